Context: an optimization exercise on an open-source flow, tuned for small area, a short achievable clock period and few clock cycles per item. The choices shown serve that exercise and are no tape-out recipe.
The RTL was checked by simulation tests, not by an equivalence proof against the original design.
Order is by start time. A run may have started before the one above it ended, and the first run may already hold edits.
The series may have gaps, and a smaller design here may also do less where the tests do not look.
Power figures rest on the tool's default switching activity, not on a simulated workload.

## design/flow/design.v

```verilog
module vesc_cmd_encoder (
    input  wire        clk,
    input  wire        rst,          
    input  wire        in_valid,
    output wire        in_ready,
    input  wire [2:0]  in_cmd,       
    input  wire [63:0] in_arg,       
    output reg         out_valid,
    input  wire        out_ready,
    output reg  [1:0]  out_status,   
    output reg  [3:0]  out_len,      
    output reg  [79:0] out_frame     
);
    reg v0, v1, v2, xv;
    reg rdy;                               
    wire adv = ~xv;                        
    wire ld  = ~out_valid | out_ready;     
    assign in_ready = rdy;
    reg [2:0]  c0;
    reg [63:0] a0;
    always @(posedge clk) begin
        if (adv) begin
            c0 <= in_cmd;
            a0 <= in_arg;
        end
    end
    wire        has_arg0 = c0[2] | c0[1];
    reg  [4:0]  at0;               
    reg         k1_0;              
    always @(*) begin
        k1_0 = 1'b1;
        case (c0)
            3'd2:    at0 = 5'd16;       
            3'd3:    at0 = 5'd9;        
            3'd4:    at0 = 5'd9;
            3'd6:    at0 = 5'd19;       
            3'd7:    at0 = 5'd9;
            default: begin at0 = 5'd0; k1_0 = 1'b0; end
        endcase
    end
    wire        s0     = a0[63];
    wire [10:0] e0     = a0[62:52];
    wire [51:0] f0     = a0[51:0];
    wire        enz0   = |e0;
    wire [52:0] m0     = {enz0, f0};
    wire [10:0] eeff0  = {e0[10:1], e0[0] | ~enz0};
    wire        nonfin0 = &e0;
    wire        fnz0   = |f0;
    wire        gt_one0 = e0[10] | ((e0 == 11'h3FF) & fnz0);
    wire        dom0   = (c0 == 3'd2) ? gt_one0 :
                         (c0 == 3'd7) ? (gt_one0 | (s0 & (enz0 | fnz0))) : 1'b0;
    wire [12:0] sh0    = 13'd1054 - {2'b0, eeff0} - {8'd0, at0};
    wire        shneg0 = sh0[12];
    wire        zero0  = ~has_arg0 | (~sh0[12] & (sh0[11:0] > 12'd34));
    wire [59:0] ya  = k1_0 ? {m0, 7'd0} : {1'b0, m0, 6'd0};
    wire [59:0] yb  = k1_0 ? ~{5'd0, m0, 2'd0} : 60'd0;
    wire [59:0] yc  = k1_0 ? {7'd0, m0} : 60'd0;
    wire [59:0] ys  = ya ^ yb ^ yc;
    wire [59:0] yk  = {((ya & yb) | (ya & yc) | (yb & yc)), 1'b0} ;
    wire [59:0] y0  = ys + yk[59:0] + {59'd0, k1_0};
    reg [59:0] y1;
    reg [2:0]  c1;
    reg        s1, shneg1, zero1, nonfin1, dom1;
    reg [5:0]  sh1;
    always @(posedge clk) begin
        if (adv) begin
            y1 <= y0; c1 <= c0; s1 <= s0; sh1 <= sh0[5:0];
            shneg1 <= shneg0; zero1 <= zero0; nonfin1 <= nonfin0 & has_arg0; dom1 <= dom0;
        end
    end
    wire k3125_1  = (c1 == 3'd2);
    wire k15625_1 = (c1 == 3'd6);
    wire [66:0] za = k3125_1 ? {1'b0, y1, 6'd0} : {y1, 7'd0};
    wire [66:0] zb = k3125_1 ? {2'd0, y1, 5'd0} : k15625_1 ? ~{5'd0, y1, 2'd0} : 67'd0;
    wire [66:0] zc = k3125_1 ? {5'd0, y1, 2'd0} : k15625_1 ? {7'd0, y1} : 67'd0;
    wire [66:0] zs = za ^ zb ^ zc;
    wire [66:0] zk = {((za & zb) | (za & zc) | (zb & zc)), 1'b0};
    wire [66:0] pp = zs + zk + {66'd0, k15625_1};
    wire        dp     = pp[66];
    wire        rb     = dp ? pp[13] : pp[12];
    wire        sticky = dp ? (|pp[12:0]) : (|pp[11:0]);
    wire        lsb    = dp ? pp[14] : pp[13];
    wire        inc    = rb & (sticky | lsb);
    wire        c20    = inc & (&pp[32:14]) & (dp | pp[13]);
    wire [34:0] r1     = {1'b0, pp[66:33]} + {34'd0, c20};    
    reg [34:0] r2, rx;
    reg [2:0]  c2, cx;
    reg        s2, shneg2, zero2, nonfin2, dom2;
    reg        sx, shnegx, zerox, nonfinx, domx;
    reg [5:0]  sh2, shx;
    always @(posedge clk) begin
        if (adv) begin
            r2 <= r1; c2 <= c1; s2 <= s1; sh2 <= sh1;
            shneg2 <= shneg1; zero2 <= zero1; nonfin2 <= nonfin1; dom2 <= dom1;
        end
        if (adv && !ld) begin
            rx <= r2; cx <= c2; sx <= s2; shx <= sh2;
            shnegx <= shneg2; zerox <= zero2; nonfinx <= nonfin2; domx <= dom2;
        end
    end
    wire [34:0] r3     = xv ? rx : r2;
    wire [2:0]  c3     = xv ? cx : c2;
    wire        s3     = xv ? sx : s2;
    wire [5:0]  sh3    = xv ? shx : sh2;
    wire        shneg3 = xv ? shnegx : shneg2;
    wire        zero3  = xv ? zerox : zero2;
    wire        nonfin3 = xv ? nonfinx : nonfin2;
    wire        dom3   = xv ? domx : dom2;
    wire        has_arg3 = c3[2] | c3[1];
    wire        w2_3     = (c3 == 3'd7);
    wire        w4_3     = has_arg3 & ~w2_3;
    reg  [7:0]  cmd_id3;
    always @(*) begin
        case (c3)
            3'd0: cmd_id3 = 8'h00;
            3'd1: cmd_id3 = 8'h04;
            3'd2: cmd_id3 = 8'h05;
            3'd3: cmd_id3 = 8'h06;
            3'd4: cmd_id3 = 8'h07;
            3'd5: cmd_id3 = 8'h08;
            3'd6: cmd_id3 = 8'h09;
            default: cmd_id3 = 8'h0C;
        endcase
    end
    wire [34:0] h    = zero3 ? 35'd0 : (r3 >> sh3);
    wire [33:0] phi  = h[34:1];
    wire        ovf  = shneg3 | (|phi[33:32]);
    wire [32:0] q33  = ({1'b0, phi[31:0]} ^ {33{s3}}) + {32'd0, h[0] ^ s3};
    wire [31:0] q    = q33[31:0];
    wire        werr = ovf | (q33[32] ^ q33[31]);
    wire [1:0]  status = nonfin3 ? 2'd1 : (has_arg3 & (dom3 | werr)) ? 2'd2 : 2'd0;
    wire        ok     = (status == 2'd0);
    function [15:0] crc16_byte(input [15:0] crc_in, input [7:0] data);
        integer b;
        reg [15:0] cc;
        begin
            cc = crc_in ^ {data, 8'h00};
            for (b = 0; b < 8; b = b + 1)
                cc = cc[15] ? ((cc << 1) ^ 16'h1021) : (cc << 1);
            crc16_byte = cc;
        end
    endfunction
    function [15:0] crc_q(input [31:0] qq);
        crc_q = crc16_byte(crc16_byte(crc16_byte(crc16_byte(16'h0, qq[31:24]), qq[23:16]),
                                      qq[15:8]), qq[7:0]);
    endfunction
    reg [15:0] crc_c;
    always @(*) begin
        case (c3)
            3'd0:    crc_c = crc16_byte(16'h0, 8'h00);
            3'd1:    crc_c = crc16_byte(16'h0, 8'h04);
            3'd7:    crc_c = crc16_byte(crc16_byte(crc16_byte(16'h0, 8'h0C), 8'h00), 8'h00);
            default: crc_c = crc16_byte(crc16_byte(crc16_byte(crc16_byte(crc16_byte(16'h0,
                                 cmd_id3), 8'h00), 8'h00), 8'h00), 8'h00);
        endcase
    end
    wire [15:0] crc = crc_c ^ crc_q(q);
    reg [79:0] frame;
    reg [3:0]  flen;
    always @(*) begin
        frame = 80'd0;
        flen  = 4'd0;
        if (ok) begin
            if (w4_3) begin
                flen  = 4'd10;
                frame = {8'h02, 8'h05, cmd_id3, q, crc, 8'h03};
            end else if (w2_3) begin
                flen  = 4'd8;
                frame = {8'h02, 8'h03, 8'h0C, q[15:0], crc, 8'h03, 16'd0};
            end else begin
                flen  = 4'd6;
                frame = {8'h02, 8'h01, cmd_id3, crc, 8'h03, 32'd0};
            end
        end
    end
    wire src_v = xv | (v2 & adv);
    always @(posedge clk) begin
        if (rst) begin
            v0 <= 1'b0; v1 <= 1'b0; v2 <= 1'b0; xv <= 1'b0; out_valid <= 1'b0;
        end else begin
            if (adv) begin
                v0 <= in_valid;
                v1 <= v0;
                v2 <= v1;
            end
            out_valid <= ld ? src_v : 1'b1;
            xv        <= xv_n;
        end
    end
    wire xv_n = ~rst & (ld ? 1'b0 : (xv | v2));
    always @(posedge clk)
        rdy <= ~xv_n;
    always @(posedge clk) begin
        if (ld && src_v) begin
            out_status <= status;
            out_len    <= flen;
            out_frame  <= frame;
        end
    end
endmodule
```

## design/flow/run.sh

```bash
#!/bin/bash
# synth_recipe.tcl (not shown) runs the flow's synth.tcl, then flattens the netlist and writes it again
# the make line also repeats each setting of config.mk as NAME=value (left out here)
make -C /OpenROAD-flow-scripts/flow DESIGN_CONFIG=/design/flow/config.mk WORK_HOME=/design/flow/orfs CLKGATE_MAP_FILE= SYNTH_SCRIPT=/design/flow/synth_recipe.tcl finish
```

## design/flow/constraint.sdc

```tcl
create_clock -name core_clock -period 36.0 [get_ports {clk}]
set_input_delay 7.2000 -clock core_clock [delete_from_list [all_inputs] [get_ports {clk}]]
set_output_delay 7.2000 -clock core_clock [all_outputs]
set_load 0.01 [all_outputs]
```

## design/flow/config.mk

```make
export PLATFORM = sky130hd
export DESIGN_NAME = vesc_cmd_encoder
export DESIGN_NICKNAME = vesc_cmd_encoder
export VERILOG_FILES = /design/flow/design.v
export SDC_FILE = /design/flow/constraint.sdc
export NUM_CORES = 4
export LEC_CHECK = 0
export CAP_MARGIN = 20
export CORE_MARGIN = 2
export CORE_UTILIZATION = 40
export SETUP_SLACK_MARGIN = 2
export SLEW_MARGIN = 20
```

==> out/summary.txt, run 1 <==
final critical-path required period: 8.97 ns
Distinct cells, synth: 113
CP Data Required Time: 36.27 ns
area of the multi-input gates: 20200 um2
Post-CTS Setup Inserts: 0
I/O pins: 159
# rows: 102
Die X: 282 um
hold_buf cts: 0
Final Hold Viols: 0
drt total wl: 80.8 mm
worst r2r src: c1[0]
internal cell power: 1.40 mW
VDD IR max: 0.0000644 V
CP max-delay cell: nor4_1
Cell Area, Placed: 33200 um2
Clock Sinks: 305
fin nets: 3766
dominant cells by area after synthesis: edfxtp_1 29%, fa_1 6.7%, ha_1 6.0%
min-delay src: nonfin1
critical path launch point type: flip-flop
Max Fanout on Critical Path: 41
WS Path Type: reg -> reg
outcome: no timing/DRC/antenna violations
total vias in the final route: 24629
n_diodes: 0
clk buf depth: 3
Worst Path Arrival: 9.24 ns
area leader, netlist: edfxtp_1
clk slew on worst S/H paths: 0.06 ns
Yosys top cell area share: 0.290
part of the power in combinational logic: 0.634
Initial Util: 0.402
post-cts sizing count: 0
CP peak stage delay: 0.68 ns
commonest cells after routing, fill and taps aside: 299 x edfxtp_1, 260 x inv_1, 232 x nand2_1, 232 x nor2_1, 211 x o21ai_0
CTS tree: built
clock root cell: clkbuf_16
Lkg Pwr: 14.0 nW
initial antenna violation count: 0
# DRC: 0
I/O Buffers: 135
RSZ-0062 raised after global routing: no
post-DP HPWL: 64.2 mm
vias in the first global route: 23582
Syn Inst Count: 3388
fin crit share: 0.249
Hold Path Class: reg -> reg
CP endpoint kind: flip-flop
CTS H-tree lvls: 2
Layout Cells excl Fill: 4512
P&R area growth vs syn: 11.1%
sw frac: 0.468
RePlAce Congestion: 0.953
final setup fails: 0
YS warnings: 1
Clock power frac: 0.143
crit path launch: c1[0]
register area share after synthesis: 0.294
Crit path max-delay family: compound AO/OA/AOI/OAI gates
syn_area_per_cell: 9.14 um2
sw power: 1.23 mW
vias per cell: 5.46
final slew viol count: 0
max-cap violation count: 0
Fmax: 0.112 GHz
post-route cell area: 34400 um2
Post-synth EDFFs: 299
synthesized cell area: 31000 um2
TritonCTS buffer count: 38
Routed Antenna Nets: 0
GRT overflow: 0
Post-synth ARST share: 0
final setup skew: 0.0263 ns
Primary FF master, synth: edfxtp_1
relative slew slack: 0.293
commonest non-fill, non-tap cell in the layout: edfxtp_1
largest net degree at the start of global routing: 114
area occupied by registers: 9100 um2
share of cells above drive strength 1: 0.0599
die area: 79700 um2
Chip Height: 282 um
fillers: 7662
WL per Instance: 17.9 um
first-pass GRT wire length: 129 mm
DR pass1 iterations: 7
Crit path buffers/inverters: 3
pwr/cell area: 76.2 nW/um2
cell count after placement: 4442
#FFs+latches synth: 305
clock latency (worst-skew pair): 0.57 ns
Seq pwr share: 0.223
All-Layer GR Usage: 0.202
Initial DRC Count: 1935
final setup TNS: 0 ns
total power: 2.62 mW
core area: 77100 um2
slew at the pin with the worst max-slew slack: 1.05 ns
[worst reg2reg max path, delay by kind of cell, from the launching register on]
family	cells	cell delay, ns
compound gates	14	2.94
simple gates	8	2.83
fa+ha+maj	3	1.25
buf+inv	3	0.91
flops	1	0.43
mux	1	0.23
xor+xnor	1	0.10
[state kept, by name (all words and copies together), names as in the netlist, 2 cells and up]
name / flops
out_status: 2
shx: 6
r2: 35
rx: 35
c1: 3
a0: 64
c0: 3
out_frame: 55
out_len: 3
y1: 60
sh2: 6
sh1: 6
cx: 3
c2: 3
[stage by stage]
stage | setup slack (ns) | util | hold WS (ns)
4_1_cts | 27.02 | 0.446 | 0.409
5_1_grt | 26.06 | 0.446 | 0.416
2_1_floorplan | 26.10 | - | 0.400
3_5_place_dp | 26.93 | 0.430 | 0.405
6_report | 27.03 | 0.446 | 0.408
3_3_place_gp | 26.93 | 0.430 | 0.403
[cell usage after synthesis (all sizes together), types with 8 or more instances]
| master | count |
|---|---|
| nor3b | 8 |
| o2bb2ai | 12 |
| a2111oi | 11 |
| a22oi | 11 |
| buf | 66 |
| nand3 | 79 |
| nor3 | 68 |
| nand4 | 37 |
| a21oi | 195 |
| a21o | 81 |
| a21boi | 49 |
| xnor2 | 186 |
| a22o | 11 |
| mux2 | 58 |
| nor2b | 118 |
| a31oi | 15 |
| or3 | 17 |
| mux2i | 162 |
| and3 | 18 |
| xor3 | 8 |
| a211o | 11 |
| nand2 | 236 |
| xnor3 | 16 |
| nand3b | 9 |
| o211ai | 25 |
| o21a | 25 |
| xor2 | 60 |
| edfxtp | 299 |
| nor4 | 52 |
| ha | 149 |
| a221oi | 10 |
| fa | 104 |
| o22ai | 24 |
| clkbuf | 109 |
| nand2b | 78 |
| o21bai | 30 |
| nor2 | 234 |
| inv | 261 |
| o21ai | 220 |
| a211oi | 22 |
| o31ai | 17 |
| and2 | 82 |
[cell families after synthesis]
group | count (synthesis) | synth area share
other | 1 | 0.000121
XOR/XNOR | 270 | 0.0895
adder cells (fa/ha/maj) | 253 | 0.127
buffers and inverters | 436 | 0.0596
multiplexers | 227 | 0.0790
AO/OA/AOI/OAI | 835 | 0.176
AND/OR/NAND/NOR | 1061 | 0.175
flip-flops | 305 | 0.294
[per-layer routing]
layer | wire length, um | track usage
met1 | 37600 | 0.284
met2 | 36900 | 0.327
met3 | 4370 | 0.0259
met4 | 1890 | 0.0543
met5 | 0 | 0
[power by group through the flow]
stage | Clock [mW] | Combinational [mW] | Sequential (mW)
final | 0.374 | 1.66 | 0.584
after global placement | 0 | 1.64 | 0.589
after detailed placement | 0 | 1.63 | 0.591
after floorplan | 0 | 1.26 | 0.551
after CTS | 0.386 | 1.64 | 0.583
after global routing | 0.400 | 1.83 | 0.594
[worst paths after layout]
path         cells after the start       to  slack (ns)
max                             30   r2[33]       27.03
min                              0  nonfin2        0.41
max reg2reg                     30   r2[33]       27.03
min reg2reg                      0  nonfin2        0.41
[area by class of cell]
| cell class | instances | share of cell area |
|---|---|---|
| clock buffers | 38 | 0.0276 |
| well taps | 1040 | 0.0378 |
| multi-input cells | 2669 | 0.587 |
| inverters | 261 | 0.0287 |
| flip-flops and latches | 305 | 0.265 |
| clock inverters | 32 | 0.00829 |
| repair buffers | 167 | 0.0463 |
Testbench counts, summed over its fixed seeds: cycles 8,032, items 8,000.
==> run 2, diff against run 1 <==
==> design/flow/design.v (replaced) <==
module vesc_cmd_encoder (
    input  wire        clk,
    input  wire        rst,          
    input  wire        in_valid,
    output wire        in_ready,
    input  wire [2:0]  in_cmd,       
    input  wire [63:0] in_arg,       
    output reg         out_valid,
    input  wire        out_ready,
    output reg  [1:0]  out_status,   
    output reg  [3:0]  out_len,      
    output reg  [79:0] out_frame     
);
    reg v0, v1, xv;
    reg rdy;                               
    wire adv = ~xv;                        
    wire ld  = ~out_valid | out_ready;     
    assign in_ready = rdy;
    reg [2:0]  c0;
    reg [63:0] a0;
    always @(posedge clk) begin
        if (adv) begin
            c0 <= in_cmd;
            a0 <= in_arg;
        end
    end
    wire has_arg0 = c0[2] | c0[1];
    wire kA = ~has_arg0 | (c0 == 3'd5);            
    wire kB = (c0 == 3'd3) | (c0 == 3'd4) | (c0 == 3'd7);  
    wire kC = (c0 == 3'd2);                        
    wire kD = (c0 == 3'd6);                        
    wire [4:0] at0 = {kC | kD, kB, 1'b0, kD, kB | kD};
    wire        s0      = a0[63];
    wire [10:0] e0      = a0[62:52];
    wire [51:0] f0      = a0[51:0];
    wire        enz0    = |e0;
    wire [52:0] m0      = {enz0, f0};
    wire [10:0] eeff0   = {e0[10:1], e0[0] | ~enz0};
    wire        nonfin0 = &e0;
    wire        fnz0    = |f0;
    wire        gt_one0 = e0[10] | ((e0 == 11'h3FF) & fnz0);
    wire        dom0    = kC ? gt_one0 :
                          (c0 == 3'd7) ? (gt_one0 | (s0 & (enz0 | fnz0))) : 1'b0;
    wire [12:0] sh0    = 13'd1054 - {2'b0, eeff0} - {8'd0, at0};
    wire        shneg0 = sh0[12];
    wire        zero0  = ~has_arg0 | (~sh0[12] & (sh0[11:0] > 12'd34));
    wire        dp = (kB & (m0 >= 53'd4611686018427388)) |
                     (kC & (m0 >= 53'd5902958103587057)) |
                     (kD & (m0 >= 53'd4722366482869646));
    wire [67:0] mw = {15'd0, m0};
    wire [67:0] t1 = (kA ? (mw << 13) : (mw << 14)) | {54'd0, dp, ~dp, 12'd0};
    wire [67:0] t2 = ~((kB ? (mw << 9) : 68'd0) | (kC ? (mw << 12) : 68'd0) |
                       (kD ? (mw << 10) : 68'd0)) & {68{~kA}};
    wire [67:0] t3 = (kB ? (mw << 7) : 68'd0) | ((kC | kD) ? (mw << 8) : 68'd0);
    wire [67:0] t4 = kC ? ~(mw << 6) : kD ? (mw << 3) : 68'd0;
    wire [67:0] t5 = (kC ? (mw << 4) : 68'd0) | (kD ? mw : 68'd0);
    wire [67:0] t6 = kC ? (mw << 2) : 68'd0;
    wire [67:0] sa = t1 ^ t2 ^ t3;
    wire [67:0] ca = {((t1 & t2) | (t1 & t3) | (t2 & t3)), ~kA};
    wire [67:0] sb = t4 ^ t5 ^ t6;
    wire [67:0] cb = {((t4 & t5) | (t4 & t6) | (t5 & t6)), kC};
    wire [67:0] sc = sa ^ ca ^ sb;
    wire [67:0] cc = {((sa & ca) | (sa & sb) | (ca & sb)), 1'b0};
    wire [67:0] sd = sc ^ cc ^ cb;
    wire [67:0] cd = {((sc & cc) | (sc & cb) | (cc & cb)), 1'b0};
    wire [67:0] pp = sd + cd;                   
    wire [34:0] r0 = pp[67:33];                 
    reg [34:0] r1, rx;
    reg [2:0]  c1, cx;
    reg        s1, shneg1, zero1, nonfin1, dom1;
    reg        sx, shnegx, zerox, nonfinx, domx;
    reg [5:0]  sh1, shx;
    always @(posedge clk) begin
        if (adv) begin
            r1 <= r0; c1 <= c0; s1 <= s0; sh1 <= sh0[5:0];
            shneg1 <= shneg0; zero1 <= zero0; nonfin1 <= nonfin0 & has_arg0; dom1 <= dom0;
        end
        if (adv && !ld) begin
            rx <= r1; cx <= c1; sx <= s1; shx <= sh1;
            shnegx <= shneg1; zerox <= zero1; nonfinx <= nonfin1; domx <= dom1;
        end
    end
    wire [34:0] r3      = xv ? rx : r1;
    wire [2:0]  c3      = xv ? cx : c1;
    wire        s3      = xv ? sx : s1;
    wire [5:0]  sh3     = xv ? shx : sh1;
    wire        shneg3  = xv ? shnegx : shneg1;
    wire        zero3   = xv ? zerox : zero1;
    wire        nonfin3 = xv ? nonfinx : nonfin1;
    wire        dom3    = xv ? domx : dom1;
    wire        has_arg3 = c3[2] | c3[1];
    wire        w2_3     = (c3 == 3'd7);
    wire        w4_3     = has_arg3 & ~w2_3;
    reg  [7:0]  cmd_id3;
    always @(*) begin
        case (c3)
            3'd0: cmd_id3 = 8'h00;
            3'd1: cmd_id3 = 8'h04;
            3'd2: cmd_id3 = 8'h05;
            3'd3: cmd_id3 = 8'h06;
            3'd4: cmd_id3 = 8'h07;
            3'd5: cmd_id3 = 8'h08;
            3'd6: cmd_id3 = 8'h09;
            default: cmd_id3 = 8'h0C;
        endcase
    end
    wire [34:0] h    = zero3 ? 35'd0 : (r3 >> sh3);
    wire [33:0] phi  = h[34:1];
    wire        ovf  = shneg3 | (|phi[33:32]);
    wire [32:0] q33  = ({1'b0, phi[31:0]} ^ {33{s3}}) + {32'd0, h[0] ^ s3};
    wire [31:0] q    = q33[31:0];
    wire        werr = ovf | (q33[32] ^ q33[31]);
    wire [1:0]  status = nonfin3 ? 2'd1 : (has_arg3 & (dom3 | werr)) ? 2'd2 : 2'd0;
    wire        ok     = (status == 2'd0);
    function [15:0] crc16_byte(input [15:0] crc_in, input [7:0] data);
        integer b;
        reg [15:0] cc;
        begin
            cc = crc_in ^ {data, 8'h00};
            for (b = 0; b < 8; b = b + 1)
                cc = cc[15] ? ((cc << 1) ^ 16'h1021) : (cc << 1);
            crc16_byte = cc;
        end
    endfunction
    function [15:0] crc_q(input [31:0] qq);
        crc_q = crc16_byte(crc16_byte(crc16_byte(crc16_byte(16'h0, qq[31:24]), qq[23:16]),
                                      qq[15:8]), qq[7:0]);
    endfunction
    reg [15:0] crc_c;
    always @(*) begin
        case (c3)
            3'd0:    crc_c = crc16_byte(16'h0, 8'h00);
            3'd1:    crc_c = crc16_byte(16'h0, 8'h04);
            3'd7:    crc_c = crc16_byte(crc16_byte(crc16_byte(16'h0, 8'h0C), 8'h00), 8'h00);
            default: crc_c = crc16_byte(crc16_byte(crc16_byte(crc16_byte(crc16_byte(16'h0,
                                 cmd_id3), 8'h00), 8'h00), 8'h00), 8'h00);
        endcase
    end
    wire [15:0] crc = crc_c ^ crc_q(q);
    reg [79:0] frame;
    reg [3:0]  flen;
    always @(*) begin
        frame = 80'd0;
        flen  = 4'd0;
        if (ok) begin
            if (w4_3) begin
                flen  = 4'd10;
                frame = {8'h02, 8'h05, cmd_id3, q, crc, 8'h03};
            end else if (w2_3) begin
                flen  = 4'd8;
                frame = {8'h02, 8'h03, 8'h0C, q[15:0], crc, 8'h03, 16'd0};
            end else begin
                flen  = 4'd6;
                frame = {8'h02, 8'h01, cmd_id3, crc, 8'h03, 32'd0};
            end
        end
    end
    wire src_v = xv | (v1 & adv);
    wire xv_n  = ~rst & ~ld & (xv | v1);
    always @(posedge clk) begin
        if (rst) begin
            v0 <= 1'b0; v1 <= 1'b0; out_valid <= 1'b0;
        end else begin
            if (adv) begin
                v0 <= in_valid;
                v1 <= v0;
            end
            out_valid <= ld ? src_v : 1'b1;
        end
        xv  <= xv_n;
        rdy <= ~xv_n;
    end
    always @(posedge clk) begin
        if (ld && src_v) begin
            out_status <= status;
            out_len    <= flen;
            out_frame  <= frame;
        end
    end
endmodule
==> run 2 against run 1 <==
  * Still clean on timing, DRC and antenna
  * Routed wire length shrank 2.5%
  * Highest routed layer unchanged
  * Synthesized area shrank 14%
  * Critical path type unchanged
  * Largest power group unchanged
  * Power shrank 24%
  * First-iteration DRC count grew 23%
  * Cell count shrank 17%
  * Maximum frequency shrank 6.7%
  * Global-route usage grew 2.4 points
  * Via count shrank 12%
  * Non-clock buffer count is the same
==> out/summary.txt, run 2 <==
total power: 2.00 mW
adder-cell area share of the yosys netlist: 0.212
Crit path buffers/inverters: 1
VDD IR max: 0.000115 V
max reg flops: 64
core area: 66000 um2
critical path launch point type: flip-flop
final setup TNS: 0 ns
I/O pins: 159
cell count after placement: 3712
CP Data Required Time: 36.28 ns
DP Worst Slack: 26.53 ns
syn_area_per_cell: 9.33 um2
share of cells above drive strength 1: 0.0690
largest net degree at the start of global routing: 90
DR pass1 iterations: 8
post-route setup slack: 26.39 ns
die area: 69000 um2
post-synthesis mux area share: 0.0970
Post-synth ARST share: 0
clock root cell: clkbuf_16
CTS H-tree lvls: 1
worst reg2reg setup slack: 26.39 ns
final setup skew: 0.0465 ns
relative slew slack: 0.280
Layout Cells excl Fill: 3761
fillers: 6278
fin crit share: 0.267
outcome: no timing/DRC/antenna violations
vias in the first global route: 22187
synthesized cell area: 26800 um2
biggest regs: a0: 64 flops, out_frame: 55 flops
Max Fanout on Critical Path: 14
crit path launch: a0[7]
post-DP HPWL: 59.6 mm
Syn Inst Count: 2868
drt total wl: 78.7 mm
max-cap violation count: 0
# DRC: 0
Chip Height: 263 um
CP peak stage delay: 0.63 ns
#FFs+latches synth: 230
TritonCTS buffer count: 27
hold_buf cts: 0
Final Hold Viols: 0
Crit path max-delay family: compound AO/OA/AOI/OAI gates
clock latency (worst-skew pair): 0.57 ns
first-pass GRT wire length: 125 mm
area leader, netlist: edfxtp_1
Hold Path Class: reg -> reg
n_diodes: 0
Primary FF master, synth: edfxtp_1
synth cell count leaders: 293 x nor2_1, 232 x inv_1, 232 x nand2_1
P&R area growth vs syn: 9.79%
Lkg Pwr: 12.2 nW
Die X: 263 um
register area share after synthesis: 0.256
fin nets: 3271
CP max-delay cell: edfxtp_1
WL per Instance: 20.9 um
final slew viol count: 0
clk slew on worst S/H paths: 0.06 ns
min-delay src: r1[21]
Initial Util: 0.406
most used cell, CP: a21oi_1
complex-gate fraction of the synthesized area: 0.136
vias per cell: 5.77
total vias in the final route: 21691
Yosys top cell area share: 0.252
dominant cells by area after synthesis: edfxtp_1 25%, fa_1 16%, mux2i_1 6.5%
final critical-path required period: 9.61 ns
CP endpoint kind: flip-flop
Post-synth EDFFs: 225
clk buf depth: 3
Post-CTS Setup Inserts: 0
xor/xnor share of the synthesized area: 0.0749
RSZ-0062 raised after global routing: no
RePlAce Congestion: 0.938
Clock Sinks: 230
commonest cells after routing, fill and taps aside: 292 x nor2_1, 232 x nand2_1, 231 x inv_1, 225 x edfxtp_1, 217 x a21oi_1
worst r2r src: a0[7]
final core occ: 0.445
largest family of logic cells by synthesized area: adder cells
pwr/cell area: 68.0 nW/um2
Worst Path Arrival: 9.89 ns
commonest non-fill, non-tap cell in the layout: nor2_1
YS warnings: 1
# rows: 94
Initial DRC Count: 2374
post-cts sizing count: 0
final setup fails: 0
I/O Buffers: 135
WS Path Type: reg -> reg
register with the most flip-flops: a0
Routed Antenna Nets: 0
Simple-Gate Fraction of Synth Area: 0.153
initial antenna violation count: 0
count leader, synth: nor2_1
Fmax: 0.104 GHz
All-Layer GR Usage: 0.226
GRT overflow: 0
CTS tree: built
slew at the pin with the worst max-slew slack: 1.08 ns
Distinct cells, synth: 111
run 2: cell count changes after synthesis, moves of 58 or more:
| cell | change |
|---|---|
| o21ai_0 | -107 |
| a21o_1 | -58 |
| nor2b_1 | -97 |
| fa_1 | +112 |
| edfxtp_1 | -74 |
| xnor2_1 | -63 |
| nor2_1 | +59 |
run 2: kinds of logic after synthesis:
group,after synthesis
simple gates,863
compound gates,576
buf+inv,446
fa+ha+maj,323
mux,239
flops,230
xor+xnor,189
other cells,2
run 2: metrics by stage:
step	instance area [um2]	hold WS, ns
after floorplan	26800	0.420
after global placement	28600	0.435
after detailed placement	28600	0.439
after CTS	29400	0.424
after global routing	29400	0.447
final	29400	0.422
run 2: worst register-to-register path: cells and delay by family (launching register included):
kind,cells,cell delay [ns]
compound gates,27,5.65
fa+ha+maj,4,1.76
simple gates,7,1.15
flops,1,0.63
xor+xnor,1,0.09
buf+inv,1,0.06
run 2: cell type report:
cell class,count,area (um2),area share
clock inverters,17,139,0.00473
well taps,864,1080,0.0368
repair buffers,167,1590,0.0542
multi-input cells,2214,18100,0.617
inverters,237,895,0.0304
clock buffers,32,694,0.0236
flip-flops and latches,230,6860,0.233
run 2: metal layers:
layer,vias to the layer above,part of all wire,track usage
li1,9978,-,-
met1,10598,0.41,0.288
met2,928,0.50,0.394
met3,187,0.058,0.0218
met4,0,0.039,0.0878
met5,-,0,0
run 2: power by group:
group          internal, mW  total, mW  leakage (nW)  switching (mW)
Combinational         0.538       1.34          9.51           0.798
Sequential            0.370      0.403          2.28          0.0334
Clock                 0.146      0.259         0.410           0.113
run 2: worst paths after layout:
check        endpoint  cells past startpoint
max            r1[32]                     40
max reg2reg    r1[32]                     40
min reg2reg    rx[21]                      0
min            rx[21]                      0
Testbench counts for the RTL of run 2, summed over its fixed seeds: cycles 8,024, items 8,000.
==> run 3, diff against run 2 <==
--- a/design/flow/design.v
+++ b/design/flow/design.v
@@ -29,7 +29,6 @@
     wire kB = (c0 == 3'd3) | (c0 == 3'd4) | (c0 == 3'd7);  
     wire kC = (c0 == 3'd2);                        
     wire kD = (c0 == 3'd6);                        
-    wire [4:0] at0 = {kC | kD, kB, 1'b0, kD, kB | kD};
     wire        s0      = a0[63];
     wire [10:0] e0      = a0[62:52];
     wire [51:0] f0      = a0[51:0];
@@ -41,31 +40,40 @@
     wire        gt_one0 = e0[10] | ((e0 == 11'h3FF) & fnz0);
     wire        dom0    = kC ? gt_one0 :
                           (c0 == 3'd7) ? (gt_one0 | (s0 & (enz0 | fnz0))) : 1'b0;
-    wire [12:0] sh0    = 13'd1054 - {2'b0, eeff0} - {8'd0, at0};
+    wire [12:0] sh0    = (kA ? 13'd1055 : kB ? 13'd1045 : kC ? 13'd1038 : 13'd1035) - {2'b0, eeff0};
     wire        shneg0 = sh0[12];
     wire        zero0  = ~has_arg0 | (~sh0[12] & (sh0[11:0] > 12'd34));
-    wire        dp = (kB & (m0 >= 53'd4611686018427388)) |
+    wire        dp = kA | (kB & (m0 >= 53'd4611686018427388)) |
                      (kC & (m0 >= 53'd5902958103587057)) |
                      (kD & (m0 >= 53'd4722366482869646));
-    wire [67:0] mw = {15'd0, m0};
-    wire [67:0] t1 = (kA ? (mw << 13) : (mw << 14)) | {54'd0, dp, ~dp, 12'd0};
-    wire [67:0] t2 = ~((kB ? (mw << 9) : 68'd0) | (kC ? (mw << 12) : 68'd0) |
-                       (kD ? (mw << 10) : 68'd0)) & {68{~kA}};
-    wire [67:0] t3 = (kB ? (mw << 7) : 68'd0) | ((kC | kD) ? (mw << 8) : 68'd0);
-    wire [67:0] t4 = kC ? ~(mw << 6) : kD ? (mw << 3) : 68'd0;
-    wire [67:0] t5 = (kC ? (mw << 4) : 68'd0) | (kD ? mw : 68'd0);
-    wire [67:0] t6 = kC ? (mw << 2) : 68'd0;
-    wire [67:0] sa = t1 ^ t2 ^ t3;
-    wire [67:0] ca = {((t1 & t2) | (t1 & t3) | (t2 & t3)), ~kA};
-    wire [67:0] sb = t4 ^ t5 ^ t6;
-    wire [67:0] cb = {((t4 & t5) | (t4 & t6) | (t5 & t6)), kC};
-    wire [67:0] sc = sa ^ ca ^ sb;
-    wire [67:0] cc = {((sa & ca) | (sa & sb) | (ca & sb)), 1'b0};
-    wire [67:0] sd = sc ^ cc ^ cb;
-    wire [67:0] cd = {((sc & cc) | (sc & cb) | (cc & cb)), 1'b0};
-    wire [67:0] pp = sd + cd;                   
-    wire [34:0] r0 = pp[67:33];                 
-    reg [34:0] r1, rx;
+    wire [69:0] mw = {17'd0, m0};
+    wire [69:0] t1 = mw << 14;
+    wire [69:0] t2 = ~((kB ? (mw << 9) : 70'd0) | (kC ? (mw << 12) : 70'd0) |
+                       (kD ? (mw << 10) : 70'd0)) & {70{~kA}};
+    wire [69:0] t3 = (kB ? (mw << 7) : 70'd0) | ((kC | kD) ? (mw << 8) : 70'd0);
+    wire [69:0] t4 = kC ? ~(mw << 6) : kD ? (mw << 3) : 70'd0;
+    wire [69:0] t5 = (kC ? (mw << 4) : 70'd0) | (kD ? mw : 70'd0);
+    wire [69:0] t6 = kC ? (mw << 2) : 70'd0;
+    reg  [69:0] th;
+    integer j;
+    always @(*) begin
+        th = {56'd0, dp, ~dp, 12'd0};
+        for (j = 33; j < 70; j = j + 1)
+            th[j] = s0 ? (j - 33 >= sh0[5:0]) : (j - 33 == sh0[5:0]);
+    end
+    wire [69:0] sa = t1 ^ t2 ^ t3;
+    wire [69:0] ca = {((t1 & t2) | (t1 & t3) | (t2 & t3)), ~kA};
+    wire [69:0] sb = t4 ^ t5 ^ t6;
+    wire [69:0] cb = {((t4 & t5) | (t4 & t6) | (t5 & t6)), kC};
+    wire [69:0] sc = sa ^ ca ^ sb;
+    wire [69:0] cc = {((sa & ca) | (sa & sb) | (ca & sb)), 1'b0};
+    wire [69:0] sd = sc ^ cc ^ cb;
+    wire [69:0] cd = {((sc & cc) | (sc & cb) | (cc & cb)), 1'b0};
+    wire [69:0] se = sd ^ cd ^ th;
+    wire [69:0] ce = {((sd & cd) | (sd & th) | (cd & th)), 1'b0};
+    wire [69:0] ww = se + ce;                   
+    wire [35:0] r0 = ww[69:34];
+    reg [35:0] r1, rx;
     reg [2:0]  c1, cx;
     reg        s1, shneg1, zero1, nonfin1, dom1;
     reg        sx, shnegx, zerox, nonfinx, domx;
@@ -80,7 +88,7 @@
             shnegx <= shneg1; zerox <= zero1; nonfinx <= nonfin1; domx <= dom1;
         end
     end
-    wire [34:0] r3      = xv ? rx : r1;
+    wire [35:0] r3      = xv ? rx : r1;
     wire [2:0]  c3      = xv ? cx : c1;
     wire        s3      = xv ? sx : s1;
     wire [5:0]  sh3     = xv ? shx : sh1;
@@ -104,12 +112,9 @@
             default: cmd_id3 = 8'h0C;
         endcase
     end
-    wire [34:0] h    = zero3 ? 35'd0 : (r3 >> sh3);
-    wire [33:0] phi  = h[34:1];
-    wire        ovf  = shneg3 | (|phi[33:32]);
-    wire [32:0] q33  = ({1'b0, phi[31:0]} ^ {33{s3}}) + {32'd0, h[0] ^ s3};
-    wire [31:0] q    = q33[31:0];
-    wire        werr = ovf | (q33[32] ^ q33[31]);
+    wire [35:0] f    = $signed(r3) >>> sh3;
+    wire [31:0] q    = zero3 ? 32'd0 : (f[31:0] ^ {32{s3}});
+    wire        werr = ~zero3 & (shneg3 | (~r3[35] & (|f[35:31])));
     wire [1:0]  status = nonfin3 ? 2'd1 : (has_arg3 & (dom3 | werr)) ? 2'd2 : 2'd0;
     wire        ok     = (status == 2'd0);
     function [15:0] crc16_byte(input [15:0] crc_in, input [7:0] data);
==> run 3 against run 2 <==
  * Still clean on timing, DRC and antenna
  * Synthesized area rose by 3.4%
  * Clock skew about the same
  * Non-clock buffer count down 3
  * Sequential share of layout area fell by 0.69 points
  * Critical path type unchanged
  * Highest routed layer is now met5
==> out/summary.txt, run 3 <==
n_diodes: 0
register with the most flip-flops: a0
clock root cell: clkbuf_16
Clock Sinks: 232
R2R depth: 27
Distinct cells, synth: 102
initial antenna violation count: 1
# DRC: 0
register area share after synthesis: 0.250
P&R area growth vs syn: 10.4%
Post-synth ARST share: 0
final slew viol count: 0
sw power: 1.31 mW
Initial Util: 0.404
CP max-delay cell: edfxtp_1
slew at the pin with the worst max-slew slack: 1.16 ns
relative slew slack: 0.217
biggest regs: a0: 64 flops, out_frame: 55 flops
I/O pins: 159
Seq pwr share: 0.166
final critical-path required period: 8.83 ns
first-pass GRT wire length: 133 mm
hold path depth: 0
final setup skew: 0.0463 ns
Hold Path Class: reg -> reg
area leader, netlist: edfxtp_1
final core occ: 0.445
RePlAce Congestion: 0.956
Die X: 267 um
Yosys top cell area share: 0.246
CP endpoint kind: flip-flop
hold path endpoint: rx[13]
Chip Height: 267 um
#FFs+latches synth: 232
Worst Path Arrival: 9.15 ns
All-Layer GR Usage: 0.240
vias per cell: 5.65
Max Fanout on Critical Path: 20
Syn Inst Count: 3023
GRT overflow: 0
RR Endpoint: r1[33]
post-DP HPWL: 67.3 mm
DR pass1 iterations: 5
Primary FF master, synth: edfxtp_1
critical path launch point type: flip-flop
CTS tree: built
VDD IR max: 0.000129 V
vias in the first global route: 22766
final setup TNS: 0 ns
clk buf depth: 3
core area: 68600 um2
max reg flops: 64
WL per Instance: 21.5 um
# rows: 96
RSZ-0062 raised after global routing: no
Lkg Pwr: 12.9 nW
Clock power frac: 0.104
CP Data Required Time: 36.32 ns
max-cap violation count: 0
worst reg2reg setup slack: 27.17 ns
largest net degree at the start of global routing: 109
hold_buf cts: 0
Fmax: 0.113 GHz
Post-synth EDFFs: 227
CP peak stage delay: 0.64 ns
TritonCTS buffer count: 28
Final Hold Viols: 0
commonest non-fill, non-tap cell in the layout: inv_1
fin crit share: 0.245
commonest cells after routing, fill and taps aside: 347 x inv_1, 288 x nor2_1, 278 x nand2_1, 250 x fa_1, 227 x edfxtp_1
drt total wl: 85.7 mm
I/O Buffers: 135
min-delay src: r1[13]
worst r2r src: c0[1]
synth cell count leaders: 348 x inv_1, 290 x nor2_1, 278 x nand2_1
Routed Antenna Nets: 0
part of the power in combinational logic: 0.731
synthesized cell area: 27700 um2
share of cells above drive strength 1: 0.0580
CTS H-tree lvls: 1
WS Path Type: reg -> reg
outcome: no timing/DRC/antenna violations
die area: 71300 um2
post-cts sizing count: 0
clock latency (worst-skew pair): 0.61 ns
internal cell power: 1.39 mW
total vias in the final route: 22497
crit path launch: c0[1]
Post-CTS Setup Inserts: 0
count leader, synth: inv_1
fin nets: 3495
final setup fails: 0
sw frac: 0.485
pwr/cell area: 88.5 nW/um2
Initial DRC Count: 2268
clk slew on worst S/H paths: 0.06 ns
syn_area_per_cell: 9.16 um2
dominant cells by area after synthesis: edfxtp_1 25%, fa_1 18%, ha_1 6.5%
YS warnings: 1
-- run 3: cell types whose count changed after synthesis, moves of 29 or more --
cell	before	now
nand2_1	232	278
o21ai_0	104	163
and3_1	56	23
xnor2_1	117	88
mux2i_1	173	109
fa_1	216	250
ha_1	107	143
inv_1	232	348
-- run 3: cell type report --
class                   instances  area [um2]
multi-input cells            2250       18600
flip-flops and latches        232        6920
fillers                      6608       38000
inverters                     355        1340
well taps                     931        1160
clock buffers                  30         708
clock inverters                20         214
repair buffers                164        1580
-- run 3: metal layers --
| metal | GRT usage | vias to the layer above | wire length [um] | share of wire |
|---|---|---|---|---|
| met5 | 0 | - | 13 | 0.00015 |
| met4 | 0.110 | 2 | 4100 | 0.048 |
| met3 | 0.0228 | 224 | 4920 | 0.057 |
| met2 | 0.403 | 906 | 41100 | 0.48 |
| met1 | 0.313 | 10930 | 35600 | 0.42 |
| li1 | - | 10435 | - | - |
-- run 3: worst max-delay path by stage --
stage / to / slack [ns] / cells after the start
floorplan: out_frame[10] / 25.49 / 2
global route: r1[33] / 26.56 / 29
finish: r1[33] / 27.17 / 27
global placement: out_frame[25] / 27.01 / 4
detailed placement: out_frame[41] / 26.97 / 4
CTS: r1[33] / 27.03 / 25
-- run 3: cell families (layout without fill, tap and decap cells) --
| family | Yosys count | count (layout) | synth area share |
|---|---|---|---|
| compound gates | 657 | 657 | 0.151 |
| simple gates | 860 | 860 | 0.141 |
| mux | 165 | 165 | 0.0700 |
| xor+xnor | 152 | 152 | 0.0601 |
| buf+inv | 563 | 569 | 0.0827 |
| flops | 232 | 232 | 0.250 |
| other cells | 1 | 23 | 0.000135 |
| fa+ha+maj | 393 | 393 | 0.245 |
-- run 3: metrics by stage --
stage / total power, mW / std cells / setup slack (ns) / hold WS (ns) / instance area, um2
3_3_place_gp: 2.38 / 3932 / 27.01 / 0.437 / 29600
2_1_floorplan: 1.90 / 3045 / 25.49 / 0.418 / 27800
6_report: 2.70 / 3982 / 27.17 / 0.453 / 30500
5_1_grt: 2.92 / 3982 / 26.56 / 0.464 / 30500
3_5_place_dp: 2.40 / 3932 / 26.97 / 0.446 / 29600
4_1_cts: 2.70 / 3982 / 27.03 / 0.448 / 30500
-- run 3: power groups by stage --
stage                     Clock [mW]  Sequential, mW  Combinational (mW)
after floorplan                    0           0.437                1.46
after global placement             0           0.452                1.93
after detailed placement           0           0.454                1.95
after CTS                      0.290           0.448                1.96
after global routing           0.301           0.454                2.16
final                          0.280           0.448                1.97
-- run 3: worst max-delay path, delay by kind of cell (launching register included) --
family	cells	cell delay, ns
simple gates	8	2.49
buf+inv	2	0.97
fa+ha+maj	3	1.36
xor+xnor	2	0.44
flops	1	0.64
compound gates	12	2.62
Testbench counts for the RTL of run 3, summed over its fixed seeds: cycles 8,024, items 8,000.
==> run 4, diff against run 3 <==
--- a/design/flow/design.v
+++ b/design/flow/design.v
@@ -73,29 +73,32 @@
     wire [69:0] ce = {((sd & cd) | (sd & th) | (cd & th)), 1'b0};
     wire [69:0] ww = se + ce;                   
     wire [35:0] r0 = ww[69:34];
-    reg [35:0] r1, rx;
-    reg [2:0]  c1, cx;
+    reg [35:0] r1;
+    reg [2:0]  c1;
     reg        s1, shneg1, zero1, nonfin1, dom1;
-    reg        sx, shnegx, zerox, nonfinx, domx;
-    reg [5:0]  sh1, shx;
+    reg [5:0]  sh1;
     always @(posedge clk) begin
         if (adv) begin
             r1 <= r0; c1 <= c0; s1 <= s0; sh1 <= sh0[5:0];
             shneg1 <= shneg0; zero1 <= zero0; nonfin1 <= nonfin0 & has_arg0; dom1 <= dom0;
         end
-        if (adv && !ld) begin
-            rx <= r1; cx <= c1; sx <= s1; shx <= sh1;
-            shnegx <= shneg1; zerox <= zero1; nonfinx <= nonfin1; domx <= dom1;
+    end
+    wire [35:0] f     = $signed(r1) >>> sh1;
+    wire [31:0] q1    = zero1 ? 32'd0 : (f[31:0] ^ {32{s1}});
+    wire        werr1 = ~zero1 & (shneg1 | (~r1[35] & (|f[35:31])));
+    wire [1:0]  st1   = nonfin1 ? 2'd1 : ((c1[2] | c1[1]) & (dom1 | werr1)) ? 2'd2 : 2'd0;
+    reg [31:0] qx;
+    reg [1:0]  stx;
+    reg [2:0]  cx;
+    always @(posedge clk) begin
+        if (adv) begin
+            qx <= q1; stx <= st1; cx <= c1;
         end
     end
-    wire [35:0] r3      = xv ? rx : r1;
-    wire [2:0]  c3      = xv ? cx : c1;
-    wire        s3      = xv ? sx : s1;
-    wire [5:0]  sh3     = xv ? shx : sh1;
-    wire        shneg3  = xv ? shnegx : shneg1;
-    wire        zero3   = xv ? zerox : zero1;
-    wire        nonfin3 = xv ? nonfinx : nonfin1;
-    wire        dom3    = xv ? domx : dom1;
+    wire [31:0] q      = xv ? qx : q1;
+    wire [1:0]  status = xv ? stx : st1;
+    wire [2:0]  c3     = xv ? cx : c1;
+    wire        ok     = (status == 2'd0);
     wire        has_arg3 = c3[2] | c3[1];
     wire        w2_3     = (c3 == 3'd7);
     wire        w4_3     = has_arg3 & ~w2_3;
@@ -112,11 +115,6 @@
             default: cmd_id3 = 8'h0C;
         endcase
     end
-    wire [35:0] f    = $signed(r3) >>> sh3;
-    wire [31:0] q    = zero3 ? 32'd0 : (f[31:0] ^ {32{s3}});
-    wire        werr = ~zero3 & (shneg3 | (~r3[35] & (|f[35:31])));
-    wire [1:0]  status = nonfin3 ? 2'd1 : (has_arg3 & (dom3 | werr)) ? 2'd2 : 2'd0;
-    wire        ok     = (status == 2'd0);
     function [15:0] crc16_byte(input [15:0] crc_in, input [7:0] data);
         integer b;
         reg [15:0] cc;
@@ -176,7 +174,7 @@
         rdy <= ~xv_n;
     end
     always @(posedge clk) begin
-        if (ld && src_v) begin
+        if (ld) begin
             out_status <= status;
             out_len    <= flen;
             out_frame  <= frame;
==> run 4 against run 3 <==
  * Synthesized cell count decreased by 3.9%
  * Power increased by 4.7%
  * Via count decreased by 3.6%
  * Largest power group unchanged
==> out/summary.txt, run 4 <==
outcome: no timing/DRC/antenna violations
relative slew slack: 0.285
dominant cells by area after synthesis: edfxtp_1 20%, fa_1 19%, ha_1 6.6%
sw frac: 0.488
Final Hold Viols: 0
WL per Instance: 21.1 um
DR pass1 iterations: 6
die area: 69000 um2
Seq pwr share: 0.165
pwr/cell area: 96.5 nW/um2
All-Layer GR Usage: 0.228
Post-CTS Setup Inserts: 0
synthesized cell area: 26800 um2
share of cells above drive strength 1: 0.0685
YS warnings: 1
WS Path Type: reg -> reg
fin crit share: 0.271
commonest cells after routing, fill and taps aside: 361 x inv_1, 283 x nor2_1, 253 x nand2_1, 251 x fa_1, 177 x edfxtp_1
max-cap violation count: 0
first-pass GRT wire length: 126 mm
Clock power frac: 0.096
Lkg Pwr: 12.8 nW
I/O pins: 159
Die X: 263 um
Cell Area, Placed: 28500 um2
post-DP HPWL: 61.7 mm
vias in the first global route: 22068
count leader, synth: inv_1
Primary FF master, synth: edfxtp_1
Routed Antenna Nets: 0
final critical-path required period: 9.75 ns
final setup TNS: 0 ns
CTS tree: built
core area: 66000 um2
largest net degree at the start of global routing: 116
# DRC: 0
final setup fails: 0
GRT overflow: 0
Initial Util: 0.406
internal cell power: 1.45 mW
Worst Path Arrival: 10.07 ns
clock latency (worst-skew pair): 0.59 ns
Distinct cells, synth: 108
Post-synth ARST share: 0
syn_area_per_cell: 9.22 um2
synth cell count leaders: 363 x inv_1, 283 x nor2_1, 253 x nand2_1
post-route cell area: 29300 um2
Initial DRC Count: 2212
#FFs+latches synth: 219
part of the power in combinational logic: 0.739
commonest non-fill, non-tap cell in the layout: inv_1
final setup skew: 0.0235 ns
final slew viol count: 0
clk slew on worst S/H paths: 0.06 ns
Syn Inst Count: 2906
slew at the pin with the worst max-slew slack: 1.07 ns
TritonCTS buffer count: 26
CP Data Required Time: 36.32 ns
register with the most flip-flops: a0
RePlAce Congestion: 0.918
register area share after synthesis: 0.230
fillers: 6397
Max Fanout on Critical Path: 115
RSZ-0062 raised after global routing: no
critical path launch point type: flip-flop
CTS H-tree lvls: 1
VDD IR max: 0.000199 V
clock root cell: clkbuf_16
hold_buf cts: 0
n_diodes: 0
sw power: 1.38 mW
P&R area growth vs syn: 9.50%
biggest regs: a0: 64 flops, out_frame: 55 flops, r1: 36 flops
initial antenna violation count: 0
I/O Buffers: 135
clk buf depth: 3
vias per cell: 5.73
Hold Path Class: reg -> reg
Post-synth EDFFs: 177
CP endpoint kind: flip-flop
Chip Height: 263 um
Clock Sinks: 219
Yosys top cell area share: 0.198
post-cts sizing count: 0
area leader, netlist: edfxtp_1
# rows: 94
total vias in the final route: 21679
Fmax: 0.103 GHz
fin nets: 3362
max reg flops: 64
drt total wl: 79.8 mm
-- run 4: changes by cell type in the layout (fill, tap and decap cells not counted), moves of 23 or more --
| cell | before | now |
|---|---|---|
| dfxtp_1 | 4 | 41 |
| edfxtp_1 | 227 | 177 |
| mux2i_1 | 106 | 54 |
| mux4_2 | 12 | 40 |
| nand2_1 | 278 | 253 |
| xnor2_1 | 88 | 65 |
-- run 4: kinds of logic (layout without fill, tap and decap cells) --
kind of cell,after synthesis,after routing,share of synthesized area
flops,219,219,0.230
compound gates,602,602,0.144
fa+ha+maj,393,393,0.254
other cells,2,24,0.000280
xor+xnor,137,137,0.0620
mux,134,134,0.0763
buf+inv,591,581,0.0920
simple gates,828,828,0.141
-- run 4: power by group through the flow --
| stage | combinational [mW] | sequential (mW) | clock (mW) |
|---|---|---|---|
| after CTS | 2.06 | 0.465 | 0.280 |
| after floorplan | 1.54 | 0.443 | 0 |
| after detailed placement | 2.05 | 0.470 | 0 |
| after global routing | 2.26 | 0.473 | 0.288 |
| final | 2.09 | 0.466 | 0.273 |
| after global placement | 2.04 | 0.468 | 0 |
-- run 4: through the flow --
step,util,total power [mW],instances,setup slack [ns],hold WS (ns)
5_1_grt,0.444,3.02,3782,25.59,0.517
4_1_cts,0.444,2.81,3782,26.42,0.489
2_1_floorplan,-,1.98,2928,26.80,0.424
3_5_place_dp,0.431,2.52,3734,26.45,0.475
3_3_place_gp,0.431,2.50,3734,26.78,0.471
6_report,0.444,2.83,3782,26.25,0.486
-- run 4: metal layers --
| layer | up-vias | part of all wire | GRT usage | wire length, um |
|---|---|---|---|---|
| met5 | - | 0 | 0 | 0 |
| met4 | 0 | 0.038 | 0.0820 | 3050 |
| met3 | 201 | 0.058 | 0.0245 | 4610 |
| met2 | 923 | 0.49 | 0.391 | 38900 |
| met1 | 10641 | 0.42 | 0.298 | 33200 |
| li1 | 9914 | - | - | - |
-- run 4: area by class of cell --
cell class	instances	area, um2	share of cell area
Clock buffer	34	701	0.0239
Clock inverter	14	165	0.00563
Inverter	370	1390	0.0475
Multi-Input combinational cell	2118	18300	0.623
Sequential cell	219	6160	0.210
Tap cell	864	1080	0.0369
Timing Repair Buffer	163	1560	0.0532
-- run 4: worst max-delay path: stages, from the launching register on --
cell      delay (ns)
edfxtp_1        0.55
nor2b_4         0.79
inv_4           0.58
buf_4           0.50
nor2_1          0.29
inv_1           0.24
ha_1            0.37
nor2b_1         0.14
o21ai_0         0.16
nand2b_1        0.10
xnor2_1         0.83
inv_1           0.45
nor3_1          0.54
nand2_1         0.28
nor2_1          0.19
fa_1            0.43
ha_1            0.21
a21oi_1         0.17
nand2b_1        0.10
or4_1           0.40
a21oi_1         0.20
a21oi_1         0.15
o41a_1          0.46
a31oi_1         0.37
o31ai_1         0.21
a211oi_1        0.35
o21bai_1        0.12
xnor2_1         0.13
-- run 4: path summary, 6_finish.rpt --
kind / end / slack (ns) / depth (start not counted) / start
setup / recovery: r1[35] / 26.25 / 27 / c0[1]
hold / removal: stx[1] / 0.49 / 2 / stx[1]
setup reg to reg: r1[35] / 26.25 / 27 / c0[1]
hold reg to reg: stx[1] / 0.49 / 2 / stx[1]
Testbench counts for the RTL of run 4, summed over its fixed seeds: cycles 8,024, items 8,000.
==> run 5, diff against run 4 <==
==> design/flow/flow/run.sh (new file) <==
#!/bin/bash
set -euo pipefail
bash standard.sh finish 'BUFFER_PORTS_ARGS=-buffer_cell sky130_fd_sc_hd__buf_2' > standard_finish.log 2>&1
==> design/flow/standard.sh (new file) <==
#!/bin/bash
# synth_recipe.tcl (not shown) runs the flow's synth.tcl, then flattens the netlist and writes it again
# the make line also repeats each setting of config.mk as NAME=value (left out here)
make -C /OpenROAD-flow-scripts/flow DESIGN_CONFIG=/design/flow/config.mk WORK_HOME=/design/flow/orfs CLKGATE_MAP_FILE= SYNTH_SCRIPT=/design/flow/synth_recipe.tcl "${@:-finish}"
removed: design/flow/run.sh
==> run 5 against run 4 <==
  * Non-clock buffer count shrank 2
  * Critical path depth shrank 1
  * Power grew 0.13%
  * Maximum frequency grew 0.95%
  * Clock skew shrank 0.0052 ns
  * Synthesized area is the same
  * Critical endpoint unchanged
  * Largest cell class unchanged
==> out/summary.txt, run 5 <==
outcome: no timing/DRC/antenna violations
CTS H-tree lvls: 1
largest net degree at the start of global routing: 89
Yosys top cell area share: 0.198
YS warnings: 1
dominant cells by area after synthesis: edfxtp_1 20%, fa_1 19%, ha_1 6.6%
first-pass GRT wire length: 126 mm
commonest cells after routing, fill and taps aside: 360 x inv_1, 283 x nor2_1, 253 x nand2_1, 251 x fa_1, 177 x edfxtp_1
DR pass1 iterations: 6
Lkg Pwr: 12.9 nW
Clock Sinks: 219
Die X: 263 um
register area share after synthesis: 0.230
vias in the first global route: 22385
Worst Path Arrival: 9.98 ns
cell count after placement: 3732
P&R area growth vs syn: 7.23%
final setup skew: 0.0183 ns
CP Data Required Time: 36.33 ns
syn_area_per_cell: 9.22 um2
relative slew slack: 0.338
synth cell count leaders: 363 x inv_1, 283 x nor2_1, 253 x nand2_1
final slew viol count: 0
#FFs+latches synth: 219
Distinct cells, synth: 108
clock root cell: clkbuf_16
CTS tree: built
slew at the pin with the worst max-slew slack: 0.986 ns
Final Hold Viols: 0
register with the most flip-flops: a0
VDD IR max: 0.000145 V
I/O pins: 159
max reg flops: 64
Syn Inst Count: 2906
biggest regs: a0: 64 flops, out_frame: 55 flops, r1: 36 flops
Crit path buffers/inverters: 4
I/O Buffers: 135
hold_ws: 0.488 ns
All-Layer GR Usage: 0.228
Chip Height: 263 um
Cell Area, Placed: 27800 um2
RSZ-0062 raised after global routing: no
DP Worst Slack: 26.57 ns
Routed Antenna Nets: 0
clock latency (worst-skew pair): 0.59 ns
# DRC: 0
CP max-delay cell: nor2b_4
CP peak stage delay: 0.81 ns
post-route setup slack: 26.34 ns
Max Fanout on Critical Path: 88
Initial DRC Count: 2267
TritonCTS buffer count: 27
clk slew on worst S/H paths: 0.06 ns
Crit path max-delay family: simple AND/OR/NAND/NOR gates
WL per Instance: 21.1 um
total vias in the final route: 21676
Post-synth EDFFs: 177
area leader, netlist: edfxtp_1
final critical-path required period: 9.66 ns
final setup TNS: 0 ns
hold_buf cts: 0
Post-synth ARST share: 0
Layout Cells excl Fill: 3782
Hold Path Class: reg -> reg
fin nets: 3361
fin crit share: 0.268
post-route cell area: 28700 um2
critical path launch point type: flip-flop
GRT overflow: 0
synthesized cell area: 26800 um2
initial antenna violation count: 1
# rows: 94
final setup fails: 0
share of cells above drive strength 1: 0.115
Initial Util: 0.406
commonest non-fill, non-tap cell in the layout: inv_1
Fmax: 0.104 GHz
post-cts sizing count: 0
RePlAce Congestion: 0.919
CP endpoint kind: flip-flop
n_diodes: 0
drt total wl: 79.9 mm
clk buf depth: 3
pwr/cell area: 98.6 nW/um2
Primary FF master, synth: edfxtp_1
vias per cell: 5.73
most used cell, CP: a21oi_1
total power: 2.83 mW
Post-CTS Setup Inserts: 0
WS Path Type: reg -> reg
core area: 66000 um2
post-DP HPWL: 61.7 mm
count leader, synth: inv_1
max-cap violation count: 0
final core occ: 0.435
die area: 69000 um2
==> run 5: cell counts after synthesis <==
No cell type changed its count.
==> run 5: per-layer routing <==
layer | track usage | up-vias | share of wire
met1 | 0.295 | 10668 | 0.41
met2 | 0.387 | 896 | 0.49
met4 | 0.0983 | 2 | 0.043
met3 | 0.0271 | 202 | 0.060
li1 | - | 9908 | -
met5 | 0 | - | 0.00020
==> run 5: logic make-up (layout without fill, tap and decap cells) <==
kind of cell / count (synthesis) / count (layout) / synth area share
AO/OA/AOI/OAI: 602 / 602 / 0.144
XOR/XNOR: 137 / 137 / 0.0620
adder cells (fa/ha/maj): 393 / 393 / 0.254
buffers and inverters: 591 / 581 / 0.0920
flip-flops: 219 / 219 / 0.230
multiplexers: 134 / 134 / 0.0763
other: 2 / 24 / 0.000280
AND/OR/NAND/NOR: 828 / 828 / 0.141
==> run 5: report_power, final <==
group	switching [mW]	internal (mW)
registers	0.0687	0.398
clock network	0.117	0.175
logic	1.21	0.864
==> run 5: area by class of cell <==
class                   count  area [um2]
clock buffers              31         691
clock inverters            19         259
fillers                  6433       37300
inverters                 370        1390
multi-input cells        2118       18300
flip-flops and latches    219        6160
well taps                 864        1080
repair buffers            161         871
==> run 5: worst paths after layout <==
check | to | slack (ns) | startpoint | depth (start not counted)
worst max register to register | r1[35] | 26.34 | c0[1] | 26
worst min-delay path | stx[0] | 0.49 | stx[0] | 1
worst max-delay path | r1[35] | 26.34 | c0[1] | 26
worst min register to register | stx[0] | 0.49 | stx[0] | 1
==> run 6, diff against run 5 <==
--- a/design/flow/design.v
+++ b/design/flow/design.v
@@ -18,17 +18,19 @@
     assign in_ready = rdy;
     reg [2:0]  c0;
     reg [63:0] a0;
+    reg        kA, kB, kC, kD, sv0;
     always @(posedge clk) begin
         if (adv) begin
-            c0 <= in_cmd;
-            a0 <= in_arg;
+            c0  <= in_cmd;
+            a0  <= in_arg;
+            kA  <= (in_cmd == 3'd0) | (in_cmd == 3'd1) | (in_cmd == 3'd5);    
+            kB  <= (in_cmd == 3'd3) | (in_cmd == 3'd4) | (in_cmd == 3'd7);    
+            kC  <= (in_cmd == 3'd2);                                          
+            kD  <= (in_cmd == 3'd6);                                          
+            sv0 <= (in_cmd == 3'd7);
         end
     end
     wire has_arg0 = c0[2] | c0[1];
-    wire kA = ~has_arg0 | (c0 == 3'd5);            
-    wire kB = (c0 == 3'd3) | (c0 == 3'd4) | (c0 == 3'd7);  
-    wire kC = (c0 == 3'd2);                        
-    wire kD = (c0 == 3'd6);                        
     wire        s0      = a0[63];
     wire [10:0] e0      = a0[62:52];
     wire [51:0] f0      = a0[51:0];
@@ -39,7 +41,7 @@
     wire        fnz0    = |f0;
     wire        gt_one0 = e0[10] | ((e0 == 11'h3FF) & fnz0);
     wire        dom0    = kC ? gt_one0 :
-                          (c0 == 3'd7) ? (gt_one0 | (s0 & (enz0 | fnz0))) : 1'b0;
+                          sv0 ? (gt_one0 | (s0 & (enz0 | fnz0))) : 1'b0;
     wire [12:0] sh0    = (kA ? 13'd1055 : kB ? 13'd1045 : kC ? 13'd1038 : 13'd1035) - {2'b0, eeff0};
     wire        shneg0 = sh0[12];
     wire        zero0  = ~has_arg0 | (~sh0[12] & (sh0[11:0] > 12'd34));
@@ -61,32 +63,23 @@
         for (j = 33; j < 70; j = j + 1)
             th[j] = s0 ? (j - 33 >= sh0[5:0]) : (j - 33 == sh0[5:0]);
     end
-    wire [69:0] sa = t1 ^ t2 ^ t3;
-    wire [69:0] ca = {((t1 & t2) | (t1 & t3) | (t2 & t3)), ~kA};
-    wire [69:0] sb = t4 ^ t5 ^ t6;
-    wire [69:0] cb = {((t4 & t5) | (t4 & t6) | (t5 & t6)), kC};
-    wire [69:0] sc = sa ^ ca ^ sb;
-    wire [69:0] cc = {((sa & ca) | (sa & sb) | (ca & sb)), 1'b0};
-    wire [69:0] sd = sc ^ cc ^ cb;
-    wire [69:0] cd = {((sc & cc) | (sc & cb) | (cc & cb)), 1'b0};
-    wire [69:0] se = sd ^ cd ^ th;
-    wire [69:0] ce = {((sd & cd) | (sd & th) | (cd & th)), 1'b0};
-    wire [69:0] ww = se + ce;                   
+    wire [69:0] ww = t1 + t2 + t3 + t4 + t5 + t6 + th + {68'd0, kC, ~kA};    
     wire [35:0] r0 = ww[69:34];
     reg [35:0] r1;
     reg [2:0]  c1;
-    reg        s1, shneg1, zero1, nonfin1, dom1;
+    reg        s1, zero1, nonfin1, rng1;
     reg [5:0]  sh1;
     always @(posedge clk) begin
         if (adv) begin
             r1 <= r0; c1 <= c0; s1 <= s0; sh1 <= sh0[5:0];
-            shneg1 <= shneg0; zero1 <= zero0; nonfin1 <= nonfin0 & has_arg0; dom1 <= dom0;
+            zero1 <= zero0; nonfin1 <= nonfin0 & has_arg0; rng1 <= has_arg0 & (dom0 | shneg0);
         end
     end
-    wire [35:0] f     = $signed(r1) >>> sh1;
-    wire [31:0] q1    = zero1 ? 32'd0 : (f[31:0] ^ {32{s1}});
-    wire        werr1 = ~zero1 & (shneg1 | (~r1[35] & (|f[35:31])));
-    wire [1:0]  st1   = nonfin1 ? 2'd1 : ((c1[2] | c1[1]) & (dom1 | werr1)) ? 2'd2 : 2'd0;
+    wire        zq1   = zero1 | r1[35];
+    wire [35:0] f     = r1 >> sh1;
+    wire [31:0] q1    = zq1 ? 32'd0 : (f[31:0] ^ {32{s1}});
+    wire        ovf1  = ~zq1 & (|f[35:31]);
+    wire [1:0]  st1   = nonfin1 ? 2'd1 : (rng1 | ovf1) ? 2'd2 : 2'd0;
     reg [31:0] qx;
     reg [1:0]  stx;
     reg [2:0]  cx;
==> design/flow/run.sh (new file) <==
#!/bin/bash
# synth_recipe.tcl (not shown) runs the flow's synth.tcl, then flattens the netlist and writes it again
# the make line also repeats each setting of config.mk as NAME=value (left out here)
make -C /OpenROAD-flow-scripts/flow DESIGN_CONFIG=/design/flow/config.mk WORK_HOME=/design/flow/orfs CLKGATE_MAP_FILE= SYNTH_SCRIPT=/design/flow/synth_recipe.tcl finish
removed: design/flow/flow/run.sh
removed: design/flow/standard.sh
==> run 6 against run 5 <==
  * Power down 12%
  * Die area down 4.6%
  * Combinational power down 14%
  * Cell count down 7.4%
  * Register-to-register slack better by 0.74 ns
  * Sequential power down 3%
  * Routed wire length down 1.5%
  * Utilization up 1.2 points
  * Sequential share of layout area up 0.81 points
  * Hold slack worse by 0.050 ns
  * Clock power down 7.5%
  * Synthesized cell count down 10%
  * Critical path type unchanged
  * Highest routed layer unchanged
==> out/summary.txt, run 6 <==
Chip Height: 257 um
CP endpoint kind: flip-flop
Layout Cells excl Fill: 3503
biggest regs: a0: 64 flops, out_frame: 55 flops, r1: 36 flops
total power: 2.49 mW
area occupied by registers: 6280 um2
hold_buf cts: 0
RSZ-0062 raised after global routing: no
outcome: no timing/DRC/antenna violations
commonest cells after routing, fill and taps aside: 320 x nand2_1, 247 x fa_1, 233 x inv_1, 181 x edfxtp_1, 145 x a21oi_1
GRT overflow: 0
pwr/cell area: 88.2 nW/um2
Initial DRC Count: 2307
final core occ: 0.447
clock latency (worst-skew pair): 0.60 ns
max-cap violation count: 0
Hold Path Class: reg -> reg
sw frac: 0.482
I/O Buffers: 135
vias in the first global route: 20703
synthesized cell area: 25500 um2
Routed Antenna Nets: 0
R2R depth: 31
Yosys top cell area share: 0.213
internal cell power: 1.29 mW
fin nets: 3095
RePlAce Congestion: 0.940
post-DP HPWL: 62.1 mm
Post-CTS Setup Inserts: 0
post-cts sizing count: 0
syn_area_per_cell: 9.79 um2
initial antenna violation count: 1
part of the power in combinational logic: 0.710
register with the most flip-flops: a0
final slew viol count: 0
Seq pwr share: 0.182
sw power: 1.20 mW
Post-synth ARST share: 0
Clock power frac: 0.108
hold path depth: 0
clk slew on worst S/H paths: 0.06 ns
Worst Path Arrival: 9.26 ns
Lkg Pwr: 12.8 nW
CP peak stage delay: 0.65 ns
n_diodes: 0
area of the multi-input gates: 17500 um2
DR pass1 iterations: 8
total vias in the final route: 20518
Distinct cells, synth: 101
TritonCTS buffer count: 28
area leader, netlist: edfxtp_1
synth cell count leaders: 320 x nand2_1, 247 x fa_1, 234 x inv_1
Post-synth EDFFs: 181
CTS tree: built
slew at the pin with the worst max-slew slack: 1.01 ns
clk buf depth: 3
WS Path Type: reg -> reg
final setup fails: 0
first-pass GRT wire length: 124 mm
largest net degree at the start of global routing: 67
drt total wl: 78.7 mm
P&R area growth vs syn: 10.5%
core area: 63100 um2
Primary FF master, synth: edfxtp_1
CTS H-tree lvls: 1
cell count after placement: 3451
relative slew slack: 0.323
Die X: 257 um
dominant cells by area after synthesis: edfxtp_1 21%, fa_1 19%, ha_1 7.0%
I/O pins: 159
fillers: 6143
max reg flops: 64
CP max-delay cell: fa_1
fin crit share: 0.248
DP Worst Slack: 27.21 ns
post-route setup slack: 27.08 ns
CP Data Required Time: 36.34 ns
share of cells above drive strength 1: 0.0715
Initial Util: 0.405
commonest non-fill, non-tap cell in the layout: nand2_1
critical path launch point type: flip-flop
Clock Sinks: 223
clock root cell: clkbuf_16
VDD IR max: 0.0000826 V
vias per cell: 5.86
Fmax: 0.112 GHz
# DRC: 0
die area: 65800 um2
final setup TNS: 0 ns
#FFs+latches synth: 223
Syn Inst Count: 2608
count leader, synth: nand2_1
final critical-path required period: 8.92 ns
Max Fanout on Critical Path: 10
YS warnings: 1
Final Hold Viols: 0
register area share after synthesis: 0.246
# rows: 92
All-Layer GR Usage: 0.237
final setup skew: 0.0335 ns
WL per Instance: 22.5 um
-- run 6: cell count changes after synthesis, sizes merged, moves of 20 or more --
cell and delta:
a21o +20, a21oi -30, a22o +29, clkbuf -23, inv -127, mux2i +34, nand2 +67, nor2 -166
o21ai -73, xnor2 +21
-- run 6: logic make-up after synthesis --
logic type,Yosys count,share of synthesized area
and+or+nand+nor,744,0.137
muxes,160,0.0872
AOI/OAI and AO/OA,511,0.135
xor gates and xnor gates,143,0.0569
other,1,0.000147
DFF,223,0.246
buffers and inverters,437,0.0737
adders and majority gates,389,0.263
-- run 6: layer usage --
layer  routed length, um  track usage
met3                6220       0.0381
met4                1610       0.0507
met1               34500        0.335
met2               36400        0.383
met5                  18            0
-- run 6: power by group through the flow --
stage / sequential (mW) / combinational [mW] / clock, mW
finish: 0.453 / 1.77 / 0.270
global placement: 0.455 / 1.71 / 0
CTS: 0.451 / 1.74 / 0.279
detailed placement: 0.457 / 1.72 / 0
floorplan: 0.433 / 1.29 / 0
global route: 0.459 / 1.94 / 0.287
-- run 6: worst paths after layout --
path	to	slack, ns	startpoint
worst min-delay path	c1[0]	0.44	c0[0]
worst min register to register	c1[0]	0.44	c0[0]
worst max register to register	r1[17]	27.08	a0[0]
worst max-delay path	r1[17]	27.08	a0[0]
-- run 6: area by class of cell --
| cell class | count | share of cell area |
|---|---|---|
| clock buffers | 33 | 0.0255 |
| clock inverters | 19 | 0.00590 |
| inverters | 242 | 0.0323 |
| multi-input cells | 1970 | 0.619 |
| flip-flops and latches | 223 | 0.223 |
| well taps | 846 | 0.0375 |
| repair buffers | 170 | 0.0572 |
-- run 6: critical path, delay by kind of cell (launching register included) --
kind                     cells  cell delay [ns]
AO/OA/AOI/OAI               20             4.92
XOR/XNOR                     1             0.09
adder cells (fa/ha/maj)      5             2.26
buffers and inverters        1             0.04
flip-flops                   1             0.57
AND/OR/NAND/NOR              4             0.77
-- run 6: stage by stage --
step	instance area [um2]	hold WS (ns)
3_5_place_dp	27300	0.428
2_1_floorplan	25600	0.400
4_1_cts	28200	0.441
6_report	28200	0.438
5_1_grt	28200	0.454
3_3_place_gp	27300	0.409
Testbench counts for the RTL of run 6, summed over its fixed seeds: cycles 8,024, items 8,000.
==> run 7, diff against run 6 <==
==> design/flow/flow/run.sh (new file) <==
#!/bin/bash
set -euo pipefail
bash standard.sh finish 'BUFFER_PORTS_ARGS=-buffer_cell sky130_fd_sc_hd__buf_2' > standard_finish.log 2>&1
==> design/flow/standard.sh (new file) <==
#!/bin/bash
# synth_recipe.tcl (not shown) runs the flow's synth.tcl, then flattens the netlist and writes it again
# the make line also repeats each setting of config.mk as NAME=value (left out here)
make -C /OpenROAD-flow-scripts/flow DESIGN_CONFIG=/design/flow/config.mk WORK_HOME=/design/flow/orfs CLKGATE_MAP_FILE= SYNTH_SCRIPT=/design/flow/synth_recipe.tcl "${@:-finish}"
removed: design/flow/run.sh
==> run 7 against run 6 <==
  * Highest routed layer is now met4
  * Power shrank 0.16%
  * Sequential share of layout area rose by 0.50 points
  * Combinational power about the same
  * Register-to-register slack about the same
  * Sequential power down 0.9%
  * Hold slack better by 0.018 ns
  * Largest power group unchanged
  * Clock power up 9.3%
  * Routed wire length is 0.44% lower
  * Synthesized area did not move
  * Utilization fell by 0.99 points
==> out/summary.txt, run 7 <==
outcome: no timing/DRC/antenna violations
register with the most flip-flops: a0
syn_area_per_cell: 9.79 um2
fin nets: 3094
All-Layer GR Usage: 0.235
I/O Buffers: 135
I/O pins: 159
final setup fails: 0
Fmax: 0.112 GHz
clock root cell: clkbuf_16
worst reg2reg setup slack: 27.09 ns
core area: 63100 um2
drt total wl: 78.4 mm
Post-synth ARST share: 0
YS warnings: 1
die area: 65800 um2
Initial Util: 0.405
TritonCTS buffer count: 28
Post-synth EDFFs: 181
CP endpoint kind: flip-flop
total power: 2.49 mW
synth cell count leaders: 320 x nand2_1, 247 x fa_1, 234 x inv_1
sw frac: 0.481
internal cell power: 1.29 mW
Max Fanout on Critical Path: 10
biggest regs: a0: 64 flops, out_frame: 55 flops, r1: 36 flops
#FFs+latches synth: 223
register area share after synthesis: 0.246
Die X: 257 um
count leader, synth: nand2_1
final setup skew: 0.0307 ns
area occupied by registers: 6280 um2
commonest cells after routing, fill and taps aside: 320 x nand2_1, 247 x fa_1, 233 x inv_1, 181 x edfxtp_1, 145 x a21oi_1
Lkg Pwr: 12.9 nW
post-DP HPWL: 61.6 mm
slew at the pin with the worst max-slew slack: 0.984 ns
VDD IR max: 0.000104 V
area of the multi-input gates: 17500 um2
Routed Antenna Nets: 0
sw power: 1.20 mW
commonest non-fill, non-tap cell in the layout: nand2_1
CP max-delay cell: fa_1
CP Data Required Time: 36.33 ns
CTS H-tree lvls: 1
Worst Path Arrival: 9.24 ns
Chip Height: 257 um
WL per Instance: 22.4 um
max-cap violation count: 0
Clock Sinks: 223
CTS tree: built
GRT overflow: 0
P&R area growth vs syn: 8.09%
part of the power in combinational logic: 0.701
final critical-path required period: 8.91 ns
final slew viol count: 0
DR pass1 iterations: 6
clk slew on worst S/H paths: 0.06 ns
pwr/cell area: 90.1 nW/um2
Seq pwr share: 0.181
Post-CTS Setup Inserts: 0
area leader, netlist: edfxtp_1
Initial DRC Count: 2166
relative slew slack: 0.342
n_diodes: 0
final setup TNS: 0 ns
CP peak stage delay: 0.63 ns
clock latency (worst-skew pair): 0.61 ns
clk buf depth: 3
initial antenna violation count: 0
post-cts sizing count: 0
max reg flops: 64
hold_buf cts: 0
largest net degree at the start of global routing: 68
total vias in the final route: 20535
first-pass GRT wire length: 123 mm
Yosys top cell area share: 0.213
vias in the first global route: 20678
Distinct cells, synth: 101
vias per cell: 5.87
Primary FF master, synth: edfxtp_1
# rows: 92
Hold Path Class: reg -> reg
WS Path Type: reg -> reg
dominant cells by area after synthesis: edfxtp_1 21%, fa_1 19%, ha_1 7.0%
share of cells above drive strength 1: 0.122
Syn Inst Count: 2608
Clock power frac: 0.119
critical path launch point type: flip-flop
RSZ-0062 raised after global routing: no
# DRC: 0
RePlAce Congestion: 0.979
Final Hold Viols: 0
fillers: 6183
fin crit share: 0.247
synthesized cell area: 25500 um2
## run 7: cell counts after synthesis
Identical to the previous run, type by type.
## run 7: area by class of cell
type	count	area share
clock inverters	17	0.00839
well taps	846	0.0384
multi-input cells	1970	0.633
clock buffers	32	0.0259
inverters	242	0.0330
flip-flops and latches	223	0.228
repair buffers	169	0.0337
## run 7: layer usage
layer	GRT usage	routed length [um]	vias to the layer above
li1	-	-	9208
met1	0.328	33500	10135
met2	0.373	35600	1016
met3	0.0419	6560	176
met4	0.0725	2670	0
met5	0	0	-
## run 7: power groups by stage
stage	logic [mW]	registers, mW	clock network (mW)
floorplan	1.29	0.433	0
global placement	1.68	0.451	0
detailed placement	1.70	0.454	0
CTS	1.72	0.448	0.303
global route	1.91	0.456	0.312
finish	1.74	0.449	0.295
## run 7: critical path: cells and delay by family (launching register included)
kind | cells | cell delay [ns]
adders and majority gates | 5 | 2.22
buffers and inverters | 1 | 0.04
and+or+nand+nor | 4 | 0.85
AOI/OAI and AO/OA | 20 | 4.85
DFF | 1 | 0.57
xor gates and xnor gates | 1 | 0.10
## run 7: cell families (layout without fill, tap and decap cells)
family          Yosys count  count (layout)  synth area share
xor+xnor                143             143            0.0569
simple gates            744             744             0.137
mux                     160             160            0.0872
fa+ha+maj               389             389             0.263
compound gates          511             511             0.135
buf+inv                 437             460            0.0737
other cells               1              23          0.000147
flops                   223             223             0.246
## run 7: worst paths after layout
kind	startpoint	to	cells after the start
worst max-delay path	a0[0]	r1[17]	31
worst min-delay path	c0[0]	c1[0]	0
worst max register to register	a0[0]	r1[17]	31
worst min register to register	c0[0]	c1[0]	0
## run 7: per-stage QoR
step           utilization  instances  setup slack (ns)  cell area, um2  hold slack, ns
2_1_floorplan            -       2630             26.80           25600           0.400
3_3_place_gp         0.422       3450             27.46           26600           0.456
3_5_place_dp         0.422       3450             27.25           26600           0.453
4_1_cts              0.437       3499             27.21           27600           0.470
5_1_grt              0.437       3499             26.47           27600           0.489
6_report             0.437       3499             27.09           27600           0.456
==> run 8, diff against run 7 <==
--- a/design/flow/design.v
+++ b/design/flow/design.v
@@ -30,6 +30,24 @@
             sv0 <= (in_cmd == 3'd7);
         end
     end
+    function geq_t(input [52:0] mv, input [52:0] tv);
+        reg [63:0] g, e;
+        integer i, l;
+        begin
+            g = 64'd0;
+            e = {64{1'b1}};
+            for (i = 0; i < 53; i = i + 1) begin
+                g[i] = mv[i] & ~tv[i];
+                e[i] = ~(mv[i] ^ tv[i]);
+            end
+            for (l = 1; l < 64; l = l * 2)
+                for (i = 0; i < 64; i = i + 2 * l) begin
+                    g[i] = g[i + l] | (e[i + l] & g[i]);
+                    e[i] = e[i + l] & e[i];
+                end
+            geq_t = g[0] | e[0];
+        end
+    endfunction
     wire has_arg0 = c0[2] | c0[1];
     wire        s0      = a0[63];
     wire [10:0] e0      = a0[62:52];
@@ -45,9 +63,9 @@
     wire [12:0] sh0    = (kA ? 13'd1055 : kB ? 13'd1045 : kC ? 13'd1038 : 13'd1035) - {2'b0, eeff0};
     wire        shneg0 = sh0[12];
     wire        zero0  = ~has_arg0 | (~sh0[12] & (sh0[11:0] > 12'd34));
-    wire        dp = kA | (kB & (m0 >= 53'd4611686018427388)) |
-                     (kC & (m0 >= 53'd5902958103587057)) |
-                     (kD & (m0 >= 53'd4722366482869646));
+    wire        dp = kA | (kB & geq_t(m0, 53'd4611686018427388)) |
+                     (kC & geq_t(m0, 53'd5902958103587057)) |
+                     (kD & geq_t(m0, 53'd4722366482869646));
     wire [69:0] mw = {17'd0, m0};
     wire [69:0] t1 = mw << 14;
     wire [69:0] t2 = ~((kB ? (mw << 9) : 70'd0) | (kC ? (mw << 12) : 70'd0) |
==> design/flow/flow/run.sh (replaced) <==
#!/bin/bash
set -euo pipefail
bash standard.sh finish 'BUFFER_PORTS_ARGS=-buffer_cell sky130_fd_sc_hd__buf_2' SETUP_SLACK_MARGIN=27.6 TNS_END_PERCENT=100 > standard_finish.log 2>&1
==> run 8 against run 7 <==
  * Register-to-register slack improved by 0.93 ns
  * Sequential power about the same
  * Non-clock buffer count grew 19
  * Sequential share of layout area up 0.089 points
  * Highest routed layer unchanged
==> out/summary.txt, run 8 <==
Worst Path Arrival: 1.16 ns
#FFs+latches synth: 223
grt met3 use: 0.0448
final critical-path required period: 8.36 ns
R2R depth: 33
Syn Inst Count: 2531
Lkg Pwr: 12.9 nW
vias per cell: 5.74
Routed Antenna Nets: 0
DR pass1 iterations: 6
CP peak stage delay: 0.42 ns
RR Endpoint: r1[16]
WL per Instance: 22.1 um
vias in the first global route: 19475
final setup fails: 0
I/O pins: 159
worst reg2reg setup slack: 28.02 ns
hold_buf cts: 0
clock latency (worst-skew pair): 0.59 ns
clk slew on worst S/H paths: 0.06 ns
commonest cells after routing, fill and taps aside: 366 x nand2_1, 247 x fa_1, 182 x inv_1, 181 x edfxtp_1, 156 x a21oi_1
final slew viol count: 0
final setup skew: 0.0149 ns
worst r2r src: a0[0]
core area: 61900 um2
dominant cells by area after synthesis: edfxtp_1 22%, fa_1 20%, ha_1 7.1%
Fmax: 0.120 GHz
outcome: no timing/DRC/antenna violations
TritonCTS buffer count: 26
synth cell count leaders: 366 x nand2_1, 247 x fa_1, 184 x inv_1
RePlAce Congestion: 0.958
area leader, netlist: edfxtp_1
All-Layer GR Usage: 0.232
met1 usage: 0.329
commonest non-fill, non-tap cell in the layout: nand2_1
# rows: 91
max reg flops: 64
post-DP HPWL: 60.4 mm
Initial DRC Count: 2230
slew at the pin with the worst max-slew slack: 1.04 ns
YS warnings: 1
WS Path Type: reg -> out
initial antenna violation count: 0
share of cells above drive strength 1: 0.142
final core occ: 0.444
fin crit share: 0.232
Post-synth ARST share: 0
clock root cell: clkbuf_16
P&R area growth vs syn: 9.26%
clk buf depth: 3
drt total wl: 76.0 mm
CP Data Required Time: 28.80 ns
RSZ-0062 raised after global routing: yes
register area share after synthesis: 0.250
CP max-delay cell: edfxtp_1
Die X: 255 um
I/O Buffers: 135
critical path launch point type: flip-flop
hold path depth: 0
total vias in the final route: 19761
Clock Sinks: 223
biggest regs: a0: 64 flops, out_frame: 55 flops, r1: 36 flops
CP endpoint kind: output pin
CTS H-tree lvls: 1
register with the most flip-flops: a0
Crit path max-delay family: flip-flops
CTS tree: built
fin nets: 3048
VDD IR max: 0.000156 V
count leader, synth: nand2_1
Distinct cells, synth: 94
Most Crowded Layer GR: met2
crit path cell chain: buf_2
met2 GRT Util: 0.363
n_diodes: 0
Critical Path Sink: out_frame[73]
fillers: 5998
crit path launch: out_frame[64]
Yosys top cell area share: 0.216
critical path depth: 1
largest net degree at the start of global routing: 66
Post-synth EDFFs: 181
syn_area_per_cell: 9.94 um2
Primary FF master, synth: edfxtp_1
Max Fanout on Critical Path: 2
Final Hold Viols: 0
GRT overflow: 0
final setup TNS: 0 ns
synthesized cell area: 25200 um2
max-cap violation count: 0
relative slew slack: 0.302
Hold Path Class: reg -> reg
Chip Height: 255 um
die area: 64900 um2
first-pass GRT wire length: 116 mm
# DRC: 0
Initial Util: 0.406
Crit path buffers/inverters: 1
pwr/cell area: 100 nW/um2
==> run 8: cell types whose count changed after synthesis, sizes merged, moves of 8 or more <==
| cell | change |
|---|---|
| mux4 | +11 |
| xnor2 | -14 |
| a21oi | +10 |
| nor2 | +15 |
| a21o | -13 |
| o221ai | -10 |
| o211ai | +9 |
| inv | -50 |
| a31oi | -8 |
| clkbuf | -10 |
| nor3 | -8 |
| and3 | -9 |
| nand3 | -12 |
| nand2 | +46 |
==> run 8: through the flow <==
stage / cell area, um2 / hold slack, ns / worst slack, ns / power, mW / cells
after global placement: 26300 / 0.408 / 27.50 / 2.40 / 3373
after floorplan: 25200 / 0.400 / 27.78 / 1.91 / 2553
final: 27500 / 0.422 / 27.64 / 2.76 / 3445
after global routing: 27500 / 0.437 / 27.58 / 2.94 / 3445
after detailed placement: 26300 / 0.409 / 27.40 / 2.42 / 3373
after CTS: 27300 / 0.424 / 27.61 / 2.72 / 3421
==> run 8: area by class of cell <==
| type | count | area [um2] | share of cell area |
|---|---|---|---|
| Clock inverter | 14 | 155 | 0.00565 |
| Timing Repair Buffer | 188 | 1070 | 0.0391 |
| Inverter | 189 | 718 | 0.0261 |
| Clock buffer | 34 | 763 | 0.0278 |
| Tap cell | 837 | 1050 | 0.0381 |
| Multi-Input combinational cell | 1960 | 17400 | 0.635 |
| Sequential cell | 223 | 6280 | 0.228 |
==> run 8: layer usage <==
| metal | routed length [um] | up-vias |
|---|---|---|
| met5 | 0 | - |
| met1 | 32900 | 9712 |
| met4 | 2290 | 0 |
| met3 | 6400 | 124 |
| li1 | - | 8985 |
| met2 | 34400 | 940 |
==> run 8: kinds of logic (layout without fill, tap and decap cells) <==
family / count (synthesis) / in the layout / share of synthesized area
simple gates: 777 / 777 / 0.142
compound gates: 474 / 474 / 0.126
fa+ha+maj: 389 / 389 / 0.267
buf+inv: 370 / 425 / 0.0623
flops: 223 / 223 / 0.250
mux: 166 / 166 / 0.0961
xor+xnor: 131 / 131 / 0.0571
other cells: 1 / 23 / 0.000149
==> run 8: how the worst min path moves through the flow <==
stage | start | endpoint | slack, ns
finish | c0[0] | c1[0] | 0.42
global route | c0[0] | c1[0] | 0.44
CTS | c0[0] | c1[0] | 0.42
detailed placement | c0[0] | c1[0] | 0.41
global placement | c0[0] | c1[0] | 0.41
floorplan | c0[0] | c1[0] | 0.40
==> run 8: report_power, final <==
group          leakage [nW]  internal [mW]  total [mW]  switching (mW)
logic                  10.1          0.841        2.03            1.19
registers              2.33          0.392       0.451          0.0582
clock network         0.437          0.165       0.280           0.115
total                  12.9           1.40        2.76            1.36
==> run 8: timing repair <==
| action | in CTS | in global routing |
|---|---|---|
| setup buffers | 0 | 24 |
| pin swaps | 0 | 3 |
| setup endpoints to repair | 6 | 22 |
| resized for setup | 3 | 12 |
Testbench counts for the RTL of run 8, summed over its fixed seeds: cycles 8,024, items 8,000.
==> run 9, diff against run 8 <==
==> design/flow/flow/run.sh (replaced) <==
#!/bin/bash
set -euo pipefail
bash standard.sh finish 'BUFFER_PORTS_ARGS=-buffer_cell sky130_fd_sc_hd__buf_2' > standard_finish.log 2>&1
==> run 9 against run 8 <==
  * Highest routed layer unchanged
  * Global-route usage increased by 0.086 points
  * Clock skew up 0.016 ns
  * Clock power decreased by 13%
  * Critical endpoint is now r1[35]
  * Routed wire length fell by 0.86%
  * Largest power group unchanged
  * Die area unchanged
  * Hold slack gained 0.0039 ns
==> out/summary.txt, run 9 <==
pwr/cell area: 99.8 nW/um2
n_diodes: 0
Post-synth ARST share: 0
Post-CTS Setup Inserts: 0
critical path launch point type: flip-flop
drt total wl: 75.3 mm
met1 wire length: 33.3 mm
Max Fanout on Critical Path: 17
clock root cell: clkbuf_16
Initial DRC Count: 1718
Lkg Pwr: 12.7 nW
area leader, netlist: edfxtp_1
initial antenna violation count: 0
first-pass GRT wire length: 117 mm
commonest cells after routing, fill and taps aside: 366 x nand2_1, 247 x fa_1, 183 x inv_1, 181 x edfxtp_1, 157 x a21oi_1
register with the most flip-flops: a0
Max Used Layer: met4
vias per cell: 5.70
YS warnings: 1
die area: 64900 um2
count leader, synth: nand2_1
Syn Inst Count: 2531
Distinct cells, synth: 94
I/O pins: 159
clk buf depth: 3
Layout Cells excl Fill: 3419
CTS H-tree lvls: 1
TritonCTS buffer count: 25
CP max-delay cell: a2111oi_0
Hold Path Class: reg -> reg
I/O Buffers: 135
RSZ-0062 raised after global routing: no
worst reg2reg setup slack: 27.41 ns
Fmax: 0.116 GHz
Chip Height: 255 um
Seq pwr share: 0.167
final setup TNS: 0 ns
CP peak stage delay: 0.72 ns
biggest regs: a0: 64 flops, out_frame: 55 flops, r1: 36 flops
share of cells above drive strength 1: 0.127
largest net degree at the start of global routing: 64
fin crit share: 0.239
WS Path Type: reg -> reg
# DRC: 0
slew at the pin with the worst max-slew slack: 1.01 ns
post-cts sizing count: 0
internal cell power: 1.36 mW
vias in the first global route: 19649
GRT overflow: 0
CP Data Required Time: 36.31 ns
relative slew slack: 0.327
Final Hold Viols: 0
syn_area_per_cell: 9.94 um2
final setup skew: 0.0310 ns
sw power: 1.34 mW
Worst Path Arrival: 8.90 ns
Crit path buffers/inverters: 3
cell count after placement: 3376
register area share after synthesis: 0.250
clk slew on worst S/H paths: 0.06 ns
final setup fails: 0
DR pass1 iterations: 6
Initial Util: 0.406
synthesized cell area: 25200 um2
final slew viol count: 0
P&R area growth vs syn: 7.73%
hold_buf cts: 0
core area: 61900 um2
Clock Sinks: 223
commonest non-fill, non-tap cell in the layout: nand2_1
total power: 2.70 mW
hold_ws: 0.426 ns
DR WL met2: 34.9 mm
#FFs+latches synth: 223
sw frac: 0.496
Yosys top cell area share: 0.216
fin nets: 3026
max reg flops: 64
CTS tree: built
Primary FF master, synth: edfxtp_1
final critical-path required period: 8.59 ns
clock latency (worst-skew pair): 0.60 ns
met3 wire length: 5.60 mm
Post-synth EDFFs: 181
post-DP HPWL: 60.0 mm
max-cap violation count: 0
part of the power in combinational logic: 0.743
Crit path max-delay family: compound AO/OA/AOI/OAI gates
dominant cells by area after synthesis: edfxtp_1 22%, fa_1 20%, ha_1 7.1%
Routed Antenna Nets: 0
All-Layer GR Usage: 0.233
RePlAce Congestion: 0.964
Die X: 255 um
# rows: 91
CP endpoint kind: flip-flop
outcome: no timing/DRC/antenna violations
synth cell count leaders: 366 x nand2_1, 247 x fa_1, 184 x inv_1
total vias in the final route: 19493
Clock power frac: 0.090
WL per Instance: 22.0 um
VDD IR max: 0.000143 V
==> run 9: cell count changes in the layout (fill, tap and decap cells not counted), sizes merged <==
cell / before / now
inv: 187 / 188
clkbuf: 34 / 31
clkinv: 8 / 10
clkinvlp: 6 / 2
buf: 188 / 167
bufinv: 2 / 1
==> run 9: final timing paths <==
| check | from | end | cells after the start |
|---|---|---|---|
| min | c0[0] | c1[0] | 0 |
| max | a0[57] | r1[35] | 31 |
| min reg2reg | c0[0] | c1[0] | 0 |
| max reg2reg | a0[57] | r1[35] | 31 |
==> run 9: power by group through the flow <==
| stage | registers [mW] | clock network [mW] | logic, mW |
|---|---|---|---|
| 5_1_grt | 0.459 | 0.260 | 2.19 |
| 3_3_place_gp | 0.452 | 0 | 1.94 |
| 2_1_floorplan | 0.436 | 0 | 1.47 |
| 6_report | 0.451 | 0.243 | 2.01 |
| 3_5_place_dp | 0.455 | 0 | 1.96 |
| 4_1_cts | 0.450 | 0.252 | 1.97 |
==> run 9: logic make-up after synthesis <==
kind of cell | after synthesis | synth area share
mux | 166 | 0.0961
fa+ha+maj | 389 | 0.267
buf+inv | 370 | 0.0623
other cells | 1 | 0.000149
flops | 223 | 0.250
simple gates | 777 | 0.142
compound gates | 474 | 0.126
xor+xnor | 131 | 0.0571
==> run 9: stage by stage <==
step | utilization | setup slack (ns) | instance area (um2)
final | 0.437 | 27.41 | 27100
after global routing | 0.437 | 26.75 | 27100
after CTS | 0.437 | 27.37 | 27100
after detailed placement | 0.425 | 27.43 | 26300
after global placement | 0.425 | 27.50 | 26300
after floorplan | - | 26.80 | 25200
==> run 9: per-layer routing <==
layer,vias up,track usage
met3,86,0.0381
met2,806,0.373
li1,8935,-
met1,9666,0.333
met4,0,0.0501
met5,-,0
==> run 9: cell type report <==
| cell class | count | area, um2 |
|---|---|---|
| sequential | 223 | 6280 |
| timing repair buffer | 167 | 916 |
| tap | 837 | 1050 |
| inverter | 189 | 712 |
| multi-input combinational | 1960 | 17400 |
| clock buffer | 31 | 648 |
| fill | 6022 | 34800 |
| clock inverter | 12 | 101 |
==> run 10, diff against run 9 <==
--- a/design/flow/design.v
+++ b/design/flow/design.v
@@ -30,24 +30,6 @@
             sv0 <= (in_cmd == 3'd7);
         end
     end
-    function geq_t(input [52:0] mv, input [52:0] tv);
-        reg [63:0] g, e;
-        integer i, l;
-        begin
-            g = 64'd0;
-            e = {64{1'b1}};
-            for (i = 0; i < 53; i = i + 1) begin
-                g[i] = mv[i] & ~tv[i];
-                e[i] = ~(mv[i] ^ tv[i]);
-            end
-            for (l = 1; l < 64; l = l * 2)
-                for (i = 0; i < 64; i = i + 2 * l) begin
-                    g[i] = g[i + l] | (e[i + l] & g[i]);
-                    e[i] = e[i + l] & e[i];
-                end
-            geq_t = g[0] | e[0];
-        end
-    endfunction
     wire has_arg0 = c0[2] | c0[1];
     wire        s0      = a0[63];
     wire [10:0] e0      = a0[62:52];
@@ -63,9 +45,6 @@
     wire [12:0] sh0    = (kA ? 13'd1055 : kB ? 13'd1045 : kC ? 13'd1038 : 13'd1035) - {2'b0, eeff0};
     wire        shneg0 = sh0[12];
     wire        zero0  = ~has_arg0 | (~sh0[12] & (sh0[11:0] > 12'd34));
-    wire        dp = kA | (kB & geq_t(m0, 53'd4611686018427388)) |
-                     (kC & geq_t(m0, 53'd5902958103587057)) |
-                     (kD & geq_t(m0, 53'd4722366482869646));
     wire [69:0] mw = {17'd0, m0};
     wire [69:0] t1 = mw << 14;
     wire [69:0] t2 = ~((kB ? (mw << 9) : 70'd0) | (kC ? (mw << 12) : 70'd0) |
@@ -74,30 +53,34 @@
     wire [69:0] t4 = kC ? ~(mw << 6) : kD ? (mw << 3) : 70'd0;
     wire [69:0] t5 = (kC ? (mw << 4) : 70'd0) | (kD ? mw : 70'd0);
     wire [69:0] t6 = kC ? (mw << 2) : 70'd0;
-    reg  [69:0] th;
-    integer j;
-    always @(*) begin
-        th = {56'd0, dp, ~dp, 12'd0};
-        for (j = 33; j < 70; j = j + 1)
-            th[j] = s0 ? (j - 33 >= sh0[5:0]) : (j - 33 == sh0[5:0]);
-    end
-    wire [69:0] ww = t1 + t2 + t3 + t4 + t5 + t6 + th + {68'd0, kC, ~kA};    
-    wire [35:0] r0 = ww[69:34];
-    reg [35:0] r1;
+    wire [69:0] ww  = t1 + t2 + t3 + t4 + t5 + t6 + {57'd0, 1'b1, 10'd0, kC, ~kA};
+    wire [34:0] r0  = ww[67:33];               
+    wire        ci0 = ww[66] & (&ww[32:12]);   
+    reg [34:0] r1;
     reg [2:0]  c1;
-    reg        s1, zero1, nonfin1, rng1;
+    reg        s1, zero1, nonfin1, rng1, ci1;
     reg [5:0]  sh1;
     always @(posedge clk) begin
         if (adv) begin
-            r1 <= r0; c1 <= c0; s1 <= s0; sh1 <= sh0[5:0];
+            r1 <= r0; ci1 <= ci0; c1 <= c0; s1 <= s0; sh1 <= sh0[5:0];
             zero1 <= zero0; nonfin1 <= nonfin0 & has_arg0; rng1 <= has_arg0 & (dom0 | shneg0);
         end
     end
-    wire        zq1   = zero1 | r1[35];
-    wire [35:0] f     = r1 >> sh1;
-    wire [31:0] q1    = zq1 ? 32'd0 : (f[31:0] ^ {32{s1}});
-    wire        ovf1  = ~zq1 & (|f[35:31]);
-    wire [1:0]  st1   = nonfin1 ? 2'd1 : (rng1 | ovf1) ? 2'd2 : 2'd0;
+    wire [34:0] g     = zero1 ? 35'd0 : (r1 >> sh1);
+    reg  [34:0] pa;                            
+    integer k;
+    always @(*) begin
+        pa[0] = r1[0];
+        for (k = 1; k < 35; k = k + 1)
+            pa[k] = pa[k - 1] & r1[k];
+    end
+    wire        low1  = (sh1 == 6'd0) | pa[sh1 - 6'd1];
+    wire        c2    = ci1 & low1 & ~zero1;
+    wire [33:0] phi   = g[34:1];
+    wire [32:0] q33   = ({1'b0, phi[31:0]} ^ {33{s1}}) + {32'd0, (g[0] | c2) ^ s1};
+    wire [31:0] q1    = q33[31:0];
+    wire        werr1 = (|phi[33:32]) | (q33[32] ^ q33[31]);
+    wire [1:0]  st1   = nonfin1 ? 2'd1 : (rng1 | werr1) ? 2'd2 : 2'd0;
     reg [31:0] qx;
     reg [1:0]  stx;
     reg [2:0]  cx;
==> design/flow/flow/run.sh (replaced) <==
#!/bin/bash
set -euo pipefail
bash standard.sh finish 'BUFFER_PORTS_ARGS=-buffer_cell sky130_fd_sc_hd__buf_2' SETUP_SLACK_MARGIN=28.2 TNS_END_PERCENT=100 > standard_finish.log 2>&1
==> run 10 against run 9 <==
  * Still clean
  * Cell count increased by 0.35%
  * Utilization about the same
  * Clock skew decreased by 0.0024 ns
  * Highest routed layer unchanged
==> out/summary.txt, run 10 <==
CP endpoint kind: output pin
hold path endpoint: c1[0]
Final Hold Viols: 0
Max Used Layer: met4
Fmax: 0.120 GHz
post-DP HPWL: 58.6 mm
GRT overflow: 0
WL per Instance: 22.1 um
CP peak stage delay: 0.42 ns
Seq pwr share: 0.214
final critical-path required period: 8.36 ns
register with the most flip-flops: a0
Primary FF master, synth: edfxtp_1
# rows: 91
initial antenna violation count: 1
internal cell power: 1.13 mW
#FFs+latches synth: 223
max reg flops: 64
worst r2r src: kC
YS warnings: 1
I/O Buffers: 135
area occupied by registers: 6280 um2
clock latency (worst-skew pair): 0.59 ns
syn_area_per_cell: 9.66 um2
RePlAce Congestion: 0.921
count leader, synth: inv_1
total vias in the final route: 19958
fin nets: 3006
pwr/cell area: 79.9 nW/um2
part of the power in combinational logic: 0.660
met3 wire length: 5.82 mm
DR pass1 iterations: 7
fin crit share: 0.232
die area: 64000 um2
Initial Util: 0.403
first-pass GRT wire length: 118 mm
critical path launch point type: flip-flop
commonest cells after routing, fill and taps aside: 284 x inv_1, 261 x nand2_1, 209 x fa_1, 181 x edfxtp_1, 144 x nor2_1
I/O pins: 159
Hold Path Class: reg -> reg
relative slew slack: 0.365
crit path cell chain: buf_2
sw frac: 0.472
Worst Path Arrival: 1.16 ns
CTS H-tree lvls: 1
CP Data Required Time: 28.80 ns
Max Fanout on Critical Path: 1
hold_ws: 0.430 ns
hold path depth: 0
Clock Sinks: 223
synth cell count leaders: 285 x inv_1, 262 x nand2_1, 209 x fa_1
sw power: 1.02 mW
met1 wire length: 31.0 mm
RSZ-0062 raised after global routing: yes
area leader, netlist: edfxtp_1
TritonCTS buffer count: 26
outcome: no timing/DRC/antenna violations
Syn Inst Count: 2568
synthesized cell area: 24800 um2
Post-synth EDFFs: 181
area of the multi-input gates: 16700 um2
CP max-delay cell: edfxtp_1
Initial DRC Count: 2118
Crit path buffers/inverters: 1
DR WL met2: 36.5 mm
clk buf depth: 3
fillers: 5980
Yosys top cell area share: 0.219
final slew viol count: 0
Chip Height: 253 um
register area share after synthesis: 0.253
vias per cell: 5.82
drt total wl: 76.0 mm
Clock power frac: 0.126
post-route cell area: 26900 um2
Lkg Pwr: 12.3 nW
Crit path max-delay family: flip-flops
commonest non-fill, non-tap cell in the layout: inv_1
Routed Antenna Nets: 0
P&R area growth vs syn: 8.49%
min-delay src: c0[0]
share of cells above drive strength 1: 0.134
WS Path Type: reg -> out
VDD IR max: 0.0000951 V
CTS tree: built
clk slew on worst S/H paths: 0.06 ns
Cell Area, Placed: 25900 um2
final setup skew: 0.0286 ns
vias in the first global route: 20203
R2R depth: 28
core area: 61500 um2
# DRC: 0
max-cap violation count: 0
biggest regs: a0: 64 flops, out_frame: 55 flops, r1: 35 flops
clock root cell: clkbuf_16
Distinct cells, synth: 112
Die X: 253 um
All-Layer GR Usage: 0.235
largest net degree at the start of global routing: 95
RR Endpoint: ci1
worst reg2reg setup slack: 28.53 ns
final setup TNS: 0 ns
dominant cells by area after synthesis: edfxtp_1 22%, fa_1 17%, ha_1 5.3%
Post-synth ARST share: 0
slew at the pin with the worst max-slew slack: 0.943 ns
total power: 2.15 mW
final setup fails: 0
==> run 10: layout make-up <==
cell class                 instances  area share
clock buffer                      32      0.0283
tap                              790      0.0367
antenna                            1   0.0000930
sequential                       223       0.233
inverter                         289      0.0408
clock inverter                    16     0.00437
multi-input combinational       1913       0.621
timing repair buffer             167      0.0350
==> run 10: per-stage QoR <==
| stage | std cells | utilization | setup slack, ns |
|---|---|---|---|
| after floorplan | 2590 | - | 27.78 |
| after global placement | 3376 | 0.421 | 27.50 |
| after detailed placement | 3376 | 0.421 | 27.47 |
| after CTS | 3426 | 0.436 | 27.61 |
| after global routing | 3431 | 0.438 | 27.61 |
| final | 3431 | 0.438 | 27.64 |
==> run 10: worst max path at each step <==
stage               endpoint  slack [ns]  cells past startpoint           from
4_1_cts        out_status[1]       27.61                      1  out_status[1]
3_5_place_dp             rdy       27.47                      3      out_ready
3_3_place_gp             rdy       27.50                      3      out_ready
5_1_grt        out_frame[22]       27.61                      1  out_frame[22]
6_report       out_frame[14]       27.64                      1  out_frame[14]
2_1_floorplan            rdy       27.78                      2      out_ready
==> run 10: per-layer routing <==
layer  GRT usage  vias up
met5           0        -
met4      0.0771        0
met3      0.0359      165
met2       0.396      958
met1       0.309     9767
li1            -     9068
==> run 10: logic make-up (layout without fill, tap and decap cells) <==
group	Yosys count	after routing	synth area share
adder cells (fa/ha/maj)	315	315	0.222
AO/OA/AOI/OAI	519	519	0.147
XOR/XNOR	193	193	0.0808
AND/OR/NAND/NOR	693	694	0.133
multiplexers	169	169	0.0854
flip-flops	223	223	0.253
other	1	24	0.000151
buffers and inverters	455	504	0.0789
==> run 10: power groups by stage <==
stage | registers, mW | logic, mW | clock network (mW)
global route | 0.464 | 1.54 | 0.287
global placement | 0.460 | 1.37 | 0
finish | 0.459 | 1.42 | 0.271
CTS | 0.456 | 1.39 | 0.278
floorplan | 0.425 | 1.07 | 0
detailed placement | 0.461 | 1.38 | 0
==> run 10: timing repair <==
| item | CTS | global route |
|---|---|---|
| setup endpoints to repair | 93 | 120 |
| gates cloned | 1 | 0 |
| endpoints found under the hold margin | 0 | 0 |
| hold buffers | 0 | 0 |
| gates resized for setup | 8 | 12 |
| setup buffers | 1 | 4 |
Testbench counts for the RTL of run 10, summed over its fixed seeds: cycles 8,024, items 8,000.
==> run 11, diff against run 10 <==
==> design/flow/flow/run.sh (replaced) <==
#!/bin/bash
set -euo pipefail
bash standard.sh finish 'BUFFER_PORTS_ARGS=-buffer_cell sky130_fd_sc_hd__buf_2' SETUP_SLACK_MARGIN=27.6 TNS_END_PERCENT=100 > standard_finish.log 2>&1
==> run 11 against run 10 <==
  * Still clean on timing, DRC and antenna
  * Routed wire length is 0.75% higher
  * Global-route usage is 0.42 points higher
  * Power is 0.71% lower
  * Clock skew increased by 0.0028 ns
  * Worst setup slack worse by 0.015 ns
  * Sequential share of layout area grew 0.088 points
  * Non-clock buffer count fell by 5
  * Clock power about the same
  * First-iteration DRC count shrank 4.8%
==> out/summary.txt, run 11 <==
post-cts sizing count: 0
RePlAce Congestion: 0.933
total power: 2.14 mW
RSZ-0062 raised after global routing: yes
syn_area_per_cell: 9.66 um2
RR Endpoint: out_frame[32]
hold path depth: 0
total vias in the final route: 19901
All-Layer GR Usage: 0.239
Yosys top cell area share: 0.219
Post-synth ARST share: 0
DR pass1 iterations: 6
Distinct cells, synth: 112
crit path cell chain: buf_2
Initial DRC Count: 2017
Worst Path Arrival: 1.18 ns
crit path launch: out_frame[22]
fin crit share: 0.233
CP Data Required Time: 28.80 ns
share of cells above drive strength 1: 0.129
#FFs+latches synth: 223
final setup fails: 0
outcome: no timing/DRC/antenna violations
CTS H-tree lvls: 1
Initial Util: 0.403
Hold Path Class: reg -> reg
WL per Instance: 22.4 um
min-delay src: c0[0]
# DRC: 0
fin nets: 3000
GRT overflow: 0
max reg flops: 64
Final Hold Viols: 0
Die X: 253 um
dominant cells by area after synthesis: edfxtp_1 22%, fa_1 17%, ha_1 5.3%
clk slew on worst S/H paths: 0.07 ns
final slew viol count: 0
die area: 64000 um2
worst reg2reg setup slack: 28.11 ns
slew at the pin with the worst max-slew slack: 0.976 ns
P&R area growth vs syn: 8.04%
fillers: 6002
first-pass GRT wire length: 119 mm
Clock Sinks: 223
commonest non-fill, non-tap cell in the layout: inv_1
CP max-delay cell: edfxtp_1
Primary FF master, synth: edfxtp_1
commonest cells after routing, fill and taps aside: 284 x inv_1, 261 x nand2_1, 209 x fa_1, 181 x edfxtp_1, 144 x nor2_1
Crit path buffers/inverters: 1
synth cell count leaders: 285 x inv_1, 262 x nand2_1, 209 x fa_1
VDD IR max: 0.0000697 V
YS warnings: 1
# rows: 91
Chip Height: 253 um
post-DP HPWL: 59.6 mm
Crit path max-delay family: flip-flops
Fmax: 0.119 GHz
CP endpoint kind: output pin
largest net degree at the start of global routing: 81
worst r2r src: sh1[0]
max-cap violation count: 0
drt total wl: 76.5 mm
I/O Buffers: 135
final setup skew: 0.0314 ns
count leader, synth: inv_1
final setup TNS: 0 ns
clock latency (worst-skew pair): 0.59 ns
initial antenna violation count: 0
register with the most flip-flops: a0
vias per cell: 5.81
Syn Inst Count: 2568
hold path endpoint: c1[0]
biggest regs: a0: 64 flops, out_frame: 55 flops, r1: 35 flops
CP peak stage delay: 0.43 ns
final critical-path required period: 8.38 ns
Routed Antenna Nets: 0
vias in the first global route: 20258
Lkg Pwr: 12.3 nW
hold_buf cts: 0
relative slew slack: 0.330
synthesized cell area: 24800 um2
Post-CTS Setup Inserts: 0
Max Fanout on Critical Path: 1
I/O pins: 159
clk buf depth: 3
CTS tree: built
pwr/cell area: 79.7 nW/um2
Post-synth EDFFs: 181
register area share after synthesis: 0.253
core area: 61500 um2
area leader, netlist: edfxtp_1
TritonCTS buffer count: 26
critical path launch point type: flip-flop
R2R depth: 27
n_diodes: 0
clock root cell: clkbuf_16
WS Path Type: reg -> out
-- run 11: cell types whose count changed in the layout (fill, tap and decap cells not counted), sizes merged --
cell / delta
buf: -5
clkbuf: +3
clkinvlp: -3
inv: -3
bufinv: +2
clkinv: +1
diode: -1
nand2b: -1
-- run 11: final cells by class --
class	count	area, um2	share of cell area
Multi-Input combinational cell	1912	16700	0.623
Inverter	289	1090	0.0407
Clock buffer	35	724	0.0270
Clock inverter	13	143	0.00532
Sequential cell	223	6280	0.234
Timing Repair Buffer	162	886	0.0331
Tap cell	790	988	0.0369
-- run 11: routing by layer --
layer,global-route usage,vias to the layer above,wire (um)
met3,0.0293,161,4750
met4,0.0859,0,2770
met5,0,-,0
li1,-,9054,-
met2,0.401,837,37000
met1,0.318,9849,32100
-- run 11: worst max path at each step --
stage                         end  slack, ns  cells after the start
floorplan                     rdy      27.78                      2
global placement              rdy      27.50                      3
detailed placement            rdy      27.48                      3
CTS                 out_frame[14]      27.59                      1
global route        out_frame[14]      27.57                      1
finish              out_frame[22]      27.62                      1
-- run 11: report_power, final --
part / internal (mW) / switching (mW) / leakage [nW]
registers: 0.379 / 0.0792 / 2.33
logic: 0.600 / 0.806 / 9.51
clock network: 0.156 / 0.115 / 0.425
-- run 11: through the flow --
step	hold slack (ns)	std cells	worst slack [ns]	utilization	instance area [um2]
3_5_place_dp	0.416	3376	27.48	0.421	25900
4_1_cts	0.431	3424	27.59	0.436	26800
5_1_grt	0.443	3424	27.57	0.436	26800
2_1_floorplan	0.400	2590	27.78	-	24900
6_report	0.429	3424	27.62	0.436	26800
3_3_place_gp	0.405	3376	27.50	0.421	25900
-- run 11: kinds of logic after synthesis --
family / Yosys count / synth area share
simple gates: 693 / 0.133
compound gates: 519 / 0.147
buf+inv: 455 / 0.0789
fa+ha+maj: 315 / 0.222
flops: 223 / 0.253
xor+xnor: 193 / 0.0808
mux: 169 / 0.0854
other cells: 1 / 0.000151
==> run 12, diff against run 11 <==
==> design/flow/flow/run.sh (replaced) <==
#!/bin/bash
set -euo pipefail
bash standard.sh finish 'BUFFER_PORTS_ARGS=-buffer_cell sky130_fd_sc_hd__buf_2' \
    SETUP_SLACK_MARGIN=27.6 TNS_END_PERCENT=100 \
    CTS_BUF_LIST=sky130_fd_sc_hd__clkbuf_8 \
    > standard_finish.log 2>&1
==> run 12 against run 11 <==
  * Critical endpoint is now out_frame[14]
  * Power up 0.97%
  * Clock skew up 0.019 ns
  * Critical path type unchanged
  * Flip-flop and latch count unchanged
  * Register-to-register slack better by 0.05 ns
  * Routed wire length up 0.41%
  * Hold slack worse by 0.0038 ns
  * Cell count up 0.88%
  * Combinational power about the same
  * Sequential power about the same
  * Worst setup slack worse by 0.060 ns
  * Critical path depth unchanged
==> out/summary.txt, run 12 <==
outcome: no timing/DRC/antenna violations
synth cell count leaders: 285 x inv_1, 262 x nand2_1, 209 x fa_1
commonest non-fill, non-tap cell in the layout: inv_1
final critical-path required period: 8.44 ns
Max Fanout on Critical Path: 1
Chip Height: 253 um
post-DP HPWL: 59.6 mm
Crit path buffers/inverters: 1
critical path depth: 1
final setup skew: 0.0500 ns
CP Data Required Time: 28.80 ns
Final Hold Viols: 0
clk slew on worst S/H paths: 0.06 ns
drt total wl: 76.9 mm
Initial Util: 0.403
CP endpoint kind: output pin
synthesized cell area: 24800 um2
Layout Cells excl Fill: 3454
Lkg Pwr: 12.3 nW
#FFs+latches synth: 223
DR pass1 iterations: 6
Post-synth EDFFs: 181
CTS tree: built
I/O Buffers: 135
area leader, netlist: edfxtp_1
crit path launch: out_frame[14]
Syn Inst Count: 2568
initial antenna violation count: 1
WL per Instance: 22.2 um
biggest regs: a0: 64 flops, out_frame: 55 flops, r1: 35 flops
crit path cell chain: buf_2
total power: 2.16 mW
largest net degree at the start of global routing: 81
register with the most flip-flops: a0
worst r2r src: sh1[0]
RSZ-0062 raised after global routing: yes
dominant cells by area after synthesis: edfxtp_1 22%, fa_1 17%, ha_1 5.3%
RePlAce Congestion: 0.933
CP max-delay cell: edfxtp_1
Yosys top cell area share: 0.219
fin crit share: 0.234
clk buf depth: 3
RR Endpoint: out_frame[32]
vias in the first global route: 20337
max-cap violation count: 0
# rows: 91
YS warnings: 1
# DRC: 0
WS Path Type: reg -> out
Crit path max-delay family: flip-flops
clock root cell: clkbuf_8
Clock Sinks: 223
P&R area growth vs syn: 8.38%
syn_area_per_cell: 9.66 um2
TritonCTS buffer count: 43
Worst Path Arrival: 1.24 ns
All-Layer GR Usage: 0.241
vias per cell: 5.82
pwr/cell area: 80.2 nW/um2
Post-CTS Setup Inserts: 0
VDD IR max: 0.0000761 V
core area: 61500 um2
Distinct cells, synth: 112
Routed Antenna Nets: 0
worst reg2reg setup slack: 28.16 ns
Primary FF master, synth: edfxtp_1
GRT overflow: 0
CP peak stage delay: 0.44 ns
post-cts sizing count: 1
Critical Path Sink: out_frame[14]
total vias in the final route: 20116
cell count after placement: 3376
Die X: 253 um
Post-synth ARST share: 0
hold_buf cts: 0
Hold Path Class: reg -> reg
I/O pins: 159
slew at the pin with the worst max-slew slack: 0.975 ns
Initial DRC Count: 1967
first-pass GRT wire length: 119 mm
Fmax: 0.119 GHz
commonest cells after routing, fill and taps aside: 289 x inv_1, 261 x nand2_1, 209 x fa_1, 181 x edfxtp_1, 144 x nor2_1
final setup fails: 0
R2R depth: 26
critical path launch point type: flip-flop
count leader, synth: inv_1
final slew viol count: 0
register area share after synthesis: 0.253
fin nets: 3017
relative slew slack: 0.332
max reg flops: 64
clock latency (worst-skew pair): 0.63 ns
CTS H-tree lvls: 2
share of cells above drive strength 1: 0.137
final setup TNS: 0 ns
die area: 64000 um2
run 12: final cells by class:
class                           count  area [um2]
Clock inverter                     32         328
Fill cell                        6010       34600
Clock buffer                       45         619
Inverter                          289        1090
Timing Repair Buffer              162         886
Sequential cell                   223        6280
Tap cell                          790         988
Antenna cell                        1        2.50
Multi-Input combinational cell   1912       16700
run 12: logic make-up (layout without fill, tap and decap cells):
| group | Yosys count | count (layout) | share of synthesized area |
|---|---|---|---|
| other cells | 1 | 24 | 0.000151 |
| mux | 169 | 169 | 0.0854 |
| simple gates | 693 | 693 | 0.133 |
| buf+inv | 455 | 528 | 0.0789 |
| xor+xnor | 193 | 193 | 0.0808 |
| compound gates | 519 | 519 | 0.147 |
| flops | 223 | 223 | 0.253 |
| fa+ha+maj | 315 | 315 | 0.222 |
run 12: worst reg2reg max path, delay by kind of cell (launching register included):
family          cells  cell delay, ns
fa+ha+maj           2            0.87
flops               1            0.34
compound gates     14            3.20
buf+inv             2            0.80
xor+xnor            6            2.17
simple gates        2            0.21
run 12: routing by layer:
metal  up-vias  wire, um  track usage  share of wire
li1       9099         -            -              -
met3       167      4960       0.0317          0.064
met2       874     36800        0.401           0.48
met5         -         0            0              0
met1      9976     32200        0.319           0.42
met4         0      2900       0.0904          0.038
run 12: metrics by stage:
| step | setup slack [ns] | instance area (um2) | utilization | hold slack (ns) |
|---|---|---|---|---|
| floorplan | 27.78 | 24900 | - | 0.400 |
| global placement | 27.50 | 25900 | 0.421 | 0.405 |
| detailed placement | 27.48 | 25900 | 0.421 | 0.416 |
| CTS | 27.54 | 26900 | 0.437 | 0.421 |
| global route | 27.52 | 26900 | 0.437 | 0.431 |
| finish | 27.56 | 26900 | 0.437 | 0.425 |
run 12: report_power, final:
part	leakage, nW	total [mW]	switching [mW]	internal (mW)
clock	0.503	0.283	0.122	0.162
sequential	2.33	0.459	0.0800	0.379
combinational	9.51	1.41	0.814	0.600
total	12.3	2.16	1.02	1.14
run 12: worst min-delay path by stage:
stage                from  endpoint  slack [ns]  cells after the start
floorplan           c0[0]     c1[0]        0.40                      0
finish              c0[0]     c1[0]        0.42                      0
global placement    c0[0]     c1[0]        0.41                      0
detailed placement  c0[0]     c1[0]        0.42                      0
global route        c0[0]     c1[0]        0.43                      0
CTS                 c0[0]     c1[0]        0.42                      0
==> run 13, diff against run 12 <==
==> design/flow/flow/run.sh (replaced) <==
#!/bin/bash
set -euo pipefail
bash standard.sh finish 'BUFFER_PORTS_ARGS=-buffer_cell sky130_fd_sc_hd__buf_2' \
    SETUP_SLACK_MARGIN=27.6 TNS_END_PERCENT=100 \
    "CTS_BUF_LIST=sky130_fd_sc_hd__clkbuf_4 sky130_fd_sc_hd__clkbuf_8" \
    > standard_finish.log 2>&1
==> run 13 against run 12 <==
  * Still clean
  * Combinational power barely moved
  * Via count fell by 0.29%
  * Sequential power barely moved
  * Cell count did not move
  * Clock power rose by 2%
  * Global-route usage barely moved
  * Clock-buffer cell count rose by 5
  * Sequential share of layout area barely moved
==> out/summary.txt, run 13 <==
Fmax: 0.119 GHz
Distinct cells, synth: 112
# DRC: 0
GRT overflow: 0
# rows: 91
CTS tree: built
max reg flops: 64
sw power: 1.01 mW
Primary FF master, synth: edfxtp_1
register with the most flip-flops: a0
adder-cell area share of the yosys netlist: 0.222
drt total wl: 76.9 mm
clock latency (worst-skew pair): 0.63 ns
synthesized cell area: 24800 um2
critical path launch point type: flip-flop
clock root cell: clkbuf_8
share of cells above drive strength 1: 0.139
vias in the first global route: 20351
DR pass1 iterations: 8
Syn Inst Count: 2568
syn_area_per_cell: 9.66 um2
RSZ-0062 raised after global routing: yes
dominant cells by area after synthesis: edfxtp_1 22%, fa_1 17%, ha_1 5.3%
final setup fails: 0
clk slew on worst S/H paths: 0.07 ns
met2 GRT Util: 0.401
Final Hold Viols: 0
CP max-delay cell: edfxtp_1
final slew viol count: 0
sw frac: 0.470
die area: 64000 um2
I/O Buffers: 135
synth cell count leaders: 285 x inv_1, 262 x nand2_1, 209 x fa_1
grt met3 use: 0.0318
Post-synth ARST share: 0
largest net degree at the start of global routing: 81
CP endpoint kind: output pin
Layout Cells excl Fill: 3454
Die X: 253 um
VDD IR max: 0.0000756 V
CTS H-tree lvls: 2
relative slew slack: 0.329
final setup skew: 0.0439 ns
final critical-path required period: 8.44 ns
first-pass GRT wire length: 119 mm
Clock Sinks: 223
P&R area growth vs syn: 8.46%
TritonCTS buffer count: 43
CP peak stage delay: 0.44 ns
part of the power in combinational logic: 0.655
I/O pins: 159
vias per cell: 5.81
Initial DRC Count: 2024
Max Fanout on Critical Path: 1
clk buf depth: 3
slew at the pin with the worst max-slew slack: 0.978 ns
post-synthesis mux area share: 0.0854
commonest cells after routing, fill and taps aside: 284 x inv_1, 261 x nand2_1, 209 x fa_1, 181 x edfxtp_1, 144 x nor2_1
complex-gate fraction of the synthesized area: 0.147
Clock power frac: 0.133
Crit path max-delay family: flip-flops
total vias in the final route: 20057
Hold Path Class: reg -> reg
met1 usage: 0.319
commonest non-fill, non-tap cell in the layout: inv_1
biggest regs: a0: 64 flops, out_frame: 55 flops, r1: 35 flops
hold_buf cts: 0
Post-synth EDFFs: 181
Initial Util: 0.403
fin crit share: 0.234
Chip Height: 253 um
post-route cell area: 26900 um2
Simple-Gate Fraction of Synth Area: 0.133
area leader, netlist: edfxtp_1
Cell Area, Placed: 25900 um2
Most Crowded Layer GR: met2
cell count after placement: 3376
initial antenna violation count: 1
YS warnings: 1
WL per Instance: 22.3 um
Worst Path Arrival: 1.24 ns
RePlAce Congestion: 0.933
outcome: no timing/DRC/antenna violations
final core occ: 0.438
post-DP HPWL: 59.6 mm
pwr/cell area: 80.3 nW/um2
Yosys top cell area share: 0.219
internal cell power: 1.15 mW
crit path cell chain: buf_2
Crit path buffers/inverters: 1
Lkg Pwr: 12.3 nW
All-Layer GR Usage: 0.241
largest family of logic cells by synthesized area: adder cells
register area share after synthesis: 0.253
Routed Antenna Nets: 0
count leader, synth: inv_1
Seq pwr share: 0.212
WS Path Type: reg -> out
post-route setup slack: 27.56 ns
max-cap violation count: 0
core area: 61500 um2
final setup TNS: 0 ns
CP Data Required Time: 28.80 ns
fin nets: 3017
#FFs+latches synth: 223
DP Worst Slack: 27.48 ns
xor/xnor share of the synthesized area: 0.0808
==> run 13: cell types whose count changed in the layout (fill, tap and decap cells not counted), sizes merged <==
cell    delta
inv        -5
clkbuf     +5
==> run 13: per-stage QoR <==
| stage | total power [mW] | hold WS (ns) |
|---|---|---|
| 2_1_floorplan | 1.49 | 0.400 |
| 3_3_place_gp | 1.82 | 0.405 |
| 3_5_place_dp | 1.85 | 0.416 |
| 4_1_cts | 2.14 | 0.421 |
| 5_1_grt | 2.31 | 0.431 |
| 6_report | 2.16 | 0.424 |
==> run 13: worst paths after layout <==
path / start / end / slack [ns] / cells past startpoint
max: out_frame[14] / out_frame[14] / 27.56 / 1
min: c0[0] / c1[0] / 0.42 / 0
max reg2reg: kC / ci1 / 28.16 / 27
min reg2reg: c0[0] / c1[0] / 0.42 / 0
==> run 13: final cells by class <==
class / instances / area [um2]
inverters: 289 / 1090
diodes: 1 / 2.50
clock buffers: 50 / 657
repair buffers: 162 / 886
clock inverters: 27 / 309
flip-flops and latches: 223 / 6280
multi-input cells: 1912 / 16700
well taps: 790 / 988
fillers: 6010 / 34600
==> run 13: what timing repair did <==
action                                  in CTS  in global routing
gates cloned                                 0                  0
endpoints found under the setup margin      27                 73
gates resized for setup                      1                  6
setup buffers                                0                  0
==> run 13: cell families (layout without fill, tap and decap cells) <==
group	count (synthesis)	after routing
AND/OR/NAND/NOR	693	693
buffers and inverters	455	528
XOR/XNOR	193	193
multiplexers	169	169
AO/OA/AOI/OAI	519	519
other	1	24
flip-flops	223	223
adder cells (fa/ha/maj)	315	315
==> run 13: power groups by stage <==
stage | logic (mW) | clock network [mW] | registers, mW
global route | 1.54 | 0.307 | 0.464
CTS | 1.39 | 0.296 | 0.456
global placement | 1.36 | 0 | 0.461
floorplan | 1.07 | 0 | 0.425
detailed placement | 1.38 | 0 | 0.461
finish | 1.41 | 0.288 | 0.458
==> run 13: metal layers <==
layer,vias up,part of all wire,wire length [um]
li1,9102,-,-
met1,9925,0.42,32300
met2,866,0.48,37000
met3,164,0.062,4780
met4,0,0.036,2760
met5,-,0,0
==> run 14, diff against run 13 <==
==> design/flow/flow/run.sh (replaced) <==
#!/bin/bash
set -euo pipefail
bash standard.sh finish 'BUFFER_PORTS_ARGS=-buffer_cell sky130_fd_sc_hd__buf_2' \
    SETUP_SLACK_MARGIN=27.6 TNS_END_PERCENT=100 CORE_UTILIZATION=55 \
    > standard_finish.log 2>&1
==> run 14 against run 13 <==
  * Still clean on timing, DRC and antenna
  * Sequential share of layout area increased by 0.45 points
  * Synthesized area did not move
  * Maximum frequency is 1.2% higher
  * Cell count down 6.8%
  * Clock-buffer cell count is 15 lower
  * Largest cell class unchanged
==> out/summary.txt, run 14 <==
Routed Antenna Nets: 0
CP Data Required Time: 28.80 ns
relative slew slack: 0.333
Initial DRC Count: 2286
crit path cell chain: buf_2
clock latency (worst-skew pair): 0.55 ns
Crit path buffers/inverters: 1
drt total wl: 72.2 mm
Post-synth EDFFs: 181
GRT overflow: 0
final critical-path required period: 8.33 ns
Crit path max-delay family: flip-flops
Worst Path Arrival: 1.13 ns
final setup TNS: 0 ns
Die X: 216 um
final setup fails: 0
area of the multi-input gates: 16700 um2
# DRC: 0
synth cell count leaders: 285 x inv_1, 262 x nand2_1, 209 x fa_1
Final Hold Viols: 0
CTS H-tree lvls: 1
TritonCTS buffer count: 24
CTS tree: built
min-delay src: c0[0]
CP max-delay cell: edfxtp_1
final slew viol count: 0
die area: 46800 um2
# rows: 77
post-route setup slack: 27.67 ns
first-pass GRT wire length: 113 mm
max-cap violation count: 0
Yosys top cell area share: 0.219
DP Worst Slack: 27.49 ns
post-DP HPWL: 55.3 mm
biggest regs: a0: 64 flops, out_frame: 55 flops, r1: 35 flops
Lkg Pwr: 12.2 nW
clock root cell: clkbuf_16
Distinct cells, synth: 112
clk slew on worst S/H paths: 0.07 ns
RePlAce Congestion: 0.949
fillers: 3892
register area share after synthesis: 0.253
#FFs+latches synth: 223
slew at the pin with the worst max-slew slack: 1.00 ns
CP endpoint kind: output pin
YS warnings: 1
All-Layer GR Usage: 0.309
I/O Buffers: 135
hold_buf cts: 0
CP peak stage delay: 0.42 ns
clk buf depth: 3
count leader, synth: inv_1
commonest cells after routing, fill and taps aside: 284 x inv_1, 261 x nand2_1, 209 x fa_1, 181 x edfxtp_1, 143 x nor2_1
Clock Sinks: 223
Fmax: 0.120 GHz
initial antenna violation count: 3
outcome: no timing/DRC/antenna violations
Primary FF master, synth: edfxtp_1
dominant cells by area after synthesis: edfxtp_1 22%, fa_1 17%, ha_1 5.3%
max reg flops: 64
commonest non-fill, non-tap cell in the layout: inv_1
critical path launch point type: flip-flop
fin crit share: 0.231
share of cells above drive strength 1: 0.125
vias per cell: 6.10
worst r2r src: sh1[0]
syn_area_per_cell: 9.66 um2
fin nets: 2991
Initial Util: 0.559
Hold Path Class: reg -> reg
crit path launch: out_frame[64]
register with the most flip-flops: a0
final setup skew: 0.0135 ns
post-cts sizing count: 0
pwr/cell area: 79.2 nW/um2
area occupied by registers: 6280 um2
Chip Height: 216 um
vias in the first global route: 19657
I/O pins: 159
WS Path Type: reg -> out
P&R area growth vs syn: 6.38%
Post-CTS Setup Inserts: 0
Syn Inst Count: 2568
Max Fanout on Critical Path: 2
synthesized cell area: 24800 um2
total vias in the final route: 19638
RSZ-0062 raised after global routing: no
largest net degree at the start of global routing: 84
Post-synth ARST share: 0
VDD IR max: 0.0000800 V
area leader, netlist: edfxtp_1
DR pass1 iterations: 8
WL per Instance: 22.4 um
core area: 44400 um2
[run 14: cell counts after synthesis]
Identical to the previous run, type by type.
[run 14: final timing paths]
path / to / slack [ns] / cells past startpoint
min: c1[0] / 0.43 / 0
min reg2reg: c1[0] / 0.43 / 0
max reg2reg: out_frame[55] / 28.26 / 27
max: out_frame[73] / 27.67 / 1
[run 14: layer usage]
metal,GRT usage,vias to the layer above,share of wire
met2,0.502,861,0.47
met1,0.434,9588,0.43
met3,0.0408,137,0.069
met5,0,-,0
li1,-,9052,-
met4,0.0947,0,0.033
[run 14: cell type report]
cell class / count / share of cell area
Inverter: 289 / 0.0415
Timing Repair Buffer: 155 / 0.0316
Clock inverter: 9 / 0.00228
Antenna cell: 3 / 0.000284
Multi-Input combinational cell: 1912 / 0.632
Tap cell: 592 / 0.0281
Sequential cell: 223 / 0.238
Clock buffer: 35 / 0.0260
[run 14: cell families after synthesis]
| group | count (synthesis) | synth area share |
|---|---|---|
| flip-flops | 223 | 0.253 |
| other | 1 | 0.000151 |
| AND/OR/NAND/NOR | 693 | 0.133 |
| adder cells (fa/ha/maj) | 315 | 0.222 |
| multiplexers | 169 | 0.0854 |
| AO/OA/AOI/OAI | 519 | 0.147 |
| buffers and inverters | 455 | 0.0789 |
| XOR/XNOR | 193 | 0.0808 |
[run 14: power breakdown]
part	leakage (nW)	internal (mW)	switching, mW	total, mW
Clock	0.368	0.132	0.101	0.234
Combinational	9.47	0.599	0.800	1.40
Sequential	2.33	0.379	0.0776	0.456
Total	12.2	1.11	0.979	2.09
[run 14: metrics by stage]
step                cells  instance area [um2]  total power [mW]  hold slack, ns   util
CTS                  3214                26300              2.07           0.426  0.593
detailed placement   3170                25600              1.83           0.413  0.576
global route         3218                26400              2.24           0.443  0.594
global placement     3170                25600              1.81           0.404  0.576
floorplan            2590                24900              1.49           0.400      -
finish               3218                26400              2.09           0.426  0.594
==> run 15, diff against run 14 <==
==> design/flow/flow/run.sh (replaced) <==
#!/bin/bash
set -euo pipefail
bash standard.sh finish 'BUFFER_PORTS_ARGS=-buffer_cell sky130_fd_sc_hd__buf_2' \
    SETUP_SLACK_MARGIN=27.6 TNS_END_PERCENT=100 CORE_UTILIZATION=70 \
    > standard_finish.log 2>&1
==> run 15 against run 14 <==
  * Die area is 21% lower
  * Global-route usage is 8.5 points higher
  * Clock power is 5% higher
  * Utilization is 16 points higher
  * Routed wire length is 0.40% higher
  * Design area is 0.43% lower
  * Clock skew is 0.0015 ns higher
  * Synthesized area stayed put
  * Synthesized cell count stayed put
  * Critical path type unchanged
  * Largest cell class unchanged
  * Largest power group unchanged
==> out/summary.txt, run 15 <==
CTS H-tree lvls: 1
Simple-Gate Fraction of Synth Area: 0.133
critical path launch point type: flip-flop
Crit path buffers/inverters: 1
slew at the pin with the worst max-slew slack: 1.19 ns
Cell Area, Placed: 25400 um2
All-Layer GR Usage: 0.395
#FFs+latches synth: 223
VDD IR max: 0.0000951 V
Fmax: 0.120 GHz
WL per Instance: 23.5 um
Crit path max-delay family: flip-flops
Chip Height: 192 um
CP max-delay cell: edfxtp_1
CP peak stage delay: 0.43 ns
initial antenna violation count: 4
commonest non-fill, non-tap cell in the layout: inv_1
share of cells above drive strength 1: 0.126
worst r2r src: sh1[0]
RR Endpoint: out_frame[54]
fillers: 2386
TritonCTS buffer count: 24
GRT overflow: 0
synth cell count leaders: 285 x inv_1, 262 x nand2_1, 209 x fa_1
Routed Antenna Nets: 0
adder-cell area share of the yosys netlist: 0.222
Syn Inst Count: 2568
largest family of logic cells by synthesized area: adder cells
CP endpoint kind: output pin
largest net degree at the start of global routing: 86
fin crit share: 0.232
clk slew on worst S/H paths: 0.06 ns
first-pass GRT wire length: 112 mm
I/O Buffers: 135
clock root cell: clkbuf_16
Post-CTS Setup Inserts: 0
max reg flops: 64
area leader, netlist: edfxtp_1
fin nets: 2991
# rows: 68
YS warnings: 1
Lkg Pwr: 12.2 nW
Primary FF master, synth: edfxtp_1
dominant cells by area after synthesis: edfxtp_1 22%, fa_1 17%, ha_1 5.3%
drt total wl: 72.5 mm
# DRC: 0
final slew viol count: 0
WS Path Type: reg -> out
relative slew slack: 0.204
RSZ-0062 raised after global routing: no
Post-synth EDFFs: 181
hold_buf cts: 0
DR WL met2: 34.4 mm
Worst Path Arrival: 1.15 ns
core area: 34700 um2
Clock Sinks: 223
Initial DRC Count: 2614
final setup TNS: 0 ns
Max Used Layer: met4
complex-gate fraction of the synthesized area: 0.147
Distinct cells, synth: 112
vias in the first global route: 20621
max-cap violation count: 0
RePlAce Congestion: 0.964
CTS tree: built
DR pass1 iterations: 13
syn_area_per_cell: 9.66 um2
outcome: no timing/DRC/antenna violations
post-route setup slack: 27.65 ns
post-route cell area: 26300 um2
total vias in the final route: 20751
xor/xnor share of the synthesized area: 0.0808
P&R area growth vs syn: 5.92%
Initial Util: 0.715
hold path depth: 0
Final Hold Viols: 0
crit path cell chain: buf_2
final setup skew: 0.0150 ns
final setup fails: 0
die area: 37000 um2
worst reg2reg setup slack: 28.03 ns
CP Data Required Time: 28.80 ns
hold_ws: 0.462 ns
clock latency (worst-skew pair): 0.55 ns
synthesized cell area: 24800 um2
total power: 2.14 mW
biggest regs: a0: 64 flops, out_frame: 55 flops, r1: 35 flops
count leader, synth: inv_1
min-delay src: c0[1]
post-DP HPWL: 54.5 mm
I/O pins: 159
met3 wire length: 7.29 mm
R2R depth: 28
register with the most flip-flops: a0
Hold Path Class: reg -> reg
vias per cell: 6.73
hold path endpoint: c1[1]
final critical-path required period: 8.35 ns
pwr/cell area: 81.5 nW/um2
clk buf depth: 3
Die X: 192 um
met1 wire length: 26.9 mm
Max Fanout on Critical Path: 1
DP Worst Slack: 27.48 ns
commonest cells after routing, fill and taps aside: 284 x inv_1, 261 x nand2_1, 209 x fa_1, 181 x edfxtp_1, 144 x nor2_1
post-synthesis mux area share: 0.0854
register area share after synthesis: 0.253
Post-synth ARST share: 0
Yosys top cell area share: 0.219
==> run 15: layer usage <==
| layer | track usage | vias to the layer above |
|---|---|---|
| li1 | - | 9039 |
| met1 | 0.513 | 9969 |
| met2 | 0.649 | 1436 |
| met3 | 0.0711 | 307 |
| met4 | 0.177 | 0 |
| met5 | 0 | - |
==> run 15: final cells by class <==
class / count / area [um2] / share of cell area
Multi-Input combinational cell: 1912 / 16700 / 0.636
Sequential cell: 223 / 6280 / 0.239
Inverter: 289 / 1090 / 0.0416
Timing Repair Buffer: 155 / 830 / 0.0316
Clock buffer: 32 / 693 / 0.0264
Tap cell: 455 / 569 / 0.0217
Clock inverter: 11 / 96.3 / 0.00367
Antenna cell: 5 / 12.5 / 0.000476
==> run 15: worst max path at each step <==
stage	depth (start not counted)	to	start
6_report	1	out_frame[22]	out_frame[22]
5_1_grt	1	out_frame[22]	out_frame[22]
4_1_cts	28	out_frame[54]	sh1[0]
3_5_place_dp	3	rdy	out_ready
3_3_place_gp	3	rdy	out_ready
2_1_floorplan	2	rdy	out_ready
==> run 15: repair_timing <==
item	4_1_cts	5_1_grt
pin swaps	0	1
setup endpoints to repair	2	53
resized for setup	1	9
==> run 15: cell families after synthesis <==
kind of cell | count (synthesis)
AOI/OAI and AO/OA | 519
xor gates and xnor gates | 193
adders and majority gates | 315
buffers and inverters | 455
DFF | 223
muxes | 169
other | 1
and+or+nand+nor | 693
==> run 15: worst reg2reg max path: cells and delay by family (launching register included) <==
kind	cells	cell delay [ns]
flip-flops	1	0.34
AND/OR/NAND/NOR	3	0.29
XOR/XNOR	8	2.06
AO/OA/AOI/OAI	12	3.13
adder cells (fa/ha/maj)	3	1.14
buffers and inverters	2	0.76
==> run 15: report_power, final <==
group	switching (mW)	leakage, nW	internal [mW]	total (mW)
logic	0.836	9.47	0.601	1.44
clock network	0.102	0.381	0.143	0.245
registers	0.0803	2.33	0.379	0.459
total	1.02	12.2	1.12	2.14
==> run 15: per-stage QoR <==
step | cells | utilization
floorplan | 2590 | -
global placement | 3034 | 0.733
finish | 3082 | 0.757
CTS | 3077 | 0.756
detailed placement | 3034 | 0.733
global route | 3081 | 0.757
==> run 16, diff against run 15 <==
==> design/flow/flow/run.sh (replaced) <==
#!/bin/bash
set -euo pipefail
bash standard.sh finish 'BUFFER_PORTS_ARGS=-buffer_cell sky130_fd_sc_hd__buf_2' \
    SETUP_SLACK_MARGIN=27.6 TNS_END_PERCENT=100 CORE_UTILIZATION=80 \
    > standard_finish.log 2>&1
==> run 16 against run 15 <==
  * Combinational power up 6%
  * Global-route usage up 8.1 points
  * Power up 3.5%
  * Register-to-register slack worse by 0.16 ns
  * Die area down 12%
  * Critical path depth unchanged
  * Critical endpoint is now out_frame[11]
  * Largest power group unchanged
  * Highest routed layer is now met5
==> out/summary.txt, run 16 <==
CP Data Required Time: 28.80 ns
WL per Instance: 25.9 um
final setup TNS: 0 ns
Clock Sinks: 223
CP endpoint kind: output pin
post-route setup slack: 27.65 ns
DP Worst Slack: 27.47 ns
Chip Height: 180 um
area leader, netlist: edfxtp_1
relative slew slack: 0.278
Syn Inst Count: 2568
CP max-delay cell: edfxtp_1
Initial Util: 0.811
# DRC: 0
clock latency (worst-skew pair): 0.56 ns
share of cells above drive strength 1: 0.127
WS Path Type: reg -> out
I/O Buffers: 135
vias in the first global route: 22374
critical path launch point type: flip-flop
Worst Path Arrival: 1.15 ns
fillers: 1615
Crit path max-delay family: flip-flops
Initial DRC Count: 3870
Seq pwr share: 0.207
vias per cell: 7.43
#FFs+latches synth: 223
dominant cells by area after synthesis: edfxtp_1 22%, fa_1 17%, ha_1 5.3%
CTS H-tree lvls: 1
slew at the pin with the worst max-slew slack: 1.05 ns
crit path cell chain: buf_2
synth cell count leaders: 285 x inv_1, 262 x nand2_1, 209 x fa_1
syn_area_per_cell: 9.66 um2
Post-synth EDFFs: 181
drt total wl: 78.6 mm
fin crit share: 0.232
register with the most flip-flops: a0
worst r2r src: kC
Fmax: 0.120 GHz
clk buf depth: 3
final critical-path required period: 8.35 ns
Primary FF master, synth: edfxtp_1
Post-synth ARST share: 0
Max Fanout on Critical Path: 1
DR pass1 iterations: 12
P&R area growth vs syn: 5.46%
Crit path buffers/inverters: 1
commonest non-fill, non-tap cell in the layout: inv_1
first-pass GRT wire length: 122 mm
Clock power frac: 0.107
commonest cells after routing, fill and taps aside: 284 x inv_1, 261 x nand2_1, 209 x fa_1, 181 x edfxtp_1, 144 x nor2_1
synthesized cell area: 24800 um2
RSZ-0062 raised after global routing: no
Hold Path Class: reg -> reg
final setup skew: 0.0179 ns
initial antenna violation count: 9
TritonCTS buffer count: 24
Final Hold Viols: 0
Distinct cells, synth: 112
CTS tree: built
clk slew on worst S/H paths: 0.07 ns
final core occ: 0.855
sw power: 1.10 mW
RePlAce Congestion: 1.07
GRT overflow: 0
min-delay src: c0[2]
area occupied by registers: 6280 um2
pwr/cell area: 84.8 nW/um2
fin nets: 2994
register area share after synthesis: 0.253
CP peak stage delay: 0.42 ns
All-Layer GR Usage: 0.476
outcome: no timing/DRC/antenna violations
die area: 32400 um2
largest net degree at the start of global routing: 76
biggest regs: a0: 64 flops, out_frame: 55 flops, r1: 35 flops
post-DP HPWL: 54.6 mm
crit path launch: out_frame[11]
I/O pins: 159
# rows: 64
max-cap violation count: 0
clock root cell: clkbuf_16
core area: 30600 um2
count leader, synth: inv_1
total vias in the final route: 22522
max reg flops: 64
Yosys top cell area share: 0.219
YS warnings: 1
Die X: 180 um
area of the multi-input gates: 16700 um2
hold_buf cts: 0
Lkg Pwr: 12.2 nW
internal cell power: 1.11 mW
Routed Antenna Nets: 0
final setup fails: 0
part of the power in combinational logic: 0.686
final slew viol count: 0
VDD IR max: 0.0000913 V
sw frac: 0.498
-- run 16: cell counts after synthesis --
Identical to the previous run, type by type.
-- run 16: power groups by stage --
| stage | combinational, mW | sequential (mW) | clock, mW |
|---|---|---|---|
| detailed placement | 1.39 | 0.455 | 0 |
| global placement | 1.31 | 0.450 | 0 |
| floorplan | 1.07 | 0.425 | 0 |
| global route | 1.60 | 0.460 | 0.243 |
| CTS | 1.44 | 0.451 | 0.232 |
| finish | 1.52 | 0.459 | 0.237 |
-- run 16: per-layer routing --
layer / up-vias / GRT usage / share of wire
met4: 2 / 0.316 / 0.094
met3: 724 / 0.111 / 0.13
met1: 10373 / 0.585 / 0.32
li1: 9079 / - / -
met5: - / 0 / 0.00017
met2: 2344 / 0.757 / 0.45
-- run 16: area by class of cell --
| type | count | share of cell area |
|---|---|---|
| diodes | 9 | 0.000861 |
| clock buffers | 31 | 0.0240 |
| clock inverters | 12 | 0.00320 |
| inverters | 289 | 0.0420 |
| multi-input cells | 1912 | 0.638 |
| flip-flops and latches | 223 | 0.240 |
| well taps | 396 | 0.0189 |
| repair buffers | 158 | 0.0327 |
-- run 16: worst paths after layout --
check	endpoint	slack, ns	cells past startpoint
max	out_frame[11]	27.65	1
min	c1[2]	0.48	0
max reg2reg	ci1	27.87	28
min reg2reg	c1[2]	0.48	0
-- run 16: cells by family (layout without fill, tap and decap cells) --
family                     after synthesis  after routing  synth area share
muxes                                  169            169            0.0854
buffers and inverters                  455            490            0.0789
xor gates and xnor gates               193            193            0.0808
other                                    1             32          0.000151
AOI/OAI and AO/OA                      519            519             0.147
and+or+nand+nor                        693            693             0.133
adders and majority gates              315            315             0.222
DFF                                    223            223             0.253
-- run 16: per-stage QoR --
| stage | power [mW] | instances | area [um2] | hold slack, ns |
|---|---|---|---|---|
| 2_1_floorplan | 1.49 | 2590 | 24900 | 0.400 |
| 3_3_place_gp | 1.76 | 2975 | 25400 | 0.403 |
| 3_5_place_dp | 1.85 | 2975 | 25400 | 0.416 |
| 4_1_cts | 2.12 | 3018 | 26100 | 0.474 |
| 5_1_grt | 2.30 | 3030 | 26200 | 0.478 |
| 6_report | 2.22 | 3030 | 26200 | 0.478 |
-- run 16: what timing repair did --
| item | 4_1_cts | 5_1_grt |
|---|---|---|
| setup endpoints to repair | 27 | 36 |
| setup buffers | 0 | 3 |
| pin swaps | 1 | 2 |
| resized for setup | 4 | 9 |
==> run 17, diff against run 16 <==
--- a/design/flow/design.v
+++ b/design/flow/design.v
@@ -30,6 +30,24 @@
             sv0 <= (in_cmd == 3'd7);
         end
     end
+    function geq_t(input [52:0] mv, input [52:0] tv);
+        reg [63:0] g, e;
+        integer i, l;
+        begin
+            g = 64'd0;
+            e = {64{1'b1}};
+            for (i = 0; i < 53; i = i + 1) begin
+                g[i] = mv[i] & ~tv[i];
+                e[i] = ~(mv[i] ^ tv[i]);
+            end
+            for (l = 1; l < 64; l = l * 2)
+                for (i = 0; i < 64; i = i + 2 * l) begin
+                    g[i] = g[i + l] | (e[i + l] & g[i]);
+                    e[i] = e[i + l] & e[i];
+                end
+            geq_t = g[0] | e[0];
+        end
+    endfunction
     wire has_arg0 = c0[2] | c0[1];
     wire        s0      = a0[63];
     wire [10:0] e0      = a0[62:52];
@@ -45,6 +63,9 @@
     wire [12:0] sh0    = (kA ? 13'd1055 : kB ? 13'd1045 : kC ? 13'd1038 : 13'd1035) - {2'b0, eeff0};
     wire        shneg0 = sh0[12];
     wire        zero0  = ~has_arg0 | (~sh0[12] & (sh0[11:0] > 12'd34));
+    wire        dp = kA | (kB & geq_t(m0, 53'd4611686018427388)) |
+                     (kC & geq_t(m0, 53'd5902958103587057)) |
+                     (kD & geq_t(m0, 53'd4722366482869646));
     wire [69:0] mw = {17'd0, m0};
     wire [69:0] t1 = mw << 14;
     wire [69:0] t2 = ~((kB ? (mw << 9) : 70'd0) | (kC ? (mw << 12) : 70'd0) |
@@ -53,31 +74,22 @@
     wire [69:0] t4 = kC ? ~(mw << 6) : kD ? (mw << 3) : 70'd0;
     wire [69:0] t5 = (kC ? (mw << 4) : 70'd0) | (kD ? mw : 70'd0);
     wire [69:0] t6 = kC ? (mw << 2) : 70'd0;
-    wire [69:0] ww  = t1 + t2 + t3 + t4 + t5 + t6 + {57'd0, 1'b1, 10'd0, kC, ~kA};
-    wire [34:0] r0  = ww[67:33];               
-    wire        ci0 = ww[66] & (&ww[32:12]);   
+    wire [69:0] th = {56'd0, dp, ~dp, 12'd0};
+    wire [69:0] ww = t1 + t2 + t3 + t4 + t5 + t6 + th + {68'd0, kC, ~kA};    
+    wire [34:0] r0 = ww[67:33];                
     reg [34:0] r1;
     reg [2:0]  c1;
-    reg        s1, zero1, nonfin1, rng1, ci1;
+    reg        s1, zero1, nonfin1, rng1;
     reg [5:0]  sh1;
     always @(posedge clk) begin
         if (adv) begin
-            r1 <= r0; ci1 <= ci0; c1 <= c0; s1 <= s0; sh1 <= sh0[5:0];
+            r1 <= r0; c1 <= c0; s1 <= s0; sh1 <= sh0[5:0];
             zero1 <= zero0; nonfin1 <= nonfin0 & has_arg0; rng1 <= has_arg0 & (dom0 | shneg0);
         end
     end
-    wire [34:0] g     = zero1 ? 35'd0 : (r1 >> sh1);
-    reg  [34:0] pa;                            
-    integer k;
-    always @(*) begin
-        pa[0] = r1[0];
-        for (k = 1; k < 35; k = k + 1)
-            pa[k] = pa[k - 1] & r1[k];
-    end
-    wire        low1  = (sh1 == 6'd0) | pa[sh1 - 6'd1];
-    wire        c2    = ci1 & low1 & ~zero1;
-    wire [33:0] phi   = g[34:1];
-    wire [32:0] q33   = ({1'b0, phi[31:0]} ^ {33{s1}}) + {32'd0, (g[0] | c2) ^ s1};
+    wire [34:0] h     = zero1 ? 35'd0 : (r1 >> sh1);
+    wire [33:0] phi   = h[34:1];
+    wire [32:0] q33   = ({1'b0, phi[31:0]} ^ {33{s1}}) + {32'd0, h[0] ^ s1};
     wire [31:0] q1    = q33[31:0];
     wire        werr1 = (|phi[33:32]) | (q33[32] ^ q33[31]);
     wire [1:0]  st1   = nonfin1 ? 2'd1 : (rng1 | werr1) ? 2'd2 : 2'd0;
==> design/flow/flow/run.sh (replaced) <==
#!/bin/bash
set -euo pipefail
bash standard.sh finish 'BUFFER_PORTS_ARGS=-buffer_cell sky130_fd_sc_hd__buf_2' \
    SETUP_SLACK_MARGIN=27.6 TNS_END_PERCENT=100 CORE_UTILIZATION=55 \
    > standard_finish.log 2>&1
==> run 17 against run 16 <==
  * Still clean
  * Sequential power decreased by 1%
  * Combinational power decreased by 9%
  * Die area increased by 44%
  * Clock power increased by 9.7%
  * Via count decreased by 12%
  * Clock skew decreased by 0.0084 ns
  * Routed wire length decreased by 8.3%
  * Non-clock buffer count increased by 9
  * Largest cell class unchanged
==> out/summary.txt, run 17 <==
register area share after synthesis: 0.252
clk slew on worst S/H paths: 0.06 ns
critical path launch point type: flip-flop
RePlAce Congestion: 0.964
WL per Instance: 22.4 um
initial antenna violation count: 1
commonest cells after routing, fill and taps aside: 287 x inv_1, 275 x nand2_1, 211 x fa_1, 180 x edfxtp_1, 148 x nor2_1
clock latency (worst-skew pair): 0.54 ns
TritonCTS buffer count: 25
fin crit share: 0.231
synth cell count leaders: 289 x inv_1, 275 x nand2_1, 211 x fa_1
count leader, synth: inv_1
DR WL met2: 35.2 mm
met3 wire length: 4.23 mm
P&R area growth vs syn: 6.60%
register with the most flip-flops: a0
CP endpoint kind: output pin
vias in the first global route: 20087
Worst Path Arrival: 1.12 ns
first-pass GRT wire length: 114 mm
clk buf depth: 3
synthesized cell area: 24800 um2
I/O Buffers: 135
post-DP HPWL: 56.0 mm
YS warnings: 1
clock root cell: clkbuf_16
final setup TNS: 0 ns
# rows: 77
slew at the pin with the worst max-slew slack: 1.03 ns
Post-synth ARST share: 0
final setup fails: 0
Lkg Pwr: 12.0 nW
Final Hold Viols: 0
pwr/cell area: 79.6 nW/um2
VDD IR max: 0.000108 V
DR pass1 iterations: 7
I/O pins: 159
Initial DRC Count: 1923
syn_area_per_cell: 9.63 um2
commonest non-fill, non-tap cell in the layout: inv_1
Cell Area, Placed: 25500 um2
Layout Cells excl Fill: 3215
CP peak stage delay: 0.42 ns
crit path cell chain: buf_2
post-route setup slack: 27.68 ns
Die X: 216 um
Max Fanout on Critical Path: 1
Chip Height: 216 um
Distinct cells, synth: 111
GRT overflow: 0
final setup skew: 0.00952 ns
All-Layer GR Usage: 0.308
drt total wl: 72.1 mm
hold_buf cts: 0
post-route cell area: 26400 um2
Initial Util: 0.559
total vias in the final route: 19924
final core occ: 0.596
share of cells above drive strength 1: 0.132
dominant cells by area after synthesis: edfxtp_1 22%, fa_1 17%, ha_1 5.2%
met1 wire length: 30.3 mm
CTS tree: built
WS Path Type: reg -> out
final critical-path required period: 8.32 ns
Fmax: 0.120 GHz
#FFs+latches synth: 222
core area: 44300 um2
Yosys top cell area share: 0.218
die area: 46800 um2
vias per cell: 6.20
biggest regs: a0: 64 flops, out_frame: 55 flops, r1: 35 flops
fin nets: 2988
largest net degree at the start of global routing: 81
cell count after placement: 3166
CP Data Required Time: 28.80 ns
# DRC: 0
Hold Path Class: reg -> reg
Crit path buffers/inverters: 1
Crit path max-delay family: flip-flops
relative slew slack: 0.308
Primary FF master, synth: edfxtp_1
Max Used Layer: met4
DP Worst Slack: 27.41 ns
outcome: no timing/DRC/antenna violations
max-cap violation count: 0
final slew viol count: 0
max reg flops: 64
Clock Sinks: 222
Routed Antenna Nets: 0
Syn Inst Count: 2573
CP max-delay cell: edfxtp_1
Post-synth EDFFs: 180
CTS H-tree lvls: 1
area leader, netlist: edfxtp_1
RSZ-0062 raised after global routing: no
run 17: cell count changes in the layout (fill, tap and decap cells not counted), sizes merged, moves of 12 or more:
cell,delta
mux2i,-21
a21o,-12
xor2,-23
a22oi,-13
xnor2,-22
nand4,-14
mux4,+14
nand3,+26
nand2,+13
run 17: cells by family (layout without fill, tap and decap cells):
kind of cell | count (synthesis) | count (layout) | share of synthesized area
buffers and inverters | 481 | 508 | 0.0851
other | 1 | 24 | 0.000151
flip-flops | 222 | 222 | 0.252
XOR/XNOR | 151 | 151 | 0.0652
AND/OR/NAND/NOR | 740 | 740 | 0.144
adder cells (fa/ha/maj) | 314 | 314 | 0.223
AO/OA/AOI/OAI | 499 | 499 | 0.139
multiplexers | 165 | 165 | 0.0916
run 17: power breakdown:
group	switching, mW	internal [mW]
Sequential	0.0741	0.380
Combinational	0.781	0.607
Clock	0.105	0.155
run 17: final timing paths:
check / from / endpoint / slack [ns] / cells past startpoint
worst min-delay path: v0 / v0 / 0.50 / 2
worst min register to register: v0 / v0 / 0.50 / 2
worst max register to register: sh1[1] / out_frame[16] / 28.09 / 18
worst max-delay path: out_frame[13] / out_frame[13] / 27.68 / 1
run 17: worst register-to-register path: stages, from the launching register on:
cell	delay (ns)
edfxtp_1	0.32
buf_4	0.64
mux4_2	0.66
a222oi_1	0.81
o32ai_1	0.23
nor3_2	0.24
xnor2_1	0.43
o221ai_1	0.66
nor2_1	0.28
xnor2_1	0.09
o21ai_0	0.65
xnor3_1	0.39
xnor3_1	0.40
xnor2_2	0.15
xnor2_1	0.34
xor3_1	0.51
nand3_1	0.12
o21ai_1	0.07
a2111oi_0	0.64
run 17: layout make-up:
type	instances	area [um2]
Tap cell	592	741
Antenna cell	1	2.50
Fill cell	3882	17900
Clock buffer	30	664
Clock inverter	16	180
Sequential cell	222	6250
Inverter	295	1110
Timing Repair Buffer	167	916
Multi-Input combinational cell	1892	16500
run 17: per-stage QoR:
step | hold WS [ns] | power (mW)
6_report | 0.501 | 2.10
5_1_grt | 0.518 | 2.24
4_1_cts | 0.504 | 2.08
3_5_place_dp | 0.489 | 1.81
3_3_place_gp | 0.474 | 1.79
2_1_floorplan | 0.400 | 1.46
run 17: repair_timing:
action	4_1_cts	5_1_grt
endpoints found under the setup margin	3	8
setup buffers	0	2
gates resized for setup	2	7
run 17: routing by layer:
layer  vias to the layer above  track usage
li1                       9078            -
met1                      9833        0.419
met2                       856        0.525
met3                       157       0.0288
met4                         0       0.0970
met5                         -            0
Testbench counts for the RTL of run 17, summed over its fixed seeds: cycles 8,024, items 8,000.
==> run 18, diff against run 17 <==
==> design/flow/flow/run.sh (replaced) <==
#!/bin/bash
set -euo pipefail
bash standard.sh finish 'BUFFER_PORTS_ARGS=-buffer_cell sky130_fd_sc_hd__buf_2' \
    SETUP_SLACK_MARGIN=27.9 TNS_END_PERCENT=100 CORE_UTILIZATION=55 \
    > standard_finish.log 2>&1
==> run 18 against run 17 <==
  * Routed wire length fell by 0.39%
  * Sequential share of layout area fell by 0.059 points
  * Clock power fell by 7%
  * Non-clock buffer count rose by 11
  * Largest power group unchanged
==> out/summary.txt, run 18 <==
outcome: no timing/DRC/antenna violations
synth cell count leaders: 289 x inv_1, 275 x nand2_1, 211 x fa_1
final core occ: 0.597
worst r2r src: a0[0]
I/O Buffers: 135
Primary FF master, synth: edfxtp_1
Chip Height: 216 um
Hold Path Class: reg -> reg
P&R area growth vs syn: 6.89%
n_diodes: 0
post-DP HPWL: 55.5 mm
DR pass1 iterations: 8
fin nets: 2999
final setup TNS: 0 ns
largest net degree at the start of global routing: 79
I/O pins: 159
Crit path max-delay family: flip-flops
area leader, netlist: edfxtp_1
Yosys top cell area share: 0.218
Initial DRC Count: 2045
syn_area_per_cell: 9.63 um2
Post-synth EDFFs: 180
drt total wl: 71.8 mm
clk buf depth: 3
crit path launch: out_frame[13]
Final Hold Viols: 0
Distinct cells, synth: 111
total vias in the final route: 19887
die area: 46800 um2
RSZ-0062 raised after global routing: yes
WL per Instance: 22.3 um
# DRC: 0
WS Path Type: reg -> out
initial antenna violation count: 1
CTS H-tree lvls: 1
register with the most flip-flops: a0
YS warnings: 1
CTS tree: built
Syn Inst Count: 2573
dominant cells by area after synthesis: edfxtp_1 22%, fa_1 17%, ha_1 5.2%
fillers: 3973
TritonCTS buffer count: 25
clock root cell: clkbuf_16
synthesized cell area: 24800 um2
slew at the pin with the worst max-slew slack: 1.07 ns
fin crit share: 0.231
Post-synth ARST share: 0
register area share after synthesis: 0.252
Routed Antenna Nets: 0
VDD IR max: 0.000102 V
commonest cells after routing, fill and taps aside: 288 x inv_1, 275 x nand2_1, 211 x fa_1, 180 x edfxtp_1, 148 x nor2_1
GRT overflow: 0
share of cells above drive strength 1: 0.137
pwr/cell area: 78.4 nW/um2
Worst Path Arrival: 1.12 ns
count leader, synth: inv_1
clk slew on worst S/H paths: 0.06 ns
Die X: 216 um
first-pass GRT wire length: 114 mm
# rows: 77
Lkg Pwr: 12.1 nW
Crit path buffers/inverters: 1
Layout Cells excl Fill: 3225
cell count after placement: 3168
Fmax: 0.120 GHz
min-delay src: c0[0]
max-cap violation count: 0
CP Data Required Time: 28.80 ns
final slew viol count: 0
#FFs+latches synth: 222
biggest regs: a0: 64 flops, out_frame: 55 flops, r1: 35 flops
relative slew slack: 0.279
final critical-path required period: 8.32 ns
CP endpoint kind: output pin
CP peak stage delay: 0.42 ns
critical path launch point type: flip-flop
crit path cell chain: buf_2
commonest non-fill, non-tap cell in the layout: inv_1
max reg flops: 64
Max Fanout on Critical Path: 1
CP max-delay cell: edfxtp_1
Clock Sinks: 222
RePlAce Congestion: 0.954
vias per cell: 6.17
vias in the first global route: 19941
final setup fails: 0
All-Layer GR Usage: 0.309
hold_ws: 0.496 ns
Initial Util: 0.559
final setup skew: 0.0189 ns
core area: 44300 um2
clock latency (worst-skew pair): 0.55 ns
==> run 18: cell families (layout without fill, tap and decap cells) <==
logic type      count (synthesis)  after routing  synth area share
fa+ha+maj                     314            314             0.223
other cells                     1             23          0.000151
flops                         222            222             0.252
compound gates                499            499             0.139
buf+inv                       481            519            0.0851
simple gates                  740            740             0.144
mux                           165            165            0.0916
xor+xnor                      151            151            0.0652
==> run 18: path summary, 6_finish.rpt <==
| kind | to | slack, ns | cells past startpoint |
|---|---|---|---|
| max | out_frame[13] | 27.68 | 1 |
| min | c1[0] | 0.50 | 0 |
| max reg2reg | r1[33] | 28.21 | 36 |
| min reg2reg | c1[0] | 0.50 | 0 |
==> run 18: routing by layer <==
layer  up-vias  wire length, um  GRT usage
met5         -               10          0
met4         2             2040     0.0941
met3       137             4940     0.0349
met2       922            35000      0.518
met1      9725            29800      0.424
li1       9101                -          -
==> run 18: repair_timing <==
item / in CTS / in global routing
setup buffers: 0 / 11
setup endpoints to repair: 75 / 94
gates resized for setup: 6 / 14
hold buffers: 0 / 0
pin swaps: 0 / 8
==> run 18: where the power goes <==
| part | total (mW) | leakage (nW) | internal [mW] | switching (mW) |
|---|---|---|---|---|
| Sequential | 0.452 | 2.31 | 0.380 | 0.0725 |
| Combinational | 1.38 | 9.34 | 0.610 | 0.770 |
| Clock | 0.243 | 0.398 | 0.137 | 0.106 |
| Total | 2.08 | 12.1 | 1.13 | 0.949 |
==> run 18: through the flow <==
| step | worst slack (ns) | instance area [um2] | total power [mW] |
|---|---|---|---|
| final | 27.68 | 26500 | 2.08 |
| after global routing | 27.65 | 26500 | 2.22 |
| after CTS | 27.65 | 26300 | 2.06 |
| after detailed placement | 27.35 | 25500 | 1.80 |
| after global placement | 27.54 | 25500 | 1.79 |
| after floorplan | 27.78 | 24900 | 1.46 |
==> run 18: layout make-up <==
class / count / area [um2] / share of cell area
multi-input cells: 1892 / 16600 / 0.626
well taps: 592 / 741 / 0.0280
clock buffers: 31 / 689 / 0.0260
repair buffers: 178 / 1010 / 0.0381
flip-flops and latches: 222 / 6250 / 0.236
inverters: 295 / 1110 / 0.0421
clock inverters: 15 / 93.8 / 0.00354
==> run 19, diff against run 18 <==
==> design/flow/run.sh (new file) <==
#!/bin/bash
# synth_recipe.tcl (not shown) runs the flow's synth.tcl, then flattens the netlist and writes it again
# the make line also repeats each setting of config.mk as NAME=value (left out here)
make -C /OpenROAD-flow-scripts/flow DESIGN_CONFIG=/design/flow/config.mk WORK_HOME=/design/flow/orfs CLKGATE_MAP_FILE= SYNTH_SCRIPT=/design/flow/synth_recipe.tcl finish
--- a/design/flow/config.mk
+++ b/design/flow/config.mk
@@ -7,6 +7,6 @@
 export LEC_CHECK = 0
 export CAP_MARGIN = 20
 export CORE_MARGIN = 2
-export CORE_UTILIZATION = 40
-export SETUP_SLACK_MARGIN = 2
+export CORE_UTILIZATION = 55
+export SETUP_SLACK_MARGIN = 5
 export SLEW_MARGIN = 20
removed: design/flow/flow/run.sh
removed: design/flow/standard.sh
==> run 19 against run 18 <==
  * Design area is 2.1% higher
  * Register-to-register slack got worse by 1.2 ns
  * Synthesized area stayed put
  * Sequential power barely moved
  * Clock power grew 8.2%
  * Utilization up 1.3 points
  * Critical path depth up 32
  * Flip-flop and latch count is the same
  * Cell count down 0.37%
  * Routed wire length fell by 0.93%
  * Synthesized cell count is the same
  * Die area did not move
  * Largest cell class unchanged
==> out/summary.txt, run 19 <==
sw power: 950 uW
syn_area_per_cell: 9.63 um2
vias per cell: 6.20
largest net degree at the start of global routing: 85
commonest cells after routing, fill and taps aside: 287 x inv_1, 275 x nand2_1, 211 x fa_1, 180 x edfxtp_1, 148 x nor2_1
Fmax: 0.112 GHz
clock root cell: clkbuf_16
CP Data Required Time: 36.35 ns
fin nets: 2986
cell count after placement: 3166
synthesized cell area: 24800 um2
Post-synth ARST share: 0
Cell Area, Placed: 26200 um2
max-cap violation count: 0
CTS H-tree lvls: 1
critical path launch point type: flip-flop
YS warnings: 1
CTS tree: built
VDD IR max: 0.000143 V
most used cell, CP: o21ai_0
final critical-path required period: 8.97 ns
Initial DRC Count: 2015
count leader, synth: inv_1
Hold Path Class: reg -> reg
final setup TNS: 0 ns
Crit path buffers/inverters: 2
Post-CTS Setup Inserts: 0
final core occ: 0.610
Lkg Pwr: 11.9 nW
TritonCTS buffer count: 25
Layout Cells excl Fill: 3213
area leader, netlist: edfxtp_1
Final Hold Viols: 0
Max Fanout on Critical Path: 8
initial antenna violation count: 1
drt total wl: 71.1 mm
pwr/cell area: 78.4 nW/um2
Syn Inst Count: 2573
Clock power frac: 0.124
fin crit share: 0.249
biggest regs: a0: 64 flops, out_frame: 55 flops, r1: 35 flops
hold_buf cts: 0
core area: 44300 um2
Clock Sinks: 222
vias in the first global route: 19927
internal cell power: 1.17 mW
DR pass1 iterations: 8
clk slew on worst S/H paths: 0.06 ns
DP Worst Slack: 27.17 ns
CP max-delay cell: o31ai_1
total vias in the final route: 19918
# DRC: 0
Primary FF master, synth: edfxtp_1
GRT overflow: 0
slew at the pin with the worst max-slew slack: 1.07 ns
WL per Instance: 22.1 um
P&R area growth vs syn: 9.13%
final slew viol count: 0
Distinct cells, synth: 111
Crit path max-delay family: compound AO/OA/AOI/OAI gates
RSZ-0062 raised after global routing: no
first-pass GRT wire length: 112 mm
Chip Height: 216 um
I/O Buffers: 135
Routed Antenna Nets: 0
CP peak stage delay: 0.65 ns
WS Path Type: reg -> reg
dominant cells by area after synthesis: edfxtp_1 22%, fa_1 17%, ha_1 5.2%
Yosys top cell area share: 0.218
die area: 46800 um2
final setup fails: 0
register area share after synthesis: 0.252
post-route setup slack: 27.03 ns
I/O pins: 159
Post-synth EDFFs: 180
Worst Path Arrival: 9.32 ns
Seq pwr share: 0.214
CP endpoint kind: flip-flop
All-Layer GR Usage: 0.305
RePlAce Congestion: 0.949
Die X: 216 um
final setup skew: 0.0105 ns
post-route cell area: 27000 um2
synth cell count leaders: 289 x inv_1, 275 x nand2_1, 211 x fa_1
relative slew slack: 0.285
part of the power in combinational logic: 0.662
# rows: 77
clk buf depth: 3
clock latency (worst-skew pair): 0.55 ns
post-cts sizing count: 0
#FFs+latches synth: 222
post-DP HPWL: 54.9 mm
sw frac: 0.448
max reg flops: 64
outcome: no timing/DRC/antenna violations
Initial Util: 0.559
share of cells above drive strength 1: 0.0775
commonest non-fill, non-tap cell in the layout: inv_1
register with the most flip-flops: a0
-- run 19: cell counts after synthesis --
Identical to the previous run, type by type.
-- run 19: final timing paths --
path                             start     end  slack [ns]  cells after the start
worst max-delay path            a0[10]  r1[33]       27.03                     33
worst min-delay path                v0      v1        0.50                      2
worst max register to register  a0[10]  r1[33]       27.03                     33
worst min register to register      v0      v1        0.50                      2
-- run 19: cell type report --
class / count / area [um2]
antenna: 1 / 2.50
multi-input combinational: 1892 / 16500
clock inverter: 17 / 209
timing repair buffer: 165 / 1580
fill: 3890 / 17300
inverter: 295 / 1110
tap: 592 / 741
clock buffer: 29 / 641
sequential: 222 / 6250
-- run 19: cell families after synthesis --
logic type / after synthesis / share of synthesized area
adder cells (fa/ha/maj): 314 / 0.223
XOR/XNOR: 151 / 0.0652
multiplexers: 165 / 0.0916
AO/OA/AOI/OAI: 499 / 0.139
buffers and inverters: 481 / 0.0851
AND/OR/NAND/NOR: 740 / 0.144
other: 1 / 0.000151
flip-flops: 222 / 0.252
-- run 19: power groups by stage --
| stage | clock network, mW | logic, mW | registers (mW) |
|---|---|---|---|
| after floorplan | 0 | 1.03 | 0.427 |
| after global placement | 0 | 1.36 | 0.454 |
| after detailed placement | 0 | 1.38 | 0.456 |
| after CTS | 0.269 | 1.39 | 0.451 |
| after global routing | 0.279 | 1.53 | 0.460 |
| final | 0.263 | 1.40 | 0.453 |
-- run 19: worst reg2reg max path, delay by kind of cell (launching register included) --
kind,cells,cell delay [ns]
AO/OA/AOI/OAI,19,4.88
adder cells (fa/ha/maj),4,1.78
AND/OR/NAND/NOR,8,1.50
flip-flops,1,0.52
buffers and inverters,2,0.09
-- run 19: layer usage --
layer,track usage,wire [um],vias up
li1,-,-,9049
met1,0.410,29400,9781
met2,0.516,34500,909
met3,0.0340,4850,179
met4,0.0991,2320,0
met5,0,0,-
-- run 19: metrics by stage --
stage | total power [mW] | hold WS [ns]
2_1_floorplan | 1.46 | 0.400
3_3_place_gp | 1.81 | 0.476
3_5_place_dp | 1.83 | 0.492
4_1_cts | 2.11 | 0.505
5_1_grt | 2.27 | 0.542
6_report | 2.12 | 0.503
==> run 20, diff against run 19 <==
==> design/flow/flow/run.sh (new file) <==
#!/bin/bash
set -euo pipefail
bash standard.sh finish 'BUFFER_PORTS_ARGS=-buffer_cell sky130_fd_sc_hd__buf_2' \
    SETUP_SLACK_MARGIN=27.6 TNS_END_PERCENT=100 CORE_UTILIZATION=55 PLACE_DENSITY=0.8 \
    > standard_finish.log 2>&1
==> design/flow/standard.sh (new file) <==
#!/bin/bash
# synth_recipe.tcl (not shown) runs the flow's synth.tcl, then flattens the netlist and writes it again
# the make line also repeats each setting of config.mk as NAME=value (left out here)
make -C /OpenROAD-flow-scripts/flow DESIGN_CONFIG=/design/flow/config.mk WORK_HOME=/design/flow/orfs CLKGATE_MAP_FILE= SYNTH_SCRIPT=/design/flow/synth_recipe.tcl "${@:-finish}"
--- a/design/flow/config.mk
+++ b/design/flow/config.mk
@@ -7,6 +7,6 @@
 export LEC_CHECK = 0
 export CAP_MARGIN = 20
 export CORE_MARGIN = 2
-export CORE_UTILIZATION = 55
-export SETUP_SLACK_MARGIN = 5
+export CORE_UTILIZATION = 40
+export SETUP_SLACK_MARGIN = 2
 export SLEW_MARGIN = 20
removed: design/flow/run.sh
==> run 20 against run 19 <==
  * Largest power group unchanged
  * Clock-buffer cell count is 9 higher
  * Routed wire length fell by 0.64%
  * Synthesized area stayed put
  * Worst setup slack improved by 0.64 ns
  * Power shrank 1.5%
  * Still clean
  * Utilization down 1.3 points
==> out/summary.txt, run 20 <==
fin nets: 2991
RePlAce Congestion: 0.991
drt total wl: 70.7 mm
Post-synth EDFFs: 180
VDD IR max: 0.000132 V
vias in the first global route: 20587
Primary FF master, synth: edfxtp_1
Fmax: 0.120 GHz
CP peak stage delay: 0.40 ns
pwr/cell area: 78.9 nW/um2
clk buf depth: 3
final critical-path required period: 8.33 ns
commonest non-fill, non-tap cell in the layout: inv_1
WL per Instance: 22.0 um
I/O pins: 159
Hold Path Class: reg -> reg
synthesized cell area: 24800 um2
#FFs+latches synth: 222
I/O Buffers: 135
Initial Util: 0.559
Routed Antenna Nets: 0
first-pass GRT wire length: 112 mm
Seq pwr share: 0.213
Layout Cells excl Fill: 3218
clock root cell: clkbuf_16
Post-synth ARST share: 0
area leader, netlist: edfxtp_1
commonest cells after routing, fill and taps aside: 287 x inv_1, 275 x nand2_1, 211 x fa_1, 180 x edfxtp_1, 147 x nor2_1
total vias in the final route: 20264
final slew viol count: 0
n_diodes: 0
CP endpoint kind: output pin
Worst Path Arrival: 1.13 ns
Max Fanout on Critical Path: 1
CTS tree: built
max reg flops: 64
vias per cell: 6.30
syn_area_per_cell: 9.63 um2
YS warnings: 1
critical path launch point type: flip-flop
Clock Sinks: 222
All-Layer GR Usage: 0.300
slew at the pin with the worst max-slew slack: 1.03 ns
Chip Height: 216 um
cell count after placement: 3164
TritonCTS buffer count: 26
# DRC: 0
share of cells above drive strength 1: 0.133
max-cap violation count: 0
part of the power in combinational logic: 0.657
CP Data Required Time: 28.80 ns
Cell Area, Placed: 25500 um2
crit path cell chain: buf_2
Crit path buffers/inverters: 1
final setup fails: 0
GRT overflow: 0
Initial DRC Count: 1660
fillers: 3828
final setup TNS: 0 ns
clock latency (worst-skew pair): 0.57 ns
Lkg Pwr: 12.0 nW
relative slew slack: 0.305
clk slew on worst S/H paths: 0.06 ns
fin crit share: 0.231
Final Hold Viols: 0
register area share after synthesis: 0.252
internal cell power: 1.15 mW
register with the most flip-flops: a0
dominant cells by area after synthesis: edfxtp_1 22%, fa_1 17%, ha_1 5.2%
Die X: 216 um
sw frac: 0.451
post-DP HPWL: 54.2 mm
# rows: 77
final core occ: 0.597
Yosys top cell area share: 0.218
Distinct cells, synth: 111
outcome: no timing/DRC/antenna violations
Clock power frac: 0.130
Crit path max-delay family: flip-flops
CTS H-tree lvls: 1
Syn Inst Count: 2573
post-route cell area: 26500 um2
WS Path Type: reg -> out
sw power: 941 uW
biggest regs: a0: 64 flops, out_frame: 55 flops, r1: 35 flops
synth cell count leaders: 289 x inv_1, 275 x nand2_1, 211 x fa_1
RSZ-0062 raised after global routing: yes
core area: 44300 um2
die area: 46800 um2
CP max-delay cell: edfxtp_1
DR pass1 iterations: 9
count leader, synth: inv_1
P&R area growth vs syn: 6.87%
final setup skew: 0.0127 ns
initial antenna violation count: 0
largest net degree at the start of global routing: 76
-- run 20: changes by cell type in the layout (fill, tap and decap cells not counted), moves of 2 or more --
cell	change
buf_2	+135
buf_4	+3
bufinv_16	-2
clkbuf_1	+3
clkbuf_8	+5
clkdlybuf4s50_1	-135
clkinv_1	-2
clkinv_2	-2
o21ai_0	-2
-- run 20: power by group through the flow --
stage	Sequential, mW	Clock, mW	Combinational, mW
finish	0.444	0.271	1.37
global route	0.451	0.285	1.49
CTS	0.441	0.277	1.35
detailed placement	0.446	0	1.33
global placement	0.441	0	1.31
floorplan	0.427	0	1.04
-- run 20: per-stage QoR --
| step | hold slack (ns) | power (mW) | worst slack (ns) |
|---|---|---|---|
| after floorplan | 0.400 | 1.46 | 27.78 |
| after global placement | 0.404 | 1.75 | 27.21 |
| after detailed placement | 0.405 | 1.78 | 27.02 |
| after CTS | 0.420 | 2.07 | 27.62 |
| after global routing | 0.432 | 2.22 | 27.53 |
| final | 0.419 | 2.09 | 27.67 |
-- run 20: metal layers --
layer | GRT usage | part of all wire | up-vias
met5 | 0 | 0 | -
met4 | 0.130 | 0.047 | 0
met3 | 0.0407 | 0.075 | 226
met2 | 0.525 | 0.50 | 1072
met1 | 0.371 | 0.38 | 9904
li1 | - | - | 9062
-- run 20: area by class of cell --
cell class	count	area (um2)	area share
timing repair buffer	169	935	0.0353
clock inverter	10	133	0.00501
clock buffer	38	746	0.0282
sequential	222	6250	0.236
inverter	295	1110	0.0421
multi-input combinational	1892	16600	0.626
tap	592	741	0.0280
-- run 20: kinds of logic after synthesis --
group                      Yosys count  synth area share
and+or+nand+nor                    740             0.144
DFF                                222             0.252
adders and majority gates          314             0.223
xor gates and xnor gates           151            0.0652
other                                1          0.000151
muxes                              165            0.0916
AOI/OAI and AO/OA                  499             0.139
buffers and inverters              481            0.0851
-- run 20: final timing paths --
| check | slack [ns] | depth (start not counted) | endpoint | startpoint |
|---|---|---|---|---|
| worst max-delay path | 27.67 | 1 | out_frame[33] | out_frame[33] |
| worst min-delay path | 0.42 | 0 | c1[0] | c0[0] |
| worst max register to register | 27.96 | 36 | r1[33] | a0[1] |
| worst min register to register | 0.42 | 0 | c1[0] | c0[0] |
-- run 20: repair_timing --
item | 4_1_cts | 5_1_grt
gates resized for setup | 4 | 7
endpoints found under the setup margin | 8 | 18
hold endpoints to repair | 0 | 0
setup buffers | 0 | 6
pin swaps | 0 | 1
hold buffers | 0 | 0

-- static timing again, ports no longer ideal --
How much do the figures lean on ideal ports? The routed layouts below were timed once more, with nothing changed but the port constraints. Step 1 assumes that a clkbuf_16 drives the clock port and a buf_2 every other input. Step 2 times the ports against the registers' clock, not the clock port: input delays grow and output delays shrink by t, the midpoint of the rising clock arrivals with the driver on. a / b / c = ideal ports / drivers / drivers and shift; a / b = the first two.
| run | shift t [ns] | setup WS [ns] | hold WS [ns] | worst setup path at the end | slew at the worst register clock pin (ns) |
|---|---|---|---|---|---|
| run 1 | 0.624 | 27.033 / 27.033 / 26.912 | 0.408 / 0.408 / 0.408 | input to register | 0.08 / 0.08 |
| run 2 | 0.617 | 26.393 / 26.393 / 26.393 | 0.422 / 0.422 / 0.422 | register to register | 0.07 / 0.07 |
| run 3 | 0.649 | 27.170 / 27.170 / 26.992 | 0.453 / 0.453 / 0.453 | input to register | 0.06 / 0.06 |
| run 4 | 0.635 | 26.253 / 26.253 / 26.253 | 0.486 / 0.486 / 0.486 | register to register | 0.07 / 0.07 |
| run 5 | 0.644 | 26.344 / 26.344 / 26.344 | 0.488 / 0.488 / 0.488 | register to register | 0.06 / 0.06 |
| run 6 | 0.644 | 27.082 / 27.082 / 27.082 | 0.438 / 0.438 / 0.438 | register to register | 0.07 / 0.07 |
| run 7 | 0.658 | 27.091 / 27.091 / 27.091 | 0.456 / 0.456 / 0.456 | register to register | 0.07 / 0.07 |
| run 8 | 0.635 | 27.642 / 27.586 / 27.517 | 0.422 / 0.422 / 0.422 | input to register | 0.07 / 0.07 |
| run 9 | 0.635 | 27.409 / 27.409 / 27.409 | 0.426 / 0.426 / 0.426 | register to register | 0.06 / 0.06 |
| run 10 | 0.639 | 27.640 / 27.573 / 27.682 | 0.430 / 0.430 / 0.430 | input to register | 0.07 / 0.07 |
| run 11 | 0.649 | 27.625 / 27.552 / 27.468 | 0.429 / 0.429 / 0.429 | input to register | 0.07 / 0.07 |
| run 12 | 0.669 | 27.564 / 27.501 / 27.466 | 0.425 / 0.425 / 0.425 | input to register | 0.08 / 0.08 |
| run 13 | 0.667 | 27.565 / 27.501 / 27.471 | 0.424 / 0.424 / 0.424 | input to register | 0.07 / 0.07 |
| run 14 | 0.600 | 27.667 / 27.609 / 27.521 | 0.426 / 0.426 / 0.426 | input to register | 0.07 / 0.07 |
| run 15 | 0.595 | 27.653 / 27.600 / 27.485 | 0.462 / 0.462 / 0.462 | input to register | 0.07 / 0.07 |
| run 16 | 0.601 | 27.650 / 27.597 / 27.446 | 0.478 / 0.478 / 0.478 | input to register | 0.07 / 0.07 |
| run 17 | 0.599 | 27.676 / 27.617 / 27.535 | 0.501 / 0.501 / 0.501 | input to register | 0.06 / 0.06 |
| run 18 | 0.603 | 27.677 / 27.615 / 27.552 | 0.496 / 0.496 / 0.496 | input to register | 0.07 / 0.07 |
| run 19 | 0.605 | 27.032 / 27.032 / 27.032 | 0.503 / 0.503 / 0.503 | register to register | 0.07 / 0.07 |
| run 20 | 0.625 | 27.669 / 27.611 / 27.540 | 0.419 / 0.419 / 0.419 | input to register | 0.06 / 0.06 |
After both steps every run listed still meets setup and hold. The setup slack of run 16, which loses most, moves by -0.053 ns with the drivers and by -0.204 ns with both steps.
